This design comes from an exercise in tuning for small area, a short achievable clock period and few clock cycles on the open sky130 flow, not from production work. RTL that was checked went through simulation tests only; none was proved equivalent to the original. Runs are listed by start time; runs that overlapped did not see each other's results, and the first one shown may already differ from the original design. Not every run is shown, and edits may drop behaviour that the tests do not exercise. Only the layout flow was run in runs 2, 3, 6, 7, 12, 13, 16 and 21; the RTL was not checked for function there.

==> flow/design.v <==
module openblt_transport (
    input  wire         clk,
    input  wire         rst,             
    input  wire         cmd_valid,
    output wire         cmd_ready,
    input  wire [15:0]  cmd,
    input  wire [31:0]  arg_len,
    input  wire         dbuf_we,
    input  wire [255:0] dbuf_wdata,      
    output reg  [1:0]   status,
    output wire [31:0]  result,
    output wire [7:0]   pkt_len,
    output wire [255:0] pkt_data,        
    input  wire [31:0]  now_ms,
    input  wire [31:0]  now_tick,
    output reg          pf_rx_req,
    input  wire         pf_rx_valid,
    input  wire [7:0]   pf_rx_data,
    output reg          pf_tx_valid,
    output wire [7:0]   pf_tx_data,
    input  wire         pf_tx_done,
    input  wire         pf_tx_ok,
    output reg          mb_rx_req,
    input  wire         mb_rx_valid,
    input  wire [7:0]   mb_rx_data,
    output reg          mb_tx_valid,
    output reg          mb_tx_last,
    output wire [7:0]   mb_tx_data,
    input  wire         mb_tx_done,
    input  wire         mb_tx_ok,
    output reg          mb_de
);
    localparam [7:0]  NODE_ID       = 8'h01;
    localparam [7:0]  FUNCTION_CODE = 8'h50;
    localparam [31:0] MB_T35        = 32'd403;
    localparam [31:0] PF_TIMEOUT_MS = 32'd100;
    localparam [1:0] ST_OK = 2'd0, ST_RANGE = 2'd1, ST_HW = 2'd2, ST_ILLEGAL = 2'd3;
    localparam [2:0] S_IDLE  = 3'd0,    
                     S_POLL  = 3'd1,    
                     S_BLK   = 3'd2,    
                     S_PFTX  = 3'd3,    
                     S_INIT  = 3'd4,    
                     S_PRE   = 3'd5,    
                     S_MBTX  = 3'd6,    
                     S_POST  = 3'd7;    
    localparam [2:0] F_NODE = 3'd0, F_FC = 3'd1, F_LEN = 3'd2, F_PAY = 3'd3,
                     F_CLO  = 3'd4, F_CHI = 3'd5;
    function [15:0] crc_step;
        input [15:0] c;
        input [7:0]  b;
        integer k;
        reg [15:0] x;
        begin
            x = c ^ {8'h00, b};
            for (k = 0; k < 8; k = k + 1)
                x = x[0] ? ((x >> 1) ^ 16'hA001) : (x >> 1);
            crc_step = x;
        end
    endfunction
    reg        rdy;
    reg [2:0]  state;
    reg        poll_mb;         
    reg [5:0]  n_q;             
    reg [5:0]  idx;             
    reg [8:0]  wcnt;            
    reg [2:0]  phase;           
    reg        tx_fail;
    reg [7:0]  txd;             
    reg [15:0] crc_w;           
    reg [15:0] res;             
    reg [5:0]  pkt_len6;        
    reg        rxv_q;           
    reg [7:0]  rxd_q;
    reg        late_q;          
    reg [7:0]  dbuf  [0:31];
    reg [7:0]  pkt   [0:31];
    reg        pf_st;           
    reg [4:0]  pf_cnt;
    reg [5:0]  pf_exp;
    reg [31:0] pf_last_ms;
    reg [7:0]  pf_buf [0:31];
    reg [15:0] crc_reg;
    reg [5:0]  mb_cnt;
    reg        mb_sync;
    reg [31:0] mb_last_tick;
    reg [7:0]  mb_pay [0:31];
    reg        mb_hdr;          
    reg [5:0]  mb_len;          
    reg [7:0]  mb_b1, mb_b2;
    reg [15:0] crc_run;
    reg        mb_ok;           
    integer i;
    assign cmd_ready  = rdy;
    assign result     = {16'd0, res};
    assign pkt_len    = {2'b00, pkt_len6};
    assign pf_tx_data = txd;
    assign mb_tx_data = txd;
    genvar g;
    generate
        for (g = 0; g < 32; g = g + 1) begin : g_pkt
            assign pkt_data[8*g +: 8] = pkt[g];
        end
    endgenerate
    wire       acc    = cmd_valid & rdy;
    wire       imm0   = (cmd[7:0] == 8'h00);
    wire [7:0] hi     = cmd[15:8];
    wire d_pf_init  = imm0 && hi == 8'h10;
    wire d_pf_tx    = imm0 && hi == 8'h11;
    wire d_pf_poll  = imm0 && hi == 8'h12;
    wire d_crc_init = imm0 && hi == 8'h20;
    wire d_crc_byte = hi == 8'h21;
    wire d_crc_read = imm0 && hi == 8'h22;
    wire d_crc_blk  = imm0 && hi == 8'h23;
    wire d_mb_init  = imm0 && hi == 8'h30;
    wire d_mb_tx    = imm0 && hi == 8'h31;
    wire d_mb_poll  = imm0 && hi == 8'h32;
    wire d_t35      = imm0 && hi == 8'h33;
    wire d_legal    = d_pf_init | d_pf_tx | d_pf_poll | d_crc_init | d_crc_byte |
                      d_crc_read | d_crc_blk | d_mb_init | d_mb_tx | d_mb_poll | d_t35;
    wire len_hi0  = (arg_len[31:6] == 26'd0);
    wire len_le32 = len_hi0 && (!arg_len[5] || arg_len[4:0] == 5'd0);
    wire len_nz   = (arg_len != 32'd0);
    wire len_tx   = len_le32 && len_nz;
    wire [31:0] ms_diff   = now_ms - pf_last_ms;
    wire [31:0] tick_diff = now_tick - mb_last_tick;
    wire pf_late = (ms_diff >= PF_TIMEOUT_MS);
    wire mb_late = (tick_diff >= MB_T35);
    wire       pf_st1    = pf_st & ~late_q;
    wire [5:0] pf_cnt_p1 = {1'b0, pf_cnt} + 6'd1;
    wire       pf_start  = rxv_q & ~pf_st1 & (rxd_q >= 8'd1) & (rxd_q <= 8'd32);
    wire       pf_del    = rxv_q & pf_st1 & (pf_cnt_p1 == pf_exp);
    wire       mb_clear  = late_q & ~mb_sync;
    wire       mb_sync1  = mb_sync & ~late_q;
    wire       mb_del    = mb_clear & mb_ok;
    wire [5:0] mb_cnt1   = mb_clear ? 6'd0 : mb_cnt;
    wire do_poll = (state == S_POLL);
    wire del_pf  = do_poll & ~poll_mb & pf_del;
    wire del_mb  = do_poll &  poll_mb & mb_del;
    wire [7:0]  dbyte    = dbuf[idx[4:0]];
    wire [15:0] crc_w_nx = crc_step(crc_w, txd);
    always @(posedge clk) begin
        if (dbuf_we && rdy)
            for (i = 0; i < 32; i = i + 1)
                dbuf[i] <= dbuf_wdata[8*i +: 8];
        if (rdy) begin
            pf_buf[pf_cnt] <= pf_rx_data;
            if (mb_cnt >= 6'd3 && mb_cnt <= 6'd34)
                mb_pay[mb_cnt - 6'd3] <= mb_rx_data;
        end
        for (i = 0; i < 32; i = i + 1) begin
            if (del_pf && i < pf_exp)
                pkt[i] <= pf_buf[i];
            else if (del_mb && i < mb_len)
                pkt[i] <= mb_pay[i];
        end
        if (del_pf)
            pkt_len6 <= pf_exp;
        else if (del_mb)
            pkt_len6 <= mb_len;
    end
    always @(posedge clk) begin
        rxv_q  <= cmd[13] ? mb_rx_valid : pf_rx_valid;
        rxd_q  <= cmd[13] ? mb_rx_data  : pf_rx_data;
        late_q <= cmd[13] ? mb_late     : pf_late;
    end
    always @(posedge clk) begin
        if (rst)
            mb_ok <= 1'b0;
        else
            mb_ok <= mb_hdr && ({1'b0, mb_len} + 7'd5 == {1'b0, mb_cnt}) &&
                     (crc_run == {mb_b1, mb_b2});
    end
    always @(posedge clk) begin
        if (rst) begin
            rdy         <= 1'b1;
            state       <= S_IDLE;
            status      <= ST_OK;
            res         <= 16'd0;
            pf_st       <= 1'b0;
            pf_cnt      <= 5'd0;
            crc_reg     <= 16'hFFFF;
            mb_cnt      <= 6'd0;
            mb_sync     <= 1'b0;
            mb_hdr      <= 1'b0;
            mb_de       <= 1'b0;
            pf_rx_req   <= 1'b0;
            mb_rx_req   <= 1'b0;
            pf_tx_valid <= 1'b0;
            mb_tx_valid <= 1'b0;
            mb_tx_last  <= 1'b0;
        end else begin
            case (state)
            S_IDLE: if (acc) begin
                status <= d_legal ? ST_OK : ST_ILLEGAL;
                if (d_pf_init) begin
                    pf_st  <= 1'b0;
                    pf_cnt <= 5'd0;
                end
                if (d_crc_init)
                    crc_reg <= 16'hFFFF;
                if (d_crc_byte)
                    crc_reg <= crc_step(crc_reg, cmd[7:0]);
                if (d_crc_read)
                    res <= crc_reg;
                if (d_t35)
                    res <= MB_T35[15:0];
                if (d_pf_poll | d_mb_poll) begin
                    rdy       <= 1'b0;
                    state     <= S_POLL;
                    poll_mb   <= d_mb_poll;
                    pf_rx_req <= d_pf_poll;
                    mb_rx_req <= d_mb_poll;
                    if (d_pf_poll && pf_rx_valid)
                        pf_last_ms <= now_ms;
                    if (d_mb_poll && mb_rx_valid)
                        mb_last_tick <= now_tick;
                end
                if (d_crc_blk) begin
                    if (!len_le32)
                        status <= ST_RANGE;
                    else if (len_nz) begin
                        rdy   <= 1'b0;
                        state <= S_BLK;
                    end
                end
                n_q <= arg_len[5:0];
                idx <= 6'd0;
                if (d_pf_tx) begin
                    if (!len_tx)
                        status <= ST_RANGE;
                    else begin
                        rdy         <= 1'b0;
                        state       <= S_PFTX;
                        pf_tx_valid <= 1'b1;
                    end
                end
                if (d_mb_tx) begin
                    if (!len_tx)
                        status <= ST_RANGE;
                    else begin
                        rdy   <= 1'b0;
                        state <= S_PRE;
                        mb_de <= 1'b1;
                    end
                end
                txd     <= d_mb_tx ? NODE_ID : arg_len[7:0];
                phase   <= F_NODE;
                crc_w   <= 16'hFFFF;
                tx_fail <= 1'b0;
                wcnt    <= 9'd0;
                if (d_mb_init) begin
                    rdy       <= 1'b0;
                    state     <= S_INIT;
                    mb_cnt    <= 6'd0;
                    mb_sync   <= 1'b0;
                    mb_rx_req <= 1'b1;
                end
            end
            S_POLL: begin
                rdy       <= 1'b1;
                state     <= S_IDLE;
                pf_rx_req <= 1'b0;
                mb_rx_req <= 1'b0;
                if (!poll_mb) begin
                    res <= {15'd0, pf_del};
                    if (!rxv_q) begin
                        pf_st <= pf_st1;
                        if (!pf_st1)
                            pf_cnt <= 5'd0;
                    end else if (!pf_st1) begin
                        pf_st  <= pf_start;
                        pf_cnt <= 5'd0;
                        pf_exp <= rxd_q[5:0];
                    end else if (pf_del) begin
                        pf_st  <= 1'b0;
                        pf_cnt <= 5'd0;
                    end else
                        pf_cnt <= pf_cnt + 5'd1;
                end else begin
                    res <= {15'd0, mb_del};
                    if (!rxv_q || mb_sync1) begin
                        mb_cnt  <= mb_cnt1;
                        mb_sync <= mb_sync1;
                    end else if (mb_cnt1 == 6'd37) begin
                        mb_cnt  <= 6'd0;
                        mb_sync <= 1'b1;
                    end else begin
                        mb_cnt  <= mb_cnt1 + 6'd1;
                        mb_sync <= 1'b0;
                        mb_b1   <= rxd_q;
                        mb_b2   <= mb_b1;
                        crc_run <= (mb_cnt1 < 6'd2) ? 16'hFFFF : crc_step(crc_run, mb_b2);
                        if (mb_cnt1 == 6'd0)
                            mb_hdr <= (rxd_q == NODE_ID);
                        if (mb_cnt1 == 6'd1)
                            mb_hdr <= mb_hdr & (rxd_q == FUNCTION_CODE);
                        if (mb_cnt1 == 6'd2) begin
                            mb_hdr <= mb_hdr & (rxd_q[7:6] == 2'b00) & (rxd_q != 8'd0);
                            mb_len <= rxd_q[5:0];
                        end
                    end
                end
            end
            S_BLK: begin
                crc_reg <= crc_step(crc_reg, dbyte);
                idx     <= idx + 6'd1;
                if (idx + 6'd1 == n_q) begin
                    rdy   <= 1'b1;
                    state <= S_IDLE;
                end
            end
            S_PFTX: if (pf_tx_done) begin
                if (!pf_tx_ok || idx == n_q) begin
                    pf_tx_valid <= 1'b0;
                    status      <= pf_tx_ok ? ST_OK : ST_HW;
                    rdy         <= 1'b1;
                    state       <= S_IDLE;
                end else begin
                    txd <= dbyte;
                    idx <= idx + 6'd1;
                end
            end
            S_INIT: begin
                if (mb_rx_valid)
                    wcnt <= 9'd0;
                else if (wcnt == MB_T35[8:0]) begin
                    mb_rx_req <= 1'b0;
                    rdy       <= 1'b1;
                    state     <= S_IDLE;
                end else
                    wcnt <= wcnt + 9'd1;
            end
            S_PRE: begin
                wcnt <= wcnt + 9'd1;
                if (wcnt[2:0] == 3'd4) begin
                    mb_tx_valid <= 1'b1;
                    state       <= S_MBTX;
                end
            end
            S_MBTX: if (mb_tx_done) begin
                if (!mb_tx_ok || phase == F_CHI) begin
                    mb_tx_valid <= 1'b0;
                    mb_tx_last  <= 1'b0;
                    tx_fail     <= !mb_tx_ok;
                    wcnt        <= 9'd0;
                    state       <= S_POST;
                end else begin
                    if (phase != F_CLO)
                        crc_w <= crc_w_nx;
                    case (phase)
                    F_NODE: begin txd <= FUNCTION_CODE; phase <= F_FC; end
                    F_FC:   begin txd <= {2'b00, n_q};  phase <= F_LEN; end
                    F_CLO:  begin txd <= crc_w[15:8];   phase <= F_CHI; mb_tx_last <= 1'b1; end
                    default: begin  
                        phase <= F_PAY;
                        if (idx == n_q) begin
                            txd   <= crc_w_nx[7:0];
                            phase <= F_CLO;
                        end else begin
                            txd <= dbyte;
                            idx <= idx + 6'd1;
                        end
                    end
                    endcase
                end
            end
            S_POST: begin
                wcnt <= wcnt + 9'd1;
                if (wcnt[1:0] == 2'd2) begin
                    mb_de  <= 1'b0;
                    status <= tx_fail ? ST_HW : ST_OK;
                    rdy    <= 1'b1;
                    state  <= S_IDLE;
                end
            end
            default: begin
                rdy   <= 1'b1;
                state <= S_IDLE;
            end
            endcase
        end
    end
endmodule
==> flow/run.sh <==
#!/bin/bash
# synth_recipe.tcl (not shown) runs the flow's synth.tcl, then flattens the netlist and writes it again
# the make line also repeats each setting of config.mk as NAME=value (left out here)
make -C /OpenROAD-flow-scripts/flow DESIGN_CONFIG=/design/flow/config.mk WORK_HOME=/design/flow/orfs CLKGATE_MAP_FILE= SYNTH_SCRIPT=/design/flow/synth_recipe.tcl finish
==> flow/config.mk <==
export PLATFORM = sky130hd
export DESIGN_NAME = openblt_transport
export DESIGN_NICKNAME = openblt_transport
export VERILOG_FILES = /design/flow/design.v
export SDC_FILE = /design/flow/constraint.sdc
export NUM_CORES = 4
export LEC_CHECK = 0
export CAP_MARGIN = 20
export CORE_MARGIN = 2
export CORE_UTILIZATION = 40
export SLEW_MARGIN = 20
==> flow/constraint.sdc <==
create_clock -name core_clock -period 10.0 [get_ports {clk}]
set_input_delay 2.0000 -clock core_clock [delete_from_list [all_inputs] [get_ports {clk}]]
set_output_delay 2.0000 -clock core_clock [all_outputs]
set_load 0.01 [all_outputs]
==> results of run 1 <==
worst paths after layout:
check / startpoint / end / slack [ps] / depth (start not counted)
worst min-delay path: res[6] / res[6] / 460 / 2
worst max register to register: idx[0] / crc_reg[0] / 4670 / 16
worst max-delay path: now_ms[18] / late_q / 4430 / 14
worst min register to register: res[6] / res[6] / 460 / 2
worst max-delay path, delay by kind of cell:
kind                     cells  cell delay, ps
AND/OR/NAND/NOR              7            2370
buffers and inverters        2             580
AO/OA/AOI/OAI                4             830
adder cells (fa/ha/maj)      1             410
layout make-up:
| class | count | area share [%] |
|---|---|---|
| Clock inverter | 73 | 1.18 |
| Sequential cell | 1257 | 56.5 |
| Tap cell | 1742 | 3.32 |
| Clock buffer | 175 | 5.53 |
| Timing Repair Buffer | 747 | 11.1 |
| Antenna cell | 27 | 0.103 |
| Multi-Input combinational cell | 2049 | 21.5 |
| Inverter | 118 | 0.675 |
cell usage in the layout (no fill, tap or decap), types with 69 or more instances in the layout:
cell type | Yosys | routed
nand2_1 | 281 | 281
nor2_1 | 248 | 245
o21ai_0 | 111 | 107
mux2_2 | 267 | 267
edfxtp_1 | 1188 | 1188
xnor2_1 | 93 | 93
clkbuf_16 | 0 | 139
nand3_1 | 79 | 79
a21oi_1 | 151 | 151
inv_1 | 116 | 116
clkdlybuf4s50_1 | 0 | 686
dfxtp_1 | 69 | 69
ha_1 | 85 | 85
logic make-up (layout without fill, tap and decap cells):
group / after synthesis / after routing / synth area share (%)
other: 1 / 45 / 0.00718
AO/OA/AOI/OAI: 583 / 583 / 7.32
XOR/XNOR: 162 / 162 / 2.79
AND/OR/NAND/NOR: 901 / 901 / 8.15
flip-flops: 1257 / 1257 / 70.9
buffers and inverters: 272 / 1113 / 2.25
multiplexers: 298 / 298 / 6.44
adder cells (fa/ha/maj): 87 / 87 / 2.11
stage by stage:
stage	std cells	instance area [µm²]	hold slack [ps]
finish	6188	65600	459
global route	6186	65600	479
CTS	6161	65500	463
global placement	5912	61100	446
detailed placement	5913	61100	452
floorplan	3578	52300	444
per-layer routing:
metal,GRT usage (%),vias up
met4,8.63,18
met3,5.60,265
li1,-,15012
met2,39.3,1530
met1,31.1,16567
met5,0,-
==> results.json, run 1 <==
{
  "startpoint_type": "primary input",
  "arrival_ps": 6200,
  "grt_setup_unrepaired": "false",
  "synth_area_leaders": "edfxtp_1 68%, mux2_2 5.8%, dfxtp_1 2.6%",
  "die_area_mm2": 0.134,
  "die_h_um": 365,
  "setup_viol": 0,
  "pre_cts_slack_ps": 3450,
  "syn_area_mm2": 0.0522,
  "finalCriticalPeriod_ps": 5570,
  "finalHoldViolCount": 0,
  "yosysSeqAreaShare_pct": 70.9,
  "dr_total_vias": 33392,
  "antenna_left": 0,
  "worstSetupPathType": "in2reg",
  "cts_tree": "built",
  "highest_layer": "met5",
  "port_buffers": 696,
  "cts_root_buffer": "clkbuf_16",
  "yosysTopAreaCell": "edfxtp_1",
  "critPathRequiredTime_ps": 10630,
  "grt_max_degree": 181,
  "grt_use_total_pct": 24.0,
  "seq_area_mm2": 0.0371,
  "path_cells": "clkdlybuf4s50_1 > ha_1 > inv_1 > a22oi_1 > o221ai_1 > a2111oi_0 > nand4_1 > or4_1 > nor4_1 > nand4_1 > nor4_1 > nand4_1 > nor4_2 > a31oi_1",
  "synthArstFlopShare_pct": 0,
  "cts_made_buffers": 137,
  "nNetsFinal": 4791,
  "path_clk_slew_ps": 60,
  "start_util_pct": 40.3,
  "crit_fanout": 8,
  "grt_pass1_vias": 32466,
  "period_share_pct": 55.7,
  "cts_resized": 0,
  "cts_sinks": 1257,
  "tightest_slew_ps": 1130,
  "synth_cell_types": 90,
  "firstDrtPassIters": 5,
  "cts_max_level": 4,
  "max_stage_delay_ps": 720,
  "overflow": 0,
  "rows": 132,
  "avgSynthCellArea_um2": 14.7,
  "synth_most_common_cell": "edfxtp_1",
  "clk_latency_ps": 790,
  "ys_ff_latch": 1257,
  "yosysTopAreaCellShare_pct": 68.3,
  "finish.utilization_pct": 50.6,
  "nFillCells": 10999,
  "clockBufferDepth": 3,
  "initialDrtViolationCount": 3692,
  "synthTopCellsByCount": "1188 x edfxtp_1, 281 x nand2_1, 267 x mux2_2",
  "grt_pass1_wl_mm": 228,
  "drive_above_1_share_pct": 12.8,
  "wl_met1_mm": 65.9,
  "antenna_found_initial": 43,
  "syn2layout_area_growth_pct": 25.5,
  "synth_edf_count": 1188,
  "syn-instance-count": 3561,
  "drv_cap": 0,
  "wl_per_cell_um": 26.3,
  "wl_met2_mm": 78.6,
  "ioPinCount": 715,
  "ys.flop_type": "edfxtp_1",
  "drc": 0,
  "outcome": "complete, no violations",
  "die_x_um": 365,
  "hold_buffers": 0,
  "dpl.hpwl_mm": 113,
  "fmax_mhz": 179,
  "core-area_mm2": 0.130,
  "postCtsSetupRepairBufs": 0,
  "crit_slowest_cell": "nor4_2",
  "skew_ps": 40.6,
  "vias_per_cell": 5.40,
  "max-slew-margin-rel_pct": 24.0,
  "route.met3.wl_mm": 13.0,
  "wl_mm": 163,
  "setup_tns_ps": 0,
  "multiInputGateArea_mm2": 0.0141,
  "fin_ws_ps": 4430,
  "final-max-slew-violation-count": 0,
  "place.gp.congestion": 0.880,
  "cp-end-kind": "flop",
  "hold_path.class": "reg2reg",
  "ys_warn_count": 3,
  "crit_top_cell": "nand4_1"
}
Testbench counts, summed over its fixed seeds: cycles 70,054.
Power of run 1 is not shown: the default activity estimate is doubtful for this run.
==> inputs of run 2 (changes only) <==
--- a/flow/design.v
+++ b/flow/design.v
@@ -63,4 +63,6 @@
     reg [5:0]  n_q;             
     reg [5:0]  idx;             
+    reg [3:0]  maddr;           
+    reg [15:0] wq;              
     reg [8:0]  wcnt;            
     reg [2:0]  phase;           
@@ -122,8 +124,14 @@
     wire len_nz   = (arg_len != 32'd0);
     wire len_tx   = len_le32 && len_nz;
-    wire [31:0] ms_diff   = now_ms - pf_last_ms;
-    wire [31:0] tick_diff = now_tick - mb_last_tick;
-    wire pf_late = (ms_diff >= PF_TIMEOUT_MS);
-    wire mb_late = (tick_diff >= MB_T35);
+    wire [7:0]  ms_lo     = {1'b0, now_ms[6:0]} - {1'b0, pf_last_ms[6:0]};
+    wire [24:0] ms_hi_p1  = pf_last_ms[31:7] + 25'd1;
+    wire        ms_hi_eq  = ms_lo[7] ? (now_ms[31:7] == ms_hi_p1)
+                                     : (now_ms[31:7] == pf_last_ms[31:7]);
+    wire pf_late = !(ms_hi_eq && ms_lo[6:0] < PF_TIMEOUT_MS[6:0]);
+    wire [9:0]  tk_lo     = {1'b0, now_tick[8:0]} - {1'b0, mb_last_tick[8:0]};
+    wire [22:0] tk_hi_p1  = mb_last_tick[31:9] + 23'd1;
+    wire        tk_hi_eq  = tk_lo[9] ? (now_tick[31:9] == tk_hi_p1)
+                                     : (now_tick[31:9] == mb_last_tick[31:9]);
+    wire mb_late = !(tk_hi_eq && tk_lo[8:0] < MB_T35[8:0]);
     wire       pf_st1    = pf_st & ~late_q;
     wire [5:0] pf_cnt_p1 = {1'b0, pf_cnt} + 6'd1;
@@ -137,5 +145,8 @@
     wire del_pf  = do_poll & ~poll_mb & pf_del;
     wire del_mb  = do_poll &  poll_mb & mb_del;
-    wire [7:0]  dbyte    = dbuf[idx[4:0]];
+    wire [15:0] dword    = {dbuf[{maddr, 1'b1}], dbuf[{maddr, 1'b0}]};
+    wire [7:0]  dbyte    = idx[0] ? dword[15:8] : dword[7:0];
+    wire [5:0]  idx_p2   = idx + 6'd2;
+    wire        blk_one  = (idx + 6'd1 == n_q);      
     wire [15:0] crc_w_nx = crc_step(crc_w, txd);
     always @(posedge clk) begin
@@ -224,6 +235,8 @@
                     end
                 end
-                n_q <= arg_len[5:0];
-                idx <= 6'd0;
+                n_q   <= arg_len[5:0];
+                idx   <= 6'd0;
+                maddr <= d_crc_blk ? 4'd1 : 4'd0;
+                wq    <= (dbuf_we ? dbuf_wdata[15:0] : {dbuf[1], dbuf[0]});
                 if (d_pf_tx) begin
                     if (!len_tx)
@@ -303,7 +316,10 @@
             end
             S_BLK: begin
-                crc_reg <= crc_step(crc_reg, dbyte);
-                idx     <= idx + 6'd1;
-                if (idx + 6'd1 == n_q) begin
+                crc_reg <= blk_one ? crc_step(crc_reg, wq[7:0])
+                                   : crc_step(crc_step(crc_reg, wq[7:0]), wq[15:8]);
+                idx     <= idx_p2;
+                wq      <= dword;
+                maddr   <= maddr + 4'd1;
+                if (blk_one || idx_p2 == n_q) begin
                     rdy   <= 1'b1;
                     state <= S_IDLE;
@@ -319,4 +335,6 @@
                     txd <= dbyte;
                     idx <= idx + 6'd1;
+                    if (idx[0])
+                        maddr <= maddr + 4'd1;
                 end
             end
@@ -360,4 +378,6 @@
                             txd <= dbyte;
                             idx <= idx + 6'd1;
+                            if (idx[0])
+                                maddr <= maddr + 4'd1;
                         end
                     end
==> flow/flow/run.sh (new file) <==
#!/bin/bash
set -euo pipefail
export BUFFER_PORTS_ARGS="-buffer_cell sky130_fd_sc_hd__buf_1"
export SETUP_SLACK_MARGIN="${FLOW_SETUP_MARGIN:-6.7}"
bash standard.sh > standard.log 2>&1
==> flow/standard.sh (new file) <==
#!/bin/bash
# synth_recipe.tcl (not shown) runs the flow's synth.tcl, then flattens the netlist and writes it again
# the make line also repeats each setting of config.mk as NAME=value (left out here)
make -C /OpenROAD-flow-scripts/flow DESIGN_CONFIG=/design/flow/config.mk WORK_HOME=/design/flow/orfs CLKGATE_MAP_FILE= SYNTH_SCRIPT=/design/flow/synth_recipe.tcl "${@:-finish}"
removed: flow/run.sh
==> run 2 against run 1 <==
  * Synthesized cell count down 3.6%
  * Register-to-register slack gained 2200 ps
  * Non-clock buffer count increased by 88
  * Via count shrank 0.32%
  * Count of clock-buffer cells in the layout down 8
  * Wire length fell by 2.5%
  * Clock skew grew 11 ps
  * Global-route usage down 0.94 points
  * Highest routed layer unchanged
==> results.json, run 2 <==
{
  "outcome": "complete, no violations",
  "cts_sinks": 1277,
  "grt_pass1_wl_mm": 222,
  "vias_per_cell": 5.42,
  "ys_ff_latch": 1277,
  "cts_made_buffers": 138,
  "cts_root_buffer": "clkbuf_16",
  "setup_viol": 0,
  "drive_above_1_share_pct": 25.9,
  "wl_mm": 159,
  "skew_ps": 51.2,
  "grt_use_total_pct": 23.0,
  "final_common_cell": "edfxtp_1",
  "setup_tns_ps": 0,
  "ys_warn_count": 3,
  "overflow": 0,
  "ys.flop_type": "edfxtp_1",
  "drc": 0,
  "finalHoldViolCount": 0,
  "period_share_pct": 38.5,
  "path_clk_slew_ps": 60,
  "startpoint_type": "primary input",
  "fmax_mhz": 260,
  "dpl.hpwl_mm": 106,
  "dr_total_vias": 33285,
  "seq_area_mm2": 0.0377,
  "yosysTopAreaCell": "edfxtp_1",
  "cts_tree": "built",
  "max-slew-margin-rel_pct": 25.7,
  "firstDrtPassIters": 6,
  "synth_area_leaders": "edfxtp_1 70%, mux2_2 5.6%, dfxtp_1 2.6%",
  "synth_edf_count": 1208,
  "grt_setup_unrepaired": "true",
  "final-max-slew-violation-count": 0,
  "finish.utilization_pct": 49.4,
  "core-area_mm2": 0.129,
  "synthArstFlopShare_pct": 0,
  "cp-end-kind": "flop",
  "port_buffers": 696,
  "nFillCells": 11207,
  "multiInputGateArea_mm2": 0.0149,
  "yosysTopAreaCellShare_pct": 69.5,
  "drv_cap": 0,
  "antenna_found_initial": 29,
  "rows": 132,
  "syn-instance-count": 3434,
  "nNetsFinal": 4707,
  "antenna_left": 0,
  "hold_path.class": "reg2reg",
  "yosysSeqAreaShare_pct": 72.2,
  "hold_buffers": 0,
  "die_x_um": 365,
  "synth_cell_types": 89,
  "critPathRequiredTime_ps": 10600,
  "worstSetupPathType": "in2reg",
  "avgSynthCellArea_um2": 15.2,
  "mostFrequentLayoutCells": "1208 x edfxtp_1, 392 x buf_1, 258 x mux2_2",
  "finalCriticalPeriod_ps": 3850,
  "die_h_um": 365,
  "place.gp.congestion": 0.892,
  "arrival_ps": 4440,
  "synthTopCellsByCount": "1208 x edfxtp_1, 258 x mux2_2, 249 x nand2_1",
  "synth_most_common_cell": "edfxtp_1",
  "syn_area_mm2": 0.0522,
  "crit_fanout": 2,
  "clk_latency_ps": 780,
  "grt_max_degree": 92,
  "initialDrtViolationCount": 3140,
  "cts_max_level": 4,
  "grt_pass1_vias": 32100,
  "wl_per_cell_um": 25.8,
  "die_area_mm2": 0.133,
  "start_util_pct": 40.3,
  "syn2layout_area_growth_pct": 22.7,
  "clockBufferDepth": 3,
  "ioPinCount": 715,
  "tightest_slew_ps": 1100
}
==> run 2: cell types whose count changed after synthesis, moves of 26 or more <==
cell / previous run / this run
xnor2_1: 93 / 141
nor2_1: 248 / 222
inv_1: 116 / 54
nand2_1: 281 / 249
a21oi_1: 151 / 110
a22oi_1: 28 / 62
ha_1: 85 / 40
==> run 2: cell families after synthesis <==
group / share of synthesized area [%]
other: 0.00719
AOI/OAI and AO/OA: 6.91
muxes: 6.44
buffers and inverters: 1.77
xor gates and xnor gates: 3.90
DFF: 72.2
adders and majority gates: 1.02
and+or+nand+nor: 7.78
==> run 2: timing repair <==
| item | 4_1_cts | 5_1_grt |
|---|---|---|
| setup buffers | 50 | 33 |
| resized for setup | 235 | 331 |
| endpoints found under the setup margin | 1134 | 765 |
| pin swaps | 33 | 33 |
| cloned | 8 | 1 |
==> run 2: critical path: stages <==
cell,delay (ps)
buf_2,100
inv_2,40
ha_4,150
fa_2,520
nor2_2,40
nor3_1,130
mux2i_1,140
a221oi_2,290
o32ai_2,140
a2111oi_4,340
o2111ai_2,210
a221oi_2,200
a41oi_1,130
==> run 2: per-stage QoR <==
stage	std cells	hold WS, ps	setup WS (ps)	area (µm²)
after floorplan	3451	444	5480	52700
final	6146	470	6150	64000
after detailed placement	5779	458	4780	57100
after CTS	6088	464	6160	62900
after global placement	5779	449	4820	57100
after global routing	6142	483	6040	64000
==> run 2: area by class of cell <==
class                   instances  share of cell area, %
well taps                    1742                   3.41
diodes                         21                 0.0821
inverters                      54                  0.317
clock inverters                84                   1.48
flip-flops and latches       1277                   58.9
repair buffers                835                   6.97
clock buffers                 167                   5.63
multi-input cells            1966                   23.2
==> run 2: worst paths after layout <==
kind / from / endpoint / slack (ps) / cells after the start
hold / removal: mb_b1[0] / mb_b2[0] / 470 / 0
hold reg to reg: mb_b1[0] / mb_b2[0] / 470 / 0
setup / recovery: now_tick[0] / late_q / 6150 / 13
setup reg to reg: pf_cnt[0] / pkt[18][3] / 6820 / 10
==> run 2: routing by layer <==
layer	vias up	share of wire, %	GRT usage [%]
met1	16626	40	29.9
met3	293	7.5	4.61
met4	12	3.8	9.30
met2	1504	49	37.9
li1	14850	-	-
met5	-	0.047	0
Power of run 2 is not shown: the default activity estimate is doubtful for this run.
==> inputs of run 3 (changes only) <==
--- a/flow/config.mk
+++ b/flow/config.mk
@@ -8,4 +8,4 @@
 export CAP_MARGIN = 20
 export CORE_MARGIN = 2
-export CORE_UTILIZATION = 40
+export CORE_UTILIZATION = 65
 export SLEW_MARGIN = 20
==> run 3 against run 2 <==
  * Cell count down 11%
  * Worst setup slack lost 130 ps
  * Clock skew down 11 ps
  * First-iteration DRC count up 40%
  * Global-route usage is 12 points higher
  * Worst hold slack worse by 11 ps
  * Area after synthesis unchanged
  * Final area decreased by 2.1%
  * Via count rose by 2.3%
  * Sequential cell count stayed put
  * Sequential share of layout area rose by 1.2 points
==> results.json, run 3 <==
{
  "skew_ps": 39.8,
  "avgSynthCellArea_um2": 15.2,
  "r2r-end": "pkt[19][4]",
  "clk_latency_ps": 740,
  "finalHoldViolCount": 0,
  "initialDrtViolationCount": 4387,
  "final_common_cell": "edfxtp_1",
  "wl_per_cell_um": 27.4,
  "vias_per_cell": 6.25,
  "outcome": "complete, no violations",
  "overflow": 0,
  "startpoint_type": "primary input",
  "ys_warn_count": 3,
  "pre_cts_slack_ps": 4870,
  "synthTopCellsByCount": "1208 x edfxtp_1, 258 x mux2_2, 249 x nand2_1",
  "multiInputGateArea_mm2": 0.0149,
  "ioPinCount": 715,
  "grt_setup_unrepaired": "true",
  "startpoint": "now_tick[0]",
  "final-max-slew-violation-count": 0,
  "yosysTopAreaCellShare_pct": 69.5,
  "reg2reg_depth": 9,
  "grt_pass1_vias": 32631,
  "cts_tree": "built",
  "cp-end-kind": "flop",
  "die_h_um": 287,
  "fmax_mhz": 252,
  "dpl.hpwl_mm": 97.3,
  "syn2layout_area_growth_pct": 20.1,
  "synth_area_leaders": "edfxtp_1 70%, mux2_2 5.6%, dfxtp_1 2.6%",
  "fin_ws_ps": 6030,
  "firstDrtPassIters": 7,
  "die_area_mm2": 0.0825,
  "synth_cell_types": 89,
  "arrival_ps": 4580,
  "nFillCells": 4534,
  "cts_root_buffer": "clkbuf_16",
  "syn_area_mm2": 0.0522,
  "hold_path.class": "reg2reg",
  "cts_sinks": 1277,
  "setup_tns_ps": 0,
  "synthArstFlopShare_pct": 0,
  "grt_max_degree": 103,
  "seq_area_mm2": 0.0377,
  "cts_max_level": 4,
  "setup_viol": 0,
  "crit_end": "late_q",
  "syn-instance-count": 3434,
  "drc": 0,
  "synth_most_common_cell": "edfxtp_1",
  "max-slew-margin-rel_pct": 22.0,
  "start_util_pct": 65.8,
  "port_buffers": 696,
  "finalCriticalPeriod_ps": 3970,
  "grt_pass1_wl_mm": 209,
  "die_x_um": 287,
  "rows": 103,
  "crit_fanout": 2,
  "worstSetupPathType": "in2reg",
  "drv_cap": 0,
  "yosysTopAreaCell": "edfxtp_1",
  "yosysSeqAreaShare_pct": 72.2,
  "wl_mm": 149,
  "drive_above_1_share_pct": 21.7,
  "antenna_left": 0,
  "ys_ff_latch": 1277,
  "ys.flop_type": "edfxtp_1",
  "place.gp.congestion": 0.944,
  "dr_total_vias": 34054,
  "r2r_start": "pf_exp[3]",
  "mostFrequentLayoutCells": "1208 x edfxtp_1, 568 x buf_1, 258 x mux2_2",
  "nNetsFinal": 4710,
  "clockBufferDepth": 3,
  "grt_use_total_pct": 35.2,
  "tightest_slew_ps": 1170,
  "period_share_pct": 39.7,
  "path_clk_slew_ps": 60,
  "synth_edf_count": 1208,
  "critPathRequiredTime_ps": 10600,
  "rrSetupSlack_ps": 6720,
  "core-area_mm2": 0.0793,
  "antenna_found_initial": 19,
  "cts_made_buffers": 130
}
==> run 3: area by class of cell <==
cell class | instances | share of cell area [%]
flip-flops and latches | 1277 | 60.1
multi-input cells | 1964 | 23.7
repair buffers | 848 | 6.93
clock buffers | 169 | 5.57
well taps | 1050 | 2.10
clock inverters | 66 | 1.16
inverters | 54 | 0.323
diodes | 20 | 0.0799
==> run 3: metal layers <==
| metal | global-route usage (%) | routed length (µm) | vias to the layer above |
|---|---|---|---|
| li1 | - | - | 14838 |
| met1 | 45.4 | 53500 | 16690 |
| met2 | 58.9 | 75100 | 2109 |
| met3 | 6.06 | 13400 | 413 |
| met4 | 15.8 | 7180 | 4 |
| met5 | 0 | 30 | - |
==> run 3: how the worst min path moves through the flow <==
stage,to,from,cells after the start
final,res[10],res[10],2
after CTS,res[10],res[10],2
after floorplan,mb_b1[2],rxd_q[2],0
after global routing,res[10],res[10],2
after detailed placement,res[10],res[10],2
after global placement,res[14],res[14],2
==> run 3: cells by family (layout without fill, tap and decap cells) <==
group,after synthesis,in the layout,share of synthesized area (%)
adder cells (fa/ha/maj),42,42,1.02
other,1,38,0.00719
flip-flops,1277,1277,72.2
AND/OR/NAND/NOR,840,843,7.78
buffers and inverters,217,1137,1.77
XOR/XNOR,223,223,3.90
AO/OA/AOI/OAI,531,535,6.91
multiplexers,303,303,6.44
==> run 3: metrics by stage <==
step	area (µm²)	hold WS [ps]	utilization, %	cells
after floorplan	52700	444	-	3451
after global placement	56200	441	70.9	5081
after detailed placement	56200	452	70.9	5084
after CTS	61600	459	77.8	5403
after global routing	62700	472	79.1	5445
final	62700	459	79.1	5448
==> run 3: critical path: stages <==
cell	delay, ps
buf_6	70
inv_1	40
ha_2	190
fa_2	540
nor2_2	50
nor3_2	220
mux2i_2	130
a221oi_2	260
o32ai_2	120
a2111oi_2	410
o2111ai_2	200
a221oi_2	220
a41oi_1	130
==> run 3: timing repair <==
action / CTS / global route
setup buffers: 77 / 22
gates cloned: 7 / 3
hold buffers: 0 / 0
endpoints found under the setup margin: 1001 / 603
pin swaps: 27 / 49
gates resized for setup: 130 / 227
Power of run 3 is not shown: the default activity estimate is doubtful for this run.
==> inputs of run 4 (changes only) <==
--- a/flow/design.v
+++ b/flow/design.v
@@ -124,14 +124,16 @@
     wire len_nz   = (arg_len != 32'd0);
     wire len_tx   = len_le32 && len_nz;
-    wire [7:0]  ms_lo     = {1'b0, now_ms[6:0]} - {1'b0, pf_last_ms[6:0]};
-    wire [24:0] ms_hi_p1  = pf_last_ms[31:7] + 25'd1;
-    wire        ms_hi_eq  = ms_lo[7] ? (now_ms[31:7] == ms_hi_p1)
-                                     : (now_ms[31:7] == pf_last_ms[31:7]);
-    wire pf_late = !(ms_hi_eq && ms_lo[6:0] < PF_TIMEOUT_MS[6:0]);
-    wire [9:0]  tk_lo     = {1'b0, now_tick[8:0]} - {1'b0, mb_last_tick[8:0]};
-    wire [22:0] tk_hi_p1  = mb_last_tick[31:9] + 23'd1;
-    wire        tk_hi_eq  = tk_lo[9] ? (now_tick[31:9] == tk_hi_p1)
-                                     : (now_tick[31:9] == mb_last_tick[31:9]);
-    wire mb_late = !(tk_hi_eq && tk_lo[8:0] < MB_T35[8:0]);
+    wire [24:0] ms_hi_p1 = pf_last_ms[31:7] + 25'd1;
+    wire [7:0]  ms_lim   = {1'b0, pf_last_ms[6:0]} + PF_TIMEOUT_MS[7:0];
+    wire ms_ge   = (now_ms[6:0] >= pf_last_ms[6:0]);
+    wire ms_near = ms_ge ? ((now_ms[31:7] == pf_last_ms[31:7]) && ({1'b0, now_ms[6:0]} < ms_lim))
+                         : ((now_ms[31:7] == ms_hi_p1) && ms_lim[7] && (now_ms[6:0] < ms_lim[6:0]));
+    wire pf_late = !ms_near;
+    wire [22:0] tk_hi_p1 = mb_last_tick[31:9] + 23'd1;
+    wire [9:0]  tk_lim   = {1'b0, mb_last_tick[8:0]} + MB_T35[9:0];
+    wire tk_ge   = (now_tick[8:0] >= mb_last_tick[8:0]);
+    wire tk_near = tk_ge ? ((now_tick[31:9] == mb_last_tick[31:9]) && ({1'b0, now_tick[8:0]} < tk_lim))
+                         : ((now_tick[31:9] == tk_hi_p1) && tk_lim[9] && (now_tick[8:0] < tk_lim[8:0]));
+    wire mb_late = !tk_near;
     wire       pf_st1    = pf_st & ~late_q;
     wire [5:0] pf_cnt_p1 = {1'b0, pf_cnt} + 6'd1;
--- a/flow/config.mk
+++ b/flow/config.mk
@@ -8,4 +8,4 @@
 export CAP_MARGIN = 20
 export CORE_MARGIN = 2
-export CORE_UTILIZATION = 65
+export CORE_UTILIZATION = 50
 export SLEW_MARGIN = 20
==> run 4 against run 3 <==
  * Cell count is 6.7% higher
  * Register-to-register slack hardly changed
  * Final area is 0.84% higher
  * Critical path depth is 2 lower
  * Still clean
  * Wire length is 5.0% higher
  * Count of clock-buffer cells in the layout is 15 higher
  * Critical path type unchanged
  * Highest routed layer unchanged
  * Synthesized cell count is 2.0% higher
==> results.json, run 4 <==
{
  "fmax_mhz": 290,
  "firstDrtPassIters": 8,
  "grt_pass1_wl_mm": 219,
  "path_cells": "buf_8 > nor4_4 > nand4_1 > buf_6 > nor2b_4 > a21oi_4 > nor3_4 > o31ai_4 > or2_1 > or3b_1 > a21oi_1",
  "nNetsFinal": 4763,
  "synth_most_common_cell": "edfxtp_1",
  "pre_cts_slack_ps": 5250,
  "drive_above_1_share_pct": 21.5,
  "startpoint_type": "primary input",
  "syn-instance-count": 3501,
  "synth_area_leaders": "edfxtp_1 69%, mux2_2 4.9%, xnor2_1 2.8%",
  "cp-end-kind": "flop",
  "ys_warn_count": 3,
  "cts_max_level": 4,
  "yosysSeqAreaShare_pct": 71.6,
  "finalNonFillerCells": 5814,
  "crit_slowest_cell": "or3b_1",
  "grt_use_total_pct": 28.4,
  "finalCriticalPeriod_ps": 3450,
  "dp.cells": 5482,
  "r2r_start": "maddr[0]",
  "hold_buffers": 0,
  "initialDrtViolationCount": 3327,
  "dpl.hpwl_mm": 105,
  "r2r-end": "txd[0]",
  "critPathTopFamily": "simple AND/OR/NAND/NOR gates",
  "dr_total_vias": 33415,
  "grt_max_degree": 103,
  "synth_cell_types": 93,
  "startpoint": "cmd[7]",
  "syn_area_mm2": 0.0526,
  "yosysTopAreaCellShare_pct": 69.0,
  "fin_ws_ps": 6550,
  "antenna_found_initial": 25,
  "place.gp.congestion": 0.869,
  "cts_sinks": 1277,
  "avgSynthCellArea_um2": 15.0,
  "holdPathStages": 2,
  "rows": 118,
  "arrival_ps": 4110,
  "max_stage_delay_ps": 360,
  "start_util_pct": 50.6,
  "finalHoldViolCount": 0,
  "syn2layout_area_growth_pct": 20.2,
  "crit_fanout": 5,
  "max-slew-margin-rel_pct": 26.1,
  "setup_viol": 0,
  "die_x_um": 328,
  "synthArstFlopShare_pct": 0,
  "cts_tree": "built",
  "reg2reg_depth": 10,
  "period_share_pct": 34.5,
  "core-area_mm2": 0.104,
  "nFillCells": 8140,
  "worstHoldStart": "res[14]",
  "cp.buffers_inverters": 2,
  "vias_per_cell": 5.75,
  "crit_end": "pf_cnt[2]",
  "worstSetupPathType": "in2reg",
  "clk_latency_ps": 750,
  "synth_edf_count": 1208,
  "wl_per_cell_um": 26.9,
  "outcome": "complete, no violations",
  "synthTopCellsByCount": "1208 x edfxtp_1, 260 x nand2_1, 245 x nor2_1",
  "ys_ff_latch": 1277,
  "clockBufferDepth": 3,
  "critPathRequiredTime_ps": 10660,
  "die_h_um": 328,
  "wl_mm": 157,
  "drc": 0,
  "skew_ps": 38.9,
  "final-max-slew-violation-count": 0,
  "die_area_mm2": 0.108,
  "cts_root_buffer": "clkbuf_16",
  "path_clk_slew_ps": 60,
  "tightest_slew_ps": 1100,
  "ys.flop_type": "edfxtp_1",
  "port_buffers": 696,
  "drv_cap": 0,
  "setup_tns_ps": 0,
  "path_depth": 11,
  "antenna_left": 0,
  "rrSetupSlack_ps": 6720,
  "yosysTopAreaCell": "edfxtp_1",
  "overflow": 0,
  "grt_pass1_vias": 31918,
  "hold_path.class": "reg2reg",
  "worst_hold_slack_ps": 466,
  "mostFrequentLayoutCells": "1208 x edfxtp_1, 489 x buf_1, 250 x nand2_1",
  "cts_made_buffers": 136,
  "final_common_cell": "edfxtp_1",
  "grt_setup_unrepaired": "true",
  "ioPinCount": 715
}
-- run 4: cell count changes after synthesis, sizes merged, moves of 17 or more --
cell / previous run / this run
a22oi: 62 / 44
ha: 40 / 57
o21ai: 116 / 145
nor2: 223 / 245
o211ai: 12 / 29
xnor2: 142 / 170
-- run 4: tightest hold or removal path, stage by stage (launching register included) --
cell and delay (ps):
dfxtp_1 310, nand2_1 50, a21oi_1 50
-- run 4: how the worst min path moves through the flow --
stage | slack, ps | endpoint
6_report | 470 | res[14]
5_1_grt | 480 | mb_b2[4]
4_1_cts | 470 | res[14]
3_5_place_dp | 450 | res[5]
3_3_place_gp | 450 | res[2]
2_1_floorplan | 440 | mb_b1[2]
-- run 4: logic make-up (layout without fill, tap and decap cells) --
| kind of cell | Yosys count | in the layout | synth area share [%] |
|---|---|---|---|
| buffers and inverters | 217 | 1110 | 1.80 |
| XOR/XNOR | 241 | 241 | 4.08 |
| AO/OA/AOI/OAI | 532 | 533 | 6.76 |
| AND/OR/NAND/NOR | 865 | 868 | 7.82 |
| multiplexers | 311 | 311 | 6.57 |
| flip-flops | 1277 | 1277 | 71.6 |
| adder cells (fa/ha/maj) | 57 | 57 | 1.36 |
| other | 1 | 37 | 0.00713 |
-- run 4: through the flow --
stage,util (%),instance area [µm²]
detailed placement,54.9,57100
global placement,54.9,57100
finish,60.8,63200
CTS,59.9,62300
floorplan,-,53200
global route,60.8,63200
-- run 4: layer usage --
metal	wire [µm]	track usage [%]
met1	61700	37.2
met2	78900	47.8
met3	11400	5.23
met4	4590	9.63
met5	42	0
-- run 4: final cells by class --
class,count,area [µm²],area share (%)
Antenna cell,19,47.5,0.0752
Clock buffer,184,3840,6.08
Clock inverter,57,484,0.766
Inverter,54,221,0.350
Multi-Input combinational cell,2028,15100,23.8
Sequential cell,1277,37700,59.6
Tap cell,1380,1730,2.73
Timing Repair Buffer,815,4140,6.55
-- run 4: timing repair --
action | in CTS | in global routing
resized for setup | 174 | 235
endpoints found under the setup margin | 941 | 525
cloned | 4 | 3
setup buffers | 34 | 30
pin swaps | 22 | 46
Testbench counts for the RTL of run 4, summed over its fixed seeds: cycles 67,137.
Power of run 4 is not shown: the default activity estimate is doubtful for this run.
==> inputs of run 5 (changes only) <==
--- a/flow/config.mk
+++ b/flow/config.mk
@@ -9,3 +9,5 @@
 export CORE_MARGIN = 2
 export CORE_UTILIZATION = 50
+export CTS_CLUSTER_DIAMETER = 80
+export CTS_CLUSTER_SIZE = 30
 export SLEW_MARGIN = 20
==> run 5 against run 4 <==
  * First-iteration DRC count grew 8.9%
  * Final area shrank 4.3%
  * Synthesized cell count is the same
  * Critical path type is now reg2out
  * Largest cell class unchanged
==> results.json, run 5 <==
{
  "cts_sinks": 1277,
  "grt_setup_unrepaired": "true",
  "syn-instance-count": 3501,
  "cts_tree": "built",
  "place.gp.congestion": 0.869,
  "cts_made_buffers": 55,
  "grt_pass1_vias": 31116,
  "yosysTopAreaCellShare_pct": 69.0,
  "crit_slowest_cell": "edfxtp_1",
  "yosysTopAreaCell": "edfxtp_1",
  "path_clk_slew_ps": 110,
  "final-max-slew-violation-count": 0,
  "antenna_found_initial": 22,
  "dpl.hpwl_mm": 105,
  "ys.flop_type": "edfxtp_1",
  "max-slew-margin-rel_pct": 26.4,
  "tightest_slew_ps": 1100,
  "synth_cell_types": 93,
  "yosysSeqAreaShare_pct": 71.6,
  "overflow": 0,
  "grt_use_total_pct": 27.8,
  "critPathRequiredTime_ps": 8000,
  "firstDrtPassIters": 6,
  "finalCriticalPeriod_ps": 3420,
  "clockBufferDepth": 3,
  "antenna_left": 0,
  "synth_most_common_cell": "edfxtp_1",
  "cp-end-kind": "output port",
  "drv_cap": 0,
  "arrival_ps": 1420,
  "fmax_mhz": 292,
  "cts_root_buffer": "clkbuf_16",
  "fin_ws_ps": 6580,
  "cts_max_level": 2,
  "startpoint_type": "flop",
  "stdcell_area_mm2": 0.0605,
  "path_cells": "buf_1",
  "drive_above_1_share_pct": 19.5,
  "clk_latency_ps": 720,
  "vias_per_cell": 5.77,
  "synthTopCellsByCount": "1208 x edfxtp_1, 260 x nand2_1, 245 x nor2_1",
  "grt_max_degree": 103,
  "ioPinCount": 715,
  "avgSynthCellArea_um2": 15.0,
  "nNetsFinal": 4694,
  "synth_edf_count": 1208,
  "setup_tns_ps": 0,
  "critPathTopFamily": "flip-flops",
  "final_common_cell": "edfxtp_1",
  "drc": 0,
  "dr_total_vias": 32650,
  "grt_pass1_wl_mm": 216,
  "outcome": "complete, no violations",
  "setup_viol": 0,
  "synth_area_leaders": "edfxtp_1 69%, mux2_2 4.9%, xnor2_1 2.8%",
  "ys_warn_count": 3,
  "finalHoldViolCount": 0,
  "cp.buffers_inverters": 1,
  "wl_per_cell_um": 27.3,
  "synthArstFlopShare_pct": 0,
  "wl_mm": 155,
  "nFillCells": 8436,
  "start_util_pct": 50.6,
  "rows": 118,
  "crit_fanout": 3,
  "port_buffers": 696,
  "core-area_mm2": 0.104,
  "worstSetupPathType": "reg2out",
  "die_x_um": 328,
  "pre_cts_slack_ps": 5250,
  "die_area_mm2": 0.108,
  "syn2layout_area_growth_pct": 15.1,
  "postPlaceCellArea_mm2": 0.0571,
  "period_share_pct": 34.2,
  "ys_ff_latch": 1277,
  "initialDrtViolationCount": 3622,
  "die_h_um": 328,
  "max_stage_delay_ps": 540,
  "skew_ps": 33.3,
  "mostFrequentLayoutCells": "1208 x edfxtp_1, 507 x buf_1, 250 x nand2_1",
  "syn_area_mm2": 0.0526,
  "hold_path.class": "reg2reg"
}
## run 5: cell types whose count changed in the layout (fill, tap and decap cells not counted), moves of 6 or more
cell | previous run | this run
clkbuf_16 | 147 | 58
clkbuf_1 | 32 | 1
clkinv_1 | 25 | 0
buf_1 | 489 | 507
clkbuf_2 | 157 | 143
clkinv_2 | 17 | 3
buf_2 | 18 | 29
clkbuf_8 | 7 | 0
bufinv_16 | 6 | 0
## run 5: layout make-up
type                            instances  area [µm²]  share of cell area, %
Inverter                               54         221                  0.366
Antenna cell                           16        40.0                 0.0662
Tap cell                             1380        1730                   2.85
Multi-Input combinational cell       2029       15000                   24.8
Clock inverter                         22         258                  0.426
Sequential cell                      1277       37700                   62.3
Timing Repair Buffer                  826        4150                   6.86
Clock buffer                           57        1410                   2.32
## run 5: cell families (layout without fill, tap and decap cells)
group,count (synthesis),after routing,share of synthesized area (%)
flops,1277,1277,71.6
fa+ha+maj,57,57,1.36
xor+xnor,241,241,4.08
mux,311,311,6.57
other cells,1,34,0.00713
buf+inv,217,959,1.80
compound gates,532,534,6.76
simple gates,865,868,7.82
## run 5: routing by layer
metal  vias to the layer above  GRT usage, %  share of wire, %
met2                      1425          47.9                51
li1                      14701             -                 -
met4                         6          7.66               2.6
met5                         -             0             0.026
met3                       192          3.99               6.9
met1                     16326          37.1                40
## run 5: path summary, 6_finish.rpt
| check | startpoint | end | slack, ps | cells past startpoint |
|---|---|---|---|---|
| hold reg to reg | res[2] | res[2] | 470 | 2 |
| setup reg to reg | maddr[0] | txd[5] | 6670 | 10 |
| hold / removal | res[2] | res[2] | 470 | 2 |
| setup / recovery | txd[4] | pf_tx_data[4] | 6580 | 1 |
## run 5: through the flow
step | hold WS (ps) | std cells | util [%]
finish | 474 | 5661 | 58.2
global route | 491 | 5660 | 58.2
CTS | 473 | 5611 | 57.5
detailed placement | 454 | 5482 | 54.9
global placement | 454 | 5481 | 54.9
floorplan | 444 | 3518 | -
## run 5: repair_timing
item | CTS | global route
gates resized for setup | 167 | 198
gates cloned | 4 | 4
pin swaps | 35 | 36
setup buffers | 46 | 29
hold buffers | 0 | 0
endpoints found under the setup margin | 956 | 522
Power of run 5 is not shown: the default activity estimate is doubtful for this run.
==> inputs of run 6 (changes only) <==
--- a/flow/design.v
+++ b/flow/design.v
@@ -148,5 +148,5 @@
     wire del_mb  = do_poll &  poll_mb & mb_del;
     wire [15:0] dword    = {dbuf[{maddr, 1'b1}], dbuf[{maddr, 1'b0}]};
-    wire [7:0]  dbyte    = idx[0] ? dword[15:8] : dword[7:0];
+    wire [7:0]  wbyte    = idx[0] ? wq[15:8] : wq[7:0];    
     wire [5:0]  idx_p2   = idx + 6'd2;
     wire        blk_one  = (idx + 6'd1 == n_q);      
@@ -204,5 +204,15 @@
         end else begin
             case (state)
-            S_IDLE: if (acc) begin
+            S_IDLE: begin
+                n_q     <= arg_len[5:0];
+                idx     <= 6'd0;
+                maddr   <= 4'd1;
+                wq      <= (dbuf_we ? dbuf_wdata[15:0] : {dbuf[1], dbuf[0]});
+                txd     <= cmd[13] ? NODE_ID : arg_len[7:0];
+                phase   <= F_NODE;
+                crc_w   <= 16'hFFFF;
+                tx_fail <= 1'b0;
+                wcnt    <= 9'd0;
+              if (acc) begin
                 status <= d_legal ? ST_OK : ST_ILLEGAL;
                 if (d_pf_init) begin
@@ -237,8 +247,4 @@
                     end
                 end
-                n_q   <= arg_len[5:0];
-                idx   <= 6'd0;
-                maddr <= d_crc_blk ? 4'd1 : 4'd0;
-                wq    <= (dbuf_we ? dbuf_wdata[15:0] : {dbuf[1], dbuf[0]});
                 if (d_pf_tx) begin
                     if (!len_tx)
@@ -259,9 +265,4 @@
                     end
                 end
-                txd     <= d_mb_tx ? NODE_ID : arg_len[7:0];
-                phase   <= F_NODE;
-                crc_w   <= 16'hFFFF;
-                tx_fail <= 1'b0;
-                wcnt    <= 9'd0;
                 if (d_mb_init) begin
                     rdy       <= 1'b0;
@@ -271,4 +272,5 @@
                     mb_rx_req <= 1'b1;
                 end
+              end
             end
             S_POLL: begin
@@ -335,8 +337,10 @@
                     state       <= S_IDLE;
                 end else begin
-                    txd <= dbyte;
+                    txd <= wbyte;
                     idx <= idx + 6'd1;
-                    if (idx[0])
+                    if (idx[0]) begin
+                        wq    <= dword;
                         maddr <= maddr + 4'd1;
+                    end
                 end
             end
@@ -378,8 +382,10 @@
                             phase <= F_CLO;
                         end else begin
-                            txd <= dbyte;
+                            txd <= wbyte;
                             idx <= idx + 6'd1;
-                            if (idx[0])
+                            if (idx[0]) begin
+                                wq    <= dword;
                                 maddr <= maddr + 4'd1;
+                            end
                         end
                     end
==> run 6 against run 5 <==
  * Still clean on timing, DRC and antenna
  * Register-to-register slack got worse by 260 ps
  * First-iteration DRC count decreased by 6.3%
  * Core utilization decreased by 0.17 points
  * Die area decreased by 0.88%
  * Maximum frequency decreased by 11%
  * Count of clock-buffer cells in the layout increased by 1
  * Synthesized cell count decreased by 3.5%
  * Wire length increased by 0.17%
==> results.json, run 6 <==
{
  "ys.flop_type": "edfxtp_1",
  "dp.cells": 5377,
  "seq_area_mm2": 0.0377,
  "synth.area.mux_share_pct": 6.49,
  "synth-simple-area-share_pct": 7.43,
  "hold_end": "status[1]",
  "yosysTopAreaCell": "edfxtp_1",
  "crit_slowest_cell": "or4b_4",
  "wl_per_cell_um": 28.0,
  "synth_comb_area_leader": "simple AND/OR/NAND/NOR gates",
  "cts_made_buffers": 57,
  "yosys.area_share.xor_xnor_pct": 3.93,
  "arrival_ps": 4430,
  "multiInputGateArea_mm2": 0.0145,
  "grt_max_degree": 79,
  "start_util_pct": 50.4,
  "final-max-slew-violation-count": 0,
  "cts_tree": "built",
  "nNetsFinal": 4575,
  "port_buffers": 696,
  "dr_total_vias": 32126,
  "clk_latency_ps": 700,
  "synth_cell_types": 95,
  "vias_per_cell": 5.79,
  "crit_fanout": 2,
  "cts_root_buffer": "clkbuf_16",
  "rrSetupSlack_ps": 6410,
  "r2r-end": "late_q",
  "ys_warn_count": 3,
  "nFillCells": 8308,
  "cts_sinks": 1277,
  "final_common_cell": "edfxtp_1",
  "synthTopCellsByCount": "1208 x edfxtp_1, 265 x mux2_2, 230 x nor2_1",
  "pre_cts_slack_ps": 4700,
  "grt_setup_unrepaired": "true",
  "antenna_left": 0,
  "r2r_start": "mb_last_tick[10]",
  "firstDrtPassIters": 6,
  "cp-end-kind": "flop",
  "fin_ws_ps": 6180,
  "yosysTopAreaCellShare_pct": 69.6,
  "finalNonFillerCells": 5545,
  "cts_max_level": 2,
  "synthArstFlopShare_pct": 0,
  "syn2layout_area_growth_pct": 15.3,
  "overflow": 0,
  "drive_above_1_share_pct": 19.8,
  "critPathRequiredTime_ps": 10610,
  "synth_edf_count": 1208,
  "avgSynthCellArea_um2": 15.4,
  "crit_top_cell": "o21a_1",
  "rows": 118,
  "skew_ps": 22.0,
  "path_cells": "buf_8 > ha_4 > nor2b_4 > o21a_1 > o21a_1 > o21ai_1 > nand2_1 > a221oi_2 > or4b_4 > o41a_1 > a22o_1",
  "synth_fa_ha_area_share_pct": 1.37,
  "grt_use_total_pct": 28.3,
  "outcome": "complete, no violations",
  "mostFrequentLayoutCells": "1208 x edfxtp_1, 517 x buf_1, 265 x mux2_2",
  "startpoint_type": "primary input",
  "period_share_pct": 38.2,
  "synth_most_common_cell": "edfxtp_1",
  "finalHoldViolCount": 0,
  "worstHoldStart": "status[1]",
  "syn_area_mm2": 0.0521,
  "grt_pass1_wl_mm": 218,
  "wl_mm": 155,
  "max_stage_delay_ps": 490,
  "place.gp.congestion": 0.887,
  "max-slew-margin-rel_pct": 24.8,
  "syn-instance-count": 3377,
  "ys_ff_latch": 1277,
  "dpl.hpwl_mm": 105,
  "fmax_mhz": 261,
  "reg2reg_depth": 10,
  "synth_area_leaders": "edfxtp_1 70%, mux2_2 5.7%, dfxtp_1 2.7%",
  "path_clk_slew_ps": 110,
  "finalCriticalPeriod_ps": 3820,
  "drv_cap": 0,
  "grt_pass1_vias": 30768,
  "antenna_found_initial": 18,
  "setup_tns_ps": 0,
  "tightest_slew_ps": 1120,
  "die_h_um": 327,
  "clockBufferDepth": 3,
  "worstSetupPathType": "in2reg",
  "finish.utilization_pct": 58.0,
  "ioPinCount": 715,
  "holdPathStages": 2,
  "hold_path.class": "reg2reg",
  "drc": 0,
  "yosysSeqAreaShare_pct": 72.3,
  "initialDrtViolationCount": 3394,
  "hold_buffers": 0,
  "core-area_mm2": 0.103,
  "setup_viol": 0,
  "synth_compound_area_share_pct": 6.78,
  "die_area_mm2": 0.107,
  "die_x_um": 327
}
## run 6: cell types whose count changed after synthesis, sizes merged, moves of 11 or more
cell   previous run  this run
buf              56        40
nand2           265       192
a22oi            44        62
a21oi           124       110
nor2            245       231
o21ai           145       110
xor2             69        91
nor2b            32        21
xnor2           170       134
and3             17        29
nor3             53        41
## run 6: cell families (layout without fill, tap and decap cells)
family	count (synthesis)	after routing
mux	305	305
flops	1277	1277
other cells	1	34
fa+ha+maj	57	57
xor+xnor	228	228
simple gates	788	795
compound gates	517	517
buf+inv	204	952
## run 6: timing repair
item	CTS	global route
endpoints found under the setup margin	972	558
endpoints found under the hold margin	0	0
setup buffers	34	26
resized for setup	168	176
pin swaps	26	32
gates cloned	5	3
## run 6: routing by layer
layer | vias to the layer above | global-route usage, % | wire length [µm]
met5 | - | 0 | 39
met4 | 6 | 9.87 | 5710
met3 | 241 | 4.07 | 9940
met2 | 1380 | 48.2 | 77600
met1 | 16116 | 37.4 | 61800
li1 | 14383 | - | -
## run 6: critical path, delay by kind of cell
kind / cells / cell delay [ps]
adders and majority gates: 1 / 200
buffers and inverters: 1 / 100
AOI/OAI and AO/OA: 6 / 1440
and+or+nand+nor: 3 / 680
## run 6: through the flow
| step | hold WS, ps | instance area (µm²) |
|---|---|---|
| 6_report | 463 | 60100 |
| 5_1_grt | 485 | 60100 |
| 4_1_cts | 465 | 59400 |
| 3_5_place_dp | 453 | 56800 |
| 3_3_place_gp | 441 | 56800 |
| 2_1_floorplan | 444 | 52800 |
## run 6: final cells by class
type / count / share of cell area, %
diodes: 16 / 0.0666
clock buffers: 58 / 2.38
clock inverters: 26 / 0.656
inverters: 54 / 0.337
multi-input cells: 1920 / 24.2
flip-flops and latches: 1277 / 62.7
well taps: 1380 / 2.87
repair buffers: 814 / 6.76
## run 6: how the worst max path moves through the flow
stage	from	endpoint	slack, ps	depth (start not counted)
global route	now_tick[1]	late_q	6130	11
detailed placement	dbuf_we	dbuf[20][1]	4700	4
finish	now_tick[1]	late_q	6180	11
CTS	now_tick[1]	late_q	6100	11
floorplan	dbuf_we	dbuf[0][0]	5620	2
global placement	dbuf_we	dbuf[20][1]	4830	4
Power of run 6 is not shown: the default activity estimate is doubtful for this run.
==> inputs of run 7 (changes only) <==
--- a/flow/design.v
+++ b/flow/design.v
@@ -62,4 +62,6 @@
     reg        poll_mb;         
     reg [5:0]  n_q;             
+    reg        len_ok_q;        
+    reg        len_le_q;        
     reg [5:0]  idx;             
     reg [3:0]  maddr;           
@@ -72,7 +74,8 @@
     reg [15:0] res;             
     reg [5:0]  pkt_len6;        
+    reg        pf_init_q;       
     reg        rxv_q;           
     reg [7:0]  rxd_q;
-    reg        late_q;          
+    reg        pf_a_q, pf_b_q, pf_g_q, mb_a_q, mb_b_q, mb_g_q;
     reg [7:0]  dbuf  [0:31];
     reg [7:0]  pkt   [0:31];
@@ -122,24 +125,24 @@
     wire len_hi0  = (arg_len[31:6] == 26'd0);
     wire len_le32 = len_hi0 && (!arg_len[5] || arg_len[4:0] == 5'd0);
-    wire len_nz   = (arg_len != 32'd0);
+    wire len_nz   = (arg_len[5:0] != 6'd0);
     wire len_tx   = len_le32 && len_nz;
     wire [24:0] ms_hi_p1 = pf_last_ms[31:7] + 25'd1;
     wire [7:0]  ms_lim   = {1'b0, pf_last_ms[6:0]} + PF_TIMEOUT_MS[7:0];
-    wire ms_ge   = (now_ms[6:0] >= pf_last_ms[6:0]);
-    wire ms_near = ms_ge ? ((now_ms[31:7] == pf_last_ms[31:7]) && ({1'b0, now_ms[6:0]} < ms_lim))
-                         : ((now_ms[31:7] == ms_hi_p1) && ms_lim[7] && (now_ms[6:0] < ms_lim[6:0]));
-    wire pf_late = !ms_near;
+    wire pf_a = (now_ms[31:7] == pf_last_ms[31:7]) && ({1'b0, now_ms[6:0]} < ms_lim);
+    wire pf_b = (now_ms[31:7] == ms_hi_p1) && ms_lim[7] && (now_ms[6:0] < ms_lim[6:0]);
+    wire pf_g = (now_ms[6:0] >= pf_last_ms[6:0]);
     wire [22:0] tk_hi_p1 = mb_last_tick[31:9] + 23'd1;
     wire [9:0]  tk_lim   = {1'b0, mb_last_tick[8:0]} + MB_T35[9:0];
-    wire tk_ge   = (now_tick[8:0] >= mb_last_tick[8:0]);
-    wire tk_near = tk_ge ? ((now_tick[31:9] == mb_last_tick[31:9]) && ({1'b0, now_tick[8:0]} < tk_lim))
-                         : ((now_tick[31:9] == tk_hi_p1) && tk_lim[9] && (now_tick[8:0] < tk_lim[8:0]));
-    wire mb_late = !tk_near;
-    wire       pf_st1    = pf_st & ~late_q;
+    wire mb_a = (now_tick[31:9] == mb_last_tick[31:9]) && ({1'b0, now_tick[8:0]} < tk_lim);
+    wire mb_b = (now_tick[31:9] == tk_hi_p1) && tk_lim[9] && (now_tick[8:0] < tk_lim[8:0]);
+    wire mb_g = (now_tick[8:0] >= mb_last_tick[8:0]);
+    wire pf_late = !(pf_g_q ? pf_a_q : pf_b_q);
+    wire mb_late = !(mb_g_q ? mb_a_q : mb_b_q);
+    wire       pf_st1    = pf_st & ~pf_late;
     wire [5:0] pf_cnt_p1 = {1'b0, pf_cnt} + 6'd1;
     wire       pf_start  = rxv_q & ~pf_st1 & (rxd_q >= 8'd1) & (rxd_q <= 8'd32);
     wire       pf_del    = rxv_q & pf_st1 & (pf_cnt_p1 == pf_exp);
-    wire       mb_clear  = late_q & ~mb_sync;
-    wire       mb_sync1  = mb_sync & ~late_q;
+    wire       mb_clear  = mb_late & ~mb_sync;
+    wire       mb_sync1  = mb_sync & ~mb_late;
     wire       mb_del    = mb_clear & mb_ok;
     wire [5:0] mb_cnt1   = mb_clear ? 6'd0 : mb_cnt;
@@ -150,6 +153,13 @@
     wire [7:0]  wbyte    = idx[0] ? wq[15:8] : wq[7:0];    
     wire [5:0]  idx_p2   = idx + 6'd2;
-    wire        blk_one  = (idx + 6'd1 == n_q);      
+    wire        blk_one  = (idx + 6'd1 == n_q);           
     wire [15:0] crc_w_nx = crc_step(crc_w, txd);
+    reg [31:0] pk_en_pf, pk_en_mb;
+    always @(*) begin
+        for (i = 0; i < 32; i = i + 1) begin
+            pk_en_pf[i] = del_pf && i < pf_exp;
+            pk_en_mb[i] = del_mb && i < mb_len;
+        end
+    end
     always @(posedge clk) begin
         if (dbuf_we && rdy)
@@ -161,19 +171,19 @@
                 mb_pay[mb_cnt - 6'd3] <= mb_rx_data;
         end
-        for (i = 0; i < 32; i = i + 1) begin
-            if (del_pf && i < pf_exp)
-                pkt[i] <= pf_buf[i];
-            else if (del_mb && i < mb_len)
-                pkt[i] <= mb_pay[i];
-        end
-        if (del_pf)
-            pkt_len6 <= pf_exp;
-        else if (del_mb)
-            pkt_len6 <= mb_len;
+        for (i = 0; i < 32; i = i + 1)
+            pkt[i] <= ({8{pk_en_pf[i]}} & pf_buf[i]) | ({8{pk_en_mb[i]}} & mb_pay[i]) |
+                      ({8{~(pk_en_pf[i] | pk_en_mb[i])}} & pkt[i]);
+        pkt_len6 <= ({6{del_pf}} & pf_exp) | ({6{del_mb}} & mb_len) |
+                    ({6{~(del_pf | del_mb)}} & pkt_len6);
     end
     always @(posedge clk) begin
         rxv_q  <= cmd[13] ? mb_rx_valid : pf_rx_valid;
         rxd_q  <= cmd[13] ? mb_rx_data  : pf_rx_data;
-        late_q <= cmd[13] ? mb_late     : pf_late;
+        pf_a_q <= pf_a;
+        pf_b_q <= pf_b;
+        pf_g_q <= pf_g;
+        mb_a_q <= mb_a;
+        mb_b_q <= mb_b;
+        mb_g_q <= mb_g;
     end
     always @(posedge clk) begin
@@ -184,4 +194,32 @@
                      (crc_run == {mb_b1, mb_b2});
     end
+    reg       txd_ld;
+    reg [7:0] txd_val;
+    always @(*) begin
+        txd_ld  = 1'b0;
+        txd_val = 8'h00;
+        case (state)
+        S_IDLE: begin
+            txd_ld  = 1'b1;
+            txd_val = cmd[13] ? NODE_ID : arg_len[7:0];
+        end
+        S_PFTX: begin
+            txd_ld  = pf_tx_done && pf_tx_ok;
+            txd_val = wbyte;
+        end
+        S_MBTX: begin
+            txd_ld = mb_tx_done && mb_tx_ok;
+            case (phase)
+            F_NODE:  txd_val = FUNCTION_CODE;
+            F_FC:    txd_val = {2'b00, n_q};
+            F_CLO:   txd_val = crc_w[15:8];
+            default: txd_val = (idx == n_q) ? crc_w_nx[7:0] : wbyte;
+            endcase
+        end
+        default: ;
+        endcase
+    end
+    always @(posedge clk)
+        txd <= ({8{txd_ld}} & txd_val) | ({8{~txd_ld}} & txd);
     always @(posedge clk) begin
         if (rst) begin
@@ -192,4 +230,5 @@
             pf_st       <= 1'b0;
             pf_cnt      <= 5'd0;
+            pf_init_q   <= 1'b0;
             crc_reg     <= 16'hFFFF;
             mb_cnt      <= 6'd0;
@@ -203,21 +242,24 @@
             mb_tx_last  <= 1'b0;
         end else begin
+            pf_init_q <= acc & d_pf_init;
+            if (pf_init_q) begin
+                pf_st  <= 1'b0;
+                pf_cnt <= 5'd0;
+            end
             case (state)
             S_IDLE: begin
-                n_q     <= arg_len[5:0];
-                idx     <= 6'd0;
-                maddr   <= 4'd1;
-                wq      <= (dbuf_we ? dbuf_wdata[15:0] : {dbuf[1], dbuf[0]});
-                txd     <= cmd[13] ? NODE_ID : arg_len[7:0];
-                phase   <= F_NODE;
-                crc_w   <= 16'hFFFF;
-                tx_fail <= 1'b0;
-                wcnt    <= 9'd0;
+                n_q      <= arg_len[5:0];
+                len_ok_q <= len_tx;
+                len_le_q <= len_le32;
+                idx      <= 6'd0;
+                maddr    <= 4'd1;
+                wq       <= (dbuf_we ? dbuf_wdata[15:0] : {dbuf[1], dbuf[0]});
+                phase    <= F_NODE;
+                crc_w    <= 16'hFFFF;
+                tx_fail  <= 1'b0;
+                wcnt     <= 9'd0;
               if (acc) begin
-                status <= d_legal ? ST_OK : ST_ILLEGAL;
-                if (d_pf_init) begin
-                    pf_st  <= 1'b0;
-                    pf_cnt <= 5'd0;
-                end
+                status <= !d_legal ? ST_ILLEGAL :
+                          ((d_pf_tx | d_mb_tx) & !len_tx) ? ST_RANGE : ST_OK;
                 if (d_crc_init)
                     crc_reg <= 16'hFFFF;
@@ -240,34 +282,20 @@
                 end
                 if (d_crc_blk) begin
-                    if (!len_le32)
-                        status <= ST_RANGE;
-                    else if (len_nz) begin
-                        rdy   <= 1'b0;
-                        state <= S_BLK;
-                    end
+                    rdy   <= 1'b0;
+                    state <= S_BLK;
                 end
-                if (d_pf_tx) begin
-                    if (!len_tx)
-                        status <= ST_RANGE;
-                    else begin
-                        rdy         <= 1'b0;
-                        state       <= S_PFTX;
-                        pf_tx_valid <= 1'b1;
-                    end
+                if (d_pf_tx && len_tx) begin
+                    rdy         <= 1'b0;
+                    state       <= S_PFTX;
+                    pf_tx_valid <= 1'b1;
                 end
-                if (d_mb_tx) begin
-                    if (!len_tx)
-                        status <= ST_RANGE;
-                    else begin
-                        rdy   <= 1'b0;
-                        state <= S_PRE;
-                        mb_de <= 1'b1;
-                    end
+                if (d_mb_tx && len_tx) begin
+                    rdy   <= 1'b0;
+                    state <= S_PRE;
+                    mb_de <= 1'b1;
                 end
                 if (d_mb_init) begin
                     rdy       <= 1'b0;
                     state     <= S_INIT;
-                    mb_cnt    <= 6'd0;
-                    mb_sync   <= 1'b0;
                     mb_rx_req <= 1'b1;
                 end
@@ -320,12 +348,14 @@
             end
             S_BLK: begin
-                crc_reg <= blk_one ? crc_step(crc_reg, wq[7:0])
-                                   : crc_step(crc_step(crc_reg, wq[7:0]), wq[15:8]);
-                idx     <= idx_p2;
-                wq      <= dword;
-                maddr   <= maddr + 4'd1;
-                if (blk_one || idx_p2 == n_q) begin
-                    rdy   <= 1'b1;
-                    state <= S_IDLE;
+                if (len_ok_q)
+                    crc_reg <= blk_one ? crc_step(crc_reg, wq[7:0])
+                                       : crc_step(crc_step(crc_reg, wq[7:0]), wq[15:8]);
+                idx   <= idx_p2;
+                wq    <= dword;
+                maddr <= maddr + 4'd1;
+                if (!len_ok_q || blk_one || idx_p2 == n_q) begin
+                    status <= len_le_q ? ST_OK : ST_RANGE;
+                    rdy    <= 1'b1;
+                    state  <= S_IDLE;
                 end
             end
@@ -337,5 +367,4 @@
                     state       <= S_IDLE;
                 end else begin
-                    txd <= wbyte;
                     idx <= idx + 6'd1;
                     if (idx[0]) begin
@@ -346,4 +375,6 @@
             end
             S_INIT: begin
+                mb_cnt  <= 6'd0;
+                mb_sync <= 1'b0;
                 if (mb_rx_valid)
                     wcnt <= 9'd0;
@@ -373,14 +404,12 @@
                         crc_w <= crc_w_nx;
                     case (phase)
-                    F_NODE: begin txd <= FUNCTION_CODE; phase <= F_FC; end
-                    F_FC:   begin txd <= {2'b00, n_q};  phase <= F_LEN; end
-                    F_CLO:  begin txd <= crc_w[15:8];   phase <= F_CHI; mb_tx_last <= 1'b1; end
+                    F_NODE: phase <= F_FC;
+                    F_FC:   phase <= F_LEN;
+                    F_CLO:  begin phase <= F_CHI; mb_tx_last <= 1'b1; end
                     default: begin  
                         phase <= F_PAY;
-                        if (idx == n_q) begin
-                            txd   <= crc_w_nx[7:0];
+                        if (idx == n_q)
                             phase <= F_CLO;
-                        end else begin
-                            txd <= wbyte;
+                        else begin
                             idx <= idx + 6'd1;
                             if (idx[0]) begin
==> run 7 against run 6 <==
  * Still clean
  * Sequential share of layout area shrank 2.5 points
  * Final area shrank 2.3%
  * Register-to-register slack gained 260 ps
  * Cell count grew 10%
  * Worst setup slack gained 95 ps
  * First-iteration DRC count grew 4.1%
  * Die area shrank 2.8%
  * Wire length shrank 1.3%
  * Via count grew 8.9%
  * Maximum frequency grew 2.5%
  * Worst hold slack lost 18 ps
  * Critical path type unchanged
  * Critical endpoint is now state[2]
==> results.json, run 7 <==
{
  "outcome": "complete, no violations",
  "place.gp.congestion": 0.915,
  "wl_per_cell_um": 25.0,
  "path_cells": "buf_6 > or3b_4 > or3_1 > a211o_1 > a211o_4 > a2111oi_4 > a2111oi_2 > and3_4 > a311o_1 > nand2_1",
  "hold_path.class": "reg2reg",
  "cp.buffers_inverters": 1,
  "yosysTopAreaCellShare_pct": 56.2,
  "cts_sinks": 1285,
  "rrSetupSlack_ps": 6670,
  "initialDrtViolationCount": 3533,
  "max_stage_delay_ps": 390,
  "cp-end-kind": "flop",
  "overflow": 0,
  "grt_use_total_pct": 28.7,
  "final_common_cell": "edfxtp_1",
  "syn2layout_area_growth_pct": 15.9,
  "start_util_pct": 50.5,
  "synthArstFlopShare_pct": 0,
  "port_buffers": 696,
  "drc": 0,
  "grt_max_degree": 84,
  "worstSetupPathType": "in2reg",
  "rows": 116,
  "clockBufferDepth": 3,
  "synth_cell_types": 79,
  "setup_tns_ps": 0,
  "syn_area_mm2": 0.0506,
  "reg2reg_depth": 10,
  "synth_area_leaders": "edfxtp_1 56%, dfxtp_1 13%, nand2_1 5.1%",
  "avgSynthCellArea_um2": 12.8,
  "period_share_pct": 37.3,
  "die_area_mm2": 0.104,
  "setup_viol": 0,
  "critPathTopFamily": "compound AO/OA/AOI/OAI gates",
  "cts_max_level": 2,
  "tightest_slew_ps": 1340,
  "ys.flop_type": "edfxtp_1",
  "ys_ff_latch": 1285,
  "crit_fanout": 8,
  "path_clk_slew_ps": 100,
  "antenna_left": 0,
  "yosysSeqAreaShare_pct": 69.5,
  "synth_most_common_cell": "edfxtp_1",
  "multiInputGateArea_mm2": 0.0153,
  "cts_made_buffers": 55,
  "wl_mm": 153,
  "holdPathStages": 2,
  "nNetsFinal": 5157,
  "arrival_ps": 4360,
  "grt_pass1_wl_mm": 219,
  "yosysTopAreaCell": "edfxtp_1",
  "syn-instance-count": 3952,
  "crit_slowest_cell": "or3b_4",
  "r2r_start": "idx[0]",
  "synth_edf_count": 948,
  "ys_warn_count": 3,
  "max-slew-margin-rel_pct": 9.91,
  "dr_total_vias": 35000,
  "skew_ps": 31.1,
  "finalHoldViolCount": 0,
  "seq_area_mm2": 0.0354,
  "r2r-end": "state[2]",
  "hold_buffers": 0,
  "final-max-slew-violation-count": 0,
  "grt_pass1_vias": 33012,
  "finalCriticalPeriod_ps": 3730,
  "synthTopCellsByCount": "948 x edfxtp_1, 686 x nand2_1, 337 x dfxtp_1",
  "grt_setup_unrepaired": "true",
  "cts_root_buffer": "clkbuf_16",
  "drive_above_1_share_pct": 13.6,
  "antenna_found_initial": 14,
  "ioPinCount": 715,
  "clk_latency_ps": 710,
  "die_h_um": 322,
  "fmax_mhz": 268,
  "core-area_mm2": 0.100,
  "nFillCells": 8344,
  "startpoint": "cmd[15]",
  "firstDrtPassIters": 5,
  "startpoint_type": "primary input",
  "mostFrequentLayoutCells": "948 x edfxtp_1, 680 x nand2_1, 516 x buf_1",
  "worstHoldStart": "pkt[0][0]",
  "critPathRequiredTime_ps": 10630,
  "dpl.hpwl_mm": 104,
  "die_x_um": 322,
  "hold_end": "pkt[0][0]",
  "drv_cap": 0,
  "vias_per_cell": 5.72,
  "cts_tree": "built"
}
## run 7: cell types whose count changed after synthesis, sizes merged, moves of 15 or more
cell,delta
edfxtp,-260
nor2,+57
nand2,+494
mux2,-249
a21oi,+46
xnor2,+31
nand3,+23
dfxtp,+268
mux2i,-15
a22oi,+269
o21ai,-40
## run 7: routing by layer
metal | part of all wire (%) | wire [µm] | up-vias | GRT usage, %
met3 | 6.7 | 10300 | 237 | 3.70
met4 | 4.1 | 6290 | 2 | 11.3
met2 | 49 | 75700 | 1485 | 48.8
li1 | - | - | 16080 | -
met1 | 40 | 60800 | 17196 | 37.5
met5 | 0.0098 | 15 | - | 0
## run 7: cell type report
| class | count | share of cell area, % |
|---|---|---|
| antenna | 13 | 0.0554 |
| multi-input combinational | 2471 | 26.1 |
| tap | 1357 | 2.89 |
| sequential | 1285 | 60.3 |
| clock inverter | 20 | 0.552 |
| clock buffer | 82 | 2.61 |
| timing repair buffer | 833 | 7.14 |
| inverter | 60 | 0.397 |
## run 7: worst max-delay path by stage
| stage | to | slack [ps] | depth (start not counted) |
|---|---|---|---|
| floorplan | state[2] | 5600 | 11 |
| global placement | state[2] | 4380 | 10 |
| detailed placement | state[2] | 4370 | 10 |
| CTS | state[2] | 6310 | 10 |
| global route | state[2] | 6200 | 10 |
| finish | state[2] | 6270 | 10 |
## run 7: worst reg2reg max path: stages, from the launching register on
cell,delay (ps)
edfxtp_1,800
ha_1,380
and3b_1,180
nor3_1,50
a211oi_1,220
o2111a_2,550
a2111oi_4,90
a2111oi_2,400
and3_4,320
a311o_1,170
nand2_1,50
## run 7: logic make-up (layout without fill, tap and decap cells)
logic type	count (synthesis)	in the layout	synth area share [%]
AO/OA/AOI/OAI	762	765	10.4
XOR/XNOR	248	248	4.37
adder cells (fa/ha/maj)	57	57	1.41
buffers and inverters	220	995	1.85
flip-flops	1285	1285	69.5
multiplexers	41	41	0.850
other	1	31	0.00741
AND/OR/NAND/NOR	1338	1342	11.6
## run 7: timing repair
| action | 4_1_cts | 5_1_grt |
|---|---|---|
| setup endpoints to repair | 738 | 578 |
| gates cloned | 6 | 4 |
| gates resized for setup | 306 | 142 |
| setup buffers | 29 | 38 |
| pin swaps | 14 | 27 |
| endpoints found under the hold margin | 0 | 0 |
## run 7: through the flow
step	area (µm²)	utilization, %	setup WS (ps)	hold slack [ps]	cells
after detailed placement	55100	54.9	4370	432	5929
after CTS	57900	57.7	6310	447	6066
after global routing	58700	58.5	6200	460	6119
final	58700	58.5	6270	445	6121
after floorplan	51000	-	5600	432	3969
after global placement	55100	54.9	4380	429	5929
Power of run 7 is not shown: the default activity estimate is doubtful for this run.
==> inputs of run 8 (changes only) <==
--- a/flow/design.v
+++ b/flow/design.v
@@ -75,4 +75,7 @@
     reg [5:0]  pkt_len6;        
     reg        pf_init_q;       
+    reg        crc_init_q;      
+    reg        crc_byte_q;      
+    reg [7:0]  imm_q;           
     reg        rxv_q;           
     reg [7:0]  rxd_q;
@@ -107,24 +110,20 @@
         end
     endgenerate
-    wire       acc    = cmd_valid & rdy;
-    wire       imm0   = (cmd[7:0] == 8'h00);
-    wire [7:0] hi     = cmd[15:8];
-    wire d_pf_init  = imm0 && hi == 8'h10;
-    wire d_pf_tx    = imm0 && hi == 8'h11;
-    wire d_pf_poll  = imm0 && hi == 8'h12;
-    wire d_crc_init = imm0 && hi == 8'h20;
-    wire d_crc_byte = hi == 8'h21;
-    wire d_crc_read = imm0 && hi == 8'h22;
-    wire d_crc_blk  = imm0 && hi == 8'h23;
-    wire d_mb_init  = imm0 && hi == 8'h30;
-    wire d_mb_tx    = imm0 && hi == 8'h31;
-    wire d_mb_poll  = imm0 && hi == 8'h32;
-    wire d_t35      = imm0 && hi == 8'h33;
-    wire d_legal    = d_pf_init | d_pf_tx | d_pf_poll | d_crc_init | d_crc_byte |
-                      d_crc_read | d_crc_blk | d_mb_init | d_mb_tx | d_mb_poll | d_t35;
-    wire len_hi0  = (arg_len[31:6] == 26'd0);
-    wire len_le32 = len_hi0 && (!arg_len[5] || arg_len[4:0] == 5'd0);
-    wire len_nz   = (arg_len[5:0] != 6'd0);
-    wire len_tx   = len_le32 && len_nz;
+    wire       c_acc, c_rdy, c_pf_req, c_mb_req, c_pf_txv, c_mb_de;
+    wire       c_pf_init, c_crc_init, c_crc_byte, c_rd, c_t35;
+    wire       c_pf_last, c_mb_last, c_len_ok, c_len_le;
+    wire [2:0] c_state;
+    wire [1:0] c_status;
+    openblt_transport_dec u_dec (
+        .cmd_valid(cmd_valid), .rdy(rdy), .cmd(cmd), .arg_len(arg_len),
+        .pf_rx_valid(pf_rx_valid), .mb_rx_valid(mb_rx_valid),
+        .acc(c_acc), .rdy_nx(c_rdy), .state_nx(c_state), .status_nx(c_status),
+        .pf_req(c_pf_req), .mb_req(c_mb_req), .pf_txv(c_pf_txv), .mb_de(c_mb_de),
+        .pf_init(c_pf_init), .crc_init(c_crc_init), .crc_byte(c_crc_byte),
+        .rd(c_rd), .t35(c_t35), .pf_last_we(c_pf_last), .mb_last_we(c_mb_last),
+        .len_ok(c_len_ok), .len_le(c_len_le)
+    );
+    wire [15:0] crc_now = crc_init_q ? 16'hFFFF :
+                          crc_byte_q ? crc_step(crc_reg, imm_q) : crc_reg;
     wire [24:0] ms_hi_p1 = pf_last_ms[31:7] + 25'd1;
     wire [7:0]  ms_lim   = {1'b0, pf_last_ms[6:0]} + PF_TIMEOUT_MS[7:0];
@@ -186,4 +185,5 @@
         mb_b_q <= mb_b;
         mb_g_q <= mb_g;
+        imm_q  <= cmd[7:0];
     end
     always @(posedge clk) begin
@@ -194,32 +194,10 @@
                      (crc_run == {mb_b1, mb_b2});
     end
-    reg       txd_ld;
-    reg [7:0] txd_val;
-    always @(*) begin
-        txd_ld  = 1'b0;
-        txd_val = 8'h00;
-        case (state)
-        S_IDLE: begin
-            txd_ld  = 1'b1;
-            txd_val = cmd[13] ? NODE_ID : arg_len[7:0];
-        end
-        S_PFTX: begin
-            txd_ld  = pf_tx_done && pf_tx_ok;
-            txd_val = wbyte;
-        end
-        S_MBTX: begin
-            txd_ld = mb_tx_done && mb_tx_ok;
-            case (phase)
-            F_NODE:  txd_val = FUNCTION_CODE;
-            F_FC:    txd_val = {2'b00, n_q};
-            F_CLO:   txd_val = crc_w[15:8];
-            default: txd_val = (idx == n_q) ? crc_w_nx[7:0] : wbyte;
-            endcase
-        end
-        default: ;
-        endcase
+    always @(posedge clk) begin
+        if (c_pf_last)
+            pf_last_ms <= now_ms;
+        if (c_mb_last)
+            mb_last_tick <= now_tick;
     end
-    always @(posedge clk)
-        txd <= ({8{txd_ld}} & txd_val) | ({8{~txd_ld}} & txd);
     always @(posedge clk) begin
         if (rst) begin
@@ -231,4 +209,6 @@
             pf_cnt      <= 5'd0;
             pf_init_q   <= 1'b0;
+            crc_init_q  <= 1'b0;
+            crc_byte_q  <= 1'b0;
             crc_reg     <= 16'hFFFF;
             mb_cnt      <= 6'd0;
@@ -242,63 +222,39 @@
             mb_tx_last  <= 1'b0;
         end else begin
-            pf_init_q <= acc & d_pf_init;
+            pf_init_q  <= c_pf_init;
+            crc_init_q <= c_crc_init;
+            crc_byte_q <= c_crc_byte;
             if (pf_init_q) begin
                 pf_st  <= 1'b0;
                 pf_cnt <= 5'd0;
             end
+            if (state != S_BLK)
+                crc_reg <= crc_now;
             case (state)
             S_IDLE: begin
                 n_q      <= arg_len[5:0];
-                len_ok_q <= len_tx;
-                len_le_q <= len_le32;
+                len_ok_q <= c_len_ok;
+                len_le_q <= c_len_le;
                 idx      <= 6'd0;
                 maddr    <= 4'd1;
                 wq       <= (dbuf_we ? dbuf_wdata[15:0] : {dbuf[1], dbuf[0]});
+                txd      <= cmd[13] ? NODE_ID : arg_len[7:0];
                 phase    <= F_NODE;
                 crc_w    <= 16'hFFFF;
                 tx_fail  <= 1'b0;
                 wcnt     <= 9'd0;
-              if (acc) begin
-                status <= !d_legal ? ST_ILLEGAL :
-                          ((d_pf_tx | d_mb_tx) & !len_tx) ? ST_RANGE : ST_OK;
-                if (d_crc_init)
-                    crc_reg <= 16'hFFFF;
-                if (d_crc_byte)
-                    crc_reg <= crc_step(crc_reg, cmd[7:0]);
-                if (d_crc_read)
-                    res <= crc_reg;
-                if (d_t35)
+                poll_mb  <= cmd[13];
+                rdy         <= c_rdy;
+                state       <= c_state;
+                pf_rx_req   <= c_pf_req;
+                mb_rx_req   <= c_mb_req;
+                pf_tx_valid <= c_pf_txv;
+                mb_de       <= c_mb_de;
+                if (c_acc)
+                    status <= c_status;
+                if (c_rd)
+                    res <= crc_now;
+                if (c_t35)
                     res <= MB_T35[15:0];
-                if (d_pf_poll | d_mb_poll) begin
-                    rdy       <= 1'b0;
-                    state     <= S_POLL;
-                    poll_mb   <= d_mb_poll;
-                    pf_rx_req <= d_pf_poll;
-                    mb_rx_req <= d_mb_poll;
-                    if (d_pf_poll && pf_rx_valid)
-                        pf_last_ms <= now_ms;
-                    if (d_mb_poll && mb_rx_valid)
-                        mb_last_tick <= now_tick;
-                end
-                if (d_crc_blk) begin
-                    rdy   <= 1'b0;
-                    state <= S_BLK;
-                end
-                if (d_pf_tx && len_tx) begin
-                    rdy         <= 1'b0;
-                    state       <= S_PFTX;
-                    pf_tx_valid <= 1'b1;
-                end
-                if (d_mb_tx && len_tx) begin
-                    rdy   <= 1'b0;
-                    state <= S_PRE;
-                    mb_de <= 1'b1;
-                end
-                if (d_mb_init) begin
-                    rdy       <= 1'b0;
-                    state     <= S_INIT;
-                    mb_rx_req <= 1'b1;
-                end
-              end
             end
             S_POLL: begin
@@ -367,4 +323,5 @@
                     state       <= S_IDLE;
                 end else begin
+                    txd <= wbyte;
                     idx <= idx + 6'd1;
                     if (idx[0]) begin
@@ -404,12 +361,14 @@
                         crc_w <= crc_w_nx;
                     case (phase)
-                    F_NODE: phase <= F_FC;
-                    F_FC:   phase <= F_LEN;
-                    F_CLO:  begin phase <= F_CHI; mb_tx_last <= 1'b1; end
+                    F_NODE: begin txd <= FUNCTION_CODE; phase <= F_FC; end
+                    F_FC:   begin txd <= {2'b00, n_q};  phase <= F_LEN; end
+                    F_CLO:  begin txd <= crc_w[15:8];   phase <= F_CHI; mb_tx_last <= 1'b1; end
                     default: begin  
                         phase <= F_PAY;
-                        if (idx == n_q)
+                        if (idx == n_q) begin
+                            txd   <= crc_w_nx[7:0];
                             phase <= F_CLO;
-                        else begin
+                        end else begin
+                            txd <= wbyte;
                             idx <= idx + 6'd1;
                             if (idx[0]) begin
@@ -439,2 +398,66 @@
     end
 endmodule
+module openblt_transport_dec (
+    input  wire        cmd_valid,
+    input  wire        rdy,
+    input  wire [15:0] cmd,
+    input  wire [31:0] arg_len,
+    input  wire        pf_rx_valid,
+    input  wire        mb_rx_valid,
+    output wire        acc,          
+    output wire        rdy_nx,
+    output wire [2:0]  state_nx,
+    output wire [1:0]  status_nx,    
+    output wire        pf_req,
+    output wire        mb_req,
+    output wire        pf_txv,
+    output wire        mb_de,
+    output wire        pf_init,
+    output wire        crc_init,
+    output wire        crc_byte,
+    output wire        rd,           
+    output wire        t35,          
+    output wire        pf_last_we,   
+    output wire        mb_last_we,   
+    output wire        len_ok,       
+    output wire        len_le        
+);
+    wire       imm0 = (cmd[7:0] == 8'h00);
+    wire [7:0] hi   = cmd[15:8];
+    assign acc = cmd_valid & rdy;
+    wire d_pf_init  = imm0 && hi == 8'h10;
+    wire d_pf_tx    = imm0 && hi == 8'h11;
+    wire d_pf_poll  = imm0 && hi == 8'h12;
+    wire d_crc_init = imm0 && hi == 8'h20;
+    wire d_crc_byte = hi == 8'h21;
+    wire d_crc_read = imm0 && hi == 8'h22;
+    wire d_crc_blk  = imm0 && hi == 8'h23;
+    wire d_mb_init  = imm0 && hi == 8'h30;
+    wire d_mb_tx    = imm0 && hi == 8'h31;
+    wire d_mb_poll  = imm0 && hi == 8'h32;
+    wire d_t35      = imm0 && hi == 8'h33;
+    wire d_legal    = d_pf_init | d_pf_tx | d_pf_poll | d_crc_init | d_crc_byte |
+                      d_crc_read | d_crc_blk | d_mb_init | d_mb_tx | d_mb_poll | d_t35;
+    wire len_hi0  = (arg_len[31:6] == 26'd0);
+    assign len_le = len_hi0 && (!arg_len[5] || arg_len[4:0] == 5'd0);
+    assign len_ok = len_le && (arg_len[5:0] != 6'd0);
+    wire go_poll = acc & (d_pf_poll | d_mb_poll);
+    wire go_blk  = acc & d_crc_blk;
+    wire go_pftx = acc & d_pf_tx & len_ok;
+    wire go_mbtx = acc & d_mb_tx & len_ok;
+    wire go_init = acc & d_mb_init;
+    assign rdy_nx    = !(go_poll | go_blk | go_pftx | go_mbtx | go_init);
+    assign state_nx  = {go_init | go_mbtx, go_blk | go_pftx, go_poll | go_pftx | go_mbtx};
+    assign status_nx = !d_legal ? 2'd3 : ((d_pf_tx | d_mb_tx) & !len_ok) ? 2'd1 : 2'd0;
+    assign pf_req    = acc & d_pf_poll;
+    assign mb_req    = acc & (d_mb_poll | d_mb_init);
+    assign pf_txv    = go_pftx;
+    assign mb_de     = go_mbtx;
+    assign pf_init   = acc & d_pf_init;
+    assign crc_init  = acc & d_crc_init;
+    assign crc_byte  = acc & d_crc_byte;
+    assign rd        = acc & d_crc_read;
+    assign t35       = acc & d_t35;
+    assign pf_last_we = acc & d_pf_poll & pf_rx_valid;
+    assign mb_last_we = acc & d_mb_poll & mb_rx_valid;
+endmodule
--- a/flow/config.mk
+++ b/flow/config.mk
@@ -12,2 +12,3 @@
 export CTS_CLUSTER_SIZE = 30
 export SLEW_MARGIN = 20
+export SYNTH_HIERARCHICAL = 1
==> run 8 against run 7 <==
  * Still clean
  * Non-clock buffer count down 48
  * Worst hold slack better by 8.9 ps
  * Register-to-register slack better by 160 ps
  * Sequential cell count up 10
  * Critical path depth down 9
  * Sequential share of layout area down 0.055 points
  * First-iteration DRC count up 6.8%
  * Area after synthesis up 2.0%
  * Cell count down 2.7%
  * Final area up 0.76%
==> results.json, run 8 <==
{
  "outcome": "complete, no violations",
  "tightest_slew_ps": 1080,
  "worst_hold_slack_ps": 454,
  "setup_viol": 0,
  "syn2layout_area_growth_pct": 14.5,
  "grt_pass1_wl_mm": 219,
  "drc": 0,
  "avgSynthCellArea_um2": 13.5,
  "drv_cap": 0,
  "max-slew-margin-rel_pct": 27.7,
  "yosysTopAreaCellShare_pct": 55.1,
  "cp.buffers_inverters": 1,
  "initialDrtViolationCount": 3773,
  "synthTopCellsByCount": "948 x edfxtp_1, 347 x dfxtp_1, 335 x nor2_1",
  "synth_edf_count": 948,
  "cts_tree": "built",
  "path_clk_slew_ps": 110,
  "final-max-slew-violation-count": 0,
  "overflow": 0,
  "die_area_mm2": 0.106,
  "fmax_mhz": 293,
  "antenna_found_initial": 21,
  "die_x_um": 325,
  "startpoint_type": "flop",
  "grt_pass1_vias": 33045,
  "skew_ps": 37.3,
  "finalCriticalPeriod_ps": 3410,
  "hold_path.class": "reg2reg",
  "cts_made_buffers": 56,
  "cts_sinks": 1295,
  "max_stage_delay_ps": 520,
  "synth_area_leaders": "edfxtp_1 55%, dfxtp_1 13%, a22o_1 3.9%",
  "cts_max_level": 2,
  "wl_per_cell_um": 25.6,
  "setup_tns_ps": 0,
  "critPathRequiredTime_ps": 8000,
  "cts_root_buffer": "clkbuf_16",
  "antenna_left": 0,
  "drive_above_1_share_pct": 14.0,
  "grt_use_total_pct": 27.8,
  "firstDrtPassIters": 6,
  "hold_buffers": 0,
  "ioPinCount": 715,
  "ys_warn_count": 9,
  "yosysSeqAreaShare_pct": 68.6,
  "syn-instance-count": 3830,
  "dpl.hpwl_mm": 105,
  "clk_latency_ps": 730,
  "syn_area_mm2": 0.0516,
  "nNetsFinal": 4978,
  "yosysTopAreaCell": "edfxtp_1",
  "ys.flop_type": "edfxtp_1",
  "worstSetupPathType": "reg2out",
  "path_cells": "buf_1",
  "crit_slowest_cell": "edfxtp_1",
  "cp-end-kind": "output port",
  "clockBufferDepth": 3,
  "period_share_pct": 34.1,
  "synth_most_common_cell": "edfxtp_1",
  "finalHoldViolCount": 0,
  "port_buffers": 696,
  "rows": 117,
  "start_util_pct": 50.5,
  "synth_cell_types": 87,
  "final_common_cell": "edfxtp_1",
  "synthArstFlopShare_pct": 0,
  "critPathTopFamily": "flip-flops",
  "crit_fanout": 3,
  "grt_setup_unrepaired": "true",
  "ys_ff_latch": 1295,
  "arrival_ps": 1410,
  "core-area_mm2": 0.102,
  "grt_max_degree": 97,
  "place.gp.congestion": 0.862,
  "vias_per_cell": 5.78,
  "mostFrequentLayoutCells": "948 x edfxtp_1, 488 x buf_1, 317 x nor2_1",
  "die_h_um": 325,
  "wl_mm": 152,
  "dr_total_vias": 34431
}
## run 8: cells by family after synthesis
logic type	count (synthesis)	synth area share (%)
AOI/OAI and AO/OA	1025	14.4
xor gates and xnor gates	245	4.25
adders and majority gates	57	1.38
buffers and inverters	266	2.14
DFF	1295	68.6
muxes	50	1.02
other	1	0.00726
and+or+nand+nor	891	8.18
## run 8: worst paths after layout
path,start,to,slack (ps),cells past startpoint
max,txd[5],pf_tx_data[5],6590,1
min,pkt[21][2],pkt[21][2],450,1
max reg2reg,maddr[0],wq[5],6830,9
min reg2reg,pkt[21][2],pkt[21][2],450,1
## run 8: per-module statistics from Yosys, one instance, submodules excluded
| module | flops+latches | copies in the design |
|---|---|---|
| openblt_transport_dec | 0 | 1 |
| openblt_transport | 1295 | 1 |
## run 8: cell type report
| type | count | area (µm²) |
|---|---|---|
| Tap cell | 1368 | 1710 |
| Inverter | 98 | 368 |
| Antenna cell | 14 | 35.0 |
| Timing Repair Buffer | 785 | 3870 |
| Clock buffer | 81 | 1520 |
| Multi-Input combinational cell | 2291 | 15700 |
| Fill cell | 8589 | 43000 |
| Sequential cell | 1295 | 35600 |
| Clock inverter | 25 | 314 |
## run 8: layer usage
metal / global-route usage (%) / up-vias / share of wire, % / wire (µm)
li1: - / 15794 / - / -
met1: 36.4 / 17003 / 41 / 61900
met2: 47.4 / 1369 / 49 / 75000
met3: 5.39 / 249 / 7.2 / 11000
met4: 7.59 / 16 / 2.8 / 4240
met5: 0 / - / 0.069 / 105
## run 8: per-stage QoR
| stage | utilization [%] | setup WS (ps) | area, µm² | instances |
|---|---|---|---|---|
| after CTS | 57.4 | 6540 | 58700 | 5929 |
| final | 57.9 | 6590 | 59100 | 5957 |
| after global placement | 54.7 | 5360 | 55900 | 5794 |
| after detailed placement | 54.7 | 5350 | 55900 | 5794 |
| after global routing | 57.9 | 6450 | 59100 | 5955 |
| after floorplan | - | 5620 | 51900 | 3847 |
## run 8: what timing repair did
action / in CTS / in global routing
pin swaps: 12 / 3
resized for setup: 324 / 140
hold endpoints to repair: 0 / 0
setup buffers: 24 / 13
setup endpoints to repair: 736 / 435
gates cloned: 5 / 1
Testbench counts for the RTL of run 8, summed over its fixed seeds: cycles 67,156.
Power of run 8 is not shown: the default activity estimate is doubtful for this run.
==> inputs of run 9 (changes only) <==
--- a/flow/design.v
+++ b/flow/design.v
@@ -70,5 +70,6 @@
     reg [2:0]  phase;           
     reg        tx_fail;
-    reg [7:0]  txd;             
+    reg [7:0]  pf_txd;          
+    reg [7:0]  mb_txd;          
     reg [15:0] crc_w;           
     reg [15:0] res;             
@@ -80,5 +81,4 @@
     reg        rxv_q;           
     reg [7:0]  rxd_q;
-    reg        pf_a_q, pf_b_q, pf_g_q, mb_a_q, mb_b_q, mb_g_q;
     reg [7:0]  dbuf  [0:31];
     reg [7:0]  pkt   [0:31];
@@ -102,6 +102,6 @@
     assign result     = {16'd0, res};
     assign pkt_len    = {2'b00, pkt_len6};
-    assign pf_tx_data = txd;
-    assign mb_tx_data = txd;
+    assign pf_tx_data = pf_txd;
+    assign mb_tx_data = mb_txd;
     genvar g;
     generate
@@ -115,7 +115,11 @@
     wire [2:0] c_state;
     wire [1:0] c_status;
+    wire [15:0] c_res;
+    wire [15:0] crc_now = crc_init_q ? 16'hFFFF :
+                          crc_byte_q ? crc_step(crc_reg, imm_q) : crc_reg;
     openblt_transport_dec u_dec (
         .cmd_valid(cmd_valid), .rdy(rdy), .cmd(cmd), .arg_len(arg_len),
         .pf_rx_valid(pf_rx_valid), .mb_rx_valid(mb_rx_valid),
+        .status(status), .res(res), .crc_now(crc_now), .res_nx(c_res),
         .acc(c_acc), .rdy_nx(c_rdy), .state_nx(c_state), .status_nx(c_status),
         .pf_req(c_pf_req), .mb_req(c_mb_req), .pf_txv(c_pf_txv), .mb_de(c_mb_de),
@@ -124,18 +128,29 @@
         .len_ok(c_len_ok), .len_le(c_len_le)
     );
-    wire [15:0] crc_now = crc_init_q ? 16'hFFFF :
-                          crc_byte_q ? crc_step(crc_reg, imm_q) : crc_reg;
     wire [24:0] ms_hi_p1 = pf_last_ms[31:7] + 25'd1;
     wire [7:0]  ms_lim   = {1'b0, pf_last_ms[6:0]} + PF_TIMEOUT_MS[7:0];
-    wire pf_a = (now_ms[31:7] == pf_last_ms[31:7]) && ({1'b0, now_ms[6:0]} < ms_lim);
-    wire pf_b = (now_ms[31:7] == ms_hi_p1) && ms_lim[7] && (now_ms[6:0] < ms_lim[6:0]);
-    wire pf_g = (now_ms[6:0] >= pf_last_ms[6:0]);
+    wire [6:0]  pf_t;       
+    assign pf_t[0] = (now_ms[31:20] == pf_last_ms[31:20]);
+    assign pf_t[1] = (now_ms[19:7]  == pf_last_ms[19:7]);
+    assign pf_t[2] = ({1'b0, now_ms[6:0]} < ms_lim);
+    assign pf_t[3] = (now_ms[31:20] == ms_hi_p1[24:13]);
+    assign pf_t[4] = (now_ms[19:7]  == ms_hi_p1[12:0]);
+    assign pf_t[5] = ms_lim[7] && (now_ms[6:0] < ms_lim[6:0]);
+    assign pf_t[6] = (now_ms[6:0] >= pf_last_ms[6:0]);
     wire [22:0] tk_hi_p1 = mb_last_tick[31:9] + 23'd1;
     wire [9:0]  tk_lim   = {1'b0, mb_last_tick[8:0]} + MB_T35[9:0];
-    wire mb_a = (now_tick[31:9] == mb_last_tick[31:9]) && ({1'b0, now_tick[8:0]} < tk_lim);
-    wire mb_b = (now_tick[31:9] == tk_hi_p1) && tk_lim[9] && (now_tick[8:0] < tk_lim[8:0]);
-    wire mb_g = (now_tick[8:0] >= mb_last_tick[8:0]);
-    wire pf_late = !(pf_g_q ? pf_a_q : pf_b_q);
-    wire mb_late = !(mb_g_q ? mb_a_q : mb_b_q);
+    wire [6:0]  mb_t;
+    assign mb_t[0] = (now_tick[31:20] == mb_last_tick[31:20]);
+    assign mb_t[1] = (now_tick[19:9]  == mb_last_tick[19:9]);
+    assign mb_t[2] = ({1'b0, now_tick[8:0]} < tk_lim);
+    assign mb_t[3] = (now_tick[31:20] == tk_hi_p1[22:11]);
+    assign mb_t[4] = (now_tick[19:9]  == tk_hi_p1[10:0]);
+    assign mb_t[5] = tk_lim[9] && (now_tick[8:0] < tk_lim[8:0]);
+    assign mb_t[6] = (now_tick[8:0] >= mb_last_tick[8:0]);
+    reg [6:0] pf_t_q, mb_t_q;
+    wire pf_late = !(pf_t_q[6] ? (pf_t_q[0] & pf_t_q[1] & pf_t_q[2])
+                               : (pf_t_q[3] & pf_t_q[4] & pf_t_q[5]));
+    wire mb_late = !(mb_t_q[6] ? (mb_t_q[0] & mb_t_q[1] & mb_t_q[2])
+                               : (mb_t_q[3] & mb_t_q[4] & mb_t_q[5]));
     wire       pf_st1    = pf_st & ~pf_late;
     wire [5:0] pf_cnt_p1 = {1'b0, pf_cnt} + 6'd1;
@@ -153,5 +168,5 @@
     wire [5:0]  idx_p2   = idx + 6'd2;
     wire        blk_one  = (idx + 6'd1 == n_q);           
-    wire [15:0] crc_w_nx = crc_step(crc_w, txd);
+    wire [15:0] crc_w_nx = crc_step(crc_w, mb_txd);
     reg [31:0] pk_en_pf, pk_en_mb;
     always @(*) begin
@@ -179,10 +194,6 @@
         rxv_q  <= cmd[13] ? mb_rx_valid : pf_rx_valid;
         rxd_q  <= cmd[13] ? mb_rx_data  : pf_rx_data;
-        pf_a_q <= pf_a;
-        pf_b_q <= pf_b;
-        pf_g_q <= pf_g;
-        mb_a_q <= mb_a;
-        mb_b_q <= mb_b;
-        mb_g_q <= mb_g;
+        pf_t_q <= pf_t;
+        mb_t_q <= mb_t;
         imm_q  <= cmd[7:0];
     end
@@ -194,4 +205,23 @@
                      (crc_run == {mb_b1, mb_b2});
     end
+    wire pft_idle = (state == S_IDLE);
+    wire pft_ld   = (state == S_PFTX) & pf_tx_done & pf_tx_ok;
+    wire mbt_idle = (state == S_IDLE);
+    wire mbt_ld   = (state == S_MBTX) & mb_tx_done & mb_tx_ok;
+    reg [7:0] mb_next;
+    always @(*) begin
+        case (phase)
+        F_NODE:  mb_next = FUNCTION_CODE;
+        F_FC:    mb_next = {2'b00, n_q};
+        F_CLO:   mb_next = crc_w[15:8];
+        default: mb_next = (idx == n_q) ? crc_w_nx[7:0] : wbyte;
+        endcase
+    end
+    always @(posedge clk) begin
+        pf_txd <= ({8{pft_idle}} & arg_len[7:0]) | ({8{pft_ld}} & wbyte) |
+                  ({8{~(pft_idle | pft_ld)}} & pf_txd);
+        mb_txd <= ({8{mbt_idle}} & NODE_ID) | ({8{mbt_ld}} & mb_next) |
+                  ({8{~(mbt_idle | mbt_ld)}} & mb_txd);
+    end
     always @(posedge clk) begin
         if (c_pf_last)
@@ -239,5 +269,4 @@
                 maddr    <= 4'd1;
                 wq       <= (dbuf_we ? dbuf_wdata[15:0] : {dbuf[1], dbuf[0]});
-                txd      <= cmd[13] ? NODE_ID : arg_len[7:0];
                 phase    <= F_NODE;
                 crc_w    <= 16'hFFFF;
@@ -251,10 +280,6 @@
                 pf_tx_valid <= c_pf_txv;
                 mb_de       <= c_mb_de;
-                if (c_acc)
-                    status <= c_status;
-                if (c_rd)
-                    res <= crc_now;
-                if (c_t35)
-                    res <= MB_T35[15:0];
+                status <= c_status;
+                res    <= c_res;
             end
             S_POLL: begin
@@ -323,5 +348,4 @@
                     state       <= S_IDLE;
                 end else begin
-                    txd <= wbyte;
                     idx <= idx + 6'd1;
                     if (idx[0]) begin
@@ -361,14 +385,12 @@
                         crc_w <= crc_w_nx;
                     case (phase)
-                    F_NODE: begin txd <= FUNCTION_CODE; phase <= F_FC; end
-                    F_FC:   begin txd <= {2'b00, n_q};  phase <= F_LEN; end
-                    F_CLO:  begin txd <= crc_w[15:8];   phase <= F_CHI; mb_tx_last <= 1'b1; end
+                    F_NODE: phase <= F_FC;
+                    F_FC:   phase <= F_LEN;
+                    F_CLO:  begin phase <= F_CHI; mb_tx_last <= 1'b1; end
                     default: begin  
                         phase <= F_PAY;
-                        if (idx == n_q) begin
-                            txd   <= crc_w_nx[7:0];
+                        if (idx == n_q)
                             phase <= F_CLO;
-                        end else begin
-                            txd <= wbyte;
+                        else begin
                             idx <= idx + 6'd1;
                             if (idx[0]) begin
@@ -405,4 +427,8 @@
     input  wire        pf_rx_valid,
     input  wire        mb_rx_valid,
+    input  wire [1:0]  status,
+    input  wire [15:0] res,
+    input  wire [15:0] crc_now,      
+    output wire [15:0] res_nx,       
     output wire        acc,          
     output wire        rdy_nx,
@@ -449,5 +475,7 @@
     assign rdy_nx    = !(go_poll | go_blk | go_pftx | go_mbtx | go_init);
     assign state_nx  = {go_init | go_mbtx, go_blk | go_pftx, go_poll | go_pftx | go_mbtx};
-    assign status_nx = !d_legal ? 2'd3 : ((d_pf_tx | d_mb_tx) & !len_ok) ? 2'd1 : 2'd0;
+    assign status_nx = !acc ? status :
+                       !d_legal ? 2'd3 : ((d_pf_tx | d_mb_tx) & !len_ok) ? 2'd1 : 2'd0;
+    assign res_nx    = rd ? crc_now : t35 ? 16'd403 : res;
     assign pf_req    = acc & d_pf_poll;
     assign mb_req    = acc & (d_mb_poll | d_mb_init);
==> run 9 against run 8 <==
  * Still clean on timing, DRC and antenna
  * Count of clock-buffer cells in the layout up 4
  * Critical path type is now in2reg
  * Sequential cell count up 16
  * Global-route usage down 0.10 points
  * Sequential share of layout area down 0.13 points
  * Worst setup slack worse by 180 ps
==> results.json, run 9 <==
{
  "final_common_cell": "edfxtp_1",
  "cts_made_buffers": 58,
  "dpl.hpwl_mm": 103,
  "hold_end": "pkt[2][6]",
  "worstHoldStart": "pkt[2][6]",
  "die_area_mm2": 0.107,
  "firstDrtPassIters": 6,
  "r2r-end": "wq[3]",
  "die_h_um": 327,
  "wl_per_cell_um": 24.6,
  "antenna_found_initial": 7,
  "initialDrtViolationCount": 3138,
  "clockBufferDepth": 3,
  "setup_tns_ps": 0,
  "mostFrequentLayoutCells": "940 x edfxtp_1, 684 x nand2_1, 530 x buf_1",
  "crit_fanout": 3,
  "ys_warn_count": 9,
  "path_cells": "buf_6 > or4_4 > or3_4 > a2111o_1 > o31ai_1 > nand2_1 > a21oi_2 > a31oi_1 > a21oi_1",
  "cts_sinks": 1311,
  "cts_max_level": 2,
  "fmax_mhz": 278,
  "cts_tree": "built",
  "finish.utilization_pct": 57.6,
  "setup_viol": 0,
  "start_util_pct": 50.4,
  "clk_latency_ps": 720,
  "tightest_slew_ps": 1130,
  "skew_ps": 48.0,
  "final-max-slew-violation-count": 0,
  "cts_root_buffer": "clkbuf_16",
  "finalHoldViolCount": 0,
  "hold_path.class": "reg2reg",
  "drv_cap": 0,
  "cp-end-kind": "flop",
  "syn_area_mm2": 0.0522,
  "max_stage_delay_ps": 530,
  "grt_setup_unrepaired": "true",
  "critPathRequiredTime_ps": 10640,
  "path_clk_slew_ps": 110,
  "nFillCells": 8730,
  "grt_max_degree": 87,
  "finalCriticalPeriod_ps": 3600,
  "syn2layout_area_growth_pct": 14.2,
  "grt_pass1_vias": 33653,
  "critPathTopFamily": "compound AO/OA/AOI/OAI gates",
  "rrSetupSlack_ps": 6790,
  "holdPathStages": 2,
  "arrival_ps": 4240,
  "antenna_left": 0,
  "port_buffers": 696,
  "worst_hold_slack_ps": 444,
  "wl_mm": 152,
  "vias_per_cell": 5.66,
  "die_x_um": 327,
  "startpoint_type": "primary input",
  "dr_total_vias": 35125,
  "nNetsFinal": 5218,
  "outcome": "complete, no violations",
  "max-slew-margin-rel_pct": 24.1,
  "period_share_pct": 36.0,
  "overflow": 0,
  "cp.buffers_inverters": 1,
  "grt_pass1_wl_mm": 221,
  "path_depth": 9,
  "r2r_start": "maddr[2]",
  "core-area_mm2": 0.103,
  "place.gp.congestion": 0.861,
  "drc": 0,
  "crit_slowest_cell": "or4_4",
  "reg2reg_depth": 7,
  "rows": 118,
  "ioPinCount": 715,
  "worstSetupPathType": "in2reg",
  "drive_above_1_share_pct": 13.1,
  "syn-instance-count": 4069,
  "hold_buffers": 0,
  "grt_use_total_pct": 27.7,
  "avgSynthCellArea_um2": 12.8
}
==> run 9: per-stage QoR <==
| stage | cells | instance area [µm²] | setup WS (ps) |
|---|---|---|---|
| finish | 6202 | 59600 | 6400 |
| global route | 6198 | 59600 | 6330 |
| CTS | 6165 | 59000 | 6570 |
| detailed placement | 6041 | 56400 | 5190 |
| global placement | 6041 | 56400 | 5240 |
| floorplan | 4086 | 52400 | 5650 |
==> run 9: metal layers <==
layer / up-vias / track usage [%] / wire (µm)
li1: 16387 / - / -
met2: 1380 / 47.6 / 75400
met1: 17114 / 35.9 / 60500
met3: 238 / 4.42 / 10500
met5: - / 0 / 47
met4: 6 / 9.32 / 5820
==> run 9: what timing repair did <==
action | CTS | global route
pin swaps | 7 | 9
setup buffers | 10 | 32
gates cloned | 4 | 0
endpoints found under the setup margin | 661 | 484
gates resized for setup | 252 | 123
==> run 9: cell type report <==
| class | count | area (µm²) | share of cell area, % |
|---|---|---|---|
| well taps | 1380 | 1730 | 2.90 |
| clock buffers | 85 | 1660 | 2.78 |
| repair buffers | 783 | 3680 | 6.17 |
| clock inverters | 25 | 343 | 0.575 |
| inverters | 53 | 199 | 0.334 |
| diodes | 5 | 12.5 | 0.0210 |
| multi-input cells | 2560 | 16200 | 27.1 |
| flip-flops and latches | 1311 | 35800 | 60.1 |
==> run 9: worst max-delay path by stage <==
| stage | from | endpoint | slack (ps) |
|---|---|---|---|
| 3_3_place_gp | dbuf_we | dbuf[18][6] | 5240 |
| 6_report | arg_len[1] | state[1] | 6400 |
| 5_1_grt | arg_len[1] | state[1] | 6330 |
| 4_1_cts | arg_len[1] | state[1] | 6570 |
| 3_5_place_dp | dbuf_we | dbuf[26][6] | 5190 |
| 2_1_floorplan | dbuf_we | dbuf[0][0] | 5650 |
==> run 9: tightest hold or removal path: cells and delay by family, from the launching register on <==
| kind | cells | cell delay (ps) |
|---|---|---|
| flip-flops | 1 | 320 |
| AND/OR/NAND/NOR | 2 | 90 |
Testbench counts for the RTL of run 9, summed over its fixed seeds: cycles 67,156.
Power of run 9 is not shown: the default activity estimate is doubtful for this run.
==> inputs of run 10 (changes only) <==
--- a/flow/config.mk
+++ b/flow/config.mk
@@ -8,5 +8,5 @@
 export CAP_MARGIN = 20
 export CORE_MARGIN = 2
-export CORE_UTILIZATION = 50
+export CORE_UTILIZATION = 60
 export CTS_CLUSTER_DIAMETER = 80
 export CTS_CLUSTER_SIZE = 30
==> run 10 against run 9 <==
  * Via count increased by 1.9%
  * Core utilization increased by 10 points
  * Critical path type unchanged
  * First-iteration DRC count increased by 31%
  * Worst hold slack improved by 1.8 ps
  * Synthesized cell count unchanged
  * Register-to-register slack got worse by 60 ps
  * Wire length decreased by 0.86%
  * Area after synthesis unchanged
  * Cell count decreased by 3.5%
  * Highest routed layer unchanged
  * Still clean
  * Global-route usage increased by 5.1 points
==> results.json, run 10 <==
{
  "cp.buffers_inverters": 1,
  "rows": 108,
  "final_common_cell": "edfxtp_1",
  "final-max-slew-violation-count": 0,
  "max_stage_delay_ps": 550,
  "ioPinCount": 715,
  "ys_warn_count": 9,
  "place.gp.congestion": 0.898,
  "grt_pass1_wl_mm": 217,
  "critPathRequiredTime_ps": 10590,
  "seq_area_mm2": 0.0357,
  "overflow": 0,
  "grt_setup_unrepaired": "true",
  "arrival_ps": 4130,
  "max-slew-margin-rel_pct": 5.96,
  "wl_mm": 151,
  "mostFrequentLayoutCells": "940 x edfxtp_1, 684 x nand2_1, 619 x buf_1",
  "die_x_um": 299,
  "setup_tns_ps": 0,
  "dp.cells": 5816,
  "cp-end-kind": "flop",
  "finalHoldViolCount": 0,
  "vias_per_cell": 5.98,
  "nNetsFinal": 5216,
  "nFillCells": 6492,
  "antenna_found_initial": 27,
  "crit_slowest_cell": "or4_4",
  "syn2layout_area_growth_pct": 12.6,
  "die_area_mm2": 0.0894,
  "grt_pass1_vias": 33281,
  "critPathTopFamily": "compound AO/OA/AOI/OAI gates",
  "hold_path.class": "reg2reg",
  "rrSetupSlack_ps": 6730,
  "die_h_um": 299,
  "dr_total_vias": 35779,
  "cts_root_buffer": "clkbuf_16",
  "avgSynthCellArea_um2": 12.8,
  "syn_area_mm2": 0.0522,
  "clk_latency_ps": 680,
  "fmax_mhz": 283,
  "core-area_mm2": 0.0865,
  "startpoint_type": "primary input",
  "wl_per_cell_um": 25.2,
  "cts_sinks": 1311,
  "hold_buffers": 0,
  "skew_ps": 30.3,
  "initialDrtViolationCount": 4123,
  "grt_max_degree": 100,
  "firstDrtPassIters": 6,
  "finalCriticalPeriod_ps": 3540,
  "outcome": "complete, no violations",
  "drive_above_1_share_pct": 9.59,
  "tightest_slew_ps": 1400,
  "start_util_pct": 60.4,
  "worstSetupPathType": "in2reg",
  "clockBufferDepth": 3,
  "antenna_left": 0,
  "period_share_pct": 35.4,
  "multiInputGateArea_mm2": 0.0162,
  "port_buffers": 696,
  "setup_viol": 0,
  "path_clk_slew_ps": 110,
  "finalNonFillerCells": 5985,
  "cts_tree": "built",
  "dpl.hpwl_mm": 103,
  "grt_use_total_pct": 32.8,
  "path_cells": "buf_6 > or4_4 > or3_4 > a2111o_1 > o31ai_2 > nand2_1 > a21oi_2 > a31oi_1 > a21oi_1",
  "syn-instance-count": 4069,
  "drc": 0,
  "cts_max_level": 2,
  "cts_made_buffers": 53,
  "drv_cap": 0,
  "crit_fanout": 4
}
## run 10: tightest hold or removal path, stage by stage, from the launching register on
cell,delay (ps)
dfxtp_1,330
nand2_1,50
nand2_1,40
## run 10: metrics by stage
step           utilization [%]  instance area [µm²]  hold slack (ps)  setup slack, ps
6_report                  68.0                58800              446             6460
5_1_grt                   68.0                58800              459             6430
4_1_cts                   67.3                58200              449             6490
3_5_place_dp              64.9                56100              433             5400
3_3_place_gp              64.9                56100              429             5410
2_1_floorplan                -                52400              424             5650
## run 10: routing by layer
| layer | global-route usage [%] | share of wire (%) |
|---|---|---|
| met1 | 42.7 | 38 |
| met2 | 55.4 | 50 |
| met3 | 5.13 | 8.0 |
| met4 | 13.4 | 4.5 |
| met5 | 0 | 0.040 |
## run 10: final timing paths
path / from / endpoint / depth (start not counted)
worst max-delay path: arg_len[1] / state[1] / 9
worst min-delay path: pkt[8][0] / pkt[8][0] / 2
worst max register to register: mb_cnt[4] / mb_pay[14][3] / 4
worst min register to register: pkt[8][0] / pkt[8][0] / 2
## run 10: cell type report
cell class	instances	area share [%]
inverters	53	0.338
clock inverters	15	0.268
clock buffers	84	2.62
repair buffers	784	5.92
well taps	1155	2.46
multi-input cells	2562	27.6
flip-flops and latches	1311	60.7
diodes	21	0.0894
## run 10: what timing repair did
| item | in CTS | in global routing |
|---|---|---|
| pin swaps | 8 | 9 |
| endpoints found under the setup margin | 476 | 428 |
| gates cloned | 5 | 1 |
| gates resized for setup | 108 | 69 |
| setup buffers | 6 | 37 |
Power of run 10 is not shown: the default activity estimate is doubtful for this run.
==> inputs of run 11 (changes only) <==
==> flow/design.v: back to that of run 8 <==
--- a/flow/config.mk
+++ b/flow/config.mk
@@ -8,7 +8,6 @@
 export CAP_MARGIN = 20
 export CORE_MARGIN = 2
-export CORE_UTILIZATION = 60
+export CORE_UTILIZATION = 50
 export CTS_CLUSTER_DIAMETER = 80
 export CTS_CLUSTER_SIZE = 30
 export SLEW_MARGIN = 20
-export SYNTH_HIERARCHICAL = 1
==> run 11 against run 10 <==
  * Synthesized cell count shrank 1.0%
  * First-iteration DRC count decreased by 9.8%
  * Still clean on timing, DRC and antenna
  * Worst setup slack improved by 150 ps
==> results.json, run 11 <==
{
  "cts_sinks": 1295,
  "startpoint_type": "flop",
  "stdcell_area_mm2": 0.0589,
  "overflow": 0,
  "max-slew-margin-rel_pct": 25.0,
  "cts_made_buffers": 55,
  "drive_above_1_share_pct": 10.8,
  "ys_warn_count": 3,
  "synth_cell_types": 79,
  "setup_tns_ps": 0,
  "grt_max_degree": 101,
  "cts_root_buffer": "clkbuf_16",
  "final-max-slew-violation-count": 0,
  "fmax_mhz": 296,
  "port_buffers": 696,
  "path_cells": "clkbuf_2",
  "ys_ff_latch": 1295,
  "finalCriticalPeriod_ps": 3380,
  "firstDrtPassIters": 5,
  "syn-instance-count": 4028,
  "r2r-end": "pkt[24][6]",
  "cp-end-kind": "output port",
  "cts_max_level": 2,
  "start_util_pct": 50.4,
  "arrival_ps": 1380,
  "grt_setup_unrepaired": "true",
  "antenna_found_initial": 23,
  "cp.buffers_inverters": 1,
  "dpl.hpwl_mm": 106,
  "r2r_start": "pf_exp[3]",
  "final_common_cell": "edfxtp_1",
  "reg2reg_depth": 9,
  "synth_area_leaders": "edfxtp_1 55%, dfxtp_1 14%, a22oi_1 5.0%",
  "startpoint": "txd[7]",
  "skew_ps": 24.5,
  "synthTopCellsByCount": "948 x edfxtp_1, 665 x nand2_1, 347 x dfxtp_1",
  "mostFrequentLayoutCells": "948 x edfxtp_1, 662 x nand2_1, 593 x buf_1",
  "core-area_mm2": 0.102,
  "finalHoldViolCount": 0,
  "place.gp.congestion": 0.880,
  "wl_mm": 154,
  "crit_slowest_cell": "edfxtp_1",
  "antenna_left": 0,
  "syn_area_mm2": 0.0513,
  "grt_use_total_pct": 28.2,
  "postPlaceCellArea_mm2": 0.0556,
  "drv_cap": 0,
  "path_clk_slew_ps": 110,
  "yosysSeqAreaShare_pct": 69.0,
  "drc": 0,
  "ys.flop_type": "edfxtp_1",
  "max_stage_delay_ps": 520,
  "yosysTopAreaCellShare_pct": 55.5,
  "ioPinCount": 715,
  "cts_tree": "built",
  "path_depth": 1,
  "yosysTopAreaCell": "edfxtp_1",
  "dr_total_vias": 35071,
  "die_x_um": 324,
  "critPathTopFamily": "flip-flops",
  "initialDrtViolationCount": 3721,
  "synthArstFlopShare_pct": 0,
  "period_share_pct": 33.8,
  "synth_edf_count": 948,
  "outcome": "complete, no violations",
  "die_h_um": 324,
  "tightest_slew_ps": 1120,
  "rrSetupSlack_ps": 6790,
  "syn2layout_area_growth_pct": 14.7,
  "critPathRequiredTime_ps": 8000,
  "synth_most_common_cell": "edfxtp_1",
  "worstSetupPathType": "reg2out",
  "rows": 117,
  "grt_pass1_vias": 33146,
  "avgSynthCellArea_um2": 12.7,
  "clockBufferDepth": 3,
  "nNetsFinal": 5212,
  "die_area_mm2": 0.105,
  "setup_viol": 0,
  "hold_path.class": "reg2reg",
  "crit_end": "pf_tx_data[7]",
  "crit_fanout": 3,
  "grt_pass1_wl_mm": 222,
  "vias_per_cell": 5.67,
  "wl_per_cell_um": 24.8,
  "clk_latency_ps": 700
}
-- run 11: final cells by class --
cell class                      instances  area (µm²)
Clock inverter                         19         236
Antenna cell                           12        30.0
Inverter                               64         240
Sequential cell                      1295       35500
Multi-Input combinational cell       2524       15700
Timing Repair Buffer                  821        3870
Clock buffer                           82        1550
Fill cell                            8483       42900
Tap cell                             1368        1710
-- run 11: layer usage --
metal / track usage [%] / up-vias / routed length [µm]
met3: 5.17 / 184 / 11800
met4: 6.18 / 18 / 3790
met5: 0 / - / 118
met2: 48.7 / 1348 / 76400
met1: 37.1 / 17247 / 61600
li1: - / 16274 / -
-- run 11: cells by family after synthesis --
group	share of synthesized area (%)
xor gates and xnor gates	4.17
AOI/OAI and AO/OA	10.6
adders and majority gates	1.39
and+or+nand+nor	11.9
other	0.00731
muxes	1.09
DFF	69.0
buffers and inverters	1.90
-- run 11: how the worst min path moves through the flow --
stage | startpoint | slack, ps | end | cells past startpoint
after floorplan | rxd_q[7] | 420 | mb_b1[7] | 0
after global placement | pkt[11][3] | 420 | pkt[11][3] | 2
after detailed placement | pkt[25][3] | 430 | pkt[25][3] | 2
after CTS | pkt[4][2] | 440 | pkt[4][2] | 2
after global routing | pkt[20][3] | 450 | pkt[20][3] | 2
final | pkt[25][3] | 440 | pkt[25][3] | 2
-- run 11: stage by stage --
step,utilization (%),setup slack [ps],cells,hold WS [ps]
after detailed placement,54.7,5390,5995,427
after global routing,57.8,6570,6183,453
after floorplan,-,5620,4045,424
after CTS,56.9,6550,6107,443
final,57.8,6620,6185,438
after global placement,54.7,5450,5995,423
-- run 11: repair_timing --
item,in CTS,in global routing
pin swaps,3,28
gates cloned,3,3
endpoints found under the setup margin,620,414
setup buffers,8,62
hold buffers,0,0
gates resized for setup,176,121
Testbench counts for the RTL of run 11, summed over its fixed seeds: cycles 67,156.
Power of run 11 is not shown: the default activity estimate is doubtful for this run.
==> inputs of run 12 (changes only) <==
--- a/flow/design.v
+++ b/flow/design.v
@@ -36,12 +36,14 @@
     localparam [31:0] PF_TIMEOUT_MS = 32'd100;
     localparam [1:0] ST_OK = 2'd0, ST_RANGE = 2'd1, ST_HW = 2'd2, ST_ILLEGAL = 2'd3;
-    localparam [2:0] S_IDLE  = 3'd0,    
-                     S_POLL  = 3'd1,    
-                     S_BLK   = 3'd2,    
-                     S_PFTX  = 3'd3,    
-                     S_INIT  = 3'd4,    
-                     S_PRE   = 3'd5,    
-                     S_MBTX  = 3'd6,    
-                     S_POST  = 3'd7;    
+    localparam [3:0] S_IDLE  = 4'd0,    
+                     S_POLL  = 4'd1,    
+                     S_BLK   = 4'd2,    
+                     S_PF0   = 4'd3,    
+                     S_PFTX  = 4'd4,    
+                     S_MB0   = 4'd5,    
+                     S_PRE   = 4'd6,    
+                     S_MBTX  = 4'd7,    
+                     S_POST  = 4'd8,    
+                     S_INIT  = 4'd9;    
     localparam [2:0] F_NODE = 3'd0, F_FC = 3'd1, F_LEN = 3'd2, F_PAY = 3'd3,
                      F_CLO  = 3'd4, F_CHI = 3'd5;
@@ -59,5 +61,6 @@
     endfunction
     reg        rdy;
-    reg [2:0]  state;
+    reg [3:0]  state;
+    reg        pf_last_q;       
     reg        poll_mb;         
     reg [5:0]  n_q;             
@@ -70,5 +73,6 @@
     reg [2:0]  phase;           
     reg        tx_fail;
-    reg [7:0]  txd;             
+    reg [7:0]  pf_txd;          
+    reg [7:0]  mb_txd;          
     reg [15:0] crc_w;           
     reg [15:0] res;             
@@ -80,5 +84,4 @@
     reg        rxv_q;           
     reg [7:0]  rxd_q;
-    reg        pf_a_q, pf_b_q, pf_g_q, mb_a_q, mb_b_q, mb_g_q;
     reg [7:0]  dbuf  [0:31];
     reg [7:0]  pkt   [0:31];
@@ -102,6 +105,6 @@
     assign result     = {16'd0, res};
     assign pkt_len    = {2'b00, pkt_len6};
-    assign pf_tx_data = txd;
-    assign mb_tx_data = txd;
+    assign pf_tx_data = pf_txd;
+    assign mb_tx_data = mb_txd;
     genvar g;
     generate
@@ -110,32 +113,47 @@
         end
     endgenerate
-    wire       c_acc, c_rdy, c_pf_req, c_mb_req, c_pf_txv, c_mb_de;
+    wire       c_acc, c_rdy, c_pf_req, c_mb_req;
     wire       c_pf_init, c_crc_init, c_crc_byte, c_rd, c_t35;
     wire       c_pf_last, c_mb_last, c_len_ok, c_len_le;
-    wire [2:0] c_state;
+    wire [3:0] c_state;
     wire [1:0] c_status;
+    wire [15:0] c_res;
+    wire [15:0] crc_now = crc_init_q ? 16'hFFFF :
+                          crc_byte_q ? crc_step(crc_reg, imm_q) : crc_reg;
     openblt_transport_dec u_dec (
         .cmd_valid(cmd_valid), .rdy(rdy), .cmd(cmd), .arg_len(arg_len),
         .pf_rx_valid(pf_rx_valid), .mb_rx_valid(mb_rx_valid),
+        .status(status), .res(res), .crc_now(crc_now), .res_nx(c_res),
         .acc(c_acc), .rdy_nx(c_rdy), .state_nx(c_state), .status_nx(c_status),
-        .pf_req(c_pf_req), .mb_req(c_mb_req), .pf_txv(c_pf_txv), .mb_de(c_mb_de),
+        .pf_req(c_pf_req), .mb_req(c_mb_req),
         .pf_init(c_pf_init), .crc_init(c_crc_init), .crc_byte(c_crc_byte),
         .rd(c_rd), .t35(c_t35), .pf_last_we(c_pf_last), .mb_last_we(c_mb_last),
         .len_ok(c_len_ok), .len_le(c_len_le)
     );
-    wire [15:0] crc_now = crc_init_q ? 16'hFFFF :
-                          crc_byte_q ? crc_step(crc_reg, imm_q) : crc_reg;
     wire [24:0] ms_hi_p1 = pf_last_ms[31:7] + 25'd1;
     wire [7:0]  ms_lim   = {1'b0, pf_last_ms[6:0]} + PF_TIMEOUT_MS[7:0];
-    wire pf_a = (now_ms[31:7] == pf_last_ms[31:7]) && ({1'b0, now_ms[6:0]} < ms_lim);
-    wire pf_b = (now_ms[31:7] == ms_hi_p1) && ms_lim[7] && (now_ms[6:0] < ms_lim[6:0]);
-    wire pf_g = (now_ms[6:0] >= pf_last_ms[6:0]);
+    wire [6:0]  pf_t;       
+    assign pf_t[0] = (now_ms[31:20] == pf_last_ms[31:20]);
+    assign pf_t[1] = (now_ms[19:7]  == pf_last_ms[19:7]);
+    assign pf_t[2] = ({1'b0, now_ms[6:0]} < ms_lim);
+    assign pf_t[3] = (now_ms[31:20] == ms_hi_p1[24:13]);
+    assign pf_t[4] = (now_ms[19:7]  == ms_hi_p1[12:0]);
+    assign pf_t[5] = ms_lim[7] && (now_ms[6:0] < ms_lim[6:0]);
+    assign pf_t[6] = (now_ms[6:0] >= pf_last_ms[6:0]);
     wire [22:0] tk_hi_p1 = mb_last_tick[31:9] + 23'd1;
     wire [9:0]  tk_lim   = {1'b0, mb_last_tick[8:0]} + MB_T35[9:0];
-    wire mb_a = (now_tick[31:9] == mb_last_tick[31:9]) && ({1'b0, now_tick[8:0]} < tk_lim);
-    wire mb_b = (now_tick[31:9] == tk_hi_p1) && tk_lim[9] && (now_tick[8:0] < tk_lim[8:0]);
-    wire mb_g = (now_tick[8:0] >= mb_last_tick[8:0]);
-    wire pf_late = !(pf_g_q ? pf_a_q : pf_b_q);
-    wire mb_late = !(mb_g_q ? mb_a_q : mb_b_q);
+    wire [6:0]  mb_t;
+    assign mb_t[0] = (now_tick[31:20] == mb_last_tick[31:20]);
+    assign mb_t[1] = (now_tick[19:9]  == mb_last_tick[19:9]);
+    assign mb_t[2] = ({1'b0, now_tick[8:0]} < tk_lim);
+    assign mb_t[3] = (now_tick[31:20] == tk_hi_p1[22:11]);
+    assign mb_t[4] = (now_tick[19:9]  == tk_hi_p1[10:0]);
+    assign mb_t[5] = tk_lim[9] && (now_tick[8:0] < tk_lim[8:0]);
+    assign mb_t[6] = (now_tick[8:0] >= mb_last_tick[8:0]);
+    reg [6:0] pf_t_q, mb_t_q;
+    wire pf_late = !(pf_t_q[6] ? (pf_t_q[0] & pf_t_q[1] & pf_t_q[2])
+                               : (pf_t_q[3] & pf_t_q[4] & pf_t_q[5]));
+    wire mb_late = !(mb_t_q[6] ? (mb_t_q[0] & mb_t_q[1] & mb_t_q[2])
+                               : (mb_t_q[3] & mb_t_q[4] & mb_t_q[5]));
     wire       pf_st1    = pf_st & ~pf_late;
     wire [5:0] pf_cnt_p1 = {1'b0, pf_cnt} + 6'd1;
@@ -153,5 +171,5 @@
     wire [5:0]  idx_p2   = idx + 6'd2;
     wire        blk_one  = (idx + 6'd1 == n_q);           
-    wire [15:0] crc_w_nx = crc_step(crc_w, txd);
+    wire [15:0] crc_w_nx = crc_step(crc_w, mb_txd);
     reg [31:0] pk_en_pf, pk_en_mb;
     always @(*) begin
@@ -179,10 +197,6 @@
         rxv_q  <= cmd[13] ? mb_rx_valid : pf_rx_valid;
         rxd_q  <= cmd[13] ? mb_rx_data  : pf_rx_data;
-        pf_a_q <= pf_a;
-        pf_b_q <= pf_b;
-        pf_g_q <= pf_g;
-        mb_a_q <= mb_a;
-        mb_b_q <= mb_b;
-        mb_g_q <= mb_g;
+        pf_t_q <= pf_t;
+        mb_t_q <= mb_t;
         imm_q  <= cmd[7:0];
     end
@@ -194,4 +208,23 @@
                      (crc_run == {mb_b1, mb_b2});
     end
+    wire pft_idle = (state == S_IDLE);
+    wire pft_ld   = (state == S_PFTX) & pf_tx_done & pf_tx_ok;
+    wire mbt_idle = (state == S_IDLE);
+    wire mbt_ld   = (state == S_MBTX) & mb_tx_done & mb_tx_ok;
+    reg [7:0] mb_next;
+    always @(*) begin
+        case (phase)
+        F_NODE:  mb_next = FUNCTION_CODE;
+        F_FC:    mb_next = {2'b00, n_q};
+        F_CLO:   mb_next = crc_w[15:8];
+        default: mb_next = (idx == n_q) ? crc_w_nx[7:0] : wbyte;
+        endcase
+    end
+    always @(posedge clk) begin
+        pf_txd <= ({8{pft_idle}} & arg_len[7:0]) | ({8{pft_ld}} & wbyte) |
+                  ({8{~(pft_idle | pft_ld)}} & pf_txd);
+        mb_txd <= ({8{mbt_idle}} & NODE_ID) | ({8{mbt_ld}} & mb_next) |
+                  ({8{~(mbt_idle | mbt_ld)}} & mb_txd);
+    end
     always @(posedge clk) begin
         if (c_pf_last)
@@ -200,10 +233,98 @@
             mb_last_tick <= now_tick;
     end
+    reg        b_rdy, b_pf_req, b_mb_req;
+    reg [3:0]  b_state;
+    reg [1:0]  b_status;
+    reg [15:0] b_res;
+    always @(*) begin
+        b_rdy    = 1'b0;
+        b_state  = state;
+        b_status = status;
+        b_res    = res;
+        b_pf_req = pf_rx_req;
+        b_mb_req = mb_rx_req;
+        case (state)
+        S_POLL: begin
+            b_rdy    = 1'b1;
+            b_state  = S_IDLE;
+            b_pf_req = 1'b0;
+            b_mb_req = 1'b0;
+            b_res    = {15'd0, poll_mb ? mb_del : pf_del};
+        end
+        S_BLK: if (!len_ok_q || blk_one || idx_p2 == n_q) begin
+            b_status = len_le_q ? ST_OK : ST_RANGE;
+            b_rdy    = 1'b1;
+            b_state  = S_IDLE;
+        end
+        S_PF0: if (len_ok_q)
+            b_state = S_PFTX;
+        else begin
+            b_status = ST_RANGE;
+            b_rdy    = 1'b1;
+            b_state  = S_IDLE;
+        end
+        S_PFTX: if (pf_tx_done && (!pf_tx_ok || pf_last_q)) begin
+            b_status = pf_tx_ok ? ST_OK : ST_HW;
+            b_rdy    = 1'b1;
+            b_state  = S_IDLE;
+        end
+        S_MB0: if (len_ok_q)
+            b_state = S_PRE;
+        else begin
+            b_status = ST_RANGE;
+            b_rdy    = 1'b1;
+            b_state  = S_IDLE;
+        end
+        S_PRE: if (wcnt[2:0] == 3'd4)
+            b_state = S_MBTX;
+        S_MBTX: if (mb_tx_done && (!mb_tx_ok || phase == F_CHI))
+            b_state = S_POST;
+        S_POST: if (wcnt[1:0] == 2'd2) begin
+            b_status = tx_fail ? ST_HW : ST_OK;
+            b_rdy    = 1'b1;
+            b_state  = S_IDLE;
+        end
+        S_INIT: if (!mb_rx_valid && wcnt == MB_T35[8:0]) begin
+            b_mb_req = 1'b0;
+            b_rdy    = 1'b1;
+            b_state  = S_IDLE;
+        end
+        default: begin
+            b_rdy   = 1'b1;
+            b_state = S_IDLE;
+        end
+        endcase
+    end
+    wire        n_rdy, n_pf_req, n_mb_req;
+    wire [3:0]  n_state;
+    wire [1:0]  n_status;
+    wire [15:0] n_res;
+    openblt_transport_sel #(.W(25)) u_sel (
+        .s(rdy),
+        .a({c_rdy, c_state, c_status, c_res, c_pf_req, c_mb_req}),
+        .b({b_rdy, b_state, b_status, b_res, b_pf_req, b_mb_req}),
+        .y({n_rdy, n_state, n_status, n_res, n_pf_req, n_mb_req})
+    );
+    always @(posedge clk) begin
+        if (rst) begin
+            rdy       <= 1'b1;
+            state     <= S_IDLE;
+            status    <= ST_OK;
+            res       <= 16'd0;
+            pf_rx_req <= 1'b0;
+            mb_rx_req <= 1'b0;
+        end else begin
+            rdy       <= n_rdy;
+            state     <= n_state;
+            status    <= n_status;
+            res       <= n_res;
+            pf_rx_req <= n_pf_req;
+            mb_rx_req <= n_mb_req;
+        end
+    end
+    always @(posedge clk)
+        pf_last_q <= (idx == n_q);
     always @(posedge clk) begin
         if (rst) begin
-            rdy         <= 1'b1;
-            state       <= S_IDLE;
-            status      <= ST_OK;
-            res         <= 16'd0;
             pf_st       <= 1'b0;
             pf_cnt      <= 5'd0;
@@ -216,6 +337,4 @@
             mb_hdr      <= 1'b0;
             mb_de       <= 1'b0;
-            pf_rx_req   <= 1'b0;
-            mb_rx_req   <= 1'b0;
             pf_tx_valid <= 1'b0;
             mb_tx_valid <= 1'b0;
@@ -239,5 +358,4 @@
                 maddr    <= 4'd1;
                 wq       <= (dbuf_we ? dbuf_wdata[15:0] : {dbuf[1], dbuf[0]});
-                txd      <= cmd[13] ? NODE_ID : arg_len[7:0];
                 phase    <= F_NODE;
                 crc_w    <= 16'hFFFF;
@@ -245,24 +363,7 @@
                 wcnt     <= 9'd0;
                 poll_mb  <= cmd[13];
-                rdy         <= c_rdy;
-                state       <= c_state;
-                pf_rx_req   <= c_pf_req;
-                mb_rx_req   <= c_mb_req;
-                pf_tx_valid <= c_pf_txv;
-                mb_de       <= c_mb_de;
-                if (c_acc)
-                    status <= c_status;
-                if (c_rd)
-                    res <= crc_now;
-                if (c_t35)
-                    res <= MB_T35[15:0];
             end
             S_POLL: begin
-                rdy       <= 1'b1;
-                state     <= S_IDLE;
-                pf_rx_req <= 1'b0;
-                mb_rx_req <= 1'b0;
                 if (!poll_mb) begin
-                    res <= {15'd0, pf_del};
                     if (!rxv_q) begin
                         pf_st <= pf_st1;
@@ -279,5 +380,4 @@
                         pf_cnt <= pf_cnt + 5'd1;
                 end else begin
-                    res <= {15'd0, mb_del};
                     if (!rxv_q || mb_sync1) begin
                         mb_cnt  <= mb_cnt1;
@@ -310,18 +410,11 @@
                 wq    <= dword;
                 maddr <= maddr + 4'd1;
-                if (!len_ok_q || blk_one || idx_p2 == n_q) begin
-                    status <= len_le_q ? ST_OK : ST_RANGE;
-                    rdy    <= 1'b1;
-                    state  <= S_IDLE;
-                end
             end
+            S_PF0:
+                pf_tx_valid <= len_ok_q;
             S_PFTX: if (pf_tx_done) begin
-                if (!pf_tx_ok || idx == n_q) begin
+                if (!pf_tx_ok || pf_last_q)
                     pf_tx_valid <= 1'b0;
-                    status      <= pf_tx_ok ? ST_OK : ST_HW;
-                    rdy         <= 1'b1;
-                    state       <= S_IDLE;
-                end else begin
-                    txd <= wbyte;
+                else begin
                     idx <= idx + 6'd1;
                     if (idx[0]) begin
@@ -331,4 +424,6 @@
                 end
             end
+            S_MB0:
+                mb_de <= len_ok_q;
             S_INIT: begin
                 mb_cnt  <= 6'd0;
@@ -336,17 +431,11 @@
                 if (mb_rx_valid)
                     wcnt <= 9'd0;
-                else if (wcnt == MB_T35[8:0]) begin
-                    mb_rx_req <= 1'b0;
-                    rdy       <= 1'b1;
-                    state     <= S_IDLE;
-                end else
+                else
                     wcnt <= wcnt + 9'd1;
             end
             S_PRE: begin
                 wcnt <= wcnt + 9'd1;
-                if (wcnt[2:0] == 3'd4) begin
+                if (wcnt[2:0] == 3'd4)
                     mb_tx_valid <= 1'b1;
-                    state       <= S_MBTX;
-                end
             end
             S_MBTX: if (mb_tx_done) begin
@@ -356,19 +445,16 @@
                     tx_fail     <= !mb_tx_ok;
                     wcnt        <= 9'd0;
-                    state       <= S_POST;
                 end else begin
                     if (phase != F_CLO)
                         crc_w <= crc_w_nx;
                     case (phase)
-                    F_NODE: begin txd <= FUNCTION_CODE; phase <= F_FC; end
-                    F_FC:   begin txd <= {2'b00, n_q};  phase <= F_LEN; end
-                    F_CLO:  begin txd <= crc_w[15:8];   phase <= F_CHI; mb_tx_last <= 1'b1; end
+                    F_NODE: phase <= F_FC;
+                    F_FC:   phase <= F_LEN;
+                    F_CLO:  begin phase <= F_CHI; mb_tx_last <= 1'b1; end
                     default: begin  
                         phase <= F_PAY;
-                        if (idx == n_q) begin
-                            txd   <= crc_w_nx[7:0];
+                        if (idx == n_q)
                             phase <= F_CLO;
-                        end else begin
-                            txd <= wbyte;
+                        else begin
                             idx <= idx + 6'd1;
                             if (idx[0]) begin
@@ -383,15 +469,8 @@
             S_POST: begin
                 wcnt <= wcnt + 9'd1;
-                if (wcnt[1:0] == 2'd2) begin
-                    mb_de  <= 1'b0;
-                    status <= tx_fail ? ST_HW : ST_OK;
-                    rdy    <= 1'b1;
-                    state  <= S_IDLE;
-                end
-            end
-            default: begin
-                rdy   <= 1'b1;
-                state <= S_IDLE;
+                if (wcnt[1:0] == 2'd2)
+                    mb_de <= 1'b0;
             end
+            default: ;
             endcase
         end
@@ -405,12 +484,14 @@
     input  wire        pf_rx_valid,
     input  wire        mb_rx_valid,
+    input  wire [1:0]  status,
+    input  wire [15:0] res,
+    input  wire [15:0] crc_now,      
+    output wire [15:0] res_nx,       
     output wire        acc,          
     output wire        rdy_nx,
-    output wire [2:0]  state_nx,
+    output wire [3:0]  state_nx,
     output wire [1:0]  status_nx,    
     output wire        pf_req,
     output wire        mb_req,
-    output wire        pf_txv,
-    output wire        mb_de,
     output wire        pf_init,
     output wire        crc_init,
@@ -444,14 +525,13 @@
     wire go_poll = acc & (d_pf_poll | d_mb_poll);
     wire go_blk  = acc & d_crc_blk;
-    wire go_pftx = acc & d_pf_tx & len_ok;
-    wire go_mbtx = acc & d_mb_tx & len_ok;
+    wire go_pftx = acc & d_pf_tx;
+    wire go_mbtx = acc & d_mb_tx;
     wire go_init = acc & d_mb_init;
     assign rdy_nx    = !(go_poll | go_blk | go_pftx | go_mbtx | go_init);
-    assign state_nx  = {go_init | go_mbtx, go_blk | go_pftx, go_poll | go_pftx | go_mbtx};
-    assign status_nx = !d_legal ? 2'd3 : ((d_pf_tx | d_mb_tx) & !len_ok) ? 2'd1 : 2'd0;
+    assign state_nx  = {go_init, go_mbtx, go_blk | go_pftx, go_poll | go_pftx | go_mbtx | go_init};
+    assign status_nx = !acc ? status : !d_legal ? 2'd3 : 2'd0;
+    assign res_nx    = rd ? crc_now : t35 ? 16'd403 : res;
     assign pf_req    = acc & d_pf_poll;
     assign mb_req    = acc & (d_mb_poll | d_mb_init);
-    assign pf_txv    = go_pftx;
-    assign mb_de     = go_mbtx;
     assign pf_init   = acc & d_pf_init;
     assign crc_init  = acc & d_crc_init;
@@ -462,2 +542,12 @@
     assign mb_last_we = acc & d_mb_poll & mb_rx_valid;
 endmodule
+module openblt_transport_sel #(
+    parameter integer W = 1
+) (
+    input  wire         s,
+    input  wire [W-1:0] a,
+    input  wire [W-1:0] b,
+    output wire [W-1:0] y
+);
+    assign y = s ? a : b;
+endmodule
--- a/flow/config.mk
+++ b/flow/config.mk
@@ -12,2 +12,3 @@
 export CTS_CLUSTER_SIZE = 30
 export SLEW_MARGIN = 20
+export SYNTH_HIERARCHICAL = 1
==> run 12 against run 11 <==
  * Still clean
  * Clock skew grew 27 ps
  * Worst hold slack improved by 8.6 ps
  * Global-route usage rose by 0.25 points
  * Sequential share of layout area is 0.51 points lower
  * Maximum frequency is 2.0% higher
  * Cell count grew 0.97%
  * Non-clock buffer count down 34
  * Largest cell class unchanged
  * Highest routed layer unchanged
==> results.json, run 12 <==
{
  "outcome": "complete, no violations",
  "final_common_cell": "edfxtp_1",
  "syn_area_mm2": 0.0525,
  "final-max-slew-violation-count": 0,
  "path_clk_slew_ps": 100,
  "wl_per_cell_um": 25.3,
  "drive_above_1_share_pct": 14.6,
  "port_buffers": 696,
  "setup_tns_ps": 0,
  "grt_pass1_wl_mm": 226,
  "cts_max_level": 2,
  "antenna_found_initial": 13,
  "skew_ps": 51.3,
  "dr_total_vias": 35966,
  "cts_made_buffers": 56,
  "syn2layout_area_growth_pct": 14.3,
  "cp-end-kind": "flop",
  "nNetsFinal": 5263,
  "max-slew-margin-rel_pct": 20.6,
  "fmax_mhz": 302,
  "finalHoldViolCount": 0,
  "overflow": 0,
  "grt_pass1_vias": 33718,
  "die_area_mm2": 0.108,
  "grt_max_degree": 173,
  "vias_per_cell": 5.76,
  "syn-instance-count": 4100,
  "startpoint_type": "primary input",
  "cts_sinks": 1313,
  "core-area_mm2": 0.104,
  "grt_use_total_pct": 28.5,
  "start_util_pct": 50.6,
  "rows": 118,
  "drv_cap": 0,
  "firstDrtPassIters": 5,
  "cts_root_buffer": "clkbuf_16",
  "initialDrtViolationCount": 3388,
  "finish.utilization_pct": 57.9,
  "setup_viol": 0,
  "clk_latency_ps": 730,
  "worstSetupPathType": "in2reg",
  "finalCriticalPeriod_ps": 3320,
  "hold_path.class": "reg2reg",
  "tightest_slew_ps": 1180,
  "crit_fanout": 11,
  "die_x_um": 328,
  "arrival_ps": 3860,
  "period_share_pct": 33.2,
  "grt_setup_unrepaired": "true",
  "ioPinCount": 715,
  "mostFrequentLayoutCells": "940 x edfxtp_1, 701 x nand2_1, 474 x buf_1",
  "hold_buffers": 0,
  "drc": 0,
  "worst_hold_slack_ps": 447,
  "dpl.hpwl_mm": 109,
  "ys_warn_count": 9,
  "place.gp.congestion": 0.903,
  "cts_tree": "built",
  "avgSynthCellArea_um2": 12.8,
  "die_h_um": 328,
  "antenna_left": 0,
  "critPathRequiredTime_ps": 10550,
  "clockBufferDepth": 3,
  "wl_mm": 158
}
run 12: per-stage QoR:
step / std cells / worst slack (ps) / area [µm²]
after floorplan: 4117 / 5620 / 52800
after global placement: 6089 / 5430 / 56700
after detailed placement: 6089 / 5380 / 56700
after CTS: 6194 / 6700 / 59200
after global routing: 6242 / 6650 / 60000
final: 6245 / 6680 / 60100
run 12: worst max-delay path, stage by stage:
cell and delay, ps:
buf_2 160, or4_4 580, or4_1 470, a21oi_2 170, o21ai_1 80, mux2_4 260, nor2b_1 140
run 12: layout make-up:
class	instances	area (µm²)
timing repair buffer	787	3820
clock inverter	23	284
inverter	59	224
tap	1380	1730
multi-input combinational	2595	16500
sequential	1313	35900
antenna	7	17.5
clock buffer	81	1540
fill	8659	43700
run 12: metal layers:
metal	wire, µm	share of wire (%)	GRT usage [%]
met1	62900	40	37.3
met2	77500	49	48.0
met3	11400	7.2	4.48
met4	6310	4.0	10.3
met5	89	0.056	0
run 12: repair_timing:
item / CTS / global route
setup endpoints to repair: 567 / 566
pin swaps: 0 / 6
gates cloned: 0 / 4
resized for setup: 342 / 152
setup buffers: 1 / 40
run 12: worst paths after layout:
check | start | endpoint | slack, ps | cells after the start
max | cmd[9] | status[1] | 6680 | 7
min | pkt[17][3] | pkt[17][3] | 450 | 2
max reg2reg | maddr[2] | wq[0] | 6820 | 8
min reg2reg | pkt[17][3] | pkt[17][3] | 450 | 2
Power of run 12 is not shown: the default activity estimate is doubtful for this run.
==> inputs of run 13 (changes only) <==
==> flow/flow/run.sh (replaced) <==
#!/bin/bash
set -euo pipefail
export BUFFER_PORTS_ARGS="-buffer_cell sky130_fd_sc_hd__buf_1"
export SETUP_SLACK_MARGIN="${FLOW_SETUP_MARGIN:-7.2}"
bash standard.sh > standard.log 2>&1
==> run 13 against run 12 <==
  * Final area grew 7.5%
  * Worst hold slack gained 4.9 ps
  * First-iteration DRC count grew 8.6%
  * Wire length grew 3.8%
  * Sequential share of layout area shrank 3.7 points
  * Worst setup slack gained 40 ps
  * Non-clock buffer count grew 122
  * Global-route usage grew 1.3 points
  * Critical path type is now reg2out
  * Critical endpoint is now cmd_ready
  * Largest cell class unchanged
  * Highest routed layer unchanged
==> results.json, run 13 <==
{
  "cts_sinks": 1313,
  "cts_max_level": 2,
  "vias_per_cell": 5.76,
  "period_share_pct": 32.8,
  "grt_busiest_layer": "met2",
  "syn2layout_area_growth_pct": 23.0,
  "place.gp.congestion": 0.862,
  "grt_max_degree": 74,
  "cp-end-kind": "output port",
  "die_area_mm2": 0.108,
  "port_buffers": 696,
  "dr_total_vias": 36777,
  "max_stage_delay_ps": 360,
  "finalCriticalPeriod_ps": 3280,
  "wl_mm": 164,
  "max-slew-margin-rel_pct": 24.3,
  "grtUsageMet1_pct": 37.5,
  "cts_root_buffer": "clkbuf_16",
  "drive_above_1_share_pct": 25.8,
  "start_util_pct": 50.6,
  "firstDrtPassIters": 6,
  "setup_tns_ps": 0,
  "nNetsFinal": 5390,
  "clk_latency_ps": 720,
  "rows": 118,
  "drv_cap": 0,
  "critPathTopFamily": "flip-flops",
  "outcome": "complete, no violations",
  "core-area_mm2": 0.104,
  "ys_warn_count": 9,
  "path_clk_slew_ps": 110,
  "hold_buffers": 0,
  "cp.buffers_inverters": 2,
  "die_x_um": 328,
  "antenna_found_initial": 22,
  "path_cells": "buf_12 > buf_6",
  "crit_fanout": 2,
  "clockBufferDepth": 3,
  "ioPinCount": 715,
  "grt_use_total_pct": 29.7,
  "cts_tree": "built",
  "initialDrtViolationCount": 3681,
  "crit_slowest_cell": "dfxtp_4",
  "skew_ps": 37.1,
  "grt_pass1_wl_mm": 236,
  "finalHoldViolCount": 0,
  "syn_area_mm2": 0.0525,
  "drc": 0,
  "arrival_ps": 1280,
  "cts_made_buffers": 56,
  "grt_pass1_vias": 35542,
  "nFillCells": 8089,
  "wl_per_cell_um": 25.7,
  "avgSynthCellArea_um2": 12.8,
  "grt_use_met2_pct": 51.4,
  "dpl.hpwl_mm": 109,
  "critPathRequiredTime_ps": 8000,
  "setup_viol": 0,
  "mostFrequentLayoutCells": "940 x edfxtp_1, 693 x nand2_1, 360 x buf_1",
  "startpoint_type": "flop",
  "die_h_um": 328,
  "fmax_mhz": 305,
  "grt_setup_unrepaired": "true",
  "final-max-slew-violation-count": 0,
  "grt_util_met3_pct": 4.73,
  "tightest_slew_ps": 1130,
  "final_common_cell": "edfxtp_1",
  "antenna_left": 0,
  "worstSetupPathType": "reg2out",
  "overflow": 0,
  "syn-instance-count": 4100,
  "hold_path.class": "reg2reg"
}
==> run 13: path summary, 6_finish.rpt <==
kind / start / endpoint / slack, ps / cells after the start
max reg2reg: idx[1] / status[0] / 7130 / 12
min: pkt[30][4] / pkt[30][4] / 450 / 2
max: rdy / cmd_ready / 6720 / 2
min reg2reg: pkt[30][4] / pkt[30][4] / 450 / 2
==> run 13: timing repair <==
action | in CTS | in global routing
gates resized for setup | 1251 | 118
setup buffers | 92 | 56
setup endpoints to repair | 1245 | 1055
gates cloned | 15 | 0
endpoints found under the hold margin | 0 | 0
pin swaps | 30 | 15
==> run 13: cell type report <==
cell class	count	area, µm²	share of cell area, %
clock inverters	21	302	0.467
diodes	14	35.0	0.0542
well taps	1380	1730	2.67
multi-input cells	2600	17500	27.1
flip-flops and latches	1313	36300	56.1
inverters	59	224	0.347
repair buffers	909	6960	10.8
clock buffers	85	1580	2.44
==> run 13: worst register-to-register path: cells and delay by family (launching register included) <==
family          cells  cell delay [ps]
flops               1              520
fa+ha+maj           1              320
compound gates      5              860
simple gates        5              790
mux                 1              260
==> run 13: metrics by stage <==
| step | setup WS, ps | instance area, µm² | utilization (%) | hold slack (ps) | cells |
|---|---|---|---|---|---|
| floorplan | 5620 | 53200 | - | 432 | 4117 |
| global route | 6690 | 64600 | 62.2 | 468 | 6378 |
| global placement | 5820 | 57100 | 55.0 | 429 | 6098 |
| detailed placement | 5760 | 57100 | 55.0 | 432 | 6098 |
| CTS | 6690 | 63700 | 61.4 | 454 | 6311 |
| finish | 6720 | 64600 | 62.2 | 452 | 6381 |
==> run 13: metal layers <==
| metal | part of all wire [%] | vias up |
|---|---|---|
| li1 | - | 16796 |
| met1 | 39 | 18038 |
| met2 | 50 | 1660 |
| met3 | 7.2 | 275 |
| met4 | 4.0 | 8 |
| met5 | 0.032 | - |
Power of run 13 is not shown: the default activity estimate is doubtful for this run.
==> inputs of run 14 (changes only) <==
==> flow/design.v: back to that of run 8 <==
--- a/flow/config.mk
+++ b/flow/config.mk
@@ -12,3 +12,2 @@
 export CTS_CLUSTER_SIZE = 30
 export SLEW_MARGIN = 20
-export SYNTH_HIERARCHICAL = 1
==> run 14 against run 13 <==
  * Maximum frequency decreased by 3.5%
  * Sequential share of layout area up 0.11 points
  * Largest cell class unchanged
  * Wire length decreased by 2.0%
  * Still clean
  * Count of clock-buffer cells in the layout is 1 lower
  * Cell count is 0.85% lower
  * Worst setup slack got worse by 120 ps
  * Synthesized cell count shrank 1.8%
  * Area after synthesis shrank 2.3%
  * Critical path type unchanged
  * Non-clock buffer count rose by 43
  * Register-to-register slack worse by 20 ps
==> results.json, run 14 <==
{
  "wl_mm": 161,
  "die_area_mm2": 0.105,
  "path_cells": "clkbuf_2",
  "synth_edf_count": 948,
  "clockBufferDepth": 3,
  "final-max-slew-violation-count": 0,
  "worstHoldStart": "pkt[28][4]",
  "setup_viol": 0,
  "max_stage_delay_ps": 510,
  "hold_path.class": "reg2reg",
  "antenna_found_initial": 18,
  "grt_pass1_wl_mm": 231,
  "ys_ff_latch": 1295,
  "period_share_pct": 34.0,
  "dr_total_vias": 36340,
  "dpl.hpwl_mm": 105,
  "rrSetupSlack_ps": 7110,
  "firstDrtPassIters": 7,
  "yosysSeqAreaShare_pct": 69.0,
  "multiInputGateArea_mm2": 0.0167,
  "skew_ps": 36.5,
  "grt_pass1_vias": 34910,
  "nNetsFinal": 5349,
  "avgSynthCellArea_um2": 12.7,
  "start_util_pct": 50.4,
  "port_buffers": 696,
  "fmax_mhz": 295,
  "worstSetupPathType": "reg2out",
  "setup_tns_ps": 0,
  "finalCriticalPeriod_ps": 3400,
  "rows": 117,
  "ys.flop_type": "edfxtp_1",
  "cp.buffers_inverters": 1,
  "drv_cap": 0,
  "critPathRequiredTime_ps": 8000,
  "crit_fanout": 3,
  "grt_setup_unrepaired": "true",
  "synthTopCellsByCount": "948 x edfxtp_1, 665 x nand2_1, 347 x dfxtp_1",
  "antenna_left": 0,
  "ioPinCount": 715,
  "drive_above_1_share_pct": 25.6,
  "syn2layout_area_growth_pct": 24.4,
  "overflow": 0,
  "place.gp.congestion": 0.883,
  "postPlaceCellArea_mm2": 0.0557,
  "cts_made_buffers": 57,
  "synth_most_common_cell": "edfxtp_1",
  "die_h_um": 324,
  "stdcell_area_mm2": 0.0638,
  "r2r-end": "pf_b_q",
  "cts_root_buffer": "clkbuf_16",
  "nFillCells": 7945,
  "finalHoldViolCount": 0,
  "path_clk_slew_ps": 110,
  "synth_area_leaders": "edfxtp_1 55%, dfxtp_1 14%, a22oi_1 5.0%",
  "outcome": "complete, no violations",
  "seq_area_mm2": 0.0359,
  "grt_max_degree": 88,
  "cts_tree": "built",
  "arrival_ps": 1400,
  "ys_warn_count": 3,
  "critPathTopFamily": "flip-flops",
  "startpoint_type": "flop",
  "max-slew-margin-rel_pct": 27.9,
  "die_x_um": 324,
  "grt_use_total_pct": 29.5,
  "cp-end-kind": "output port",
  "synthArstFlopShare_pct": 0,
  "cts_max_level": 2,
  "r2r_start": "pf_last_ms[8]",
  "syn-instance-count": 4028,
  "reg2reg_depth": 10,
  "holdPathStages": 2,
  "syn_area_mm2": 0.0513,
  "initialDrtViolationCount": 3791,
  "vias_per_cell": 5.74,
  "mostFrequentLayoutCells": "948 x edfxtp_1, 656 x nand2_1, 366 x buf_1",
  "worst_hold_slack_ps": 446,
  "hold_buffers": 0,
  "drc": 0,
  "core-area_mm2": 0.102,
  "crit_slowest_cell": "edfxtp_1",
  "wl_per_cell_um": 25.4,
  "tightest_slew_ps": 1080,
  "yosysTopAreaCell": "edfxtp_1",
  "yosysTopAreaCellShare_pct": 55.5,
  "clk_latency_ps": 740,
  "cts_sinks": 1295,
  "final_common_cell": "edfxtp_1",
  "synth_cell_types": 79,
  "hold_end": "pkt[28][4]"
}
run 14: changes by cell type in the layout (fill, tap and decap cells not counted), sizes merged, moves of 20 or more:
cell   change
buf       +33
dfxtp     -26
a21oi     +22
nand3     -21
nand2     -39
nor2b     -27
and2      -25
nor2      +59
nand4     +20
a22oi     +43
mux2      -39
run 14: cell families after synthesis:
family	share of synthesized area, %
buf+inv	1.90
simple gates	11.9
mux	1.09
fa+ha+maj	1.39
xor+xnor	4.17
compound gates	10.6
flops	69.0
other cells	0.00731
run 14: metrics by stage:
step,instances,util [%],setup slack [ps]
CTS,6227,61.2,6560
detailed placement,5990,54.7,4940
global placement,5990,54.7,4990
global route,6327,62.8,6560
finish,6327,62.8,6600
floorplan,4045,-,5620
run 14: layout make-up:
type / instances / area share, %
Antenna cell: 12 / 0.0470
Tap cell: 1368 / 2.68
Multi-Input combinational cell: 2528 / 26.2
Sequential cell: 1295 / 56.3
Inverter: 64 / 0.386
Clock inverter: 24 / 0.572
Clock buffer: 84 / 2.53
Timing Repair Buffer: 952 / 11.3
run 14: worst max-delay path by stage:
stage                          start       endpoint  slack (ps)  cells past startpoint
after floorplan              dbuf_we     dbuf[0][0]        5620                      2
after global placement        cmd[5]         res[0]        4990                      9
after detailed placement      cmd[5]         res[0]        4940                      9
after CTS                     txd[6]  mb_tx_data[6]        6560                      1
after global routing      now_ms[13]         pf_b_q        6560                     10
final                         txd[6]  mb_tx_data[6]        6600                      1
run 14: per-layer routing:
metal	routed length, µm	vias to the layer above	global-route usage (%)
li1	-	16574	-
met1	63100	17893	38.4
met2	79300	1579	50.2
met3	12600	286	4.76
met4	5760	8	10.3
met5	55	-	0
run 14: timing repair:
| item | in CTS | in global routing |
|---|---|---|
| gates cloned | 9 | 7 |
| setup buffers | 120 | 80 |
| hold endpoints to repair | 0 | 0 |
| resized for setup | 1193 | 189 |
| endpoints found under the setup margin | 1188 | 1075 |
| pin swaps | 45 | 54 |
run 14: worst min-delay path, stage by stage, from the launching register on:
cell	delay, ps
dfxtp_2	340
nand2_1	50
nand2_1	40
Testbench counts for the RTL of run 14, summed over its fixed seeds: cycles 67,156.
Power of run 14 is not shown: the default activity estimate is doubtful for this run.
==> inputs of run 15 (changes only) <==
==> flow/flow/run.sh (replaced) <==
#!/bin/bash
set -euo pipefail
export BUFFER_PORTS_ARGS="-buffer_cell sky130_fd_sc_hd__buf_1"
export SETUP_SLACK_MARGIN="${FLOW_SETUP_MARGIN:-6.4}"
bash standard.sh > standard.log 2>&1
==> run 15 against run 14 <==
  * First-iteration DRC count decreased by 8.3%
  * Register-to-register slack lost 520 ps
  * Sequential share of layout area rose by 5.2 points
  * Wire length shrank 5.7%
  * Clock skew fell by 5.9 ps
  * Non-clock buffer count fell by 202
  * Via count fell by 4.8%
  * Final area is 9.7% lower
  * Die area unchanged
  * Global-route usage decreased by 1.6 points
  * Maximum frequency decreased by 3.8%
  * Critical endpoint is now dbuf[21][0]
==> results.json, run 15 <==
{
  "outcome": "complete, no violations",
  "cp-end-kind": "flop",
  "clockBufferDepth": 3,
  "synth_area_leaders": "edfxtp_1 55%, dfxtp_1 14%, a22oi_1 5.0%",
  "grt_use_total_pct": 28.0,
  "clk_latency_ps": 710,
  "ys.flop_type": "edfxtp_1",
  "synthArstFlopShare_pct": 0,
  "mostFrequentLayoutCells": "948 x edfxtp_1, 679 x buf_1, 665 x nand2_1",
  "final_common_cell": "edfxtp_1",
  "grt_max_degree": 141,
  "finalCriticalPeriod_ps": 3530,
  "syn2layout_area_growth_pct": 12.4,
  "firstDrtPassIters": 6,
  "grt_setup_unrepaired": "true",
  "drive_above_1_share_pct": 5.45,
  "synthTopCellsByCount": "948 x edfxtp_1, 665 x nand2_1, 347 x dfxtp_1",
  "antenna_left": 0,
  "max_stage_delay_ps": 570,
  "tightest_slew_ps": 1310,
  "ioPinCount": 715,
  "drv_cap": 0,
  "ys_warn_count": 3,
  "path_clk_slew_ps": 110,
  "postPlaceCellArea_mm2": 0.0555,
  "hold_path.class": "reg2reg",
  "die_area_mm2": 0.105,
  "grt_pass1_vias": 32751,
  "nNetsFinal": 5139,
  "setup_tns_ps": 0,
  "cts_sinks": 1295,
  "cts_tree": "built",
  "period_share_pct": 35.3,
  "initialDrtViolationCount": 3478,
  "port_buffers": 696,
  "antenna_found_initial": 26,
  "synth_most_common_cell": "edfxtp_1",
  "hold_buffers": 0,
  "setup_viol": 0,
  "path_cells": "buf_1 > and2_4 > buf_12",
  "drc": 0,
  "die_x_um": 324,
  "ys_ff_latch": 1295,
  "startpoint_type": "primary input",
  "syn-instance-count": 4028,
  "finalHoldViolCount": 0,
  "start_util_pct": 50.4,
  "critPathTopFamily": "buffers and inverters",
  "dr_total_vias": 34596,
  "overflow": 0,
  "core-area_mm2": 0.102,
  "grt_pass1_wl_mm": 219,
  "stdcell_area_mm2": 0.0577,
  "arrival_ps": 3860,
  "skew_ps": 30.7,
  "critPathRequiredTime_ps": 10330,
  "avgSynthCellArea_um2": 12.7,
  "cts_made_buffers": 55,
  "cp.buffers_inverters": 2,
  "crit_fanout": 140,
  "synth_edf_count": 948,
  "place.gp.congestion": 0.874,
  "rows": 117,
  "worstSetupPathType": "in2reg",
  "wl_per_cell_um": 24.8,
  "synth_cell_types": 79,
  "yosysTopAreaCellShare_pct": 55.5,
  "wl_mm": 152,
  "cts_max_level": 2,
  "dpl.hpwl_mm": 105,
  "syn_area_mm2": 0.0513,
  "yosysSeqAreaShare_pct": 69.0,
  "final-max-slew-violation-count": 0,
  "vias_per_cell": 5.66,
  "max-slew-margin-rel_pct": 12.5,
  "yosysTopAreaCell": "edfxtp_1",
  "cts_root_buffer": "clkbuf_16",
  "fmax_mhz": 283,
  "die_h_um": 324,
  "crit_slowest_cell": "buf_12"
}
run 15: final cells by class:
class / instances / area, µm²
sequential: 1295 / 35400
tap: 1368 / 1710
inverter: 64 / 240
multi-input combinational: 2522 / 15400
fill: 8622 / 44100
clock inverter: 21 / 248
timing repair buffer: 750 / 3060
antenna: 15 / 37.5
clock buffer: 81 / 1540
run 15: through the flow:
step	setup slack [ps]	hold slack, ps	utilization, %	instances
global placement	5040	424	54.6	5991
floorplan	5620	424	-	4045
detailed placement	4990	428	54.6	5991
global route	6400	456	56.7	6115
CTS	6410	443	56.4	6095
finish	6470	439	56.7	6116
run 15: cells by family after synthesis:
kind of cell / after synthesis / share of synthesized area (%)
flip-flops: 1295 / 69.0
other: 1 / 0.00731
multiplexers: 54 / 1.09
adder cells (fa/ha/maj): 57 / 1.39
buffers and inverters: 230 / 1.90
XOR/XNOR: 243 / 4.17
AND/OR/NAND/NOR: 1376 / 11.9
AO/OA/AOI/OAI: 772 / 10.6
run 15: worst register-to-register path, cell delays in order, from the launching register on:
cell and delay (ps):
edfxtp_1 640, nor2_1 740, and2_1 850, a22oi_1 230, and3_1 310, a41oi_1 260
nor2_1 60, a21oi_1 170
run 15: final timing paths:
kind	startpoint	to	slack [ps]	depth (start not counted)
min reg2reg	pkt[29][7]	pkt[29][7]	440	2
min	pkt[29][7]	pkt[29][7]	440	2
max reg2reg	maddr[2]	wq[14]	6590	7
max	dbuf_we	dbuf[21][0]	6470	3
run 15: repair_timing:
action | 4_1_cts | 5_1_grt
resized for setup | 14 | 36
setup buffers | 1 | 5
gates cloned | 1 | 1
endpoints found under the setup margin | 410 | 269
pin swaps | 3 | 2
run 15: per-layer routing:
| layer | track usage (%) | vias up | part of all wire (%) |
|---|---|---|---|
| li1 | - | 16128 | - |
| met1 | 36.3 | 16908 | 40 |
| met2 | 48.2 | 1342 | 50 |
| met3 | 5.41 | 194 | 7.5 |
| met4 | 6.94 | 24 | 2.6 |
| met5 | 0 | - | 0.10 |
Power of run 15 is not shown: the default activity estimate is doubtful for this run.
==> inputs of run 16 (changes only) <==
==> flow/design.v: back to that of run 12 <==
--- a/flow/config.mk
+++ b/flow/config.mk
@@ -12,2 +12,3 @@
 export CTS_CLUSTER_SIZE = 30
 export SLEW_MARGIN = 20
+export SYNTH_HIERARCHICAL = 1
==> run 16 against run 15 <==
  * Still clean on timing, DRC and antenna
  * Worst hold slack worse by 11 ps
  * Critical path depth unchanged
  * Cell count grew 1.6%
  * Sequential cell count is 18 higher
  * Maximum frequency increased by 0.52%
  * Via count up 2.4%
  * Clock skew up 11 ps
  * Critical endpoint is now dbuf[30][6]
  * Largest cell class unchanged
==> results.json, run 16 <==
{
  "outcome": "complete, no violations",
  "clk_latency_ps": 720,
  "core-area_mm2": 0.104,
  "wl_mm": 156,
  "initialDrtViolationCount": 3070,
  "ys_warn_count": 9,
  "startpoint_type": "primary input",
  "vias_per_cell": 5.70,
  "die_h_um": 328,
  "die_x_um": 328,
  "crit_fanout": 60,
  "grt_setup_unrepaired": "true",
  "syn_area_mm2": 0.0525,
  "drv_cap": 0,
  "setup_tns_ps": 0,
  "grt_max_degree": 81,
  "clockBufferDepth": 3,
  "wl_per_cell_um": 25.1,
  "worstSetupPathType": "in2reg",
  "place.gp.congestion": 0.880,
  "tightest_slew_ps": 1180,
  "grt_pass1_wl_mm": 223,
  "cts_root_buffer": "clkbuf_16",
  "final-max-slew-violation-count": 0,
  "overflow": 0,
  "antenna_found_initial": 14,
  "ioPinCount": 715,
  "port_buffers": 696,
  "postPlaceCellArea_mm2": 0.0567,
  "max-slew-margin-rel_pct": 21.0,
  "grt_use_total_pct": 28.1,
  "drive_above_1_share_pct": 6.57,
  "cts_tree": "built",
  "nNetsFinal": 5228,
  "finish.utilization_pct": 56.6,
  "start_util_pct": 50.6,
  "mostFrequentLayoutCells": "940 x edfxtp_1, 703 x nand2_1, 678 x buf_1",
  "worst_hold_slack_ps": 427,
  "syn-instance-count": 4100,
  "skew_ps": 41.3,
  "setup_viol": 0,
  "nFillCells": 8830,
  "hold_path.class": "reg2reg",
  "avgSynthCellArea_um2": 12.8,
  "cts_sinks": 1313,
  "die_area_mm2": 0.108,
  "grt_pass1_vias": 33685,
  "stdcell_area_mm2": 0.0587,
  "dr_total_vias": 35422,
  "dpl.hpwl_mm": 108,
  "path_clk_slew_ps": 110,
  "final_common_cell": "edfxtp_1",
  "cts_made_buffers": 56,
  "syn2layout_area_growth_pct": 11.8,
  "cp-end-kind": "flop",
  "finalCriticalPeriod_ps": 3510,
  "drc": 0,
  "antenna_left": 0,
  "critPathRequiredTime_ps": 10350,
  "finalHoldViolCount": 0,
  "rows": 118,
  "arrival_ps": 3860,
  "fmax_mhz": 285,
  "firstDrtPassIters": 7,
  "period_share_pct": 35.1,
  "cts_max_level": 2
}
run 16: metal layers:
metal  vias up  routed length, µm  GRT usage [%]
li1      16436                  -              -
met1     17169              62500           36.8
met2      1530              75300           47.0
met3       279              10800           3.82
met4         8               7190           12.2
met5         -                 60              0
run 16: final timing paths:
| path | endpoint | start | cells past startpoint | slack, ps |
|---|---|---|---|---|
| worst min-delay path | pkt[3][4] | mb_pay[3][4] | 2 | 430 |
| worst max-delay path | dbuf[30][6] | dbuf_we | 3 | 6490 |
| worst max register to register | pkt[3][2] | pf_cnt[2] | 10 | 6510 |
| worst min register to register | pkt[3][4] | mb_pay[3][4] | 2 | 430 |
run 16: repair_timing:
item | in CTS | in global routing
pin swaps | 1 | 0
hold buffers | 0 | 0
resized for setup | 18 | 10
endpoints found under the setup margin | 333 | 181
setup buffers | 0 | 6
cloned | 1 | 1
run 16: area by class of cell:
| type | count | area [µm²] | area share [%] |
|---|---|---|---|
| antenna | 8 | 20.0 | 0.0341 |
| clock buffer | 80 | 1570 | 2.67 |
| clock inverter | 25 | 293 | 0.499 |
| inverter | 59 | 221 | 0.377 |
| multi-input combinational | 2594 | 16100 | 27.4 |
| sequential | 1313 | 35700 | 60.8 |
| tap | 1380 | 1730 | 2.94 |
| timing repair buffer | 753 | 3080 | 5.25 |
run 16: critical path, cell delays in order:
cell and delay, ps:
buf_1 570, and2_4 560, buf_4 660
run 16: stage by stage:
step	std cells	worst slack, ps
4_1_cts	6197	6440
5_1_grt	6210	6330
6_report	6212	6490
2_1_floorplan	4117	5620
3_5_place_dp	6091	5370
3_3_place_gp	6091	5440
Power of run 16 is not shown: the default activity estimate is doubtful for this run.
==> inputs of run 17 (changes only) <==
==> flow/design.v: back to that of run 8 <==
==> flow/flow/run.sh (replaced) <==
#!/bin/bash
set -euo pipefail
export BUFFER_PORTS_ARGS="-buffer_cell sky130_fd_sc_hd__buf_1"
export SETUP_SLACK_MARGIN="${FLOW_SETUP_MARGIN:-6.7}"
bash standard.sh > standard.log 2>&1
--- a/flow/config.mk
+++ b/flow/config.mk
@@ -8,7 +8,6 @@
 export CAP_MARGIN = 20
 export CORE_MARGIN = 2
-export CORE_UTILIZATION = 50
+export CORE_UTILIZATION = 60
 export CTS_CLUSTER_DIAMETER = 80
 export CTS_CLUSTER_SIZE = 30
 export SLEW_MARGIN = 20
-export SYNTH_HIERARCHICAL = 1
==> run 17 against run 16 <==
  * Cell count fell by 4.8%
  * Die area decreased by 18%
  * Critical path type is now reg2out
  * Register-to-register slack gained 220 ps
  * Critical path depth fell by 2
  * Clock skew shrank 2.1 ps
  * Sequential cell count is 18 lower
  * Count of clock-buffer cells in the layout grew 3
  * Global-route usage up 4.8 points
  * Wire length is 4.2% lower
  * Maximum frequency is 4.3% higher
  * Synthesized cell count decreased by 1.8%
  * Core utilization rose by 12 points
==> results.json, run 17 <==
{
  "path_clk_slew_ps": 120,
  "cts_root_buffer": "clkbuf_16",
  "final_common_cell": "edfxtp_1",
  "clk_latency_ps": 690,
  "path_cells": "buf_1",
  "drv_cap": 0,
  "crit_slowest_cell": "edfxtp_1",
  "synth_cell_types": 79,
  "cts_sinks": 1295,
  "hold_path.class": "reg2reg",
  "ys_warn_count": 3,
  "synth.area.mux_share_pct": 1.09,
  "start_util_pct": 60.4,
  "syn2layout_area_growth_pct": 13.4,
  "antenna_left": 0,
  "firstDrtPassIters": 8,
  "avgSynthCellArea_um2": 12.7,
  "grt_setup_unrepaired": "true",
  "hold_buffers": 0,
  "critPathRequiredTime_ps": 8000,
  "finish.utilization_pct": 68.4,
  "startpoint_type": "flop",
  "cts_tree": "built",
  "yosysSeqAreaShare_pct": 69.0,
  "fmax_mhz": 297,
  "die_area_mm2": 0.0879,
  "overflow": 0,
  "synth_comb_area_leader": "simple AND/OR/NAND/NOR gates",
  "nNetsFinal": 5155,
  "die_x_um": 296,
  "antenna_found_initial": 23,
  "outcome": "complete, no violations",
  "rows": 107,
  "arrival_ps": 1370,
  "synth_compound_area_share_pct": 10.6,
  "die_h_um": 296,
  "nFillCells": 6506,
  "skew_ps": 39.2,
  "dpl.hpwl_mm": 103,
  "cp.buffers_inverters": 1,
  "ys.flop_type": "edfxtp_1",
  "initialDrtViolationCount": 3422,
  "max_stage_delay_ps": 520,
  "yosysTopAreaCellShare_pct": 55.5,
  "synth-simple-area-share_pct": 11.9,
  "drc": 0,
  "grt_use_total_pct": 32.9,
  "grt_pass1_wl_mm": 212,
  "final-max-slew-violation-count": 0,
  "synth_area_leaders": "edfxtp_1 55%, dfxtp_1 14%, a22oi_1 5.0%",
  "setup_tns_ps": 0,
  "period_share_pct": 33.7,
  "dr_total_vias": 35497,
  "place.gp.congestion": 0.953,
  "finalHoldViolCount": 0,
  "drive_above_1_share_pct": 9.12,
  "finalCriticalPeriod_ps": 3370,
  "crit_fanout": 3,
  "mostFrequentLayoutCells": "948 x edfxtp_1, 662 x nand2_1, 608 x buf_1",
  "syn_area_mm2": 0.0513,
  "setup_viol": 0,
  "wl_per_cell_um": 25.3,
  "synth_edf_count": 948,
  "max-slew-margin-rel_pct": 27.4,
  "vias_per_cell": 6.00,
  "worstSetupPathType": "reg2out",
  "grt_pass1_vias": 32799,
  "cts_max_level": 2,
  "syn-instance-count": 4028,
  "yosys.area_share.xor_xnor_pct": 4.17,
  "tightest_slew_ps": 1080,
  "port_buffers": 696,
  "synthArstFlopShare_pct": 0,
  "yosysTopAreaCell": "edfxtp_1",
  "synth_fa_ha_area_share_pct": 1.39,
  "core-area_mm2": 0.0850,
  "cts_made_buffers": 53,
  "grt_max_degree": 92,
  "worst_hold_slack_ps": 439,
  "wl_mm": 149,
  "ioPinCount": 715,
  "critPathTopFamily": "flip-flops",
  "synthTopCellsByCount": "948 x edfxtp_1, 665 x nand2_1, 347 x dfxtp_1",
  "clockBufferDepth": 3,
  "cp-end-kind": "output port",
  "ys_ff_latch": 1295,
  "synth_most_common_cell": "edfxtp_1"
}
run 17: cell count changes in the layout (fill, tap and decap cells not counted), sizes merged, moves of 26 or more:
cell	previous run	this run
nor2b	56	29
dfxtp	373	347
nand2	704	666
mux2	52	13
a22oi	301	344
nor2	284	343
run 17: timing repair:
action,4_1_cts,5_1_grt
cloned,3,2
endpoints found under the setup margin,699,461
resized for setup,158,110
setup buffers,15,10
pin swaps,7,22
run 17: layout make-up:
type,instances,area [µm²],area share [%]
Clock inverter,17,272,0.467
Inverter,64,240,0.413
Antenna cell,19,47.5,0.0817
Timing Repair Buffer,766,3420,5.87
Tap cell,1144,1430,2.46
Clock buffer,83,1510,2.60
Sequential cell,1295,35500,61.0
Multi-Input combinational cell,2524,15800,27.1
run 17: final timing paths:
path	endpoint	slack, ps	from	cells past startpoint
worst max register to register	mb_pay[6][3]	6730	mb_cnt[4]	4
worst min register to register	pkt[10][7]	440	pkt[10][7]	2
worst max-delay path	mb_tx_data[6]	6630	txd[6]	1
worst min-delay path	pkt[10][7]	440	pkt[10][7]	2
run 17: cells by family (layout without fill, tap and decap cells):
| kind of cell | count (synthesis) | in the layout |
|---|---|---|
| buffers and inverters | 230 | 930 |
| DFF | 1295 | 1295 |
| muxes | 54 | 54 |
| AOI/OAI and AO/OA | 772 | 772 |
| other | 1 | 37 |
| adders and majority gates | 57 | 57 |
| xor gates and xnor gates | 243 | 243 |
| and+or+nand+nor | 1376 | 1380 |
run 17: per-layer routing:
layer,part of all wire (%),track usage [%]
met2,50,56.3
met5,0.040,0
met1,39,43.2
met3,8.0,5.41
met4,3.2,10.3
run 17: per-stage QoR:
step           cells  setup WS (ps)  cell area (µm²)
6_report        5912           6630            58200
5_1_grt         5911           6600            58200
4_1_cts         5881           6540            57700
3_5_place_dp    5763           5030            55300
3_3_place_gp    5763           5090            55300
2_1_floorplan   4045           5620            51600
Testbench counts for the RTL of run 17, summed over its fixed seeds: cycles 67,156.
Power of run 17 is not shown: the default activity estimate is doubtful for this run.
==> inputs of run 18 (changes only) <==
==> flow/flow/run.sh (replaced) <==
#!/bin/bash
set -euo pipefail
export BUFFER_PORTS_ARGS="-buffer_cell sky130_fd_sc_hd__buf_1"
export SETUP_SLACK_MARGIN="${FLOW_SETUP_MARGIN:-6.9}"
bash standard.sh > standard.log 2>&1
==> run 18 against run 17 <==
  * Via count grew 1.9%
  * Critical path type unchanged
  * Wire length grew 3.2%
  * Cell count grew 1.9%
  * Synthesized cell count is the same
  * Core utilization grew 4.3 points
  * Sequential cell count is the same
  * Count of clock-buffer cells in the layout is the same
  * Die area is the same
==> results.json, run 18 <==
{
  "firstDrtPassIters": 6,
  "rows": 107,
  "cts_made_buffers": 54,
  "tightest_slew_ps": 1190,
  "cts_root_buffer": "clkbuf_16",
  "drive_above_1_share_pct": 22.2,
  "start_util_pct": 60.4,
  "startpoint_type": "flop",
  "wl_per_cell_um": 25.6,
  "synth_most_common_cell": "edfxtp_1",
  "rrSetupSlack_ps": 6770,
  "ys_warn_count": 3,
  "setup_tns_ps": 0,
  "cts_sinks": 1295,
  "outcome": "complete, no violations",
  "r2r-end": "mb_pay[6][0]",
  "grt_max_degree": 107,
  "syn_area_mm2": 0.0513,
  "hold_buffers": 0,
  "holdPathStages": 2,
  "setup_viol": 0,
  "worstHoldStart": "pkt[16][1]",
  "dr_total_vias": 36173,
  "period_share_pct": 33.5,
  "final-max-slew-violation-count": 0,
  "crit_fanout": 3,
  "synth_edf_count": 948,
  "place.gp.congestion": 0.952,
  "skew_ps": 27.7,
  "finish.utilization_pct": 72.7,
  "max-slew-margin-rel_pct": 20.3,
  "drv_cap": 0,
  "critPathTopFamily": "flip-flops",
  "pre_cts_slack_ps": 5040,
  "wl_mm": 154,
  "worstSetupPathType": "reg2out",
  "drc": 0,
  "hold_path.class": "reg2reg",
  "worst_hold_slack_ps": 448,
  "multiInputGateArea_mm2": 0.0161,
  "initialDrtViolationCount": 3896,
  "r2r_start": "mb_cnt[4]",
  "grt_use_total_pct": 34.0,
  "syn-instance-count": 4028,
  "avgSynthCellArea_um2": 12.7,
  "critPathRequiredTime_ps": 8000,
  "crit_slowest_cell": "edfxtp_1",
  "fmax_mhz": 298,
  "synth_area_leaders": "edfxtp_1 55%, dfxtp_1 14%, a22oi_1 5.0%",
  "finalHoldViolCount": 0,
  "overflow": 0,
  "path_cells": "buf_1",
  "syn2layout_area_growth_pct": 20.5,
  "ys.flop_type": "edfxtp_1",
  "mostFrequentLayoutCells": "948 x edfxtp_1, 661 x nand2_1, 375 x buf_1",
  "ioPinCount": 715,
  "yosysTopAreaCell": "edfxtp_1",
  "cts_tree": "built",
  "nFillCells": 5797,
  "grt_setup_unrepaired": "true",
  "cts_max_level": 2,
  "clockBufferDepth": 3,
  "finalCriticalPeriod_ps": 3350,
  "vias_per_cell": 6.00,
  "yosysTopAreaCellShare_pct": 55.5,
  "fin_ws_ps": 6650,
  "final_common_cell": "edfxtp_1",
  "grt_pass1_vias": 34026,
  "reg2reg_depth": 4,
  "synthTopCellsByCount": "948 x edfxtp_1, 665 x nand2_1, 347 x dfxtp_1",
  "die_h_um": 296,
  "nNetsFinal": 5266,
  "port_buffers": 696,
  "die_x_um": 296,
  "antenna_left": 0,
  "max_stage_delay_ps": 520,
  "synth_cell_types": 79,
  "core-area_mm2": 0.0850,
  "path_clk_slew_ps": 120,
  "dpl.hpwl_mm": 103,
  "hold_end": "pkt[16][1]",
  "synthArstFlopShare_pct": 0,
  "cp-end-kind": "output port",
  "ys_ff_latch": 1295,
  "antenna_found_initial": 27,
  "cp.buffers_inverters": 1,
  "clk_latency_ps": 660,
  "seq_area_mm2": 0.0359,
  "grt_pass1_wl_mm": 219,
  "yosysSeqAreaShare_pct": 69.0,
  "arrival_ps": 1350,
  "die_area_mm2": 0.0879
}
## run 18: cell counts after synthesis
Identical to the previous run, type by type.
## run 18: what timing repair did
| item | CTS | global route |
|---|---|---|
| setup buffers | 57 | 75 |
| setup endpoints to repair | 930 | 804 |
| gates cloned | 8 | 1 |
| pin swaps | 30 | 29 |
| resized for setup | 1118 | 117 |
## run 18: layer usage
metal,global-route usage [%],wire [µm]
met2,56.7,75700
met3,5.60,13200
met4,12.7,6550
met5,0,78
met1,45.0,58500
## run 18: worst max-delay path by stage
stage | start | to | depth (start not counted)
after floorplan | dbuf_we | dbuf[0][0] | 2
after global placement | cmd[2] | res[0] | 9
after detailed placement | cmd[2] | res[0] | 9
after CTS | txd[1] | mb_tx_data[1] | 1
after global routing | now_ms[11] | pf_b_q | 9
final | txd[1] | mb_tx_data[1] | 1
## run 18: area by class of cell
type / count / share of cell area, %
Clock buffer: 83 / 2.43
Tap cell: 1144 / 2.31
Multi-Input combinational cell: 2527 / 26.0
Clock inverter: 17 / 0.384
Sequential cell: 1295 / 58.1
Timing Repair Buffer: 873 / 10.3
Antenna cell: 24 / 0.0971
Inverter: 64 / 0.395
## run 18: cells by family after synthesis
| kind of cell | after synthesis | share of synthesized area, % |
|---|---|---|
| buffers and inverters | 230 | 1.90 |
| AOI/OAI and AO/OA | 772 | 10.6 |
| adders and majority gates | 57 | 1.39 |
| muxes | 54 | 1.09 |
| and+or+nand+nor | 1376 | 11.9 |
| DFF | 1295 | 69.0 |
| other | 1 | 0.00731 |
| xor gates and xnor gates | 243 | 4.17 |
## run 18: per-stage QoR
stage,cell area [µm²],std cells
after detailed placement,55300,5762
after global routing,61800,6021
after global placement,55300,5762
after floorplan,51700,4045
after CTS,60800,5927
final,61800,6027
Power of run 18 is not shown: the default activity estimate is doubtful for this run.
==> inputs of run 19 (changes only) <==
==> flow/flow/run.sh (replaced) <==
#!/bin/bash
set -euo pipefail
export BUFFER_PORTS_ARGS="-buffer_cell sky130_fd_sc_hd__buf_1"
export SETUP_SLACK_MARGIN="${FLOW_SETUP_MARGIN:-6.7}"
bash standard.sh > standard.log 2>&1
--- a/flow/config.mk
+++ b/flow/config.mk
@@ -8,5 +8,5 @@
 export CAP_MARGIN = 20
 export CORE_MARGIN = 2
-export CORE_UTILIZATION = 60
+export CORE_UTILIZATION = 70
 export CTS_CLUSTER_DIAMETER = 80
 export CTS_CLUSTER_SIZE = 30
==> run 19 against run 18 <==
  * Clock skew increased by 17 ps
  * Cell count decreased by 5.0%
  * Area after synthesis is the same
  * Synthesized cell count unchanged
  * Critical path depth grew 11
  * Count of clock-buffer cells in the layout is the same
  * Via count up 1.3%
  * Core utilization increased by 6.8 points
  * Critical path type is now in2reg
  * Critical endpoint is now res[8]
  * Highest routed layer unchanged
==> results.json, run 19 <==
{
  "vias_per_cell": 6.40,
  "drc": 0,
  "hold_path.class": "reg2reg",
  "final-max-slew-violation-count": 0,
  "synthArstFlopShare_pct": 0,
  "finish.utilization_pct": 79.5,
  "grt_max_degree": 87,
  "cts_max_level": 2,
  "synth_edf_count": 948,
  "avgSynthCellArea_um2": 12.7,
  "skew_ps": 44.7,
  "clk_latency_ps": 700,
  "die_h_um": 275,
  "multiInputGateArea_mm2": 0.0158,
  "setup_tns_ps": 0,
  "setup_viol": 0,
  "yosysSeqAreaShare_pct": 69.0,
  "fmax_mhz": 291,
  "place.gp.congestion": 1.00,
  "syn-instance-count": 4028,
  "overflow": 0,
  "crit_fanout": 7,
  "grt_setup_unrepaired": "true",
  "max_stage_delay_ps": 420,
  "final_common_cell": "edfxtp_1",
  "port_buffers": 696,
  "syn2layout_area_growth_pct": 12.7,
  "grt_pass1_wl_mm": 211,
  "core-area_mm2": 0.0727,
  "max-slew-margin-rel_pct": 19.5,
  "critPathRequiredTime_ps": 10570,
  "crit_slowest_cell": "nor4_4",
  "drive_above_1_share_pct": 9.06,
  "worst_hold_slack_ps": 438,
  "path_cells": "buf_8 > nor4_4 > nand3_2 > nor2_2 > and2_4 > nand2_4 > a211oi_4 > buf_6 > buf_8 > buf_4 > a21oi_2 > a211oi_1",
  "ys_ff_latch": 1295,
  "synthTopCellsByCount": "948 x edfxtp_1, 665 x nand2_1, 347 x dfxtp_1",
  "crit_top_cell": "buf_8",
  "start_util_pct": 70.6,
  "cp-end-kind": "flop",
  "mostFrequentLayoutCells": "948 x edfxtp_1, 662 x nand2_1, 617 x buf_1",
  "synth_cell_types": 79,
  "clockBufferDepth": 3,
  "nFillCells": 4442,
  "cp.buffers_inverters": 4,
  "dpl.hpwl_mm": 102,
  "ioPinCount": 715,
  "firstDrtPassIters": 9,
  "finalHoldViolCount": 0,
  "path_clk_slew_ps": 100,
  "cts_root_buffer": "clkbuf_16",
  "syn_area_mm2": 0.0513,
  "period_share_pct": 34.3,
  "die_x_um": 275,
  "synth_area_leaders": "edfxtp_1 55%, dfxtp_1 14%, a22oi_1 5.0%",
  "nNetsFinal": 5155,
  "ys_warn_count": 3,
  "grt_use_total_pct": 38.2,
  "cts_tree": "built",
  "wl_per_cell_um": 26.0,
  "initialDrtViolationCount": 5220,
  "yosysTopAreaCell": "edfxtp_1",
  "arrival_ps": 4010,
  "finalNonFillerCells": 5725,
  "synth_most_common_cell": "edfxtp_1",
  "startpoint_type": "primary input",
  "wl_mm": 149,
  "worstSetupPathType": "in2reg",
  "ys.flop_type": "edfxtp_1",
  "tightest_slew_ps": 1200,
  "yosysTopAreaCellShare_pct": 55.5,
  "critPathTopFamily": "simple AND/OR/NAND/NOR gates",
  "outcome": "complete, no violations",
  "die_area_mm2": 0.0755,
  "grt_pass1_vias": 33742,
  "dp.cells": 5567,
  "cts_made_buffers": 53,
  "rows": 99,
  "seq_area_mm2": 0.0355,
  "cts_sinks": 1295,
  "dr_total_vias": 36645,
  "finalCriticalPeriod_ps": 3430,
  "antenna_found_initial": 23,
  "drv_cap": 0,
  "antenna_left": 0
}
-- run 19: changes by cell type in the layout (fill, tap and decap cells not counted), sizes merged --
cell      before  now
and2          22   23
and3          17   14
and4           5    4
buf          851  719
bufbuf         0    1
clkbuf       105  129
clkinv         5    9
clkinvlp       1    0
diode         24   18
inv           74   70
-- run 19: tightest hold or removal path, delay by kind of cell, from the launching register on --
family	cells	cell delay, ps
DFF	1	320
and+or+nand+nor	2	90
-- run 19: cell type report --
cell class                      instances  share of cell area (%)
Antenna cell                           18                  0.0779
Sequential cell                      1295                    61.3
Clock buffer                           83                    2.54
Tap cell                              959                    2.08
Clock inverter                         16                   0.392
Inverter                               64                   0.415
Multi-Input combinational cell       2524                    27.4
Timing Repair Buffer                  766                    5.80
-- run 19: worst paths after layout --
path	start	endpoint	slack (ps)	cells past startpoint
worst max-delay path	cmd[7]	res[8]	6570	12
worst min-delay path	pkt[20][1]	pkt[20][1]	440	2
worst max register to register	pf_cnt[3]	pkt[21][4]	6750	10
worst min register to register	pkt[20][1]	pkt[20][1]	440	2
-- run 19: layer usage --
layer | wire length (µm) | up-vias | track usage, %
met5 | 52 | - | 0
met4 | 7820 | 8 | 16.9
met3 | 15200 | 427 | 6.49
met2 | 73200 | 2359 | 64.3
met1 | 52600 | 17678 | 49.3
li1 | - | 16173 | -
-- run 19: cells by family (layout without fill, tap and decap cells) --
logic type,count (synthesis),in the layout,synth area share [%]
adders and majority gates,57,57,1.39
buffers and inverters,230,929,1.90
and+or+nand+nor,1376,1380,11.9
DFF,1295,1295,69.0
other,1,36,0.00731
xor gates and xnor gates,243,243,4.17
muxes,54,54,1.09
AOI/OAI and AO/OA,772,772,10.6
-- run 19: per-stage QoR --
| stage | worst slack [ps] | cell area (µm²) |
|---|---|---|
| 3_5_place_dp | 5080 | 54900 |
| 3_3_place_gp | 5140 | 54900 |
| 5_1_grt | 6510 | 57800 |
| 4_1_cts | 6570 | 57000 |
| 2_1_floorplan | 5620 | 51600 |
| 6_report | 6570 | 57800 |
-- run 19: repair_timing --
item | in CTS | in global routing
gates cloned | 5 | 0
resized for setup | 88 | 164
pin swaps | 9 | 24
setup buffers | 14 | 22
endpoints found under the setup margin | 525 | 429
hold buffers | 0 | 0
Power of run 19 is not shown: the default activity estimate is doubtful for this run.
==> inputs of run 20 (changes only) <==
==> flow/flow/run.sh (replaced) <==
#!/bin/bash
set -euo pipefail
export BUFFER_PORTS_ARGS="-buffer_cell sky130_fd_sc_hd__buf_1"
export SETUP_SLACK_MARGIN="${FLOW_SETUP_MARGIN:-6.6}"
bash standard.sh > standard.log 2>&1
--- a/flow/config.mk
+++ b/flow/config.mk
@@ -8,5 +8,5 @@
 export CAP_MARGIN = 20
 export CORE_MARGIN = 2
-export CORE_UTILIZATION = 70
+export CORE_UTILIZATION = 60
 export CTS_CLUSTER_DIAMETER = 80
 export CTS_CLUSTER_SIZE = 30
==> run 20 against run 19 <==
  * Register-to-register slack better by 20 ps
  * Area after synthesis stayed put
  * Via count is 3.9% lower
  * Worst hold slack better by 1.4 ps
  * Clock skew is 12 ps lower
  * Critical path depth is 2 lower
  * Synthesized cell count stayed put
  * Sequential share of layout area is 0.17 points higher
  * Count of clock-buffer cells in the layout is 2 lower
  * Global-route usage is 5.6 points lower
  * Sequential cell count stayed put
  * Critical path type unchanged
  * Critical endpoint is now pf_b_q
==> results.json, run 20 <==
{
  "outcome": "complete, no violations",
  "avgSynthCellArea_um2": 12.7,
  "synthTopCellsByCount": "948 x edfxtp_1, 665 x nand2_1, 347 x dfxtp_1",
  "cts_root_buffer": "clkbuf_16",
  "mostFrequentLayoutCells": "948 x edfxtp_1, 670 x buf_1, 662 x nand2_1",
  "finalHoldViolCount": 0,
  "vias_per_cell": 5.97,
  "skew_ps": 32.5,
  "clockBufferDepth": 3,
  "rows": 107,
  "drc": 0,
  "setup_viol": 0,
  "dr_total_vias": 35211,
  "cts_max_level": 2,
  "ys.flop_type": "edfxtp_1",
  "startpoint_type": "primary input",
  "die_h_um": 296,
  "synth_area_leaders": "edfxtp_1 55%, dfxtp_1 14%, a22oi_1 5.0%",
  "syn-instance-count": 4028,
  "cts_tree": "built",
  "path_cells": "buf_2 > xor2_4 > xnor2_1 > nor3_1 > a31oi_1 > o32ai_1 > a21oi_1 > or3_1 > or4_1 > nor4_2",
  "cp-end-kind": "flop",
  "antenna_left": 0,
  "place.gp.congestion": 0.941,
  "cts_sinks": 1295,
  "ys_ff_latch": 1295,
  "hold_path.class": "reg2reg",
  "die_x_um": 296,
  "finalNonFillerCells": 5902,
  "grt_setup_unrepaired": "true",
  "core-area_mm2": 0.0850,
  "grt_use_total_pct": 32.6,
  "worstSetupPathType": "in2reg",
  "crit_fanout": 5,
  "die_area_mm2": 0.0879,
  "drive_above_1_share_pct": 6.23,
  "syn_area_mm2": 0.0513,
  "overflow": 0,
  "arrival_ps": 4000,
  "yosysTopAreaCellShare_pct": 55.5,
  "cts_made_buffers": 54,
  "max_stage_delay_ps": 510,
  "firstDrtPassIters": 6,
  "period_share_pct": 34.3,
  "critPathTopFamily": "simple AND/OR/NAND/NOR gates",
  "hold_buffers": 0,
  "yosysTopAreaCell": "edfxtp_1",
  "path_clk_slew_ps": 110,
  "grt_pass1_vias": 32094,
  "max-slew-margin-rel_pct": 12.9,
  "antenna_found_initial": 28,
  "start_util_pct": 60.4,
  "critPathRequiredTime_ps": 10570,
  "wl_mm": 147,
  "synth_cell_types": 79,
  "initialDrtViolationCount": 3548,
  "cp.buffers_inverters": 1,
  "crit_slowest_cell": "or4_1",
  "dpl.hpwl_mm": 102,
  "synthArstFlopShare_pct": 0,
  "yosysSeqAreaShare_pct": 69.0,
  "finalCriticalPeriod_ps": 3430,
  "grt_max_degree": 92,
  "clk_latency_ps": 670,
  "tightest_slew_ps": 1300,
  "nNetsFinal": 5144,
  "ys_warn_count": 3,
  "wl_per_cell_um": 24.9,
  "final-max-slew-violation-count": 0,
  "setup_tns_ps": 0,
  "synth_most_common_cell": "edfxtp_1",
  "drv_cap": 0,
  "dp.cells": 5762,
  "ioPinCount": 715,
  "grt_pass1_wl_mm": 209,
  "synth_edf_count": 948,
  "final_common_cell": "edfxtp_1",
  "syn2layout_area_growth_pct": 12.3,
  "port_buffers": 696,
  "fmax_mhz": 292
}
==> run 20: changes by cell type in the layout (fill, tap and decap cells not counted), sizes merged <==
cell / change
clkinvlp: +3
clkinv: -4
buf: +14
clkbuf: -27
inv: +6
nor2: -1
diode: +2
bufinv: -1
==> run 20: timing repair <==
item	in CTS	in global routing
gates cloned	2	3
setup buffers	4	10
setup endpoints to repair	332	495
endpoints found under the hold margin	0	0
resized for setup	17	86
pin swaps	2	9
==> run 20: metal layers <==
layer / GRT usage [%] / up-vias / part of all wire [%]
li1: - / 16154 / -
met1: 44.2 / 17104 / 39
met2: 54.3 / 1669 / 49
met3: 5.01 / 262 / 8.3
met4: 10.8 / 22 / 3.5
met5: 0 / - / 0.10
==> run 20: through the flow <==
stage | hold WS, ps | utilization (%) | area [µm²] | setup WS, ps
finish | 439 | 67.7 | 57600 | 6570
global route | 456 | 67.7 | 57600 | 6490
CTS | 442 | 67.1 | 57000 | 6440
detailed placement | 428 | 65.0 | 55200 | 5310
global placement | 423 | 65.0 | 55200 | 5380
floorplan | 424 | - | 51600 | 5620
==> run 20: kinds of logic (layout without fill, tap and decap cells) <==
kind of cell / after synthesis / count (layout) / share of synthesized area (%)
other: 1 / 38 / 0.00731
adders and majority gates: 57 / 57 / 1.39
and+or+nand+nor: 1376 / 1379 / 11.9
buffers and inverters: 230 / 920 / 1.90
AOI/OAI and AO/OA: 772 / 772 / 10.6
muxes: 54 / 54 / 1.09
DFF: 1295 / 1295 / 69.0
xor gates and xnor gates: 243 / 243 / 4.17
==> run 20: worst min-delay path, delay by kind of cell (launching register included) <==
| family | cells | cell delay (ps) |
|---|---|---|
| DFF | 1 | 320 |
| and+or+nand+nor | 2 | 90 |
==> run 20: cell type report <==
| type | instances | area, µm² |
|---|---|---|
| antenna | 20 | 50.0 |
| clock inverter | 20 | 246 |
| inverter | 64 | 240 |
| multi-input combinational | 2523 | 15600 |
| timing repair buffer | 755 | 3150 |
| tap | 1144 | 1430 |
| sequential | 1295 | 35400 |
| fill | 6507 | 27400 |
| clock buffer | 81 | 1460 |
==> run 20: final timing paths <==
path | startpoint | to | slack, ps | depth (start not counted)
setup / recovery | now_ms[13] | pf_b_q | 6570 | 10
hold / removal | pkt[8][3] | pkt[8][3] | 440 | 2
setup reg to reg | pf_cnt[2] | pkt[6][6] | 6770 | 10
hold reg to reg | pkt[8][3] | pkt[8][3] | 440 | 2
Power of run 20 is not shown: the default activity estimate is doubtful for this run.
==> inputs of run 21 (changes only) <==
==> flow/design.v: back to that of run 12 <==
==> flow/flow/run.sh (replaced) <==
#!/bin/bash
set -euo pipefail
export BUFFER_PORTS_ARGS="-buffer_cell sky130_fd_sc_hd__buf_1"
export SETUP_SLACK_MARGIN="${FLOW_SETUP_MARGIN:-6.7}"
bash standard.sh > standard.log 2>&1
--- a/flow/config.mk
+++ b/flow/config.mk
@@ -12,2 +12,3 @@
 export CTS_CLUSTER_SIZE = 30
 export SLEW_MARGIN = 20
+export SYNTH_HIERARCHICAL = 1
==> run 21 against run 20 <==
  * Core utilization grew 0.13 points
  * Worst hold slack gained 7.0 ps
  * Register-to-register slack lost 30 ps
  * Wire length grew 3.1%
  * Final area grew 2.2%
  * Area after synthesis grew 2.4%
  * Worst setup slack gained 140 ps
  * Critical path type is now reg2out
  * Critical endpoint is now pkt_data[149]
  * Highest routed layer unchanged
==> results.json, run 21 <==
{
  "grt_pass1_vias": 33712,
  "max-slew-margin-rel_pct": 16.5,
  "grt_pass1_wl_mm": 219,
  "firstDrtPassIters": 10,
  "ioPinCount": 715,
  "vias_per_cell": 5.98,
  "arrival_ps": 1290,
  "wl_met2_mm": 75.2,
  "cts_max_level": 2,
  "hold_buffers": 0,
  "grt_setup_unrepaired": "true",
  "nFillCells": 6625,
  "wl_per_cell_um": 25.3,
  "final_common_cell": "edfxtp_1",
  "cts_root_buffer": "clkbuf_16",
  "dpl.hpwl_mm": 106,
  "path_clk_slew_ps": 110,
  "final-max-slew-violation-count": 0,
  "cp.buffers_inverters": 1,
  "initialDrtViolationCount": 3490,
  "rows": 108,
  "die_x_um": 300,
  "place.gp.congestion": 0.929,
  "multiInputGateArea_mm2": 0.0165,
  "startpoint_type": "flop",
  "cts_sinks": 1313,
  "setup_tns_ps": 0,
  "finalCriticalPeriod_ps": 3290,
  "start_util_pct": 60.5,
  "antenna_left": 0,
  "wl_met1_mm": 57.6,
  "syn_area_mm2": 0.0525,
  "worstSetupPathType": "reg2out",
  "wl_mm": 152,
  "setup_viol": 0,
  "seq_area_mm2": 0.0358,
  "avgSynthCellArea_um2": 12.8,
  "route.met3.wl_mm": 11.8,
  "syn2layout_area_growth_pct": 12.1,
  "cts_made_buffers": 54,
  "skew_ps": 34.5,
  "crit_slowest_cell": "dfxtp_1",
  "fmax_mhz": 304,
  "max_stage_delay_ps": 440,
  "crit_fanout": 2,
  "clockBufferDepth": 3,
  "cts_tree": "built",
  "critPathRequiredTime_ps": 8000,
  "overflow": 0,
  "dr_total_vias": 35787,
  "core-area_mm2": 0.0868,
  "path_cells": "buf_1",
  "drive_above_1_share_pct": 9.59,
  "period_share_pct": 32.9,
  "critPathTopFamily": "flip-flops",
  "drv_cap": 0,
  "cp-end-kind": "output port",
  "syn-instance-count": 4100,
  "tightest_slew_ps": 1240,
  "grt_max_degree": 107,
  "ys_warn_count": 9,
  "hold_path.class": "reg2reg",
  "die_h_um": 300,
  "port_buffers": 696,
  "highest_layer": "met5",
  "die_area_mm2": 0.0899,
  "antenna_found_initial": 24,
  "mostFrequentLayoutCells": "940 x edfxtp_1, 703 x nand2_1, 625 x buf_1",
  "nNetsFinal": 5222,
  "finalHoldViolCount": 0,
  "grt_use_total_pct": 32.9,
  "outcome": "complete, no violations",
  "drc": 0,
  "clk_latency_ps": 690
}
-- run 21: cell count changes in the layout (fill, tap and decap cells not counted), sizes merged, moves of 20 or more --
cell   before  now
a21oi     158  136
nand3      60   82
and2       23   44
mux2       13   52
nand4      45   25
a22oi     344  301
nor2b      29   56
dfxtp     347  373
nand2     666  704
nor2      342  284
-- run 21: cell type report --
class / instances / area share (%)
diodes: 16 / 0.0680
clock buffers: 84 / 2.58
clock inverters: 18 / 0.370
inverters: 59 / 0.376
multi-input cells: 2595 / 28.0
flip-flops and latches: 1313 / 60.8
well taps: 1155 / 2.45
repair buffers: 748 / 5.41
-- run 21: worst reg2reg max path: stages (launching register included) --
cell,delay [ps]
edfxtp_1,340
buf_4,420
nor2b_2,280
and2_1,450
a22o_1,330
a221oi_1,700
o211ai_1,170
nor2_1,220
a21oi_1,100
-- run 21: path summary, 6_finish.rpt --
path	startpoint	depth (start not counted)	end	slack, ps
setup / recovery	pkt[18][5]	1	pkt_data[149]	6710
hold / removal	pkt[4][1]	2	pkt[4][1]	450
setup reg to reg	maddr[3]	8	wq[3]	6740
hold reg to reg	pkt[4][1]	2	pkt[4][1]	450
-- run 21: repair_timing --
action | 4_1_cts | 5_1_grt
cloned | 2 | 2
pin swaps | 0 | 4
resized for setup | 131 | 100
setup buffers | 3 | 1
endpoints found under the setup margin | 666 | 399
-- run 21: layer usage --
metal / up-vias / track usage, %
met5: - / 0
met4: 8 / 14.1
met3: 310 / 4.75
met2: 1656 / 55.8
met1: 17376 / 42.6
li1: 16437 / -
-- run 21: through the flow --
stage | cell area [µm²] | cells | hold slack, ps | worst slack (ps) | utilization, %
finish | 58900 | 5988 | 446 | 6710 | 67.9
detailed placement | 56400 | 5862 | 433 | 5520 | 65.0
global route | 58900 | 5985 | 459 | 6700 | 67.9
CTS | 58500 | 5969 | 449 | 6690 | 67.4
floorplan | 52800 | 4117 | 432 | 5620 | -
global placement | 56400 | 5861 | 429 | 5570 | 65.0
Power of run 21 is not shown: the default activity estimate is doubtful for this run.
==> inputs of run 22 (changes only) <==
==> flow/design.v: back to that of run 9 <==
--- a/flow/config.mk
+++ b/flow/config.mk
@@ -12,3 +12,2 @@
 export CTS_CLUSTER_SIZE = 30
 export SLEW_MARGIN = 20
-export SYNTH_HIERARCHICAL = 1
==> run 22 against run 21 <==
  * Critical endpoint is now rdy
  * Count of clock-buffer cells in the layout up 1
  * Largest cell class unchanged
  * Still clean on timing, DRC and antenna
  * Worst hold slack got worse by 1.0 ps
  * Final area is 0.77% lower
==> results.json, run 22 <==
{
  "outcome": "complete, no violations",
  "syn2layout_area_growth_pct": 12.2,
  "nFillCells": 6583,
  "grt_setup_unrepaired": "true",
  "mostFrequentLayoutCells": "940 x edfxtp_1, 679 x nand2_1, 626 x buf_1",
  "antenna_found_initial": 32,
  "drc": 0,
  "cts_max_level": 2,
  "avgSynthCellArea_um2": 12.8,
  "grt_pass1_vias": 33717,
  "hold_path.class": "reg2reg",
  "drive_above_1_share_pct": 8.19,
  "cts_root_buffer": "clkbuf_16",
  "start_util_pct": 60.3,
  "max-slew-margin-rel_pct": 18.4,
  "critPathRequiredTime_ps": 10590,
  "worstSetupPathType": "in2reg",
  "route.met3.wl_mm": 13.1,
  "r2r-end": "pkt[8][3]",
  "wl_per_cell_um": 25.2,
  "wl_mm": 151,
  "holdPathStages": 2,
  "antenna_left": 0,
  "grt_pass1_wl_mm": 218,
  "finalHoldViolCount": 0,
  "cts_sinks": 1311,
  "wl_met1_mm": 57.6,
  "clk_latency_ps": 670,
  "multiInputGateArea_mm2": 0.0159,
  "synth_most_common_cell": "edfxtp_1",
  "die_x_um": 299,
  "grt_max_degree": 106,
  "cts_tree": "built",
  "yosysSeqAreaShare_pct": 68.5,
  "hold_buffers": 0,
  "rrSetupSlack_ps": 6880,
  "tightest_slew_ps": 1220,
  "fmax_mhz": 303,
  "place.gp.congestion": 0.941,
  "dr_total_vias": 35826,
  "setup_viol": 0,
  "path_clk_slew_ps": 110,
  "yosysTopAreaCell": "edfxtp_1",
  "firstDrtPassIters": 9,
  "syn-instance-count": 4077,
  "yosysTopAreaCellShare_pct": 54.2,
  "skew_ps": 36.5,
  "finalCriticalPeriod_ps": 3300,
  "syn_area_mm2": 0.0521,
  "cts_made_buffers": 53,
  "clockBufferDepth": 3,
  "ys_ff_latch": 1311,
  "grt_use_total_pct": 32.9,
  "ioPinCount": 715,
  "port_buffers": 696,
  "synth_edf_count": 940,
  "nNetsFinal": 5230,
  "reg2reg_depth": 8,
  "overflow": 0,
  "ys_warn_count": 3,
  "period_share_pct": 33.0,
  "synthTopCellsByCount": "940 x edfxtp_1, 680 x nand2_1, 371 x dfxtp_1",
  "final-max-slew-violation-count": 0,
  "dpl.hpwl_mm": 105,
  "initialDrtViolationCount": 3790,
  "cp-end-kind": "flop",
  "arrival_ps": 3900,
  "synth_area_leaders": "edfxtp_1 54%, dfxtp_1 14%, nand2_1 4.9%",
  "die_area_mm2": 0.0891,
  "rows": 108,
  "highest_layer": "met5",
  "vias_per_cell": 5.97,
  "worstHoldStart": "pkt[15][4]",
  "synthArstFlopShare_pct": 0,
  "final_common_cell": "edfxtp_1",
  "crit_fanout": 5,
  "wl_met2_mm": 74.5,
  "synth_cell_types": 87,
  "setup_tns_ps": 0,
  "startpoint_type": "primary input",
  "core-area_mm2": 0.0863,
  "r2r_start": "state[1]",
  "hold_end": "pkt[15][4]",
  "ys.flop_type": "edfxtp_1",
  "die_h_um": 299,
  "drv_cap": 0,
  "seq_area_mm2": 0.0357
}
-- run 22: routing by layer --
metal  track usage (%)  vias up
met4              11.8       18
met5                 0        -
met1              43.2    17374
met3              5.37      259
li1                  -    16445
met2              55.8     1730
-- run 22: logic make-up after synthesis --
kind of cell | count (synthesis) | synth area share [%]
xor gates and xnor gates | 242 | 4.18
and+or+nand+nor | 1369 | 11.6
other | 1 | 0.00720
muxes | 77 | 1.63
buffers and inverters | 217 | 1.73
adders and majority gates | 57 | 1.37
DFF | 1311 | 68.5
AOI/OAI and AO/OA | 803 | 10.9
-- run 22: worst max path at each step --
stage	start	end	slack, ps	cells past startpoint
detailed placement	cmd[13]	res[15]	5300	8
global route	arg_len[2]	status[0]	6630	10
floorplan	dbuf_we	dbuf[0][0]	5500	3
CTS	arg_len[0]	status[0]	6680	10
finish	arg_len[2]	rdy	6700	9
global placement	cmd[13]	res[15]	5350	8
-- run 22: timing repair --
action / in CTS / in global routing
setup endpoints to repair: 411 / 315
gates cloned: 4 / 1
setup buffers: 15 / 16
resized for setup: 70 / 40
pin swaps: 11 / 10
-- run 22: area by class of cell --
class / count / area share [%]
repair buffers: 780 / 5.91
clock inverters: 14 / 0.278
diodes: 26 / 0.111
well taps: 1155 / 2.47
inverters: 63 / 0.405
clock buffers: 85 / 2.58
flip-flops and latches: 1311 / 61.1
multi-input cells: 2570 / 27.2
-- run 22: per-stage QoR --
step	worst slack (ps)	utilization [%]	area [µm²]	hold WS, ps	std cells
final	6700	67.7	58400	445	6004
after global routing	6630	67.7	58400	461	5999
after CTS	6680	67.3	58100	447	5961
after detailed placement	5300	65.0	56100	432	5843
after global placement	5350	65.0	56100	428	5843
after floorplan	5500	-	52400	432	4094
-- run 22: worst max-delay path: stages --
cell	delay, ps
clkbuf_2	100
or4_4	560
nor3_4	170
nor4_4	60
buf_4	160
and2_4	180
or4_4	410
a21oi_2	130
a211o_1	110
Testbench counts for the RTL of run 22, summed over its fixed seeds: cycles 67,156.
Power of run 22 is not shown: the default activity estimate is doubtful for this run.
==> inputs of run 23 (changes only) <==
--- a/flow/config.mk
+++ b/flow/config.mk
@@ -9,5 +9,5 @@
 export CORE_MARGIN = 2
 export CORE_UTILIZATION = 60
-export CTS_CLUSTER_DIAMETER = 80
-export CTS_CLUSTER_SIZE = 30
+export CTS_CLUSTER_DIAMETER = 60
+export CTS_CLUSTER_SIZE = 20
 export SLEW_MARGIN = 20
==> run 23 against run 22 <==
  * Sequential share of layout area is 1.4 points lower
  * Maximum frequency increased by 0.12%
  * Largest cell class unchanged
  * Final area grew 2.4%
  * Cell count up 1.1%
  * Synthesized cell count did not move
  * Area after synthesis stayed put
  * Clock skew grew 14 ps
==> results.json, run 23 <==
{
  "yosysTopAreaCell": "edfxtp_1",
  "critPathRequiredTime_ps": 10630,
  "tightest_slew_ps": 1040,
  "initialDrtViolationCount": 3934,
  "antenna_left": 0,
  "nNetsFinal": 5268,
  "worstSetupPathType": "in2reg",
  "yosysSeqAreaShare_pct": 68.5,
  "synthTopCellsByCount": "940 x edfxtp_1, 680 x nand2_1, 371 x dfxtp_1",
  "fmax_mhz": 303,
  "ys_warn_count": 3,
  "startpoint_type": "primary input",
  "mostFrequentLayoutCells": "940 x edfxtp_1, 679 x nand2_1, 622 x buf_1",
  "final-max-slew-violation-count": 0,
  "grt_setup_unrepaired": "true",
  "avgSynthCellArea_um2": 12.8,
  "synth_area_leaders": "edfxtp_1 54%, dfxtp_1 14%, nand2_1 4.9%",
  "yosysTopAreaCellShare_pct": 54.2,
  "dr_total_vias": 36119,
  "setup_tns_ps": 0,
  "clockBufferDepth": 3,
  "finalCriticalPeriod_ps": 3300,
  "crit_fanout": 4,
  "syn-instance-count": 4077,
  "cts_made_buffers": 90,
  "clk_latency_ps": 690,
  "period_share_pct": 33.0,
  "overflow": 0,
  "dpl.hpwl_mm": 105,
  "arrival_ps": 3930,
  "core-area_mm2": 0.0863,
  "die_h_um": 299,
  "grt_pass1_vias": 34230,
  "start_util_pct": 60.3,
  "firstDrtPassIters": 6,
  "synth_most_common_cell": "edfxtp_1",
  "drc": 0,
  "synth_edf_count": 940,
  "ys_ff_latch": 1311,
  "path_clk_slew_ps": 80,
  "syn2layout_area_growth_pct": 14.9,
  "grt_max_degree": 106,
  "cp-end-kind": "flop",
  "drv_cap": 0,
  "cts_max_level": 3,
  "antenna_found_initial": 32,
  "outcome": "complete, no violations",
  "nFillCells": 6434,
  "final_common_cell": "edfxtp_1",
  "grt_pass1_wl_mm": 220,
  "synthArstFlopShare_pct": 0,
  "rows": 108,
  "ys.flop_type": "edfxtp_1",
  "syn_area_mm2": 0.0521,
  "cts_sinks": 1311,
  "die_x_um": 299,
  "drive_above_1_share_pct": 9.73,
  "max-slew-margin-rel_pct": 30.0,
  "skew_ps": 50.8,
  "die_area_mm2": 0.0891,
  "finalHoldViolCount": 0,
  "place.gp.congestion": 0.941,
  "cts_root_buffer": "clkbuf_16",
  "ioPinCount": 715,
  "grt_use_total_pct": 33.4,
  "wl_per_cell_um": 25.1,
  "cts_tree": "built",
  "wl_mm": 152,
  "setup_viol": 0,
  "hold_path.class": "reg2reg",
  "hold_buffers": 0,
  "synth_cell_types": 87,
  "port_buffers": 696,
  "finish.utilization_pct": 69.3,
  "vias_per_cell": 5.95
}
-- run 23: cell counts after synthesis --
No cell type changed its count.
-- run 23: final cells by class --
type                       count  area, µm²  area share (%)
timing repair buffer         781       3480            5.82
multi-input combinational   2570      15900            26.5
tap                         1155       1450            2.42
inverter                      63        236           0.395
sequential                  1311      35700            59.6
antenna                       24       60.1           0.100
clock buffer                 121       2470            4.13
clock inverter                46        562           0.939
-- run 23: kinds of logic after synthesis --
| family | Yosys count | share of synthesized area (%) |
|---|---|---|
| other | 1 | 0.00720 |
| XOR/XNOR | 242 | 4.18 |
| AND/OR/NAND/NOR | 1369 | 11.6 |
| multiplexers | 77 | 1.63 |
| flip-flops | 1311 | 68.5 |
| AO/OA/AOI/OAI | 803 | 10.9 |
| buffers and inverters | 217 | 1.73 |
| adder cells (fa/ha/maj) | 57 | 1.37 |
-- run 23: metal layers --
layer  up-vias  global-route usage, %  routed length (µm)
li1      16575                      -                   -
met1     17638                   43.3               58500
met2      1572                   55.7               74700
met3       314                   5.97               12300
met4        20                   14.0                6720
met5         -                      0                 129
-- run 23: repair_timing --
action,CTS,global route
endpoints found under the setup margin,420,260
cloned,4,1
resized for setup,85,32
setup buffers,17,15
pin swaps,14,12
-- run 23: final timing paths --
check / start / endpoint / slack, ps / cells after the start
worst max-delay path: arg_len[3] / rdy / 6700 / 9
worst max register to register: state[2] / pkt[8][3] / 6870 / 8
worst min-delay path: mb_pay[31][3] / pkt[31][3] / 430 / 2
worst min register to register: mb_pay[31][3] / pkt[31][3] / 430 / 2
-- run 23: worst max-delay path, cell delays in order --
cell and delay, ps:
buf_6 90, or4_4 550, nor3_4 220, nor4_4 60, buf_4 170, and2_4 170, or4_4 420, a21oi_2 140
a211o_1 100
-- run 23: metrics by stage --
step	hold slack (ps)	worst slack (ps)	instance area, µm²	cells
2_1_floorplan	432	5500	52400	4094
3_3_place_gp	428	5350	56100	5843
3_5_place_dp	432	5300	56100	5843
4_1_cts	431	6700	59500	6031
5_1_grt	455	6630	59800	6067
6_report	434	6700	59800	6071
Power of run 23 is not shown: the default activity estimate is doubtful for this run.

re-timing with driven ports:
In the flow no input, the clock included, has a driving cell. The finished layouts below were timed again as built, in two steps.
Step 1 (the two cells are an assumption about what drives the block):
set clk [get_ports {clk}]
set_driving_cell -lib_cell sky130_fd_sc_hd__clkbuf_16 $clk
set_driving_cell -lib_cell sky130_fd_sc_hd__buf_2 [delete_from_list [all_inputs] $clk]
Step 2, shift: input delay + t, output delay - t, t = (earliest + latest rising clock arrival at the registers) / 2. This alone moves slack from input paths to output paths.
Slacks: no drivers / after step 1 / after step 2; pairs: no drivers / after step 1.
| run | t, ns | slack for setup (ns) | latest minus earliest clock arrival (ns) | slew at the worst register clock pin (ns) | pins driven straight from the clock port |
|---|---|---|---|---|---|
| run 1 | 0.849 | 4.428 / 4.470 / 3.620 | 0.056 / 0.055 | 0.07 / 0.07 | 1 |
| run 2 | 0.830 | 6.154 / 6.209 / 5.379 | 0.052 / 0.052 | 0.07 / 0.07 | 1 |
| run 3 | 0.787 | 6.025 / 6.051 / 5.264 | 0.046 / 0.046 | 0.07 / 0.07 | 1 |
| run 4 | 0.811 | 6.546 / 6.481 / 5.772 | 0.039 / 0.039 | 0.06 / 0.06 | 1 |
| run 5 | 0.782 | 6.581 / 6.505 / 5.848 | 0.034 / 0.034 | 0.12 / 0.12 | 1 |
| run 6 | 0.764 | 6.176 / 6.208 / 5.444 | 0.023 / 0.024 | 0.11 / 0.11 | 1 |
| run 7 | 0.768 | 6.271 / 6.313 / 5.546 | 0.039 / 0.039 | 0.12 / 0.12 | 1 |
| run 8 | 0.784 | 6.586 / 6.516 / 5.847 | 0.047 / 0.047 | 0.12 / 0.12 | 1 |
| run 9 | 0.770 | 6.404 / 6.441 / 5.671 | 0.048 / 0.049 | 0.12 / 0.12 | 1 |
| run 10 | 0.740 | 6.463 / 6.406 / 5.763 | 0.032 / 0.033 | 0.12 / 0.12 | 1 |
| run 11 | 0.750 | 6.617 / 6.553 / 5.947 | 0.032 / 0.031 | 0.12 / 0.12 | 1 |
| run 12 | 0.785 | 6.684 / 6.654 / 5.961 | 0.052 / 0.052 | 0.12 / 0.12 | 1 |
| run 13 | 0.772 | 6.724 / 6.651 / 6.093 | 0.039 / 0.038 | 0.12 / 0.12 | 1 |
| run 14 | 0.778 | 6.605 / 6.544 / 5.889 | 0.043 / 0.043 | 0.12 / 0.12 | 1 |
| run 15 | 0.753 | 6.471 / 6.432 / 5.738 | 0.038 / 0.038 | 0.12 / 0.12 | 1 |
| run 16 | 0.778 | 6.489 / 6.463 / 5.689 | 0.047 / 0.046 | 0.12 / 0.12 | 1 |
| run 17 | 0.728 | 6.634 / 6.570 / 5.975 | 0.044 / 0.044 | 0.12 / 0.12 | 1 |
| run 18 | 0.710 | 6.645 / 6.577 / 5.979 | 0.032 / 0.031 | 0.12 / 0.12 | 1 |
| run 19 | 0.738 | 6.568 / 6.576 / 5.837 | 0.045 / 0.045 | 0.12 / 0.12 | 1 |
| run 20 | 0.718 | 6.570 / 6.563 / 5.898 | 0.034 / 0.035 | 0.11 / 0.11 | 1 |
| run 21 | 0.740 | 6.711 / 6.639 / 6.054 | 0.041 / 0.041 | 0.11 / 0.11 | 1 |
| run 22 | 0.716 | 6.696 / 6.642 / 6.019 | 0.037 / 0.037 | 0.12 / 0.12 | 1 |
| run 23 | 0.734 | 6.700 / 6.647 / 5.990 | 0.052 / 0.052 | 0.09 / 0.09 | 1 |
After both steps every run listed still meets setup and hold. For run 1, which loses most, drivers alone change the setup slack by +0.042 ns; drivers and shift together by -0.808 ns.
